Source: an optimization exercise on an open RTL-to-GDS flow (aim: small area, a short achievable clock period and few clock cycles). Production flows keep margins and buffers that such runs may drop. RTL that was checked went through simulation tests only; none was proved equivalent to the original. The runs stand in the order in which they began. Some may have run side by side, so a run need not build on the results above it, and the first need not be the original design. Some runs may be left out. An edit can pass the tests and still lose a function that they never use. No functional check of the RTL was part of runs 4, 5 and 9 to 14. Power figures rest on the tool's default switching activity, not on a simulated workload.

### flow/design.v
module iec61937_framer (
    input             clk,
    input             rst,
    input             cmd_valid,
    output            cmd_ready,
    input      [7:0]  cmd_op,
    input      [31:0] cmd_arg,
    input      [31:0] cmd_dur,
    input      [31:0] cmd_cap,
    input             au_valid,
    output            au_ready,
    input      [7:0]  au_data,
    output            out_valid,
    input             out_ready,
    output     [7:0]  out_data,
    output            rsp_valid,
    output     [3:0]  rsp_status,
    output     [31:0] rsp_out_len,
    output            rsp_consumed,
    output            mem_we,
    output            mem_re,
    output     [18:0] mem_addr,
    output     [7:0]  mem_wdata,
    input      [7:0]  mem_rdata
);
    localparam [7:0] PRE0 = 8'hF8, PRE1 = 8'h72, PRE2 = 8'h4E, PRE3 = 8'h1F;
    localparam SPACING = 16;
    localparam SHS     = 8;
    localparam AFL     = 1024;
    localparam MAXDUR  = 4096;
    localparam FWB     = 327680;
    localparam MINSPLIT = 8;
    localparam [3:0] ST_OK = 4'd0, ST_NULL = 4'd5, ST_DUR = 4'd6, ST_BUF = 4'd7, ST_BAD = 4'd8;
    localparam [2:0] S_IDLE  = 3'd0,
                     S_EXEC  = 3'd1,
                     S_STORE = 3'd2,
                     S_PLAN  = 3'd3,
                     S_EMIT  = 3'd4,
                     S_MAINT = 3'd5,
                     S_RESP  = 3'd6;
    reg [2:0]  state;
    reg [7:0]  op;
    reg [31:0] arg;
    reg [31:0] dur;
    reg [31:0] cap;
    reg        f_open;
    reg        f_rate16;           
    reg [18:0] f_pwrite;           
    reg [18:0] f_rbase;            
    reg [2:0]  f_count;
    reg [18:0] f_len [0:4];
    reg [12:0] f_dur [0:4];
    reg [12:0] f_odur;             
    reg [31:0] f_pcm;              
    reg        f_pend;             
    reg [3:0]  r_status;
    reg        r_burst;
    reg        r_consumed;
    reg [18:0] st_cnt;
    reg [2:0]  pl_k;
    reg [20:0] pl_used;
    reg [13:0] pl_dsum;
    reg [19:0] pl_tot;
    reg [16:0] em_pos;
    reg [16:0] em_pdl;
    reg        em_split;
    reg [2:0]  em_n;
    reg [12:0] em_pd;
    reg [23:0] em_off;
    reg [2:0]  em_i;
    reg [16:0] em_pj;
    reg        em_rd;              
    wire [16:0] period   = f_rate16 ? 17'd65536 : 17'd16384;
    wire [7:0]  pc_hi    = f_rate16 ? 8'h18 : 8'h08;
    wire [16:0] a0       = period - 17'd8 - SPACING - (f_pend ? 17'd0 : SHS);
    wire [18:0] pk_len    = f_len[pl_k];
    wire [12:0] pk_dur    = f_dur[pl_k];
    wire [13:0] pk_dsum   = pl_dsum + pk_dur;
    wire [20:0] pk_used   = pl_used + pk_len + SHS;
    wire        pk_durok  = pk_dsum <= {1'b0, f_odur};
    wire        pk_fits   = pk_used <= {4'd0, a0};
    wire        pk_split  = (pl_used + SHS + MINSPLIT) <= {4'd0, a0};
    wire        pk_take   = (pl_k < f_count) && pk_durok && (pk_fits || pk_split);
    wire [16:0] pl_cap    = a0 - {11'd0, pl_k, 3'd0};
    wire        pl_split  = pl_tot > {3'd0, pl_cap};
    wire [16:0] pl_pdl    = pl_split ? pl_cap : pl_tot[16:0];
    wire [2:0]  pl_n      = pl_k - {2'd0, f_pend};
    wire [16:0] pl_x      = pl_pdl + {10'd0, pl_n + 3'd1, 3'd0};
    wire [16:0] pl_x7     = pl_x + 17'd7;
    wire [16:0] sub_end  = 17'd8 + {11'd0, em_n, 3'd0};
    wire [16:0] term_end = sub_end + 17'd8;
    wire [16:0] pay_end  = term_end + em_pdl;
    wire        in_hdr   = em_pos < 17'd8;
    wire        in_sub   = !in_hdr && em_pos < sub_end;
    wire        in_pay   = em_pos >= term_end && em_pos < pay_end;
    wire [2:0]  sb       = em_pos[2:0];
    wire [23:0] sub_len  = {5'd0, f_len[em_i]};
    reg [7:0] hdr_byte;
    always @(*) begin
        case (em_pos[2:0])
            3'd0: hdr_byte = PRE0;
            3'd1: hdr_byte = PRE1;
            3'd2: hdr_byte = PRE2;
            3'd3: hdr_byte = PRE3;
            3'd4: hdr_byte = pc_hi;
            3'd5: hdr_byte = 8'h39;
            3'd6: hdr_byte = {3'd0, em_pd[12:8]};
            default: hdr_byte = em_pd[7:0];
        endcase
    end
    reg [7:0] sub_byte;
    always @(*) begin
        case (sb)
            3'd0: sub_byte = em_off[23:16];
            3'd1: sub_byte = em_off[15:8];
            3'd2: sub_byte = em_off[7:0];
            3'd3: sub_byte = sub_len[23:16];
            3'd4: sub_byte = sub_len[15:8];
            3'd5: sub_byte = sub_len[7:0];
            3'd6: sub_byte = f_pcm[15:8];
            default: sub_byte = f_pcm[7:0];
        endcase
    end
    reg [7:0] emit_byte;
    always @(*) begin
        if (in_hdr)      emit_byte = hdr_byte;
        else if (in_sub) emit_byte = sub_byte;
        else if (in_pay) emit_byte = mem_rdata;
        else             emit_byte = 8'h00;
    end
    wire emit_show = (state == S_EMIT) && (!in_pay || em_rd);
    wire out_fire  = emit_show && out_ready;
    wire last_byte = em_pos == period - 17'd1;
    assign cmd_ready    = (state == S_IDLE);
    assign au_ready     = (state == S_STORE) && (st_cnt != arg[18:0]);
    assign out_valid    = emit_show;
    assign out_data     = emit_byte;
    assign rsp_valid    = (state == S_RESP);
    assign rsp_status   = r_status;
    assign rsp_out_len  = r_burst ? {15'd0, period} : 32'd0;
    assign rsp_consumed = r_consumed;
    assign mem_we    = au_ready && au_valid;
    assign mem_re    = (state == S_EMIT) && in_pay && !em_rd;
    assign mem_addr  = (state == S_STORE) ? (f_rbase + f_pwrite + st_cnt) : (f_rbase + em_pj[16:0]);
    assign mem_wdata = au_data;
    wire [18:0] rem_len = pl_tot[18:0] - {2'd0, em_pdl};
    reg  [18:0] nt_len [0:4];
    reg  [12:0] nt_dur [0:4];
    integer j;
    always @(*) begin
        for (j = 0; j < 5; j = j + 1) begin
            nt_len[j] = f_len[j];
            nt_dur[j] = f_dur[j];
            if (em_split) begin
                if (j == 0) begin
                    nt_len[j] = rem_len;
                    nt_dur[j] = 13'd0;
                end else if (j + pl_k - 1 < 5) begin
                    nt_len[j] = f_len[j + pl_k - 1];
                    nt_dur[j] = f_dur[j + pl_k - 1];
                end
            end else if (j + pl_k < 5) begin
                nt_len[j] = f_len[j + pl_k];
                nt_dur[j] = f_dur[j + pl_k];
            end
        end
    end
    wire [32:0] store_end = {14'd0, f_pwrite} + {1'b0, cmd_arg};
    integer i;
    always @(posedge clk) begin
        if (rst) begin
            state  <= S_IDLE;
            f_open <= 1'b0;
        end else begin
            case (state)
                S_IDLE: begin
                    if (cmd_valid) begin
                        op    <= cmd_op;
                        arg   <= cmd_arg;
                        dur   <= cmd_dur;
                        cap   <= cmd_cap;
                        state <= S_EXEC;
                    end
                end
                S_EXEC: begin
                    r_burst    <= 1'b0;
                    r_consumed <= 1'b0;
                    r_status   <= ST_OK;
                    state      <= S_RESP;
                    case (op)
                        8'h20: begin
                            if (arg == 32'd4 || arg == 32'd16) begin
                                f_open   <= 1'b1;
                                f_rate16 <= (arg == 32'd16);
                                f_pwrite <= 19'd0;
                                f_rbase  <= 19'd0;
                                f_count  <= 3'd0;
                                f_odur   <= 13'd0;
                                f_pcm    <= 32'd0;
                                f_pend   <= 1'b0;
                            end else begin
                                r_status <= ST_NULL;
                            end
                        end
                        8'h21: begin
                            if (!f_open)
                                r_status <= ST_NULL;
                            else if (dur > MAXDUR)
                                r_status <= ST_DUR;
                            else if (cap < {15'd0, period})
                                r_status <= ST_BUF;
                            else if (f_odur < AFL) begin
                                if (f_count == 3'd5 || ({14'd0, f_pwrite} + {1'b0, arg}) > FWB)
                                    r_status <= ST_BUF;
                                else begin
                                    st_cnt <= 19'd0;
                                    state  <= S_STORE;
                                end
                            end else begin
                                pl_k    <= 3'd0;
                                pl_used <= 21'd0;
                                pl_dsum <= 14'd0;
                                pl_tot  <= 20'd0;
                                state   <= S_PLAN;
                            end
                        end
                        8'h22: begin
                            f_open <= 1'b0;
                        end
                        default: begin
                            r_status <= ST_BAD;
                        end
                    endcase
                end
                S_STORE: begin
                    if (st_cnt == arg[18:0]) begin
                        f_len[f_count] <= arg[18:0];
                        f_dur[f_count] <= dur[12:0];
                        f_pwrite       <= f_pwrite + arg[18:0];
                        f_count        <= f_count + 3'd1;
                        f_odur         <= f_odur + dur[12:0];
                        r_consumed     <= 1'b1;
                        if (f_odur + dur[12:0] < AFL) begin
                            state <= S_RESP;
                        end else begin
                            pl_k    <= 3'd0;
                            pl_used <= 21'd0;
                            pl_dsum <= 14'd0;
                            pl_tot  <= 20'd0;
                            state   <= S_PLAN;
                        end
                    end else if (au_valid) begin
                        st_cnt <= st_cnt + 19'd1;
                    end
                end
                S_PLAN: begin
                    if (pk_take && !(pl_used > {4'd0, a0})) begin
                        pl_k    <= pl_k + 3'd1;
                        pl_used <= pk_used;
                        pl_dsum <= pk_dsum;
                        pl_tot  <= pl_tot + {1'b0, pk_len};
                    end else if (pl_k == 3'd0 && r_consumed) begin
                        state <= S_RESP;
                    end else begin
                        em_pos   <= 17'd0;
                        em_pdl   <= pl_pdl;
                        em_split <= pl_split;
                        em_n     <= pl_n;
                        em_pd    <= pl_x7[15:3];
                        em_off   <= {7'd0, 17'd8 + {11'd0, pl_n + 3'd1, 3'd0}}
                                    + (f_pend ? {5'd0, f_len[0]} : 24'd0);
                        em_i     <= {2'd0, f_pend};
                        em_pj    <= 17'd0;
                        em_rd    <= 1'b0;
                        state    <= S_EMIT;
                    end
                end
                S_EMIT: begin
                    if (mem_re)
                        em_rd <= 1'b1;
                    if (out_fire) begin
                        em_pos <= em_pos + 17'd1;
                        if (in_pay) begin
                            em_pj <= em_pj + 17'd1;
                            em_rd <= 1'b0;
                        end
                        if (in_sub && sb == 3'd7) begin
                            em_off <= em_off + sub_len;
                            f_pcm  <= f_pcm + {19'd0, f_dur[em_i]};
                            em_i   <= em_i + 3'd1;
                        end
                        if (last_byte)
                            state <= S_MAINT;
                    end
                end
                S_MAINT: begin
                    for (i = 0; i < 5; i = i + 1) begin
                        f_len[i] <= nt_len[i];
                        f_dur[i] <= nt_dur[i];
                    end
                    f_count  <= em_split ? (f_count - pl_k + 3'd1) : (f_count - pl_k);
                    f_pend   <= em_split;
                    f_pwrite <= f_pwrite - {2'd0, em_pdl};
                    f_rbase  <= f_rbase + {2'd0, em_pdl};
                    f_odur   <= f_odur - AFL;
                    f_pcm    <= f_pcm - AFL;
                    r_burst  <= 1'b1;
                    state    <= S_RESP;
                end
                S_RESP: begin
                    state <= S_IDLE;
                end
                default: state <= S_IDLE;
            endcase
        end
    end
endmodule
### flow/run.sh
#!/bin/bash
# synth_recipe.tcl (not shown) runs the flow's synth.tcl, then flattens the netlist and writes it again
# the make line also repeats each setting of config.mk as NAME=value (left out here)
make -C /OpenROAD-flow-scripts/flow DESIGN_CONFIG=/design/flow/config.mk WORK_HOME=/design/flow/orfs CLKGATE_MAP_FILE= SYNTH_SCRIPT=/design/flow/synth_recipe.tcl finish
### flow/config.mk
export PLATFORM = sky130hd
export DESIGN_NAME = iec61937_framer
export DESIGN_NICKNAME = iec61937_framer
export VERILOG_FILES = /design/flow/design.v
export SDC_FILE = /design/flow/constraint.sdc
export NUM_CORES = 4
export LEC_CHECK = 0
export CAP_MARGIN = 20
export CORE_MARGIN = 2
export CORE_UTILIZATION = 40
export PLACE_DENSITY = 0.6
export SLEW_MARGIN = 20
### flow/constraint.sdc
create_clock -name core_clock -period 8.0 [get_ports {clk}]
set_input_delay 1.6000 -clock core_clock [delete_from_list [all_inputs] [get_ports {clk}]]
set_output_delay 1.6000 -clock core_clock [all_outputs]
set_load 0.01 [all_outputs]
==> impl_metrics.ini, run 1 <==
[run_status]
status = finished clean

[final_layout]
fill_cells = 12400
drive_gt1_share_pct = 12.1
final_util_pct = 44.8
area_delta_synth_final_pct = 11.1
final_nets = 5859

[min_path]
worstHoldStart = em_i[1]
holdPathStages = 2
hp-class = reg -> reg

[pwr]
p_sw_uw = 6350
power_frac_clock_pct = 24.1
pwr-share-seq_pct = 27.5
p_total_uw = 15500
power_density_nw_per_um2 = 263
vdd_drop_max_mv = 0.176
share_comb_of_total_power_pct = 48.3
sw_frac_of_total_pct = 41.0
p_leak_uw = 0.0220
p_int_uw = 9150

[sta]
worst-slew-pin-transition_ns = 1.08
max_freq_ghz = 0.134
post-route-period-util_pct = 93.5
finClkSkew_ns = 0.0235
setup-violations-final = 0
rsz0062_at_grt = false
hold_viol = 0
fin_setup_tns_ns = 0
maxSlewViolCount = 0
fin_ws_ns = 0.523
period_needed_ns = 7.48
relSlewSlack_pct = 27.4

[floorplan]
fp-row-count = 133
chipWidth_um = 368
die_h_um = 368
coreArea_sq_um = 131000
floorplan.initialDensity_pct = 40.3
io_pins = 203
die_area_sq_um = 135000

[setup_path]
start_kind = flop
path_class = reg -> out
cp_max_fo = 11
slowest_delay_ns = 0.56
crit_path_end_kind = output port
critPathArrivalTime_ns = 5.88
slowest_stage = clkdlybuf4s50_1
path_cells = inv_1, ha_1, xor2_1, inv_1, fa_1, inv_1, a21oi_1, o21bai_1, a21o_1, nor2b_1, nand2_1, xnor2_1, ha_1, a21o_1, a21o_1, a221oi_1, o221ai_1, o21bai_2, nor2_1, a22oi_1, a21oi_1, clkdlybuf4s50_1
cp.required_ns = 6.40
r2r_slack_ns = 0.93
worst-r2r-cell-count = 26

[synth]
yosys.cell_types.count = 97
synth_seq_area_share_pct = 34.2
synth_edf_count = 597
synth_async_sr_flop_share_pct = 0
yosysWarnings = 3
netlist_instances = 5397
syn_area_per_cell_sq_um = 9.81
syn_area_sq_um = 53000
synth-main-ff-cell = edfxtp_1
ys_seq_elements = 607

[clock_tree]
cts_tree = built
cts_post_setup_buffers_inserted = 0
cts.clk_slew.worst_paths_ns = 0.06
clkSinkCount = 607
clockBufferDepth = 3
htreeDepth = 3
clockRootBuffer = clkbuf_16
worstSkewPairLatency_ns = 0.68
cts_buffers = 77

[flow_run]
drv_cap = 0

[detailed_routing]
ant_nets = 0
viasPerCell = 6.25
post-route-drc-count = 0
wl_per_cell_um = 25.7
drt_iter0_drc = 5362
firstDrtPassIters = 6
routed_wl_mm = 185
vias = 45000

[global_route]
grt_first_pass_wirelength_mm = 275
gr-usage-all-layers_pct = 26.7
grt_pass1_vias = 43000
antenna_found_initial = 7
overflow = 0
grt_max_degree = 120

[place]
place_congestion = 0.942
pre_cts_ws_ns = 0.971
place_hpwl_mm = 127
numPortBuffers = 142
[registers in the layout, indices dropped and copies added, names as in the netlist, 14 cells and up, named ones only]
signal and cells:
em_pj 17, st_cnt 19, em_off 24, pl_used 21, cap 18, f_len 152, f_pcm 16, pl_dsum 14
f_pwrite 19, dur 32, f_rbase 19, em_pdl 17, em_pos 17, pl_tot 20, f_dur 104, arg 32
[power groups by stage]
stage	Combinational, uW	Clock [uW]	Sequential (uW)
after floorplan	5390	0	4100
after global placement	7240	0	4320
after detailed placement	7330	0	4330
after CTS	7370	3790	4260
after global routing	8140	3900	4290
final	7490	3740	4270
[cell usage after synthesis, drive strengths merged, types with 30 or more instances]
master / number / share of area (%)
a221o: 68 / 1.3
inv: 239 / 1.7
nand4: 44 / 0.55
xnor2: 154 / 2.5
clkbuf: 256 / 1.8
buf: 110 / 1.1
nor4: 32 / 0.39
a21o: 51 / 0.72
mux2i: 263 / 5.0
a21oi: 306 / 2.9
nand2: 531 / 3.8
and2: 44 / 0.52
a31oi: 31 / 0.37
mux2: 114 / 2.4
o211ai: 55 / 0.79
nor2b: 57 / 0.68
or3: 30 / 0.35
a211oi: 30 / 0.44
ha: 330 / 7.8
o21ai: 498 / 4.7
mux4: 242 / 10
nor2: 406 / 2.9
fa: 34 / 1.3
nand3: 124 / 1.2
nand2b: 57 / 0.67
nor3: 146 / 1.4
edfxtp: 597 / 34
and3: 54 / 0.64
xor2: 117 / 1.9
[worst max-delay path by stage]
| stage | from | to | slack [ns] | cells after the start |
|---|---|---|---|---|
| 3_5_place_dp | em_n[0] | out_data[4] | 0.97 | 22 |
| 2_1_floorplan | flop | flop | 0.12 | 22 |
| 6_report | em_n[0] | out_data[4] | 0.52 | 22 |
| 4_1_cts | em_n[0] | out_data[4] | 0.19 | 22 |
| 5_1_grt | em_n[0] | out_data[4] | 0.06 | 22 |
| 3_3_place_gp | em_n[0] | out_data[4] | 1.02 | 22 |
[layout by cell type (no fill, tap or decap), types with 153 or more instances in the layout]
cell type  count
a21oi_1      302
edfxtp_1     597
ha_1         327
inv_1        234
mux2i_1      263
mux4_2       242
nand2_1      527
nor2_1       399
o21ai_0      488
xnor2_1      153
[timing repair]
item | CTS | global route
hold endpoints to repair | 0 | 0
hold buffers | 0 | 0
endpoints found under the setup margin | 0 | 9
gates resized for setup | 0 | 1
[worst max-delay path, delay by kind of cell (launching register included)]
family	cells	cell delay, ns
AO/OA/AOI/OAI	10	1.92
buffers and inverters	4	0.86
XOR/XNOR	2	0.37
AND/OR/NAND/NOR	3	0.61
flip-flops	1	0.49
adder cells (fa/ha/maj)	3	0.97
[area by class of cell]
cell class                      instances  area [sq um]  share of cell area (%)
Sequential cell                       607         18100                    30.8
Clock buffer                           99          2080                    3.54
Timing Repair Buffer                  230          2160                    3.67
Multi-Input combinational cell       4213         32800                    55.8
Inverter                              241           905                    1.54
Antenna cell                            2          5.00                 0.00851
Clock inverter                         42           537                   0.912
Tap cell                             1755          2200                    3.73
[layer usage]
layer  wire, um  GRT usage (%)  vias to the layer above  part of all wire (%)
li1           -              -                    20200                     -
met1      73000           34.4                    21900                    39
met2      84300           42.6                     2370                    46
met3      17100           4.84                      475                   9.3
met4      10400           14.4                        2                   5.6
met5         11              0                        -                0.0059
[per-stage QoR]
| step | instance area, sq um | hold slack [ns] | std cells |
|---|---|---|---|
| finish | 58800 | 0.544 | 7189 |
| global route | 58800 | 0.601 | 7187 |
| CTS | 58800 | 0.541 | 7187 |
| detailed placement | 56200 | 0.528 | 7046 |
| global placement | 56200 | 0.521 | 7046 |
| floorplan | 53100 | 0.485 | 5427 |
[logic make-up (layout without fill, tap and decap cells)]
kind of cell / after synthesis / in the layout / share of synthesized area [%]
adder cells (fa/ha/maj): 364 / 364 / 9.08
other: 1 / 33 / 0.00708
multiplexers: 619 / 619 / 17.7
AND/OR/NAND/NOR: 1613 / 1613 / 14.3
AO/OA/AOI/OAI: 1315 / 1315 / 15.6
flip-flops: 607 / 607 / 34.2
buffers and inverters: 607 / 612 / 4.62
XOR/XNOR: 271 / 271 / 4.48
Testbench counts, summed over its fixed seeds: cycles 5,856,895.
==> run 2: changes to the inputs <==
==> flow/design.v (replaced) <==
module iec61937_framer (
    input             clk,
    input             rst,
    input             cmd_valid,
    output            cmd_ready,
    input      [7:0]  cmd_op,
    input      [31:0] cmd_arg,
    input      [31:0] cmd_dur,
    input      [31:0] cmd_cap,
    input             au_valid,
    output            au_ready,
    input      [7:0]  au_data,
    output            out_valid,
    input             out_ready,
    output     [7:0]  out_data,
    output            rsp_valid,
    output     [3:0]  rsp_status,
    output     [31:0] rsp_out_len,
    output            rsp_consumed,
    output            mem_we,
    output            mem_re,
    output     [18:0] mem_addr,
    output     [7:0]  mem_wdata,
    input      [7:0]  mem_rdata
);
    localparam [3:0] ST_OK = 4'd0, ST_NULL = 4'd5, ST_DUR = 4'd6, ST_BUF = 4'd7, ST_BAD = 4'd8;
    localparam IDLE = 0, DEC = 1, CAP1 = 2, CAP2 = 3, WR = 4, INTK = 5, PLAN0 = 6,
               FETCH = 7, EVAL = 8, PEND = 9, HDR = 10, SUB = 11, UPD = 12, RW0 = 13,
               TERM = 14, PAY = 15, ZERO = 16, ZDONE = 17, FIN = 18, RESP = 19;
    localparam NS = 20;
    reg [NS-1:0] st;
    reg          rdy;              
    reg        c_op20, c_op21, c_op22, c_argok, c_a16, c_big, c_durbad, c_ge16k, c_ge64k;
    reg [18:0] L;                  
    reg        Lz;                 
    reg        f_open, f_rate16, f_pend, mode;
    reg [2:0]  count, head;
    reg [12:0] odur;
    reg [15:0] pcm;
    reg [18:0] A, S;
    reg        eq;                 
    reg [20:0] R1;                 
    reg [16:0] R2;                 
    reg        r2z;
    reg [18:0] E_len;
    reg [12:0] E_dur;
    reg [2:0]  k, cur, tb;
    reg        tsel, split, stored_now, take_au, emit, pfirst;
    reg [16:0] pos;
    reg [7:0]  O, K, hold;
    reg        O_v, K_v, s1_v, we_r, we_pass;
    reg [3:0]  r_status;
    reg        r_burst, r_consumed;
    wire [16:0] period_m1 = f_rate16 ? 17'd65535 : 17'd16383;
    wire can_direct = !K_v && !s1_v;
    wire can_ram    = !K_v || !s1_v;
    wire tok_imm    = (st[HDR] || st[SUB] || st[TERM] || st[ZERO]) && can_direct;
    wire pay_ram    = st[PAY] && !r2z && !eq && can_ram;
    wire pay_au     = st[PAY] && !r2z && eq && take_au && !Lz && can_direct;
    wire free_in    = (st[INTK] || ((st[ZERO] || st[ZDONE]) && stored_now)) && !Lz;
    wire au_fire    = au_valid && (pay_au || free_in);
    wire pass_fire  = au_valid && pay_au;
    wire tok        = tok_imm || pass_fire || pay_ram;
    wire fetch_re   = st[FETCH] && (tb != 3'd5);
    wire [2:0]  n_sub = k - {2'd0, f_pend};
    wire [13:0] pd    = R2[16:3] + {10'd0, n_sub} + {13'd0, |R2[2:0]} + 14'd1;
    reg [7:0] imm;
    always @(*) begin
        imm = 8'h00;
        if (st[HDR]) begin
            case (pos[2:0])
                3'd0: imm = 8'hF8;
                3'd1: imm = 8'h72;
                3'd2: imm = 8'h4E;
                3'd3: imm = 8'h1F;
                3'd4: imm = f_rate16 ? 8'h18 : 8'h08;
                3'd5: imm = 8'h39;
                3'd6: imm = {2'd0, pd[13:8]};
                default: imm = pd[7:0];
            endcase
        end else if (st[SUB]) begin
            case (pos[2:0])
                3'd0: imm = {3'd0, R1[20:16]};
                3'd1: imm = R1[15:8];
                3'd2: imm = R1[7:0];
                3'd3: imm = {5'd0, E_len[18:16]};
                3'd4: imm = E_len[15:8];
                3'd5: imm = E_len[7:0];
                3'd6: imm = pcm[15:8];
                default: imm = pcm[7:0];
            endcase
        end
    end
    wire [7:0] push_data = s1_v ? mem_rdata : (st[PAY] ? au_data : imm);
    wire       push      = (s1_v && !K_v) || tok_imm || pass_fire;
    wire       pop       = O_v && out_ready;
    reg [7:0] nbyte;
    always @(*) begin
        case (tb)
            3'd0: nbyte = E_len[15:8];
            3'd1: nbyte = E_len[7:0];
            3'd2: nbyte = {3'd0, E_dur[12:8]};
            default: nbyte = E_dur[7:0];
        endcase
    end
    assign cmd_ready    = rdy;
    assign au_ready     = pay_au || free_in;
    assign out_valid    = O_v;
    assign out_data     = O;
    assign rsp_valid    = st[RESP];
    assign rsp_status   = r_status;
    assign rsp_out_len  = {15'd0, r_burst & f_rate16, 1'b0, r_burst & ~f_rate16, 14'd0};
    assign rsp_consumed = r_consumed;
    assign mem_we       = we_r;
    assign mem_re       = pay_ram || fetch_re;
    assign mem_addr     = tsel ? {3'b111, 10'd0, cur, tb} : A;
    assign mem_wdata    = hold;
    wire [18:0] A_inc   = (A == 19'h6FFFF) ? 19'd0 : A + 19'd1;
    wire [18:0] diff    = A - S;
    wire [18:0] stored  = (A < S) ? diff - 19'h10000 : diff;
    wire [20:0] capsum  = R1[19:0] + {1'b0, L};
    wire [16:0] a0      = f_rate16 ? (f_pend ? 17'd65512 : 17'd65504)
                                   : (f_pend ? 17'd16360 : 17'd16352);
    wire [20:0] ev_room = R1 - {2'd0, E_len} - 21'd8;
    wire [14:0] ev_drem = {1'b0, R2[13:0]} - {2'd0, E_dur};
    wire        ev_sp   = !R1[20] && (R1[19:4] != 16'd0);
    wire        ev_take = !ev_drem[14] && (!ev_room[20] || ev_sp);
    wire [16:0] cap_k   = a0 - {11'd0, k, 3'd0};
    wire [16:0] pdl     = cap_k - (split ? 17'd0 : R1[16:0]);
    wire [12:0] odur_add = odur + E_dur;
    reg [18:0] A_d, S_d, L_d;
    reg [16:0] R2_d;
    reg        swap;
    reg [NS-1:0] stn;
    integer i;
    always @(*) begin
        A_d = A; S_d = S; L_d = L; R2_d = R2;
        if (st[DEC] && c_op20 && c_argok) begin
            A_d = 19'd0; S_d = 19'd0;
        end
        if (swap) begin
            A_d = S; S_d = A;
        end
        if (pay_ram) begin
            A_d = A_inc; R2_d = R2 - 17'd1;
        end
        if (we_r && !tsel) begin
            A_d = A_inc;
            if (we_pass) S_d = A_inc;
        end
        if (au_fire) L_d = L - 19'd1;
        if (pass_fire) R2_d = R2 - 17'd1;
        if (rdy) L_d = cmd_arg[18:0];
        if (st[PLAN0]) R2_d = {4'd0, odur};
        if (st[EVAL] && ev_take) R2_d = {2'd0, ev_drem};
        if (st[PEND]) R2_d = pdl;
    end
    always @(*) begin
        swap = 1'b0;
        if (st[DEC] && c_op21 && f_open && !c_durbad && (f_rate16 ? c_ge64k : c_ge16k)
            && odur[12:10] == 3'd0 && count != 3'd5 && !mode)
            swap = 1'b1;                                     
        if (st[PEND] && mode && !(k == 3'd0 && stored_now))
            swap = 1'b1;                                     
        if (st[PAY] && r2z && stored_now && !take_au)
            swap = 1'b1;                                     
    end
    always @(posedge clk) begin
        eq  <= (A_d == S_d);
        r2z <= (R2_d == 17'd0);
        Lz  <= (L_d == 19'd0);
        A   <= A_d;
        S   <= S_d;
        L   <= L_d;
        R2  <= R2_d;
        if (swap) mode <= ~mode;
        if (st[PAY] && r2z && take_au) mode <= 1'b1;
        if (rdy) begin
            c_op20   <= cmd_op == 8'h20;
            c_op21   <= cmd_op == 8'h21;
            c_op22   <= cmd_op == 8'h22;
            c_argok  <= cmd_arg == 32'd4 || cmd_arg == 32'd16;
            c_a16    <= cmd_arg[4];
            c_big    <= |cmd_arg[31:19];
            c_durbad <= (|cmd_dur[31:13]) || (cmd_dur[12] && |cmd_dur[11:0]);
            c_ge16k  <= |cmd_cap[31:14];
            c_ge64k  <= |cmd_cap[31:16];
            E_len    <= cmd_arg[18:0];
            E_dur    <= cmd_dur[12:0];
        end
        if (K_v) begin
            if (pop) begin
                O   <= K;
                K_v <= 1'b0;
            end
        end else if (push) begin
            if (!O_v || pop) begin
                O   <= push_data;
                O_v <= 1'b1;
            end else begin
                K   <= push_data;
                K_v <= 1'b1;
            end
        end else if (pop) begin
            O_v <= 1'b0;
        end
        s1_v <= pay_ram || (s1_v && K_v);
        if (tok) pos <= pos + 17'd1;
        we_r    <= 1'b0;
        we_pass <= 1'b0;
        if (au_fire) begin
            hold    <= au_data;
            we_r    <= 1'b1;
            we_pass <= pass_fire;
        end
        if (st[FETCH]) begin
            tb <= tb + 3'd1;
            case (tb)
                3'd1: E_len[18:16] <= mem_rdata[2:0];
                3'd2: E_len[15:8]  <= mem_rdata;
                3'd3: E_len[7:0]   <= mem_rdata;
                3'd4: E_dur[12:8]  <= mem_rdata[4:0];
                3'd5: E_dur[7:0]   <= mem_rdata;
                default: ;
            endcase
        end
        stn = st;
        case (1'b1)
            st[IDLE], st[RESP]: begin
                if (cmd_valid) begin
                    stn = 1 << DEC;
                end else begin
                    stn = 1 << IDLE;
                    rdy <= 1'b1;
                end
            end
            st[DEC]: begin
                r_burst    <= 1'b0;
                r_consumed <= 1'b0;
                r_status   <= ST_OK;
                stored_now <= 1'b0;
                split      <= 1'b0;
                emit       <= 1'b0;
                take_au    <= 1'b0;
                stn         = 1 << RESP;
                if (c_op20) begin
                    if (c_argok) begin
                        f_open   <= 1'b1;
                        f_rate16 <= c_a16;
                        count    <= 3'd0;
                        odur     <= 13'd0;
                        pcm      <= 16'd0;
                        f_pend   <= 1'b0;
                    end else
                        r_status <= ST_NULL;
                end else if (c_op21) begin
                    if (!f_open)
                        r_status <= ST_NULL;
                    else if (c_durbad)
                        r_status <= ST_DUR;
                    else if (!(f_rate16 ? c_ge64k : c_ge16k))
                        r_status <= ST_BUF;
                    else if (odur[12:10] == 3'd0) begin
                        if (count == 3'd5)
                            r_status <= ST_BUF;
                        else
                            stn = 1 << CAP1;
                    end else
                        stn = 1 << PLAN0;
                end else if (c_op22) begin
                    f_open <= 1'b0;
                end else
                    r_status <= ST_BAD;
            end
            st[CAP1]: begin
                R1 <= {2'd0, stored};
                stn = 1 << CAP2;
            end
            st[CAP2]: begin
                if (c_big || capsum > 21'd327680) begin
                    r_status <= ST_BUF;
                    stn       = 1 << RESP;
                end else begin
                    stored_now <= 1'b1;
                    r_consumed <= 1'b1;
                    odur       <= odur_add;
                    cur        <= head + count;
                    count      <= count + 3'd1;
                    tsel       <= 1'b1;
                    tb         <= 3'd0;
                    stn         = 1 << WR;
                end
            end
            st[WR]: begin
                if (!we_r) begin
                    hold <= {5'd0, E_len[18:16]};
                    we_r <= 1'b1;
                end else if (tb != 3'd4) begin
                    hold <= nbyte;
                    we_r <= 1'b1;
                    tb   <= tb + 3'd1;
                end else begin
                    tsel <= 1'b0;
                    if (emit)
                        stn = 1 << TERM;
                    else if (odur[12:10] == 3'd0)
                        stn = 1 << INTK;
                    else
                        stn = 1 << PLAN0;
                end
            end
            st[INTK]: begin
                if (Lz)
                    stn = 1 << RESP;
            end
            st[PLAN0]: begin
                R1  <= {4'd0, a0};
                k   <= 3'd0;
                cur <= head;
                if (count == 3'd0)
                    stn = 1 << PEND;
                else begin
                    tsel <= 1'b1;
                    tb   <= 3'd0;
                    stn   = 1 << FETCH;
                end
            end
            st[FETCH]: begin
                if (tb == 3'd5) begin
                    tsel <= 1'b0;
                    if (!emit)
                        stn = 1 << EVAL;
                    else if (pfirst)
                        stn = 1 << UPD;
                    else
                        stn = 1 << SUB;
                end
            end
            st[EVAL]: begin
                if (ev_take) begin
                    R1  <= ev_room;
                    k   <= k + 3'd1;
                    cur <= cur + 3'd1;
                    if (ev_room[20]) begin
                        split <= 1'b1;
                        stn    = 1 << PEND;
                    end else if (k + 3'd1 == count)
                        stn = 1 << PEND;
                    else begin
                        tsel <= 1'b1;
                        tb   <= 3'd0;
                        stn   = 1 << FETCH;
                    end
                end else
                    stn = 1 << PEND;
            end
            st[PEND]: begin
                if (k == 3'd0 && stored_now)
                    stn = 1 << INTK;
                else begin
                    take_au <= stored_now && (k == count);
                    R1      <= {15'd0, n_sub + 3'd2, 3'd0};
                    pos     <= 17'd0;
                    emit    <= 1'b1;
                    pfirst  <= f_pend;
                    stn      = 1 << HDR;
                end
            end
            st[HDR]: begin
                if (tok_imm && pos[2:0] == 3'd7) begin
                    if (k == 3'd0)
                        stn = 1 << TERM;
                    else begin
                        cur  <= head;
                        tsel <= 1'b1;
                        tb   <= 3'd0;
                        stn   = 1 << FETCH;
                    end
                end
            end
            st[SUB]: begin
                if (tok_imm && pos[2:0] == 3'd7)
                    stn = 1 << UPD;
            end
            st[UPD]: begin
                R1     <= R1 + {2'd0, E_len};
                pcm    <= pcm + {3'd0, E_dur};
                k      <= k - 3'd1;
                pfirst <= 1'b0;
                if (k == 3'd1 && split)
                    stn = 1 << RW0;
                else begin
                    head  <= head + 3'd1;
                    count <= count - 3'd1;
                    if (k == 3'd1)
                        stn = 1 << TERM;
                    else begin
                        cur  <= head + 3'd1;
                        tsel <= 1'b1;
                        tb   <= 3'd0;
                        stn   = 1 << FETCH;
                    end
                end
            end
            st[RW0]: begin
                E_len <= R1[18:0] - (f_rate16 ? 19'd65520 : 19'd16368);
                E_dur <= 13'd0;
                cur   <= head;
                tsel  <= 1'b1;
                tb    <= 3'd0;
                stn    = 1 << WR;
            end
            st[TERM]: begin
                if (tok_imm && pos[2:0] == 3'd7)
                    stn = 1 << PAY;
            end
            st[PAY]: begin
                if (r2z)
                    stn = 1 << ZERO;
            end
            st[ZERO]: begin
                if (tok_imm && pos == period_m1)
                    stn = 1 << ZDONE;
            end
            st[ZDONE]: begin
                if ((Lz || !stored_now) && !O_v && !K_v && !s1_v)
                    stn = 1 << FIN;
            end
            st[FIN]: begin
                odur    <= odur - 13'd1024;
                pcm     <= pcm - 16'd1024;
                f_pend  <= split;
                r_burst <= 1'b1;
                stn      = 1 << RESP;
            end
            default: stn = 1 << IDLE;
        endcase
        st  <= stn;
        rdy <= stn[IDLE] | stn[RESP];
        if (rst) begin
            st     <= 1 << IDLE;
            rdy    <= 1'b1;
            f_open <= 1'b0;
            O_v    <= 1'b0;
            K_v    <= 1'b0;
            s1_v   <= 1'b0;
            we_r   <= 1'b0;
            tsel   <= 1'b0;
        end
    end
endmodule
==> impl_metrics.ini, run 2 <==
[global_route]
overflow = 0
grt_first_pass_wirelength_mm = 129
grt_max_degree = 81
antenna_found_initial = 1
gr-usage-all-layers_pct = 28.2
grt_pass1_vias = 21500

[setup_path]
start_kind = flop
slowest_delay_ns = 1.00
critPathArrivalTime_ns = 3.57
cp.required_ns = 6.40
cp_max_fo = 22
slowest_stage = dfxtp_1
path_cells = nand2b_1, a211oi_1, a21o_1, clkdlybuf4s50_1
crit_path_end_kind = output port
path_class = reg -> out

[detailed_routing]
post-route-drc-count = 0
ant_nets = 0
firstDrtPassIters = 6
routed_wl_mm = 86.2
viasPerCell = 6.05
vias = 22500
wl_per_cell_um = 23.2
drt_iter0_drc = 2097

[final_layout]
largest_register_ffs = 21
largest_register = R1
drive_gt1_share_pct = 5.44
layout_commonest_cell = nor2_1
final_cell_mix = nor2_1, inv_1, nand2_1
area_delta_synth_final_pct = 15.0
reg_top3 = R1: 21 flops, st: 20 flops
multi_input_area_sq_um = 15200
final_nets = 3253
finalNonFillerCells = 3714
final_util_pct = 46.5
antennaDiodeCount = 0
fill_cells = 5576
seqCellArea_sq_um = 6300

[floorplan]
die_area_sq_um = 59000
coreArea_sq_um = 56400
floorplan.initialDensity_pct = 40.5
chipWidth_um = 243
io_pins = 203
fp-row-count = 87
die_h_um = 243

[sta]
rsz0062_at_grt = false
maxSlewViolCount = 0
fin_setup_tns_ns = 0
hold_viol = 0
finClkSkew_ns = 0.0256
relSlewSlack_pct = 13.3
setup-violations-final = 0
post-route-period-util_pct = 64.7
worst-slew-pin-transition_ns = 1.29
holdWs_ns = 0.504
period_needed_ns = 5.17
max_freq_ghz = 0.193

[min_path]
hp-class = reg -> reg

[clock_tree]
cts_post_setup_buffers_inserted = 0
htreeDepth = 2
clockRootBuffer = clkbuf_16
cts_tree = built
cts_resized = 0
cts.clk_slew.worst_paths_ns = 0.06
worstSkewPairLatency_ns = 0.56
clkSinkCount = 265
clockBufferDepth = 3
cts_hold_buf = 0
cts_buffers = 34

[synth]
ys_seq_elements = 265
synth.largest_area_cell = dfxtp_1
yosys.cell_types.count = 101
synthTopCellsByCount = nor2_1, inv_1, nand2_1
synth_edf_count = 99
yosys-top-cells-area = dfxtp_1, edfxtp_1, ha_1
synth_top_area_share_pct = 14.6
synth_async_sr_flop_share_pct = 0
yosysWarnings = 1
syn_area_sq_um = 22800
yosysMostFrequentCell = nor2_1
syn_area_per_cell_sq_um = 8.06
synth-main-ff-cell = dfxtp_1
netlist_instances = 2830
synth_seq_area_share_pct = 27.6

[pwr]
vdd_drop_max_mv = 0.110
p_leak_uw = 0.0104
power_density_nw_per_um2 = 172

[place]
place_congestion = 0.969
place_hpwl_mm = 65.8
dp_cells = 3652
numPortBuffers = 158

[run_status]
status = finished clean

[flow_run]
drv_cap = 0
run 2: layer usage:
| layer | vias to the layer above | global-route usage [%] | part of all wire [%] | routed length [um] |
|---|---|---|---|---|
| li1 | 10500 | - | - | - |
| met1 | 10800 | 39.4 | 45 | 38500 |
| met2 | 1008 | 43.1 | 43 | 37200 |
| met3 | 172 | 4.54 | 8.3 | 7120 |
| met4 | 2 | 11.6 | 3.9 | 3350 |
| met5 | - | 0 | 0.013 | 11 |
run 2: power breakdown:
part,total [uW],switching [uW],internal [uW]
clock network,1670,667,998
registers,1590,117,1480
logic,1250,703,543
total,4510,1490,3020
run 2: worst max-delay path: cells and delay by family (launching register included):
kind	cells	cell delay, ns
AOI/OAI and AO/OA	2	0.94
buffers and inverters	1	0.57
and+or+nand+nor	1	0.50
DFF	1	1.00
run 2: stage by stage:
| step | total power [uW] | setup WS [ns] | cell area, sq um |
|---|---|---|---|
| after floorplan | 2440 | 1.17 | 22900 |
| after global placement | 2820 | 2.94 | 25000 |
| after detailed placement | 2840 | 2.93 | 25000 |
| after CTS | 4500 | 2.90 | 26200 |
| after global routing | 4710 | 2.56 | 26200 |
| final | 4510 | 2.83 | 26200 |
run 2: logic make-up (layout without fill, tap and decap cells):
kind of cell	Yosys count	in the layout	synth area share (%)
other cells	1	30	0.0164
simple gates	942	942	20.6
compound gates	790	790	23.1
buf+inv	359	458	6.45
fa+ha+maj	195	195	11.1
xor+xnor	199	199	7.64
flops	265	265	27.6
mux	79	79	3.57
run 2: path summary, 6_finish.rpt:
kind	cells after the start	startpoint	to	slack (ns)
setup / recovery	4	st[15]	mem_re	2.83
hold / removal	2	pos[9]	pos[9]	0.50
setup reg to reg	14	R1[9]	r2z	2.85
hold reg to reg	2	pos[9]	pos[9]	0.50
run 2: layout make-up:
cell class / count / area share, %
multi-input combinational: 2235 / 57.9
sequential: 265 / 24.0
timing repair buffer: 196 / 7.10
clock buffer: 44 / 3.86
tap: 756 / 3.60
inverter: 201 / 2.87
clock inverter: 17 / 0.691
Testbench counts for the RTL of run 2, summed over its fixed seeds: cycles 3,718,344.
==> run 3: changes to the inputs <==
--- a/flow/config.mk
+++ b/flow/config.mk
@@ -11,2 +11,3 @@
 export PLACE_DENSITY = 0.6
+export SETUP_SLACK_MARGIN = 5
 export SLEW_MARGIN = 20
==> impl_metrics.ini, run 3 <==
[setup_path]
r2r_slack_ns = 3.75
cp-endpoint = odur[9]
cp.required_ns = 8.28
worst-path-buf-inv = 2
path_depth = 14
critPathTopFamily = compound AO/OA/AOI/OAI gates
r2r-end = odur[9]
r2r-start = R1[0]
path_class = reg -> reg
crit_start = R1[0]
crit_path_end_kind = flop
worst-r2r-cell-count = 14
slowest_delay_ns = 0.54
start_kind = flop
critPathArrivalTime_ns = 4.53
cp_max_fo = 7
path_cells = ha_2, fa_2, a211o_1, a2111oi_4, o221ai_2, a21oi_2, mux2_4, a2111oi_4, o22a_2, o31a_4, a21oi_4, nor3b_4, buf_12, buf_12
slowest_stage = edfxtp_1

[synth]
synth_seq_area_share_pct = 27.6
yosys-top-cells-area = dfxtp_1, edfxtp_1, ha_1
syn_area_sq_um = 22800
syn_area_per_cell_sq_um = 8.06
yosys.cell_types.count = 101
synth-main-ff-cell = dfxtp_1
synth-simple-area-share_pct = 20.6
synthAdderAreaFrac_pct = 11.1
yosysMostFrequentCell = nor2_1
synth.largest_area_cell = dfxtp_1
synth_async_sr_flop_share_pct = 0
muxShareOfSynthArea_pct = 3.57
synth_top_area_share_pct = 14.6
synth-xor-area-share_pct = 7.64
synthTopCellsByCount = nor2_1, inv_1, nand2_1
synth_edf_count = 99
synth_comb_area_leader = compound AO/OA/AOI/OAI gates
netlist_instances = 2830
synth_compound_area_share_pct = 23.1
yosysWarnings = 1
ys_seq_elements = 265

[sta]
max_freq_ghz = 0.235
maxSlewViolCount = 0
setup-violations-final = 0
fin_setup_tns_ns = 0
rsz0062_at_grt = true
worst-slew-pin-transition_ns = 1.30
period_needed_ns = 4.25
finClkSkew_ns = 0.0348
hold_viol = 0
post-route-period-util_pct = 53.1
relSlewSlack_pct = 12.6

[pwr]
p_sw_uw = 1640
share_comb_of_total_power_pct = 32.1
p_leak_uw = 0.0122
power_density_nw_per_um2 = 159
sw_frac_of_total_pct = 33.5
p_total_uw = 4890
pwr-share-seq_pct = 32.7
power_frac_clock_pct = 35.1
vdd_drop_max_mv = 0.112
p_int_uw = 3260

[final_layout]
drive_gt1_share_pct = 22.4
final_cell_mix = nor2_1, nand2_1, buf_4
antennaDiodeCount = 0
layout_commonest_cell = nor2_1
largest_register = R1
reg_top3 = R1: 21 flops, st: 20 flops
final_nets = 3482
largest_register_ffs = 21
design_area_sq_um = 30700
area_delta_synth_final_pct = 34.5

[clock_tree]
cts_tree = built
worstSkewPairLatency_ns = 0.58
clockBufferDepth = 3
htreeDepth = 2
cts.clk_slew.worst_paths_ns = 0.06
cts_buffers = 35
cts_hold_buf = 0
clockRootBuffer = clkbuf_16
clkSinkCount = 265

[global_route]
grt_first_pass_wirelength_mm = 141
grt_pass1_vias = 23100
gr-usage-all-layers_pct = 30.8
antenna_found_initial = 1
overflow = 0
grt_max_degree = 59

[flow_run]
drv_cap = 0

[detailed_routing]
vias = 24200
ant_nets = 0
firstDrtPassIters = 6
post-route-drc-count = 0
viasPerCell = 6.14
wl_per_cell_um = 24.2
drt_iter0_drc = 2461
routed_wl_mm = 95.6

[floorplan]
chipWidth_um = 243
die_area_sq_um = 59000
coreArea_sq_um = 56400
fp-row-count = 87
die_h_um = 243
io_pins = 203
floorplan.initialDensity_pct = 40.5

[place]
place_hpwl_mm = 66.7
numPortBuffers = 158
dpl-instance-area_sq_um = 25500
place_congestion = 0.974

[run_status]
status = finished clean

[min_path]
hp-class = reg -> reg
==> run 3: cell types whose count changed in the layout (fill, tap and decap cells not counted), sizes merged, moves of 4 or more <==
| cell | previous run | this run |
|---|---|---|
| clkinv | 9 | 13 |
| clkdlybuf4s50 | 158 | 109 |
| inv | 203 | 194 |
| buf | 37 | 285 |
| dlygate4sd2 | 0 | 23 |
| clkinvlp | 3 | 7 |
==> run 3: how the worst min path moves through the flow <==
stage | startpoint | end | slack (ns) | cells after the start
finish | pos[9] | pos[9] | 0.51 | 2
CTS | pos[16] | pos[16] | 0.51 | 2
floorplan | c_a16 | f_rate16 | 0.40 | 0
global route | pos[9] | pos[9] | 0.54 | 2
detailed placement | pos[16] | pos[16] | 0.50 | 2
global placement | pos[9] | pos[9] | 0.47 | 2
==> run 3: routing by layer <==
layer  wire length (um)  vias to the layer above  track usage, %
met4               4670                        0            13.4
met5                  0                        -               0
met1              39300                    11700            40.3
met2              42800                     1231            49.2
met3               8840                      273            6.27
li1                   -                    11000               -
==> run 3: power by group through the flow <==
stage | combinational, uW | sequential [uW] | clock [uW]
after floorplan | 896 | 1570 | 0
after global placement | 1220 | 1620 | 0
after detailed placement | 1250 | 1620 | 0
after CTS | 1460 | 1600 | 1740
after global routing | 1690 | 1610 | 1790
final | 1570 | 1600 | 1720
==> run 3: per-stage QoR <==
step	hold slack (ns)	std cells	util, %	setup WS [ns]
floorplan	0.400	2859	-	4.00
global placement	0.469	3654	45.1	3.04
detailed placement	0.497	3654	45.1	2.98
CTS	0.510	3898	52.6	3.71
global route	0.543	3945	54.4	3.69
finish	0.507	3945	54.4	3.75
==> run 3: cells by family (layout without fill, tap and decap cells) <==
| group | Yosys count | after routing |
|---|---|---|
| muxes | 79 | 79 |
| and+or+nand+nor | 942 | 942 |
| DFF | 265 | 265 |
| buffers and inverters | 359 | 688 |
| AOI/OAI and AO/OA | 790 | 791 |
| adders and majority gates | 195 | 195 |
| other | 1 | 30 |
| xor gates and xnor gates | 199 | 199 |
==> run 3: cell type report <==
type,instances,area [sq um]
fillers,5157,25700
repair buffers,423,4060
clock inverters,19,285
inverters,201,810
multi-input cells,2236,17300
flip-flops and latches,265,6340
well taps,756,946
clock buffers,45,953
==> run 3: worst register-to-register path, delay by kind of cell, from the launching register on <==
kind / cells / cell delay [ns]
AOI/OAI and AO/OA: 8 / 1.88
adders and majority gates: 2 / 0.64
buffers and inverters: 2 / 0.29
DFF: 1 / 0.54
muxes: 1 / 0.33
and+or+nand+nor: 1 / 0.26
==> run 3: timing repair <==
action / CTS / global route
resized for setup: 475 / 147
cloned: 7 / 1
pin swaps: 159 / 120
setup endpoints to repair: 256 / 171
setup buffers: 173 / 46
==> run 4: changes to the inputs <==
--- a/flow/design.v
+++ b/flow/design.v
@@ -26,6 +26,29 @@
     localparam [3:0] ST_OK = 4'd0, ST_NULL = 4'd5, ST_DUR = 4'd6, ST_BUF = 4'd7, ST_BAD = 4'd8;
-    localparam IDLE = 0, DEC = 1, CAP1 = 2, CAP2 = 3, WR = 4, INTK = 5, PLAN0 = 6,
-               FETCH = 7, EVAL = 8, PEND = 9, HDR = 10, SUB = 11, UPD = 12, RW0 = 13,
-               TERM = 14, PAY = 15, ZERO = 16, ZDONE = 17, FIN = 18, RESP = 19;
-    localparam NS = 20;
+    localparam IDLE = 0, DEC = 1, CADD = 2, CCHK = 3, WR = 4, INTK = 5, PLAN0 = 6,
+               FETCH = 7, EV = 8, PEND = 9, HDR = 10, SUB = 11, UPD = 12, RW0 = 13,
+               ZC = 14, TERM = 15, PAY = 16, ZERO = 17, ZDONE = 18, FIN = 19, RESP = 20,
+               EV0 = 21, PD = 22;
+    localparam NS = 23;
+    function [18:0] inc19(input [18:0] a);
+        integer j;
+        reg c;
+        begin
+            c = 1'b1;
+            for (j = 0; j < 19; j = j + 1) begin
+                inc19[j] = a[j] ^ c;
+                c = c & a[j];
+            end
+        end
+    endfunction
+    function [18:0] dec19(input [18:0] a);
+        integer j;
+        reg b;
+        begin
+            b = 1'b1;
+            for (j = 0; j < 19; j = j + 1) begin
+                dec19[j] = a[j] ^ b;
+                b = b & ~a[j];
+            end
+        end
+    endfunction
     reg [NS-1:0] st;
@@ -44,7 +67,7 @@
     reg        r2z;
-    reg [18:0] E_len;
-    reg [12:0] E_dur;
-    reg [2:0]  k, cur, tb;
-    reg        tsel, split, stored_now, take_au, emit, pfirst;
-    reg [16:0] pos;
+    reg [31:0] E;                  
+    wire [18:0] E_len = E[31:13];
+    wire [12:0] E_dur = E[12:0];
+    reg [2:0]  k, cur, tb, bc;
+    reg        tsel, split, nt, stored_now, take_au, cw, emit, pfirst, f_fit, f_dur;
     reg [7:0]  O, K, hold;
@@ -53,6 +76,5 @@
     reg        r_burst, r_consumed;
-    wire [16:0] period_m1 = f_rate16 ? 17'd65535 : 17'd16383;
     wire can_direct = !K_v && !s1_v;
     wire can_ram    = !K_v || !s1_v;
-    wire tok_imm    = (st[HDR] || st[SUB] || st[TERM] || st[ZERO]) && can_direct;
+    wire tok_imm    = (st[HDR] || st[SUB] || st[TERM] || (st[ZERO] && !r2z)) && can_direct;
     wire pay_ram    = st[PAY] && !r2z && !eq && can_ram;
@@ -62,6 +84,40 @@
     wire pass_fire  = au_valid && pay_au;
-    wire tok        = tok_imm || pass_fire || pay_ram;
-    wire fetch_re   = st[FETCH] && (tb != 3'd5);
-    wire [2:0]  n_sub = k - {2'd0, f_pend};
-    wire [13:0] pd    = R2[16:3] + {10'd0, n_sub} + {13'd0, |R2[2:0]} + 14'd1;
+    wire fetch_re   = st[FETCH] && (tb != 3'd4);
+    wire r2_dec     = pay_ram || pass_fire || (st[ZERO] && tok_imm);
+    wire [2:0]  n_sub  = k - {2'd0, f_pend};
+    wire [3:0]  a0lo   = 4'd12 + {3'd0, f_pend} - {1'b0, k} - {3'd0, nt};
+    wire [16:0] capx   = {f_rate16 ? 10'h1FF : 10'h07F, a0lo, 3'd0};    
+    wire [16:0] per_m16 = f_rate16 ? 17'd65520 : 17'd16368;
+    wire [17:0] per     = f_rate16 ? 18'd65536 : 18'd16384;
+    reg  [20:0] x1;
+    reg         neg1, cin1;
+    always @(*) begin
+        x1 = {2'd0, E_len}; neg1 = 1'b0; cin1 = 1'b0;
+        if (st[FETCH]) begin                        
+            x1 = 21'd8; neg1 = 1'b1; cin1 = 1'b1;
+        end
+        if (st[EV0] || st[EV]) begin                
+            neg1 = 1'b1; cin1 = 1'b1;
+        end
+        if (st[PEND]) begin                         
+            x1 = {4'd0, capx}; neg1 = 1'b1;
+        end
+        if (st[RW0]) begin                          
+            x1 = {4'd0, per_m16}; neg1 = 1'b1; cin1 = 1'b1;
+        end
+        if (st[ZC]) begin                           
+            x1 = {3'd0, per}; neg1 = 1'b1;
+        end
+    end
+    wire [20:0] sum1 = R1 + (x1 ^ {21{neg1}}) + {20'd0, cin1};
+    reg  [15:0] y2;
+    always @(*) begin
+        y2 = pcm;
+        if (st[EV0] || st[EV])  y2 = {3'd0, R2[12:0]};
+        if (st[WR])  y2 = {3'd0, odur};
+    end
+    wire [16:0] sum2 = (st[EV0] || st[EV]) ? {1'b0, y2} - {4'd0, E_dur} : {1'b0, y2} + {4'd0, E_dur};
+    wire [4:0]  pd_lo = {1'b0, R2[6:3]} + {2'd0, n_sub} + {4'd0, |R2[2:0]} + 5'd1;
+    wire [9:0]  pd_hi = pd_lo[4] ? R2[16:7] + 10'd1 : R2[16:7];
+    wire [13:0] pd    = {pd_hi, pd_lo[3:0]};
     reg [7:0] imm;
@@ -70,3 +126,3 @@
         if (st[HDR]) begin
-            case (pos[2:0])
+            case (bc)
                 3'd0: imm = 8'hF8;
@@ -77,7 +133,7 @@
                 3'd5: imm = 8'h39;
-                3'd6: imm = {2'd0, pd[13:8]};
-                default: imm = pd[7:0];
+                3'd6: imm = R1[15:8];
+                default: imm = R1[7:0];
             endcase
         end else if (st[SUB]) begin
-            case (pos[2:0])
+            case (bc)
                 3'd0: imm = {3'd0, R1[20:16]};
@@ -96,11 +152,2 @@
     wire       pop       = O_v && out_ready;
-    reg [7:0] nbyte;
-    always @(*) begin
-        case (tb)
-            3'd0: nbyte = E_len[15:8];
-            3'd1: nbyte = E_len[7:0];
-            3'd2: nbyte = {3'd0, E_dur[12:8]};
-            default: nbyte = E_dur[7:0];
-        endcase
-    end
     assign cmd_ready    = rdy;
@@ -117,20 +164,20 @@
     assign mem_wdata    = hold;
-    wire [18:0] A_inc   = (A == 19'h6FFFF) ? 19'd0 : A + 19'd1;
-    wire [18:0] diff    = A - S;
-    wire [18:0] stored  = (A < S) ? diff - 19'h10000 : diff;
-    wire [20:0] capsum  = R1[19:0] + {1'b0, L};
-    wire [16:0] a0      = f_rate16 ? (f_pend ? 17'd65512 : 17'd65504)
-                                   : (f_pend ? 17'd16360 : 17'd16352);
-    wire [20:0] ev_room = R1 - {2'd0, E_len} - 21'd8;
-    wire [14:0] ev_drem = {1'b0, R2[13:0]} - {2'd0, E_dur};
-    wire        ev_sp   = !R1[20] && (R1[19:4] != 16'd0);
-    wire        ev_take = !ev_drem[14] && (!ev_room[20] || ev_sp);
-    wire [16:0] cap_k   = a0 - {11'd0, k, 3'd0};
-    wire [16:0] pdl     = cap_k - (split ? 17'd0 : R1[16:0]);
-    wire [12:0] odur_add = odur + E_dur;
+    wire [18:0] A_inc = (A == 19'h6FFFF) ? 19'd0 : inc19(A);
+    wire [18:0] L_dec = dec19(L);
+    wire [16:0] R2_dec = dec19({2'd0, R2});
+    wire        store_ok = c_op21 && f_open && !c_durbad && (f_rate16 ? c_ge64k : c_ge16k)
+                           && odur[12:10] == 3'd0 && count != 3'd5;
+    wire        ev_take  = f_dur && (f_fit || (!R1[20] && |R1[19:3]));
+    reg swap;
+    always @(*) begin
+        swap = 1'b0;
+        if (st[DEC] && store_ok && !mode)
+            swap = 1'b1;                                     
+        if (st[PEND] && mode && !(k == 3'd0 && stored_now))
+            swap = 1'b1;                                     
+        if (st[PAY] && r2z && stored_now && !take_au)
+            swap = 1'b1;                                     
+    end
     reg [18:0] A_d, S_d, L_d;
     reg [16:0] R2_d;
-    reg        swap;
-    reg [NS-1:0] stn;
-    integer i;
     always @(*) begin
@@ -138,3 +185,3 @@
         if (st[DEC] && c_op20 && c_argok) begin
-            A_d = 19'd0; S_d = 19'd0;
+            A_d = A & 19'h6FFFF; S_d = A & 19'h6FFFF;
         end
@@ -144,3 +191,3 @@
         if (pay_ram) begin
-            A_d = A_inc; R2_d = R2 - 17'd1;
+            A_d = A_inc;
         end
@@ -150,23 +197,27 @@
         end
-        if (au_fire) L_d = L - 19'd1;
-        if (pass_fire) R2_d = R2 - 17'd1;
+        if (au_fire) L_d = L_dec;
         if (rdy) L_d = cmd_arg[18:0];
+        if (r2_dec) R2_d = R2_dec;
+        if (st[DEC]) R2_d = {4'd0, E_dur};
         if (st[PLAN0]) R2_d = {4'd0, odur};
-        if (st[EVAL] && ev_take) R2_d = {2'd0, ev_drem};
-        if (st[PEND]) R2_d = pdl;
-    end
-    always @(*) begin
-        swap = 1'b0;
-        if (st[DEC] && c_op21 && f_open && !c_durbad && (f_rate16 ? c_ge64k : c_ge16k)
-            && odur[12:10] == 3'd0 && count != 3'd5 && !mode)
-            swap = 1'b1;                                     
-        if (st[PEND] && mode && !(k == 3'd0 && stored_now))
-            swap = 1'b1;                                     
-        if (st[PAY] && r2z && stored_now && !take_au)
-            swap = 1'b1;                                     
+        if (st[EV] && ev_take) R2_d = sum2;
+        if (st[PEND]) R2_d = split ? capx : ~sum1[16:0];
+        if (st[PAY] && r2z) R2_d = R1[16:0];
     end
+    reg [NS-1:0] stn;
     always @(posedge clk) begin
-        eq  <= (A_d == S_d);
-        r2z <= (R2_d == 17'd0);
-        Lz  <= (L_d == 19'd0);
+        if (st[DEC] && c_op20 && c_argok)
+            eq <= 1'b1;
+        else if (pay_ram || (we_r && !tsel && !we_pass))
+            eq <= (A_inc == S);
+        if (r2_dec)
+            r2z <= (R2 == 17'd1);
+        else if (st[PEND])
+            r2z <= !split && (&sum1[16:0]);
+        else if (st[PAY] && r2z)
+            r2z <= 1'b0;
+        if (rdy)
+            Lz <= (cmd_arg[18:0] == 19'd0);
+        else if (au_fire)
+            Lz <= (L == 19'd1);
         A   <= A_d;
@@ -187,4 +238,3 @@
             c_ge64k  <= |cmd_cap[31:16];
-            E_len    <= cmd_arg[18:0];
-            E_dur    <= cmd_dur[12:0];
+            E        <= {cmd_arg[18:0], cmd_dur[12:0]};
         end
@@ -207,3 +257,3 @@
         s1_v <= pay_ram || (s1_v && K_v);
-        if (tok) pos <= pos + 17'd1;
+        if (tok_imm) bc <= bc + 3'd1;
         we_r    <= 1'b0;
@@ -217,10 +267,6 @@
             tb <= tb + 3'd1;
-            case (tb)
-                3'd1: E_len[18:16] <= mem_rdata[2:0];
-                3'd2: E_len[15:8]  <= mem_rdata;
-                3'd3: E_len[7:0]   <= mem_rdata;
-                3'd4: E_dur[12:8]  <= mem_rdata[4:0];
-                3'd5: E_dur[7:0]   <= mem_rdata;
-                default: ;
-            endcase
+            if (tb == 3'd0 && !cw && !emit)
+                R1 <= sum1;                                  
+            if (tb != 3'd0)
+                E <= {E[23:0], mem_rdata};
         end
@@ -229,8 +275,6 @@
             st[IDLE], st[RESP]: begin
-                if (cmd_valid) begin
+                if (cmd_valid)
                     stn = 1 << DEC;
-                end else begin
+                else
                     stn = 1 << IDLE;
-                    rdy <= 1'b1;
-                end
             end
@@ -242,5 +286,10 @@
                 split      <= 1'b0;
+                nt         <= 1'b0;
                 emit       <= 1'b0;
+                cw         <= 1'b0;
                 take_au    <= 1'b0;
-                stn         = 1 << RESP;
+                R1         <= {2'd0, E_len};
+                k          <= 3'd0;
+                cur        <= head;
+                stn        = 1 << RESP;
                 if (c_op20) begin
@@ -265,4 +314,10 @@
                             r_status <= ST_BUF;
-                        else
-                            stn = 1 << CAP1;
+                        else if (count == 3'd0)
+                            stn = 1 << CCHK;
+                        else begin
+                            cw   <= 1'b1;
+                            tsel <= 1'b1;
+                            tb   <= 3'd0;
+                            stn  = 1 << FETCH;
+                        end
                     end else
@@ -274,10 +329,20 @@
             end
-            st[CAP1]: begin
-                R1 <= {2'd0, stored};
-                stn = 1 << CAP2;
+            st[CADD]: begin
+                R1  <= sum1;
+                k   <= k + 3'd1;
+                cur <= cur + 3'd1;
+                if (k + 3'd1 == count)
+                    stn = 1 << CCHK;
+                else begin
+                    tsel <= 1'b1;
+                    tb   <= 3'd0;
+                    stn  = 1 << FETCH;
+                end
             end
-            st[CAP2]: begin
-                if (c_big || capsum > 21'd327680) begin
+            st[CCHK]: begin
+                cw    <= 1'b0;
+                E     <= {L, R2[12:0]};
+                if (c_big || R1 > 21'd327680) begin
                     r_status <= ST_BUF;
-                    stn       = 1 << RESP;
+                    stn      = 1 << RESP;
                 end else begin
@@ -285,3 +350,2 @@
                     r_consumed <= 1'b1;
-                    odur       <= odur_add;
                     cur        <= head + count;
@@ -290,3 +354,3 @@
                     tb         <= 3'd0;
-                    stn         = 1 << WR;
+                    stn        = 1 << WR;
                 end
@@ -295,6 +359,10 @@
                 if (!we_r) begin
-                    hold <= {5'd0, E_len[18:16]};
+                    if (!emit)
+                        odur <= sum2[12:0];
+                    hold <= E[31:24];
+                    E    <= {E[23:0], 8'd0};
                     we_r <= 1'b1;
-                end else if (tb != 3'd4) begin
-                    hold <= nbyte;
+                end else if (tb != 3'd3) begin
+                    hold <= E[31:24];
+                    E    <= {E[23:0], 8'd0};
                     we_r <= 1'b1;
@@ -304,3 +372,3 @@
                     if (emit)
-                        stn = 1 << TERM;
+                        stn = 1 << ZC;
                     else if (odur[12:10] == 3'd0)
@@ -316,3 +384,3 @@
             st[PLAN0]: begin
-                R1  <= {4'd0, a0};
+                R1  <= {4'd0, f_rate16 ? 10'h1FF : 10'h07F, 4'd12 + {3'd0, f_pend}, 3'd0};
                 k   <= 3'd0;
@@ -324,3 +392,3 @@
                     tb   <= 3'd0;
-                    stn   = 1 << FETCH;
+                    stn  = 1 << FETCH;
                 end
@@ -328,6 +396,8 @@
             st[FETCH]: begin
-                if (tb == 3'd5) begin
+                if (tb == 3'd4) begin
                     tsel <= 1'b0;
-                    if (!emit)
-                        stn = 1 << EVAL;
+                    if (cw)
+                        stn = 1 << CADD;
+                    else if (!emit)
+                        stn = 1 << EV0;
                     else if (pfirst)
@@ -338,10 +408,15 @@
             end
-            st[EVAL]: begin
+            st[EV0]: begin
+                f_fit <= !sum1[20];
+                f_dur <= !sum2[16];
+                stn   = 1 << EV;
+            end
+            st[EV]: begin
                 if (ev_take) begin
-                    R1  <= ev_room;
+                    R1  <= sum1;
                     k   <= k + 3'd1;
                     cur <= cur + 3'd1;
-                    if (ev_room[20]) begin
+                    if (!f_fit) begin
                         split <= 1'b1;
-                        stn    = 1 << PEND;
+                        stn   = 1 << PEND;
                     end else if (k + 3'd1 == count)
@@ -351,6 +426,8 @@
                         tb   <= 3'd0;
-                        stn   = 1 << FETCH;
+                        stn  = 1 << FETCH;
                     end
-                end else
+                end else begin
+                    nt  <= 1'b1;
                     stn = 1 << PEND;
+                end
             end
@@ -361,13 +438,17 @@
                     take_au <= stored_now && (k == count);
-                    R1      <= {15'd0, n_sub + 3'd2, 3'd0};
-                    pos     <= 17'd0;
+                    bc      <= 3'd0;
                     emit    <= 1'b1;
                     pfirst  <= f_pend;
-                    stn      = 1 << HDR;
+                    stn     = 1 << PD;
                 end
             end
+            st[PD]: begin
+                R1  <= {7'd0, pd};
+                stn = 1 << HDR;
+            end
             st[HDR]: begin
-                if (tok_imm && pos[2:0] == 3'd7) begin
+                if (tok_imm && bc == 3'd7) begin
+                    R1 <= {15'd0, n_sub + 3'd2, 3'd0};
                     if (k == 3'd0)
-                        stn = 1 << TERM;
+                        stn = 1 << ZC;
                     else begin
@@ -376,3 +457,3 @@
                         tb   <= 3'd0;
-                        stn   = 1 << FETCH;
+                        stn  = 1 << FETCH;
                     end
@@ -381,3 +462,3 @@
             st[SUB]: begin
-                if (tok_imm && pos[2:0] == 3'd7)
+                if (tok_imm && bc == 3'd7)
                     stn = 1 << UPD;
@@ -385,4 +466,4 @@
             st[UPD]: begin
-                R1     <= R1 + {2'd0, E_len};
-                pcm    <= pcm + {3'd0, E_dur};
+                R1     <= sum1;
+                pcm    <= sum2[15:0];
                 k      <= k - 3'd1;
@@ -395,3 +476,3 @@
                     if (k == 3'd1)
-                        stn = 1 << TERM;
+                        stn = 1 << ZC;
                     else begin
@@ -400,3 +481,3 @@
                         tb   <= 3'd0;
-                        stn   = 1 << FETCH;
+                        stn  = 1 << FETCH;
                     end
@@ -405,4 +486,3 @@
             st[RW0]: begin
-                E_len <= R1[18:0] - (f_rate16 ? 19'd65520 : 19'd16368);
-                E_dur <= 13'd0;
+                E     <= {sum1[18:0], 13'd0};
                 cur   <= head;
@@ -410,6 +490,10 @@
                 tb    <= 3'd0;
-                stn    = 1 << WR;
+                stn   = 1 << WR;
+            end
+            st[ZC]: begin
+                R1  <= split ? 21'd16 : ~sum1;
+                stn = 1 << TERM;
             end
             st[TERM]: begin
-                if (tok_imm && pos[2:0] == 3'd7)
+                if (tok_imm && bc == 3'd7)
                     stn = 1 << PAY;
@@ -421,3 +505,3 @@
             st[ZERO]: begin
-                if (tok_imm && pos == period_m1)
+                if (r2z)
                     stn = 1 << ZDONE;
@@ -429,7 +513,7 @@
             st[FIN]: begin
-                odur    <= odur - 13'd1024;
-                pcm     <= pcm - 16'd1024;
-                f_pend  <= split;
-                r_burst <= 1'b1;
-                stn      = 1 << RESP;
+                odur[12:10] <= odur[12:10] - 3'd1;
+                pcm[15:10]  <= pcm[15:10] - 6'd1;
+                f_pend      <= split;
+                r_burst     <= 1'b1;
+                stn         = 1 << RESP;
             end
--- a/flow/config.mk
+++ b/flow/config.mk
@@ -11,3 +11,3 @@
 export PLACE_DENSITY = 0.6
-export SETUP_SLACK_MARGIN = 5
+export SETUP_SLACK_MARGIN = 2
 export SLEW_MARGIN = 20
==> impl_metrics.ini, run 4 <==
[clock_tree]
cts_post_setup_buffers_inserted = 0
clockBufferDepth = 3
clkSinkCount = 258
worstSkewPairLatency_ns = 0.57
cts.clk_slew.worst_paths_ns = 0.07
cts_buffers = 35
cts_tree = built
cts_hold_buf = 0
clockRootBuffer = clkbuf_16
cts_resized = 0
htreeDepth = 2

[floorplan]
coreArea_sq_um = 52700
io_pins = 203
die_h_um = 235
die_area_sq_um = 55200
chipWidth_um = 235
floorplan.initialDensity_pct = 40.5
fp-row-count = 84

[setup_path]
path_class = reg -> reg
start_kind = flop
critPathArrivalTime_ns = 6.29
slowest_stage = xnor2_1
slowest_delay_ns = 0.99
path_cells = buf_4, inv_1, nand2_1, or3_1, fa_1, fa_1, a211oi_2, o21a_1, o21ai_0, xnor2_1, o21ai_0, a22oi_1, o21ai_0, o211ai_1, a21oi_1
cp.required_ns = 8.45
cp_max_fo = 23
critPathMostFrequentCell = o21ai_0
worst-path-buf-inv = 2
crit_path_end_kind = flop
critPathTopFamily = compound AO/OA/AOI/OAI gates

[sta]
relSlewSlack_pct = 15.6
finClkSkew_ns = 0.0224
fin_setup_tns_ns = 0
setup-violations-final = 0
post-route-period-util_pct = 73.0
period_needed_ns = 5.84
worst-slew-pin-transition_ns = 1.26
hold_viol = 0
max_freq_ghz = 0.171
rsz0062_at_grt = false
maxSlewViolCount = 0

[final_layout]
final_cell_mix = nand2_1, o21ai_0, nor2_1
layout_commonest_cell = nand2_1
final_util_pct = 46.7
reg_top3 = E: 32 flops, st: 23 flops, R1: 21 flops
area_delta_synth_final_pct = 15.3
seqCellArea_sq_um = 6570
drive_gt1_share_pct = 6.77
largest_register_ffs = 32
final_nets = 2986
fill_cells = 5224
design_area_sq_um = 24600
largest_register = E
multi_input_area_sq_um = 13600

[place]
dpl-instance-area_sq_um = 23500
numPortBuffers = 158
place_hpwl_mm = 70.8
place_congestion = 1.06

[synth]
yosysMostFrequentCell = nand2_1
synth_async_sr_flop_share_pct = 0
synth_seq_area_share_pct = 30.7
synthTopCellsByCount = nand2_1, o21ai_0, nor2_1
yosys.cell_types.count = 100
synth_edf_count = 139
ys_seq_elements = 258
synth_top_area_share_pct = 19.6
netlist_instances = 2658
yosysWarnings = 1
synth-main-ff-cell = edfxtp_1
yosys-top-cells-area = edfxtp_1, dfxtp_1, ha_1
synth.largest_area_cell = edfxtp_1
syn_area_per_cell_sq_um = 8.03
syn_area_sq_um = 21300

[global_route]
gr-usage-all-layers_pct = 33.5
grt.met1_usage_pct = 45.4
use_met3_pct = 9.40
globalRouteMet2Util_pct = 48.7
grt_first_pass_wirelength_mm = 140
antenna_found_initial = 6
overflow = 0
grt_max_degree = 80
grt-busiest-layer = met2
grt_pass1_vias = 21200

[min_path]
hp-class = reg -> reg

[pwr]
power_density_nw_per_um2 = 220
power_frac_clock_pct = 29.3
sw_frac_of_total_pct = 42.2
p_sw_uw = 2280
p_int_uw = 3130
p_leak_uw = 0.00959
pwr-share-seq_pct = 33.6
p_total_uw = 5410
vdd_drop_max_mv = 0.150
share_comb_of_total_power_pct = 37.2

[detailed_routing]
routed_wl_mm = 95.9
wl_per_cell_um = 27.8
viasPerCell = 6.53
ant_nets = 0
vias = 22500
firstDrtPassIters = 8
drt_iter0_drc = 3098
post-route-drc-count = 0

[flow_run]
drv_cap = 0

[run_status]
status = finished clean
run 4: path summary, 6_finish.rpt:
kind / startpoint / slack [ns] / cells past startpoint / to
worst min-delay path: c_a16 / 0.42 / 0 / f_rate16
worst min register to register: c_a16 / 0.42 / 0 / f_rate16
worst max register to register: st[7] / 2.16 / 15 / R1[10]
worst max-delay path: st[7] / 2.16 / 15 / R1[10]
run 4: final cells by class:
| cell class | count | share of cell area, % |
|---|---|---|
| multi-input combinational | 2116 | 55.4 |
| sequential | 258 | 26.7 |
| timing repair buffer | 215 | 8.17 |
| clock buffer | 50 | 4.17 |
| tap | 688 | 3.50 |
| inverter | 111 | 1.69 |
| clock inverter | 13 | 0.412 |
| antenna | 1 | 0.0102 |
run 4: cell families (layout without fill, tap and decap cells):
group                    count (synthesis)  in the layout  synth area share (%)
AO/OA/AOI/OAI                          893            893                  27.2
AND/OR/NAND/NOR                        866            866                  19.2
buffers and inverters                  313            389                  6.17
flip-flops                             258            258                  30.7
adder cells (fa/ha/maj)                124            124                  7.52
XOR/XNOR                               105            105                  4.38
multiplexers                            98             98                  4.76
other                                    1             31                0.0176
run 4: stage by stage:
step / hold slack, ns / std cells / setup slack [ns]
final: 0.423 / 3452 / 2.16
after global routing: 0.435 / 3451 / 2.14
after CTS: 0.427 / 3451 / 2.30
after detailed placement: 0.415 / 3388 / 2.33
after global placement: 0.405 / 3388 / 2.37
after floorplan: 0.400 / 2687 / 3.40
run 4: power by group through the flow:
stage	combinational, uW	sequential, uW	clock, uW
2_1_floorplan	1240	1660	0
3_3_place_gp	1870	1830	0
3_5_place_dp	1900	1830	0
4_1_cts	1920	1800	1600
5_1_grt	2120	1820	1650
6_report	2010	1820	1590
run 4: metal layers:
| metal | wire [um] | share of wire, % | up-vias |
|---|---|---|---|
| met4 | 5320 | 5.5 | 4 |
| met1 | 39100 | 41 | 10800 |
| met3 | 11400 | 12 | 289 |
| li1 | - | - | 9995 |
| met5 | 31 | 0.032 | - |
| met2 | 40000 | 42 | 1411 |
==> run 5: changes to the inputs <==
--- a/flow/config.mk
+++ b/flow/config.mk
@@ -11,3 +11,3 @@
 export PLACE_DENSITY = 0.6
-export SETUP_SLACK_MARGIN = 2
+export SETUP_SLACK_MARGIN = 5
 export SLEW_MARGIN = 20
==> impl_metrics.ini, run 5 <==
[final_layout]
final_util_pct = 55.2
fill_cells = 4785
layout_commonest_cell = nand2_1
largest_register = E
final_cell_mix = nand2_1, nor2_1, o21ai_0
area_delta_synth_final_pct = 36.3
drive_gt1_share_pct = 25.0
reg_top3 = E: 32 flops, st: 23 flops, R1: 21 flops
final_nets = 3189
largest_register_ffs = 32

[floorplan]
io_pins = 203
fp-row-count = 84
chipWidth_um = 235
floorplan.initialDensity_pct = 40.5
die_h_um = 235
die_area_sq_um = 55200
coreArea_sq_um = 52700

[detailed_routing]
viasPerCell = 6.52
routed_wl_mm = 103
vias = 23800
drt_iter0_drc = 3250
ant_nets = 0
firstDrtPassIters = 9
post-route-drc-count = 0
wl_per_cell_um = 28.1

[synth]
synth_seq_area_share_pct = 30.7
yosys.cell_types.count = 100
ys_seq_elements = 258
netlist_instances = 2658
synth-simple-area-share_pct = 19.2
synth_top_area_share_pct = 19.6
synthAdderAreaFrac_pct = 7.52
syn_area_sq_um = 21300
yosys-top-cells-area = edfxtp_1, dfxtp_1, ha_1
synth_comb_area_leader = compound AO/OA/AOI/OAI gates
synth_async_sr_flop_share_pct = 0
yosysMostFrequentCell = nand2_1
syn_area_per_cell_sq_um = 8.03
synth_compound_area_share_pct = 27.2
synth.largest_area_cell = edfxtp_1
synth-main-ff-cell = edfxtp_1
synth_edf_count = 139
synth-xor-area-share_pct = 4.38
synthTopCellsByCount = nand2_1, o21ai_0, nor2_1
yosysWarnings = 1
muxShareOfSynthArea_pct = 4.76

[setup_path]
cp.required_ns = 8.45
critPathArrivalTime_ns = 4.88
cp_max_fo = 3
start_kind = flop
path_class = reg -> reg
crit_path_end_kind = flop

[pwr]
p_int_uw = 4140
p_sw_uw = 2930
power_density_nw_per_um2 = 243
vdd_drop_max_mv = 0.204
power_frac_clock_pct = 22.0
p_leak_uw = 0.0112
sw_frac_of_total_pct = 41.4
share_comb_of_total_power_pct = 52.2
pwr-share-seq_pct = 25.9

[sta]
finClkSkew_ns = 0.0432
fin_setup_tns_ns = 0
worst-slew-pin-transition_ns = 1.08
post-route-period-util_pct = 55.3
hold_viol = 0
relSlewSlack_pct = 27.7
rsz0062_at_grt = true
maxSlewViolCount = 0
period_needed_ns = 4.43
setup-violations-final = 0
max_freq_ghz = 0.226

[min_path]
hp-class = reg -> reg

[clock_tree]
cts_buffers = 34
clockBufferDepth = 3
clockRootBuffer = clkbuf_16
cts.clk_slew.worst_paths_ns = 0.06
htreeDepth = 2
cts_tree = built
worstSkewPairLatency_ns = 0.58
clkSinkCount = 258

[global_route]
overflow = 0
grt_first_pass_wirelength_mm = 146
gr-usage-all-layers_pct = 35.0
grt_max_degree = 65
antenna_found_initial = 5
grt_pass1_vias = 22100

[place]
place_congestion = 1.05
place_hpwl_mm = 71.1
numPortBuffers = 158

[flow_run]
drv_cap = 0

[run_status]
status = finished clean
-- run 5: cell count changes in the layout (fill, tap and decap cells not counted), sizes merged --
cell	change
buf	+225
bufbuf	+1
bufinv	+1
clkbuf	-4
clkdlybuf4s50	-48
clkinv	+1
clkinvlp	+4
diode	+2
dlygate4sd2	+24
inv	-2
-- run 5: critical path, stage by stage (launching register included) --
cell and delay (ns):
edfxtp_1 0.42, fa_2 0.38, ha_4 0.18, inv_4 0.05, ha_4 0.21, o21ai_2 0.10
nor2_1 0.05, nor2_1 0.16, xor2_1 0.19, ha_2 0.32, o21a_4 0.25, o2111ai_4 0.28
buf_4 0.17, buf_6 0.08, buf_6 0.07, nor2_1 0.03, a221o_1 0.30, a211oi_2 0.27
buf_4 0.16, or3_4 0.13, a31oi_4 0.09, o22ai_2 0.21, a211oi_2 0.05, o2bb2ai_1 0.16
-- run 5: what timing repair did --
action / 4_1_cts / 5_1_grt
resized for setup: 413 / 199
pin swaps: 90 / 89
setup buffers: 147 / 52
hold buffers: 0 / 0
cloned: 3 / 2
setup endpoints to repair: 317 / 229
-- run 5: per-layer routing --
layer  vias to the layer above  track usage, %  part of all wire, %
li1                      10400               -                    -
met1                     11500            46.2                   39
met2                      1549            52.0                   43
met3                       341            10.3                   12
met4                         4            17.5                  6.1
met5                         -               0                0.023
-- run 5: kinds of logic after synthesis --
logic type / count (synthesis)
compound gates: 893
other cells: 1
flops: 258
mux: 98
simple gates: 866
fa+ha+maj: 124
xor+xnor: 105
buf+inv: 313
-- run 5: worst paths after layout --
| path | from | to | slack (ns) | cells after the start |
|---|---|---|---|---|
| worst max-delay path | f_pend | R1[13] | 3.57 | 23 |
| worst min-delay path | tb[0] | tb[0] | 0.50 | 1 |
| worst max register to register | f_pend | R1[13] | 3.57 | 23 |
| worst min register to register | tb[0] | tb[0] | 0.50 | 1 |
-- run 5: through the flow --
step	worst slack (ns)	total power, uW	std cells	hold WS [ns]	instance area, sq um
floorplan	3.94	3070	2687	0.400	22300
global placement	2.94	3880	3388	0.485	24200
detailed placement	2.87	3900	3388	0.486	24200
CTS	3.64	6490	3599	0.494	27800
global route	3.39	7240	3653	0.523	29100
finish	3.57	7070	3656	0.500	29100
-- run 5: area by class of cell --
class	instances	area (sq um)	share of cell area, %
antenna	3	7.51	0.0258
clock buffer	45	933	3.21
clock inverter	16	154	0.529
inverter	111	440	1.51
multi-input combinational	2116	16000	54.9
sequential	258	6610	22.7
tap	688	861	2.96
timing repair buffer	418	4100	14.1
timing repair inverter	1	5.00	0.0172
-- run 5: power by group through the flow --
stage,clock (uW),combinational (uW),sequential (uW)
3_3_place_gp,0,2060,1820
4_1_cts,1560,3130,1800
2_1_floorplan,0,1400,1670
5_1_grt,1620,3800,1820
6_report,1550,3690,1830
3_5_place_dp,0,2080,1820
==> run 6: changes to the inputs <==
--- a/flow/design.v
+++ b/flow/design.v
@@ -29,13 +29,9 @@
                ZC = 14, TERM = 15, PAY = 16, ZERO = 17, ZDONE = 18, FIN = 19, RESP = 20,
-               EV0 = 21, PD = 22;
-    localparam NS = 23;
+               EV0 = 21, PD = 22, PW = 23;
+    localparam NS = 24;
     function [18:0] inc19(input [18:0] a);
         integer j;
-        reg c;
         begin
-            c = 1'b1;
-            for (j = 0; j < 19; j = j + 1) begin
-                inc19[j] = a[j] ^ c;
-                c = c & a[j];
-            end
+            for (j = 0; j < 19; j = j + 1)
+                inc19[j] = a[j] ^ (&(a | ~((19'd1 << j) - 19'd1)));
         end
@@ -44,9 +40,5 @@
         integer j;
-        reg b;
         begin
-            b = 1'b1;
-            for (j = 0; j < 19; j = j + 1) begin
-                dec19[j] = a[j] ^ b;
-                b = b & ~a[j];
-            end
+            for (j = 0; j < 19; j = j + 1)
+                dec19[j] = a[j] ^ ~(|(a & ((19'd1 << j) - 19'd1)));
         end
@@ -86,4 +78,4 @@
     wire r2_dec     = pay_ram || pass_fire || (st[ZERO] && tok_imm);
-    wire [2:0]  n_sub  = k - {2'd0, f_pend};
-    wire [3:0]  a0lo   = 4'd12 + {3'd0, f_pend} - {1'b0, k} - {3'd0, nt};
+    reg  [3:0]  a0lo;              
+    reg  [2:0]  n1;                
     wire [16:0] capx   = {f_rate16 ? 10'h1FF : 10'h07F, a0lo, 3'd0};    
@@ -119,3 +111,3 @@
     wire [16:0] sum2 = (st[EV0] || st[EV]) ? {1'b0, y2} - {4'd0, E_dur} : {1'b0, y2} + {4'd0, E_dur};
-    wire [4:0]  pd_lo = {1'b0, R2[6:3]} + {2'd0, n_sub} + {4'd0, |R2[2:0]} + 5'd1;
+    wire [4:0]  pd_lo = {1'b0, R2[6:3]} + {2'd0, n1} + {4'd0, |R2[2:0]};
     wire [9:0]  pd_hi = pd_lo[4] ? R2[16:7] + 10'd1 : R2[16:7];
@@ -208,2 +200,4 @@
     always @(posedge clk) begin
+        a0lo <= 4'd12 + {3'd0, f_pend} - {1'b0, k} - {3'd0, nt};
+        n1   <= k - {2'd0, f_pend} + 3'd1;
         if (st[DEC] && c_op20 && c_argok)
@@ -388,3 +382,3 @@
                 if (count == 3'd0)
-                    stn = 1 << PEND;
+                    stn = 1 << PW;
                 else begin
@@ -420,5 +414,5 @@
                         split <= 1'b1;
-                        stn   = 1 << PEND;
+                        stn   = 1 << PW;
                     end else if (k + 3'd1 == count)
-                        stn = 1 << PEND;
+                        stn = 1 << PW;
                     else begin
@@ -430,5 +424,6 @@
                     nt  <= 1'b1;
-                    stn = 1 << PEND;
+                    stn = 1 << PW;
                 end
             end
+            st[PW]: stn = 1 << PEND;
             st[PEND]: begin
@@ -450,3 +445,3 @@
                 if (tok_imm && bc == 3'd7) begin
-                    R1 <= {15'd0, n_sub + 3'd2, 3'd0};
+                    R1 <= {15'd0, n1 + 3'd1, 3'd0};
                     if (k == 3'd0)
==> impl_metrics.ini, run 6 <==
[run_status]
status = finished clean

[global_route]
grt_pass1_vias = 23600
antenna_found_initial = 5
overflow = 0
grt_first_pass_wirelength_mm = 159
gr-usage-all-layers_pct = 37.6
grt_max_degree = 65

[clock_tree]
clockRootBuffer = clkbuf_16
clockBufferDepth = 3
cts_tree = built
cts_hold_buf = 0
worstSkewPairLatency_ns = 0.57
cts_buffers = 34
cts.clk_slew.worst_paths_ns = 0.07
htreeDepth = 2
clkSinkCount = 266

[setup_path]
cp.required_ns = 8.44
crit_start = st[21]
r2r-end = R1[18]
path_depth = 17
worst-path-buf-inv = 3
cp_max_fo = 7
path_cells = or3_4, or2_4, fa_2, fa_2, a211oi_2, o211ai_1, nand4_1, buf_4, buf_6, a31o_4, o211ai_1, buf_4, a22oi_2, o211a_1, a211oi_1, nor4_1, nor3_1
path_class = reg -> reg
cp-endpoint = R1[18]
critPathTopFamily = simple AND/OR/NAND/NOR gates
start_kind = flop
crit_path_end_kind = flop
worst-r2r-cell-count = 17
critPathArrivalTime_ns = 4.62
r2r_slack_ns = 3.82
r2r-start = st[21]
slowest_delay_ns = 0.43
slowest_stage = or3_4

[detailed_routing]
viasPerCell = 6.61
routed_wl_mm = 112
vias = 25700
drt_iter0_drc = 3474
ant_nets = 0
wl_per_cell_um = 28.9
post-route-drc-count = 0
firstDrtPassIters = 9

[synth]
synth_seq_area_share_pct = 30.4
syn_area_sq_um = 22100
yosys-top-cells-area = edfxtp_1, dfxtp_1, o21ai_0
yosysMostFrequentCell = nand2_1
synthTopCellsByCount = nand2_1, nor2_1, o21ai_0
yosysWarnings = 1
synth.largest_area_cell = edfxtp_1
yosys.cell_types.count = 96
synth_edf_count = 139
syn_area_per_cell_sq_um = 7.79
synth_top_area_share_pct = 18.9
synth_async_sr_flop_share_pct = 0
synth-main-ff-cell = edfxtp_1
netlist_instances = 2840
ys_seq_elements = 266

[final_layout]
area_delta_synth_final_pct = 35.5
drive_gt1_share_pct = 24.8
final_util_pct = 54.6
layout_commonest_cell = nand2_1
largest_register = E
reg_top3 = E: 32 flops, st: 24 flops, R1: 21 flops
final_cell_mix = nand2_1, nor2_1, buf_4
largest_register_ffs = 32
final_nets = 3364
finalNonFillerCells = 3881

[pwr]
power_frac_clock_pct = 21.0
sw_frac_of_total_pct = 42.3
power_density_nw_per_um2 = 256
p_leak_uw = 0.0114
pwr-share-seq_pct = 24.9
share_comb_of_total_power_pct = 54.1
p_sw_uw = 3250
vdd_drop_max_mv = 0.223
p_total_uw = 7680
p_int_uw = 4430

[place]
pre_cts_ws_ns = 2.60
dp_cells = 3584
place_congestion = 1.04
place_hpwl_mm = 76.8
numPortBuffers = 158

[sta]
hold_viol = 0
finClkSkew_ns = 0.0219
setup-violations-final = 0
rsz0062_at_grt = true
post-route-period-util_pct = 52.3
maxSlewViolCount = 0
worst-slew-pin-transition_ns = 1.10
fin_setup_tns_ns = 0
relSlewSlack_pct = 26.7
period_needed_ns = 4.18
max_freq_ghz = 0.239
fin_ws_ns = 3.82

[floorplan]
die_h_um = 239
coreArea_sq_um = 54900
die_area_sq_um = 57200
floorplan.initialDensity_pct = 40.3
chipWidth_um = 239
fp-row-count = 86
io_pins = 203

[flow_run]
drv_cap = 0

[min_path]
hp-class = reg -> reg
[run 6: changes by cell type after synthesis, moves of 22 or more]
cell	change
clkbuf_1	+22
ha_1	-38
nand2_1	+39
nor2_1	+58
a21oi_1	+26
a211oi_1	-22
xnor2_1	+32
[run 6: cell families (layout without fill, tap and decap cells)]
| logic type | after synthesis | in the layout | share of synthesized area, % |
|---|---|---|---|
| xor+xnor | 137 | 138 | 5.52 |
| buf+inv | 319 | 624 | 6.04 |
| mux | 97 | 97 | 4.52 |
| other cells | 1 | 31 | 0.0170 |
| flops | 266 | 266 | 30.4 |
| compound gates | 950 | 950 | 27.3 |
| simple gates | 983 | 984 | 21.0 |
| fa+ha+maj | 87 | 87 | 5.19 |
[run 6: power by group through the flow]
stage | Sequential (uW) | Combinational (uW) | Clock, uW
2_1_floorplan | 1730 | 1430 | 0
3_3_place_gp | 1890 | 2290 | 0
3_5_place_dp | 1900 | 2320 | 0
4_1_cts | 1880 | 3480 | 1620
5_1_grt | 1910 | 4240 | 1670
6_report | 1910 | 4150 | 1610
[run 6: worst min-delay path by stage]
stage | from | end | slack, ns | cells past startpoint
after floorplan | c_a16 | f_rate16 | 0.40 | 0
after global placement | c_a16 | f_rate16 | 0.40 | 0
after detailed placement | c_a16 | f_rate16 | 0.40 | 0
after CTS | c_a16 | f_rate16 | 0.42 | 0
after global routing | c_a16 | f_rate16 | 0.44 | 0
final | c_a16 | f_rate16 | 0.42 | 0
[run 6: repair_timing]
item	CTS	global route
setup buffers	156	73
pin swaps	132	108
endpoints found under the setup margin	312	213
resized for setup	523	192
cloned	7	0
[run 6: cell type report]
type | instances | area, sq um
Inverter | 92 | 378
Antenna cell | 1 | 2.50
Timing Repair Buffer | 472 | 4560
Clock inverter | 18 | 210
Tap cell | 704 | 881
Clock buffer | 42 | 901
Fill cell | 5067 | 24900
Multi-Input combinational cell | 2286 | 16200
Sequential cell | 266 | 6800
[run 6: per-stage QoR]
stage               hold WS (ns)  instance area, sq um
floorplan                  0.400                 22400
global placement           0.402                 24500
detailed placement         0.405                 24500
CTS                        0.418                 28600
global route               0.437                 30000
finish                     0.420                 30000
[run 6: routing by layer]
metal | up-vias | share of wire (%) | track usage [%]
met5 | - | 0.037 | 0.173
met1 | 12300 | 39 | 49.3
li1 | 11100 | - | -
met2 | 1835 | 43 | 56.1
met3 | 386 | 12 | 10.1
met4 | 6 | 6.4 | 20.4
Testbench counts for the RTL of run 6, summed over its fixed seeds: cycles 3,718,747.
==> run 7: changes to the inputs <==
--- a/flow/design.v
+++ b/flow/design.v
@@ -29,4 +29,4 @@
                ZC = 14, TERM = 15, PAY = 16, ZERO = 17, ZDONE = 18, FIN = 19, RESP = 20,
-               EV0 = 21, PD = 22, PW = 23;
-    localparam NS = 24;
+               EV0 = 21, PD = 22, PW = 23, EV1 = 24, CADD0 = 25, UPL = 26, ZC0 = 27;
+    localparam NS = 28;
     function [18:0] inc19(input [18:0] a);
@@ -83,30 +83,10 @@
     wire [17:0] per     = f_rate16 ? 18'd65536 : 18'd16384;
-    reg  [20:0] x1;
-    reg         neg1, cin1;
-    always @(*) begin
-        x1 = {2'd0, E_len}; neg1 = 1'b0; cin1 = 1'b0;
-        if (st[FETCH]) begin                        
-            x1 = 21'd8; neg1 = 1'b1; cin1 = 1'b1;
-        end
-        if (st[EV0] || st[EV]) begin                
-            neg1 = 1'b1; cin1 = 1'b1;
-        end
-        if (st[PEND]) begin                         
-            x1 = {4'd0, capx}; neg1 = 1'b1;
-        end
-        if (st[RW0]) begin                          
-            x1 = {4'd0, per_m16}; neg1 = 1'b1; cin1 = 1'b1;
-        end
-        if (st[ZC]) begin                           
-            x1 = {3'd0, per}; neg1 = 1'b1;
-        end
-    end
-    wire [20:0] sum1 = R1 + (x1 ^ {21{neg1}}) + {20'd0, cin1};
-    reg  [15:0] y2;
-    always @(*) begin
-        y2 = pcm;
-        if (st[EV0] || st[EV])  y2 = {3'd0, R2[12:0]};
-        if (st[WR])  y2 = {3'd0, odur};
-    end
-    wire [16:0] sum2 = (st[EV0] || st[EV]) ? {1'b0, y2} - {4'd0, E_dur} : {1'b0, y2} + {4'd0, E_dur};
+    reg  [20:0] X;
+    reg         cx;
+    reg  [16:0] Y;
+    reg         cy, sel_r2, sel_odur;
+    wire [20:0] sum1 = R1 + X + {20'd0, cx};
+    wire [16:0] y2   = sel_r2 ? {4'd0, R2[12:0]} : sel_odur ? {4'd0, odur} : {1'b0, pcm};
+    wire [16:0] sum2 = y2 + Y + {16'd0, cy};
+    wire [3:0]  a0lo_c = 4'd12 + {3'd0, f_pend} - {1'b0, k} - {3'd0, nt};
     wire [4:0]  pd_lo = {1'b0, R2[6:3]} + {2'd0, n1} + {4'd0, |R2[2:0]};
@@ -200,3 +180,3 @@
     always @(posedge clk) begin
-        a0lo <= 4'd12 + {3'd0, f_pend} - {1'b0, k} - {3'd0, nt};
+        a0lo <= a0lo_c;
         n1   <= k - {2'd0, f_pend} + 3'd1;
@@ -261,4 +241,8 @@
             tb <= tb + 3'd1;
-            if (tb == 3'd0 && !cw && !emit)
-                R1 <= sum1;                                  
+            if (tb == 3'd0) begin
+                X  <= ~21'd8;                                
+                cx <= 1'b1;
+            end
+            if (tb == 3'd1 && !cw && !emit)
+                R1 <= sum1;
             if (tb != 3'd0)
@@ -338,2 +322,6 @@
                 E     <= {L, R2[12:0]};
+                Y        <= {4'd0, R2[12:0]};
+                cy       <= 1'b0;
+                sel_r2   <= 1'b0;
+                sel_odur <= 1'b1;
                 if (c_big || R1 > 21'd327680) begin
@@ -366,3 +354,3 @@
                     if (emit)
-                        stn = 1 << ZC;
+                        stn = 1 << ZC0;
                     else if (odur[12:10] == 3'd0)
@@ -393,3 +381,3 @@
                     if (cw)
-                        stn = 1 << CADD;
+                        stn = 1 << CADD0;
                     else if (!emit)
@@ -397,3 +385,3 @@
                     else if (pfirst)
-                        stn = 1 << UPD;
+                        stn = 1 << UPL;
                     else
@@ -403,2 +391,11 @@
             st[EV0]: begin
+                X        <= ~{2'd0, E_len};
+                cx       <= 1'b1;
+                Y        <= ~{4'd0, E_dur};
+                cy       <= 1'b1;
+                sel_r2   <= 1'b1;
+                sel_odur <= 1'b0;
+                stn      = 1 << EV1;
+            end
+            st[EV1]: begin
                 f_fit <= !sum1[20];
@@ -407,2 +404,22 @@
             end
+            st[CADD0]: begin
+                X   <= {2'd0, E_len};
+                cx  <= 1'b0;
+                stn = 1 << CADD;
+            end
+            st[SUB], st[UPL]: begin
+                X        <= {2'd0, E_len};
+                cx       <= 1'b0;
+                Y        <= {4'd0, E_dur};
+                cy       <= 1'b0;
+                sel_r2   <= 1'b0;
+                sel_odur <= 1'b0;
+                if (st[UPL] || (tok_imm && bc == 3'd7))
+                    stn = 1 << UPD;
+            end
+            st[ZC0]: begin
+                X   <= ~{3'd0, (f_rate16 ? 18'd65536 : 18'd16384)};
+                cx  <= 1'b0;
+                stn = 1 << ZC;
+            end
             st[EV]: begin
@@ -427,3 +444,7 @@
             end
-            st[PW]: stn = 1 << PEND;
+            st[PW]: begin
+                X   <= ~{4'd0, f_rate16 ? 10'h1FF : 10'h07F, a0lo_c, 3'd0};
+                cx  <= 1'b0;
+                stn = 1 << PEND;
+            end
             st[PEND]: begin
@@ -447,3 +468,3 @@
                     if (k == 3'd0)
-                        stn = 1 << ZC;
+                        stn = 1 << ZC0;
                     else begin
@@ -456,6 +477,2 @@
             end
-            st[SUB]: begin
-                if (tok_imm && bc == 3'd7)
-                    stn = 1 << UPD;
-            end
             st[UPD]: begin
@@ -465,2 +482,4 @@
                 pfirst <= 1'b0;
+                X  <= ~{4'd0, per_m16};
+                cx <= 1'b1;
                 if (k == 3'd1 && split)
@@ -471,3 +490,3 @@
                     if (k == 3'd1)
-                        stn = 1 << ZC;
+                        stn = 1 << ZC0;
                     else begin
==> impl_metrics.ini, run 7 <==
[run_status]
status = finished clean

[clock_tree]
clockBufferDepth = 3
clockRootBuffer = clkbuf_16
clkSinkCount = 307
cts_hold_buf = 0
htreeDepth = 2
cts_tree = built
cts.clk_slew.worst_paths_ns = 0.06
cts_buffers = 41
worstSkewPairLatency_ns = 0.58

[synth]
yosysMostFrequentCell = nand2_1
yosys.cell_types.count = 90
yosys-top-cells-area = edfxtp_1, dfxtp_1, o21ai_0
synth_edf_count = 154
synth_top_area_share_pct = 19.8
ys_seq_elements = 307
yosysWarnings = 1
syn_area_sq_um = 23300
synth.largest_area_cell = edfxtp_1
synth_seq_area_share_pct = 33.0
netlist_instances = 2951
synth-main-ff-cell = edfxtp_1
synth_async_sr_flop_share_pct = 0
syn_area_per_cell_sq_um = 7.90
synthTopCellsByCount = nand2_1, o21ai_0, nor2_1

[setup_path]
start_kind = flop
path_cells = nand2b_4, or4_4, a31oi_4, buf_6
crit_start = r2z
cp-endpoint = au_ready
r2r_slack_ns = 4.42
r2r-end = R2[16]
crit_path_end_kind = output port
worst-r2r-cell-count = 15
path_class = reg -> out
critPathArrivalTime_ns = 2.02
critPathTopFamily = simple AND/OR/NAND/NOR gates
r2r-start = sel_odur
slowest_stage = edfxtp_1
cp.required_ns = 6.40
worst-path-buf-inv = 1
cp_max_fo = 2
path_depth = 4
slowest_delay_ns = 0.48

[place]
numPortBuffers = 158
place_hpwl_mm = 78.7
place_congestion = 1.04

[detailed_routing]
post-route-drc-count = 0
ant_nets = 0
routed_wl_mm = 113
firstDrtPassIters = 7
viasPerCell = 6.54
vias = 26100
wl_per_cell_um = 28.5
drt_iter0_drc = 3350

[pwr]
p_leak_uw = 0.0112
pwr-share-seq_pct = 27.3
sw_frac_of_total_pct = 41.8
power_density_nw_per_um2 = 268
power_frac_clock_pct = 24.0
vdd_drop_max_mv = 0.370
share_comb_of_total_power_pct = 48.7
p_int_uw = 4660
p_sw_uw = 3350
p_total_uw = 8010

[final_layout]
final_util_pct = 51.8
layout_commonest_cell = nand2_1
final_cell_mix = nand2_1, o21ai_0, nor2_1
largest_register_ffs = 32
reg_top3 = E: 32 flops, st: 28 flops
largest_register = E
area_delta_synth_final_pct = 28.2
final_nets = 3387
drive_gt1_share_pct = 19.5

[sta]
relSlewSlack_pct = 33.9
finClkSkew_ns = 0.0316
post-route-period-util_pct = 45.3
maxSlewViolCount = 0
period_needed_ns = 3.62
setup-violations-final = 0
fin_setup_tns_ns = 0
max_freq_ghz = 0.276
rsz0062_at_grt = true
worst-slew-pin-transition_ns = 0.981
hold_viol = 0

[global_route]
gr-usage-all-layers_pct = 36.2
overflow = 0
grt_max_degree = 66
grt_pass1_vias = 24100
antenna_found_initial = 7
grt_first_pass_wirelength_mm = 162

[min_path]
hp-class = reg -> reg
holdPathStages = 0

[floorplan]
die_h_um = 245
floorplan.initialDensity_pct = 40.4
fp-row-count = 88
coreArea_sq_um = 57700
chipWidth_um = 245
die_area_sq_um = 60200
io_pins = 203

[flow_run]
drv_cap = 0
==> run 7: cell count changes in the layout (fill, tap and decap cells not counted), sizes merged, moves of 10 or more <==
cell and change:
buf -83, o21ai +52, dfxtp +26, nand2 +26, a221oi -19, clkbuf +15
edfxtp +15, a211oi +12, nor3 +12, o31ai -11, a21boi -10, a22oi -10
==> run 7: kinds of logic after synthesis <==
family | Yosys count | synth area share (%)
XOR/XNOR | 125 | 4.70
adder cells (fa/ha/maj) | 84 | 4.80
AO/OA/AOI/OAI | 975 | 26.3
buffers and inverters | 319 | 5.73
flip-flops | 307 | 33.0
other | 1 | 0.0161
AND/OR/NAND/NOR | 1042 | 21.1
multiplexers | 98 | 4.36
==> run 7: power groups by stage <==
stage	logic (uW)	clock network, uW	registers [uW]
floorplan	1600	0	1990
global placement	2610	0	2180
detailed placement	2640	0	2190
CTS	3370	1930	2150
global route	4000	1980	2180
finish	3900	1930	2180
==> run 7: how the worst min path moves through the flow <==
stage | start | end | slack (ns)
after floorplan | c_a16 | f_rate16 | 0.40
after global placement | c_a16 | f_rate16 | 0.41
after detailed placement | c_a16 | f_rate16 | 0.42
after CTS | c_a16 | f_rate16 | 0.43
after global routing | c_a16 | f_rate16 | 0.43
final | c_a16 | f_rate16 | 0.43
==> run 7: timing repair <==
action | 4_1_cts | 5_1_grt
resized for setup | 369 | 152
pin swaps | 83 | 77
setup buffers | 111 | 48
cloned | 1 | 1
endpoints found under the hold margin | 0 | 0
endpoints found under the setup margin | 309 | 193
==> run 7: final cells by class <==
class / count / area [sq um]
inverters: 87 / 342
diodes: 6 / 15.0
clock buffers: 58 / 1170
fillers: 5514 / 27800
well taps: 765 / 957
repair buffers: 386 / 3580
multi-input cells: 2355 / 15800
flip-flops and latches: 307 / 7770
clock inverters: 17 / 201
==> run 7: stage by stage <==
stage,std cells,worst slack (ns),hold WS (ns),cell area [sq um]
floorplan,2980,4.64,0.400,23500
finish,3981,4.38,0.427,29900
global route,3975,4.34,0.434,29900
detailed placement,3739,3.51,0.416,25600
global placement,3739,3.49,0.406,25600
CTS,3926,4.40,0.429,28900
==> run 7: per-layer routing <==
metal,part of all wire (%),up-vias,GRT usage [%],wire [um]
met5,0.047,-,0,53
met4,7.2,8,22.4,8180
met3,12,423,9.37,13600
met2,41,1808,52.8,46800
met1,39,12500,47.6,44700
li1,-,11300,-,-
Testbench counts for the RTL of run 7, summed over its fixed seeds: cycles 3,719,236.
==> run 8: changes to the inputs <==
--- a/flow/config.mk
+++ b/flow/config.mk
@@ -13 +13,2 @@
 export SLEW_MARGIN = 20
+export TNS_END_PERCENT = 15
==> impl_metrics.ini, run 8 <==
[run_status]
status = finished clean

[synth]
synth_seq_area_share_pct = 33.0
synth_comb_area_leader = compound AO/OA/AOI/OAI gates
muxShareOfSynthArea_pct = 4.36
synth_top_area_share_pct = 19.8
yosysMostFrequentCell = nand2_1
yosys.cell_types.count = 90
synth-simple-area-share_pct = 21.1
synthTopCellsByCount = nand2_1, o21ai_0, nor2_1
synth_async_sr_flop_share_pct = 0
syn_area_per_cell_sq_um = 7.90
synthAdderAreaFrac_pct = 4.80
ys_seq_elements = 307
syn_area_sq_um = 23300
synth-xor-area-share_pct = 4.70
synth.largest_area_cell = edfxtp_1
yosys-top-cells-area = edfxtp_1, dfxtp_1, o21ai_0
synth-main-ff-cell = edfxtp_1
netlist_instances = 2951
yosysWarnings = 1
synth_compound_area_share_pct = 26.3
synth_edf_count = 154

[pwr]
p_total_uw = 7540
p_leak_uw = 0.0106
power_density_nw_per_um2 = 263
vdd_drop_max_mv = 0.508

[detailed_routing]
routed_wl_mm = 114
drt_iter0_drc = 3265
wl_per_cell_um = 29.3
vias = 25400
post-route-drc-count = 0
firstDrtPassIters = 7
viasPerCell = 6.50
ant_nets = 0

[final_layout]
largest_register = E
multi_input_area_sq_um = 15300
fill_cells = 5577
area_delta_synth_final_pct = 22.8
drive_gt1_share_pct = 14.9
design_area_sq_um = 28600
largest_register_ffs = 32
seqCellArea_sq_um = 7770
final_nets = 3314
final_cell_mix = nand2_1, o21ai_0, nor2_1
reg_top3 = E: 32 flops, st: 28 flops
layout_commonest_cell = nand2_1
final_util_pct = 49.6

[setup_path]
r2r_slack_ns = 4.45
crit_start = r2z
worst-r2r-cell-count = 15
slowest_delay_ns = 0.46
r2r-start = sel_odur
cp.required_ns = 6.40
cp_max_fo = 3
start_kind = flop
critPathArrivalTime_ns = 2.03
cp-endpoint = au_ready
path_class = reg -> out
r2r-end = R2[16]
slowest_stage = edfxtp_1
crit_path_end_kind = output port
path_cells = nand2b_4, or4_4, a31oi_4, buf_2

[sta]
setup-violations-final = 0
relSlewSlack_pct = 23.7
worst-slew-pin-transition_ns = 1.13
finClkSkew_ns = 0.0219
hold_viol = 0
max_freq_ghz = 0.276
maxSlewViolCount = 0
post-route-period-util_pct = 45.4
rsz0062_at_grt = true
fin_ws_ns = 4.37
period_needed_ns = 3.63
fin_setup_tns_ns = 0

[clock_tree]
htreeDepth = 2
worstSkewPairLatency_ns = 0.59
clkSinkCount = 307
cts_tree = built
clockRootBuffer = clkbuf_16
clockBufferDepth = 3
cts_hold_buf = 0
cts_buffers = 40
cts.clk_slew.worst_paths_ns = 0.07

[place]
place_hpwl_mm = 82.1
place_congestion = 1.02
numPortBuffers = 158
dpl-instance-area_sq_um = 25600
pre_cts_ws_ns = 3.55

[global_route]
grt_max_degree = 66
overflow = 0
antenna_found_initial = 2
grt_pass1_vias = 23500
gr-usage-all-layers_pct = 36.7
grt_first_pass_wirelength_mm = 163

[floorplan]
die_area_sq_um = 60200
floorplan.initialDensity_pct = 40.4
io_pins = 203
die_h_um = 245
coreArea_sq_um = 57700
chipWidth_um = 245
fp-row-count = 88

[min_path]
holdPathStages = 0
hp-class = reg -> reg

[flow_run]
drv_cap = 0
-- run 8: critical path, delay by kind of cell (launching register included) --
kind	cells	cell delay [ns]
DFF	1	0.46
and+or+nand+nor	2	0.65
AOI/OAI and AO/OA	1	0.17
buffers and inverters	1	0.16
-- run 8: worst min-delay path by stage --
stage | startpoint | endpoint | slack [ns]
4_1_cts | c_a16 | f_rate16 | 0.44
5_1_grt | c_a16 | f_rate16 | 0.44
6_report | c_a16 | f_rate16 | 0.43
2_1_floorplan | c_a16 | f_rate16 | 0.40
3_5_place_dp | c_a16 | f_rate16 | 0.42
3_3_place_gp | c_a16 | f_rate16 | 0.41
-- run 8: cell families after synthesis --
logic type,after synthesis
xor+xnor,125
mux,98
flops,307
simple gates,1042
buf+inv,319
other cells,1
fa+ha+maj,84
compound gates,975
-- run 8: report_power, final --
| part | leakage (uW) | total (uW) | switching, uW | internal [uW] |
|---|---|---|---|---|
| sequential | 0.00270 | 2160 | 330 | 1830 |
| combinational | 0.00727 | 3450 | 2090 | 1360 |
| clock | 0.000666 | 1930 | 787 | 1150 |
| total | 0.0106 | 7540 | 3200 | 4340 |
-- run 8: per-layer routing --
metal  vias to the layer above  wire length [um]  GRT usage (%)
met3                       349             12500           9.42
li1                      11200                 -              -
met2                      1644             48100           53.9
met1                     12200             46600           49.0
met5                         -                 0              0
met4                         0              7090           20.2
-- run 8: what timing repair did --
item	4_1_cts	5_1_grt
endpoints found under the setup margin	325	281
pin swaps	56	30
resized for setup	242	88
setup buffers	63	23
hold endpoints to repair	0	0
-- run 8: per-stage QoR --
step                cells  hold WS, ns
finish               3905        0.434
CTS                  3878        0.441
floorplan            2980        0.400
detailed placement   3742        0.420
global route         3901        0.435
global placement     3741        0.409
-- run 8: cell type report --
| class | instances | area share, % |
|---|---|---|
| well taps | 765 | 3.34 |
| diodes | 4 | 0.0350 |
| clock buffers | 53 | 3.91 |
| multi-input cells | 2354 | 53.5 |
| clock inverters | 20 | 0.835 |
| repair buffers | 315 | 10.1 |
| flip-flops and latches | 307 | 27.1 |
| inverters | 87 | 1.17 |
==> run 9: changes to the inputs <==
--- a/flow/design.v
+++ b/flow/design.v
@@ -72,7 +72,8 @@
     wire pay_ram    = st[PAY] && !r2z && !eq && can_ram;
-    wire pay_au     = st[PAY] && !r2z && eq && take_au && !Lz && can_direct;
-    wire free_in    = (st[INTK] || ((st[ZERO] || st[ZDONE]) && stored_now)) && !Lz;
+    reg  free_st, pass_st, fre;     
+    wire pay_au     = pass_st && !r2z && eq && !Lz && can_direct;
+    wire free_in    = free_st && !Lz;
     wire au_fire    = au_valid && (pay_au || free_in);
     wire pass_fire  = au_valid && pay_au;
-    wire fetch_re   = st[FETCH] && (tb != 3'd4);
+    wire fetch_re   = fre;
     wire r2_dec     = pay_ram || pass_fire || (st[ZERO] && tok_imm);
@@ -172,5 +173,4 @@
         if (r2_dec) R2_d = R2_dec;
-        if (st[DEC]) R2_d = {4'd0, E_dur};
-        if (st[PLAN0]) R2_d = {4'd0, odur};
-        if (st[EV] && ev_take) R2_d = sum2;
+        if ((st[EV] && ev_take) || (st[FETCH] && tb == 3'd1 && !cw && !emit && k == 3'd0))
+            R2_d = sum2;
         if (st[PEND]) R2_d = split ? capx : ~sum1[16:0];
@@ -259,2 +259,6 @@
             st[DEC]: begin
+                Y          <= {4'd0, E_dur};
+                cy         <= 1'b0;
+                sel_r2     <= 1'b0;
+                sel_odur   <= 1'b1;
                 r_burst    <= 1'b0;
@@ -321,7 +325,3 @@
                 cw    <= 1'b0;
-                E     <= {L, R2[12:0]};
-                Y        <= {4'd0, R2[12:0]};
-                cy       <= 1'b0;
-                sel_r2   <= 1'b0;
-                sel_odur <= 1'b1;
+                E     <= {L, Y[12:0]};
                 if (c_big || R1 > 21'd327680) begin
@@ -366,2 +366,6 @@
             st[PLAN0]: begin
+                Y          <= 17'd0;
+                cy         <= 1'b0;
+                sel_r2     <= 1'b0;
+                sel_odur   <= 1'b1;
                 R1  <= {4'd0, f_rate16 ? 10'h1FF : 10'h07F, 4'd12 + {3'd0, f_pend}, 3'd0};
@@ -536,2 +540,5 @@
         st  <= stn;
+        free_st <= stn[INTK] || ((stn[ZERO] || stn[ZDONE]) && stored_now);
+        pass_st <= stn[PAY] && take_au;
+        fre     <= stn[FETCH] && (!st[FETCH] || tb != 3'd3);
         rdy <= stn[IDLE] | stn[RESP];
@@ -546,2 +553,5 @@
             tsel   <= 1'b0;
+            free_st <= 1'b0;
+            pass_st <= 1'b0;
+            fre    <= 1'b0;
         end
==> impl_metrics.ini, run 9 <==
[setup_path]
start_kind = flop
cp_max_fo = 3
path_class = reg -> reg
cp.required_ns = 8.45
critPathArrivalTime_ns = 4.12
worst-r2r-cell-count = 14
crit_path_end_kind = flop

[sta]
max_freq_ghz = 0.273
period_needed_ns = 3.67
setup-violations-final = 0
post-route-period-util_pct = 45.9
rsz0062_at_grt = true
fin_setup_tns_ns = 0
relSlewSlack_pct = 27.0
fin_ws_ns = 4.33
holdWs_ns = 0.419
maxSlewViolCount = 0
hold_viol = 0
worst-slew-pin-transition_ns = 1.08
finClkSkew_ns = 0.0135

[place]
place_hpwl_mm = 77.0
pre_cts_ws_ns = 3.66
place_congestion = 0.989
numPortBuffers = 158

[synth]
synth_async_sr_flop_share_pct = 0
synthAdderAreaFrac_pct = 4.82
yosys-top-cells-area = edfxtp_1, dfxtp_1, o21ai_0
synth-xor-area-share_pct = 4.17
synthTopCellsByCount = nand2_1, o21ai_0, nor2_1
ys_seq_elements = 310
yosys.cell_types.count = 105
synth_seq_area_share_pct = 33.4
synth_top_area_share_pct = 19.9
muxShareOfSynthArea_pct = 4.93
synth_compound_area_share_pct = 25.7
synth_edf_count = 154
synth_comb_area_leader = compound AO/OA/AOI/OAI gates
synth.largest_area_cell = edfxtp_1
netlist_instances = 2890
yosysMostFrequentCell = nand2_1
syn_area_sq_um = 23200
syn_area_per_cell_sq_um = 8.03
synth-main-ff-cell = dfxtp_1
synth-simple-area-share_pct = 21.5
yosysWarnings = 1

[detailed_routing]
drt_iter0_drc = 3268
wl_per_cell_um = 28.1
firstDrtPassIters = 7
ant_nets = 0
routed_wl_mm = 108
vias = 24900
viasPerCell = 6.48
post-route-drc-count = 0

[clock_tree]
cts_tree = built
worstSkewPairLatency_ns = 0.58
cts_buffers = 39
clockBufferDepth = 3
htreeDepth = 2
cts.clk_slew.worst_paths_ns = 0.06
clkSinkCount = 310
clockRootBuffer = clkbuf_16

[final_layout]
area_delta_synth_final_pct = 22.5
largest_register = E
final_cell_mix = o21ai_0, nand2_1, nor2_1
drive_gt1_share_pct = 14.5
fill_cells = 5552
antennaDiodeCount = 0
layout_commonest_cell = o21ai_0
multi_input_area_sq_um = 15200
final_util_pct = 49.4
seqCellArea_sq_um = 7790
largest_register_ffs = 32
reg_top3 = E: 32 flops, st: 28 flops
final_nets = 3252

[min_path]
holdPathStages = 0
hp-class = reg -> reg

[global_route]
overflow = 0
grt_max_degree = 74
gr-usage-all-layers_pct = 34.8
grt_first_pass_wirelength_mm = 155
antenna_found_initial = 0
grt_pass1_vias = 23000

[flow_run]
drv_cap = 0

[floorplan]
floorplan.initialDensity_pct = 40.3
io_pins = 203
die_h_um = 245
fp-row-count = 88
coreArea_sq_um = 57600
die_area_sq_um = 60000
chipWidth_um = 245

[pwr]
p_leak_uw = 0.0107
vdd_drop_max_mv = 0.524
power_density_nw_per_um2 = 256

[run_status]
status = finished clean
## run 9: worst max-delay path, stage by stage (launching register included)
cell	delay, ns
dfxtp_4	0.38
fa_2	0.41
inv_2	0.07
fa_2	0.22
nor2b_4	0.05
o31a_1	0.33
or4_4	0.46
a21oi_4	0.21
xor2_2	0.16
buf_6	0.17
mux2_4	0.31
a22oi_2	0.31
o221ai_4	0.20
a31oi_1	0.18
a31oi_1	0.06
## run 9: repair_timing
action / 4_1_cts / 5_1_grt
hold buffers: 0 / 0
endpoints found under the setup margin: 365 / 350
setup buffers: 42 / 31
gates resized for setup: 123 / 132
pin swaps: 18 / 49
## run 9: layout make-up
type                       instances  area share (%)
sequential                       310            27.4
tap                              765            3.37
clock inverter                    18           0.757
clock buffer                      53            3.91
multi-input combinational       2306            53.5
timing repair buffer             300            9.86
inverter                          86            1.18
## run 9: routing by layer
metal  vias to the layer above  track usage, %  part of all wire (%)
li1                      11000               -                     -
met4                         0            17.7                   6.1
met5                         -               0                     0
met2                      1539            51.0                    42
met1                     12100            47.4                    41
met3                       291            8.32                    11
## run 9: final timing paths
path                    to  slack [ns]   from
setup / recovery     R1[8]        4.33  R1[0]
hold / removal    f_rate16        0.42  c_a16
setup reg to reg     R1[8]        4.33  R1[0]
hold reg to reg   f_rate16        0.42  c_a16
## run 9: stage by stage
stage	instances	instance area [sq um]	total power (uW)
2_1_floorplan	2919	23400	3470
3_3_place_gp	3694	25500	4730
3_5_place_dp	3694	25500	4740
4_1_cts	3807	27600	6900
5_1_grt	3838	28400	7440
6_report	3838	28400	7270
## run 9: cell families after synthesis
logic type | after synthesis
other | 1
muxes | 109
and+or+nand+nor | 1041
buffers and inverters | 303
AOI/OAI and AO/OA | 934
adders and majority gates | 84
DFF | 310
xor gates and xnor gates | 108
## run 9: report_power, final
part / internal [uW] / leakage [uW] / total [uW] / switching [uW]
clock: 1130 / 0.000648 / 1900 / 763
sequential: 1840 / 0.00270 / 2230 / 388
combinational: 1210 / 0.00736 / 3140 / 1930
==> run 10: changes to the inputs <==
--- a/flow/config.mk
+++ b/flow/config.mk
@@ -13,2 +13,2 @@
 export SLEW_MARGIN = 20
-export TNS_END_PERCENT = 15
+export TNS_END_PERCENT = 3
==> impl_metrics.ini, run 10 <==
[run_status]
status = finished clean

[setup_path]
cp.required_ns = 8.44
start_kind = flop
path_class = reg -> reg
critPathArrivalTime_ns = 4.14
cp_max_fo = 7
crit_path_end_kind = flop

[pwr]
power_frac_clock_pct = 27.1
sw_frac_of_total_pct = 42.1
p_leak_uw = 0.0106
power_density_nw_per_um2 = 248
vdd_drop_max_mv = 0.251
share_comb_of_total_power_pct = 40.9
p_sw_uw = 2930
p_int_uw = 4030
pwr-share-seq_pct = 32.1

[place]
numPortBuffers = 158
place_congestion = 1.03
pre_cts_ws_ns = 3.72
place_hpwl_mm = 74.7
dpl-instance-area_sq_um = 25400

[floorplan]
coreArea_sq_um = 57600
die_h_um = 245
chipWidth_um = 245
floorplan.initialDensity_pct = 40.3
fp-row-count = 88
io_pins = 203
die_area_sq_um = 60000

[clock_tree]
clkSinkCount = 310
clockRootBuffer = clkbuf_16
cts_tree = built
clockBufferDepth = 3
htreeDepth = 2
cts_buffers = 41
cts_hold_buf = 0
worstSkewPairLatency_ns = 0.59
cts.clk_slew.worst_paths_ns = 0.06

[final_layout]
reg_top3 = E: 32 flops, st: 28 flops
layout_commonest_cell = nand2_1
drive_gt1_share_pct = 13.0
final_util_pct = 48.8
design_area_sq_um = 28100
final_cell_mix = nand2_1, o21ai_0, nor2_1
largest_register_ffs = 32
largest_register = E
final_nets = 3241
fill_cells = 5552
area_delta_synth_final_pct = 21.0

[synth]
yosysMostFrequentCell = nand2_1
synth_seq_area_share_pct = 33.4
syn_area_per_cell_sq_um = 8.03
synth_edf_count = 154
ys_seq_elements = 310
yosys.cell_types.count = 105
synth.largest_area_cell = edfxtp_1
synth_async_sr_flop_share_pct = 0
syn_area_sq_um = 23200
synthTopCellsByCount = nand2_1, o21ai_0, nor2_1
yosysWarnings = 1
netlist_instances = 2890
synth_top_area_share_pct = 19.9
yosys-top-cells-area = edfxtp_1, dfxtp_1, o21ai_0
synth-main-ff-cell = dfxtp_1

[detailed_routing]
firstDrtPassIters = 6
routed_wl_mm = 104
drt_iter0_drc = 2907
viasPerCell = 6.42
post-route-drc-count = 0
wl_per_cell_um = 27.2
ant_nets = 0
vias = 24600

[flow_run]
drv_cap = 0

[sta]
maxSlewViolCount = 0
post-route-period-util_pct = 46.2
setup-violations-final = 0
fin_setup_tns_ns = 0
rsz0062_at_grt = true
worst-slew-pin-transition_ns = 1.11
relSlewSlack_pct = 25.8
fin_ws_ns = 4.30
max_freq_ghz = 0.270
period_needed_ns = 3.70
hold_viol = 0
finClkSkew_ns = 0.0211

[global_route]
grt_pass1_vias = 22800
grt_first_pass_wirelength_mm = 151
gr-usage-all-layers_pct = 33.6
grt_max_degree = 75
overflow = 0
antenna_found_initial = 3

[min_path]
hp-class = reg -> reg
run 10: cell types whose count changed in the layout (fill, tap and decap cells not counted), sizes merged:
cell           change
buf               -20
bufinv             -4
clkdlybuf4s50      +6
inv                +4
clkinvlp           -3
diode              +1
clkbuf             +9
run 10: area by class of cell:
class	instances	area, sq um	area share (%)
Clock buffer	61	1230	4.37
Sequential cell	310	7790	27.7
Timing Repair Buffer	287	2650	9.44
Inverter	86	327	1.16
Tap cell	765	957	3.41
Clock inverter	15	115	0.410
Multi-Input combinational cell	2306	15000	53.5
Antenna cell	1	2.50	0.00891
run 10: per-stage QoR:
| step | cells | hold slack, ns | power [uW] |
|---|---|---|---|
| floorplan | 2919 | 0.400 | 3470 |
| global placement | 3686 | 0.403 | 4540 |
| detailed placement | 3686 | 0.410 | 4580 |
| CTS | 3795 | 0.431 | 6630 |
| global route | 3830 | 0.438 | 7140 |
| finish | 3831 | 0.426 | 6960 |
run 10: power groups by stage:
stage	combinational (uW)	clock, uW	sequential [uW]
floorplan	1470	0	2000
global placement	2320	0	2220
detailed placement	2350	0	2220
CTS	2550	1890	2190
global route	2960	1950	2230
finish	2840	1880	2230
run 10: final timing paths:
| check | from | end | slack [ns] | cells after the start |
|---|---|---|---|---|
| max | R1[12] | rdy | 4.30 | 10 |
| min | c_a16 | f_rate16 | 0.43 | 0 |
| max reg2reg | R1[12] | rdy | 4.30 | 10 |
| min reg2reg | c_a16 | f_rate16 | 0.43 | 0 |
run 10: logic make-up (layout without fill, tap and decap cells):
group / Yosys count / count (layout) / synth area share (%)
compound gates: 934 / 934 / 25.7
xor+xnor: 108 / 108 / 4.17
fa+ha+maj: 84 / 84 / 4.82
buf+inv: 303 / 449 / 5.47
flops: 310 / 310 / 33.4
mux: 109 / 109 / 4.93
other cells: 1 / 31 / 0.0162
simple gates: 1041 / 1041 / 21.5
run 10: per-layer routing:
metal | wire length [um] | track usage (%) | up-vias
met5 | 13 | 0 | -
met4 | 6880 | 19.2 | 2
met3 | 11800 | 7.45 | 306
met2 | 44400 | 50.0 | 1483
met1 | 41200 | 44.8 | 11900
li1 | - | - | 10900
run 10: timing repair:
action | 4_1_cts | 5_1_grt
endpoints found under the setup margin | 372 | 355
setup buffers | 33 | 34
gates cloned | 0 | 1
pin swaps | 13 | 40
resized for setup | 70 | 104
run 10: worst max-delay path: stages, from the launching register on:
cell and delay [ns]:
dfxtp_1 0.53, nor4_1 0.37, nand4_1 0.32, o41ai_1 0.30, o21ai_0 0.15, a2111oi_2 0.89
nand2b_1 0.33, nor2_1 0.07, o21a_1 0.26, a21oi_1 0.22, nand2_1 0.11
==> run 11: changes to the inputs <==
--- a/flow/design.v
+++ b/flow/design.v
@@ -29,4 +29,5 @@
                ZC = 14, TERM = 15, PAY = 16, ZERO = 17, ZDONE = 18, FIN = 19, RESP = 20,
-               EV0 = 21, PD = 22, PW = 23, EV1 = 24, CADD0 = 25, UPL = 26, ZC0 = 27;
-    localparam NS = 28;
+               EV0 = 21, PD = 22, PW = 23, EV1 = 24, CADD0 = 25, UPL = 26, ZC0 = 27,
+               CCHK0 = 28;
+    localparam NS = 29;
     function [18:0] inc19(input [18:0] a);
@@ -72,2 +73,3 @@
     wire pay_ram    = st[PAY] && !r2z && !eq && can_ram;
+    reg  kz, k1, klast, capbad;     
     reg  free_st, pass_st, fre;     
@@ -148,3 +150,3 @@
             swap = 1'b1;                                     
-        if (st[PEND] && mode && !(k == 3'd0 && stored_now))
+        if (st[PEND] && mode && !(kz && stored_now))
             swap = 1'b1;                                     
@@ -173,3 +175,3 @@
         if (r2_dec) R2_d = R2_dec;
-        if ((st[EV] && ev_take) || (st[FETCH] && tb == 3'd1 && !cw && !emit && k == 3'd0))
+        if ((st[EV] && ev_take) || (st[FETCH] && tb == 3'd1 && !cw && !emit && kz))
             R2_d = sum2;
@@ -181,2 +183,5 @@
         a0lo <= a0lo_c;
+        kz    <= (k == 3'd0);
+        k1    <= (k == 3'd1);
+        klast <= (k + 3'd1 == count);
         n1   <= k - {2'd0, f_pend} + 3'd1;
@@ -297,3 +302,3 @@
                         else if (count == 3'd0)
-                            stn = 1 << CCHK;
+                            stn = 1 << CCHK0;
                         else begin
@@ -315,4 +320,4 @@
                 cur <= cur + 3'd1;
-                if (k + 3'd1 == count)
-                    stn = 1 << CCHK;
+                if (klast)
+                    stn = 1 << CCHK0;
                 else begin
@@ -323,2 +328,6 @@
             end
+            st[CCHK0]: begin
+                capbad <= c_big || R1 > 21'd327680;
+                stn    = 1 << CCHK;
+            end
             st[CCHK]: begin
@@ -326,3 +335,3 @@
                 E     <= {L, Y[12:0]};
-                if (c_big || R1 > 21'd327680) begin
+                if (capbad) begin
                     r_status <= ST_BUF;
@@ -436,3 +445,3 @@
                         stn   = 1 << PW;
-                    end else if (k + 3'd1 == count)
+                    end else if (klast)
                         stn = 1 << PW;
@@ -454,3 +463,3 @@
             st[PEND]: begin
-                if (k == 3'd0 && stored_now)
+                if (kz && stored_now)
                     stn = 1 << INTK;
@@ -471,3 +480,3 @@
                     R1 <= {15'd0, n1 + 3'd1, 3'd0};
-                    if (k == 3'd0)
+                    if (kz)
                         stn = 1 << ZC0;
@@ -488,3 +497,3 @@
                 cx <= 1'b1;
-                if (k == 3'd1 && split)
+                if (k1 && split)
                     stn = 1 << RW0;
@@ -493,3 +502,3 @@
                     count <= count - 3'd1;
-                    if (k == 3'd1)
+                    if (k1)
                         stn = 1 << ZC0;
--- a/flow/config.mk
+++ b/flow/config.mk
@@ -13,2 +13,2 @@
 export SLEW_MARGIN = 20
-export TNS_END_PERCENT = 3
+export TNS_END_PERCENT = 40
==> impl_metrics.ini, run 11 <==
[final_layout]
area_delta_synth_final_pct = 28.4
final_nets = 3348
largest_register = E
drive_gt1_share_pct = 19.2
reg_top3 = E: 32 flops, st: 29 flops
final_util_pct = 51.9
largest_register_ffs = 32
layout_commonest_cell = nor2_1
final_cell_mix = nor2_1, nand2_1, o21ai_0

[clock_tree]
clkSinkCount = 315
clockRootBuffer = clkbuf_16
htreeDepth = 2
cts_buffers = 41
clockBufferDepth = 3
cts_tree = built
worstSkewPairLatency_ns = 0.59
cts.clk_slew.worst_paths_ns = 0.06

[synth]
yosys.cell_types.count = 80
synth_async_sr_flop_share_pct = 0
yosysMostFrequentCell = nor2_1
yosys-top-cells-area = edfxtp_1, dfxtp_1, o21ai_0
synthTopCellsByCount = nor2_1, nand2_1, o21ai_0
netlist_instances = 2929
syn_area_per_cell_sq_um = 7.94
synth_seq_area_share_pct = 33.8
yosysWarnings = 1
synth-main-ff-cell = dfxtp_1
synth.largest_area_cell = edfxtp_1
synth_edf_count = 155
synth_top_area_share_pct = 20.0
ys_seq_elements = 315
syn_area_sq_um = 23300

[sta]
relSlewSlack_pct = 23.3
post-route-period-util_pct = 45.1
period_needed_ns = 3.61
worst-slew-pin-transition_ns = 1.15
maxSlewViolCount = 0
finClkSkew_ns = 0.0234
fin_setup_tns_ns = 0
setup-violations-final = 0
max_freq_ghz = 0.277
rsz0062_at_grt = true
hold_viol = 0

[flow_run]
drv_cap = 0

[global_route]
antenna_found_initial = 3
grt_first_pass_wirelength_mm = 160
gr-usage-all-layers_pct = 35.9
grt_pass1_vias = 23300
grt_max_degree = 74
overflow = 0

[setup_path]
cp_max_fo = 2
path_class = reg -> out
worst-r2r-cell-count = 16
cp.required_ns = 6.40
r2r_slack_ns = 4.44
start_kind = flop
crit_path_end_kind = output port
critPathArrivalTime_ns = 2.01
r2r-end = R2[16]
r2r-start = sel_odur

[place]
place_congestion = 1.03
place_hpwl_mm = 80.2
numPortBuffers = 158

[detailed_routing]
ant_nets = 0
wl_per_cell_um = 28.5
vias = 25400
firstDrtPassIters = 9
routed_wl_mm = 112
drt_iter0_drc = 3554
post-route-drc-count = 0
viasPerCell = 6.45

[floorplan]
die_area_sq_um = 60100
coreArea_sq_um = 57600
io_pins = 203
fp-row-count = 88
chipWidth_um = 245
floorplan.initialDensity_pct = 40.4
die_h_um = 245

[run_status]
status = finished clean

[min_path]
hp-class = reg -> reg
holdPathStages = 0
hold_end = f_rate16
worstHoldStart = c_a16

[pwr]
p_leak_uw = 0.0113
p_total_uw = 7460
vdd_drop_max_mv = 0.516
power_density_nw_per_um2 = 250
-- run 11: metrics by stage --
step | cells | setup WS, ns | cell area, sq um | hold WS, ns
after global routing | 3937 | 4.29 | 29900 | 0.438
after floorplan | 2958 | 4.67 | 23500 | 0.400
after CTS | 3896 | 4.33 | 28800 | 0.426
after detailed placement | 3731 | 3.78 | 25600 | 0.412
final | 3938 | 4.39 | 29900 | 0.423
after global placement | 3731 | 3.85 | 25600 | 0.409
-- run 11: where the power goes --
group / leakage, uW / total, uW / internal [uW] / switching (uW)
logic: 0.00786 / 3270 / 1260 / 2000
registers: 0.00276 / 2170 / 1860 / 314
clock network: 0.000696 / 2020 / 1210 / 816
total: 0.0113 / 7460 / 4320 / 3130
-- run 11: worst max path at each step --
stage              from       end  slack [ns]  cells past startpoint
2_1_floorplan     Y[15]    R2[15]        4.67                     15
3_3_place_gp   au_valid       r2z        3.85                      9
3_5_place_dp   au_valid       r2z        3.78                      9
4_1_cts             r2z  au_ready        4.33                      6
5_1_grt        sel_odur    R2[16]        4.29                     16
6_report            r2z  au_ready        4.39                      6
-- run 11: worst max-delay path, stage by stage (launching register included) --
cell	delay [ns]
edfxtp_1	0.47
buf_6	0.16
buf_6	0.11
nor4b_4	0.27
a21oi_2	0.10
nor2_2	0.15
buf_2	0.16
-- run 11: final cells by class --
type                            count  area (sq um)
Clock buffer                       56          1180
Tap cell                          765           957
Inverter                           91           362
Antenna cell                        1          2.50
Sequential cell                   315          7910
Fill cell                        5420         27700
Multi-Input combinational cell   2331         15800
Timing Repair Buffer              359          3370
Clock inverter                     20           250
-- run 11: metal layers --
metal  vias up  global-route usage (%)  share of wire, %
met3       278                    8.54                11
met4         2                    17.3               5.2
met1     12400                    49.2                41
met5         -                       0             0.011
met2      1544                    52.8                43
li1      11200                       -                 -
-- run 11: kinds of logic after synthesis --
logic type | count (synthesis) | share of synthesized area (%)
other | 1 | 0.0161
DFF | 315 | 33.8
muxes | 109 | 4.86
xor gates and xnor gates | 114 | 4.29
buffers and inverters | 312 | 5.55
adders and majority gates | 84 | 4.81
and+or+nand+nor | 1049 | 21.1
AOI/OAI and AO/OA | 945 | 25.6
-- run 11: timing repair --
| action | CTS | global route |
|---|---|---|
| pin swaps | 67 | 77 |
| setup endpoints to repair | 298 | 253 |
| resized for setup | 343 | 193 |
| setup buffers | 88 | 40 |
| hold endpoints to repair | 0 | 0 |
| hold buffers | 0 | 0 |
| cloned | 1 | 1 |
==> run 12: changes to the inputs <==
--- a/flow/config.mk
+++ b/flow/config.mk
@@ -13,2 +13,2 @@
 export SLEW_MARGIN = 20
-export TNS_END_PERCENT = 40
+export TNS_END_PERCENT = 15
==> impl_metrics.ini, run 12 <==
[setup_path]
start_kind = input pin
critPathMostFrequentCell = nor4_1
worst-path-buf-inv = 1
cp_max_fo = 2
slowest_delay_ns = 1.11
critPathTopFamily = simple AND/OR/NAND/NOR gates
slowest_stage = nor4_1
cp.required_ns = 8.21
crit_path_end_kind = flop
path_cells = clkdlybuf4s50_1, nor4_1, nand4_1, nor4_1
path_class = in -> reg
critPathArrivalTime_ns = 3.83

[synth]
netlist_instances = 2929
yosysMostFrequentCell = nor2_1
syn_area_per_cell_sq_um = 7.94
synth.largest_area_cell = edfxtp_1
synth_async_sr_flop_share_pct = 0
yosysWarnings = 1
synth_edf_count = 155
synthTopCellsByCount = nor2_1, nand2_1, o21ai_0
yosys.cell_types.count = 80
synth-main-ff-cell = dfxtp_1
synth_top_area_share_pct = 20.0
ys_seq_elements = 315
yosys-top-cells-area = edfxtp_1, dfxtp_1, o21ai_0
synth_seq_area_share_pct = 33.8
syn_area_sq_um = 23300

[pwr]
sw_frac_of_total_pct = 41.5
pwr-share-seq_pct = 30.8
p_leak_uw = 0.0108
p_sw_uw = 2950
p_int_uw = 4150
power_frac_clock_pct = 27.8
share_comb_of_total_power_pct = 41.4
power_density_nw_per_um2 = 247
vdd_drop_max_mv = 0.412

[place]
dpl-instance-area_sq_um = 25600
numPortBuffers = 158
place_congestion = 1.04
place_hpwl_mm = 78.3

[sta]
relSlewSlack_pct = 17.1
rsz0062_at_grt = true
fin_setup_tns_ns = 0
post-route-period-util_pct = 45.3
worst-slew-pin-transition_ns = 1.23
max_freq_ghz = 0.276
hold_viol = 0
maxSlewViolCount = 0
finClkSkew_ns = 0.0141
period_needed_ns = 3.63
setup-violations-final = 0

[final_layout]
final_nets = 3303
area_delta_synth_final_pct = 23.4
layout_commonest_cell = nor2_1
reg_top3 = E: 32 flops, st: 29 flops
drive_gt1_share_pct = 14.4
design_area_sq_um = 28700
final_cell_mix = nor2_1, nand2_1, o21ai_0
largest_register_ffs = 32
largest_register = E

[clock_tree]
cts_tree = built
htreeDepth = 2
cts_buffers = 41
cts.clk_slew.worst_paths_ns = 0.06
clockBufferDepth = 3
worstSkewPairLatency_ns = 0.58
clockRootBuffer = clkbuf_16
clkSinkCount = 315

[floorplan]
floorplan.initialDensity_pct = 40.4
die_area_sq_um = 60100
coreArea_sq_um = 57600
chipWidth_um = 245
die_h_um = 245
io_pins = 203
fp-row-count = 88

[detailed_routing]
firstDrtPassIters = 6
drt_iter0_drc = 3743
ant_nets = 0
routed_wl_mm = 109
viasPerCell = 6.49
post-route-drc-count = 0
wl_per_cell_um = 28.0
vias = 25300

[global_route]
antenna_found_initial = 6
grt_first_pass_wirelength_mm = 156
overflow = 0
grt_pass1_vias = 23400
gr-usage-all-layers_pct = 34.8
grt_max_degree = 83

[flow_run]
drv_cap = 0

[run_status]
status = finished clean

[min_path]
hp-class = reg -> reg
## run 12: timing repair
| action | in CTS | in global routing |
|---|---|---|
| gates resized for setup | 149 | 110 |
| hold buffers | 0 | 0 |
| setup buffers | 45 | 40 |
| pin swaps | 26 | 38 |
| setup endpoints to repair | 315 | 289 |
| cloned | 1 | 1 |
## run 12: routing by layer
| layer | part of all wire [%] | wire [um] | up-vias | track usage, % |
|---|---|---|---|---|
| met1 | 41 | 44100 | 12200 | 47.1 |
| li1 | - | - | 11100 | - |
| met2 | 42 | 45600 | 1620 | 51.1 |
| met4 | 6.4 | 6950 | 4 | 18.1 |
| met3 | 11 | 12300 | 360 | 8.59 |
| met5 | 0.013 | 14 | - | 0 |
## run 12: final cells by class
type / instances / area [sq um]
Fill cell: 5535 / 28900
Multi-Input combinational cell: 2331 / 15100
Sequential cell: 315 / 7900
Timing Repair Buffer: 314 / 2950
Clock buffer: 51 / 1150
Tap cell: 765 / 957
Inverter: 91 / 363
Clock inverter: 25 / 251
Antenna cell: 1 / 2.50
## run 12: through the flow
stage / hold WS [ns] / utilization [%] / std cells / power (uW) / setup WS, ns
2_1_floorplan: 0.400 / - / 2958 / 3310 / 4.67
6_report: 0.423 / 49.9 / 3893 / 7100 / 4.37
5_1_grt: 0.431 / 49.9 / 3893 / 7230 / 4.30
4_1_cts: 0.427 / 48.5 / 3851 / 6840 / 4.34
3_3_place_gp: 0.416 / 44.4 / 3729 / 4350 / 3.48
3_5_place_dp: 0.412 / 44.4 / 3729 / 4380 / 3.85
## run 12: logic make-up after synthesis
family | share of synthesized area [%]
flops | 33.8
xor+xnor | 4.29
other cells | 0.0161
buf+inv | 5.55
mux | 4.86
simple gates | 21.1
compound gates | 25.6
fa+ha+maj | 4.81
## run 12: power by group through the flow
stage / logic (uW) / clock network, uW / registers, uW
floorplan: 1300 / 0 / 2010
global placement: 2170 / 0 / 2190
detailed placement: 2190 / 0 / 2190
CTS: 2700 / 1980 / 2160
global route: 3000 / 2040 / 2190
finish: 2940 / 1970 / 2180
## run 12: path summary, 6_finish.rpt
kind / startpoint / end / slack [ns] / cells past startpoint
worst max-delay path: cmd_arg[25] / c_argok / 4.37 / 4
worst min-delay path: c_a16 / f_rate16 / 0.42 / 0
worst max register to register: sel_odur / R2[15] / 4.39 / 16
worst min register to register: c_a16 / f_rate16 / 0.42 / 0
==> run 13: changes to the inputs <==
--- a/flow/config.mk
+++ b/flow/config.mk
@@ -11,3 +11,3 @@
 export PLACE_DENSITY = 0.6
-export SETUP_SLACK_MARGIN = 5
+export SETUP_SLACK_MARGIN = 4.4
 export SLEW_MARGIN = 20
==> impl_metrics.ini, run 13 <==
[detailed_routing]
ant_nets = 0
wl_per_cell_um = 27.4
drt_iter0_drc = 3748
routed_wl_mm = 105
vias = 24900
viasPerCell = 6.47
post-route-drc-count = 0
firstDrtPassIters = 7

[clock_tree]
worstSkewPairLatency_ns = 0.59
cts.clk_slew.worst_paths_ns = 0.05
htreeDepth = 2
clockBufferDepth = 3
cts_buffers = 40
cts_tree = built
clkSinkCount = 315
clockRootBuffer = clkbuf_16

[global_route]
grt-busiest-layer = met2
antenna_found_initial = 5
grt.met1_usage_pct = 46.1
grt_first_pass_wirelength_mm = 153
grt_max_degree = 82
overflow = 0
grt_pass1_vias = 23200
gr-usage-all-layers_pct = 33.9
use_met3_pct = 8.46
globalRouteMet2Util_pct = 48.8

[min_path]
worstHoldStart = c_a16
hp-class = reg -> reg

[final_layout]
largest_register = E
finalNonFillerCells = 3854
final_cell_mix = nor2_1, nand2_1, o21ai_0
area_delta_synth_final_pct = 19.4
reg_top3 = E: 32 flops, st: 29 flops
largest_register_ffs = 32
final_nets = 3265
drive_gt1_share_pct = 10.3
layout_commonest_cell = nor2_1
design_area_sq_um = 27800

[run_status]
status = finished clean

[synth]
yosys.cell_types.count = 80
synthTopCellsByCount = nor2_1, nand2_1, o21ai_0
synth-main-ff-cell = dfxtp_1
synth_seq_area_share_pct = 33.8
syn_area_sq_um = 23300
yosysMostFrequentCell = nor2_1
syn_area_per_cell_sq_um = 7.94
synth_async_sr_flop_share_pct = 0
synth_edf_count = 155
synth_top_area_share_pct = 20.0
synth.largest_area_cell = edfxtp_1
netlist_instances = 2929
yosysWarnings = 1
ys_seq_elements = 315
yosys-top-cells-area = edfxtp_1, dfxtp_1, o21ai_0

[setup_path]
start_kind = flop
cp.required_ns = 6.40
slowest_stage = dfxtp_1
path_cells = mux2_2, clkdlybuf4s50_1
cp_max_fo = 9
critPathArrivalTime_ns = 2.17
slowest_delay_ns = 0.77
r2r-start = tb[0]
crit_start = tb[2]
path_class = reg -> out
crit_path_end_kind = output port

[floorplan]
coreArea_sq_um = 57600
fp-row-count = 88
io_pins = 203
chipWidth_um = 245
die_h_um = 245
die_area_sq_um = 60100
floorplan.initialDensity_pct = 40.4

[sta]
max_freq_ghz = 0.265
hold_viol = 0
setup-violations-final = 0
relSlewSlack_pct = 8.21
finClkSkew_ns = 0.0234
worst-slew-pin-transition_ns = 1.37
period_needed_ns = 3.77
post-route-period-util_pct = 47.1
rsz0062_at_grt = true
maxSlewViolCount = 0
fin_setup_tns_ns = 0

[flow_run]
drv_cap = 0

[pwr]
p_total_uw = 6620
p_leak_uw = 0.0105
power_density_nw_per_um2 = 238
vdd_drop_max_mv = 0.386

[place]
dpl-instance-area_sq_um = 25500
numPortBuffers = 158
dp_cells = 3724
place_congestion = 1.03
place_hpwl_mm = 76.3
-- run 13: cell counts after synthesis --
Identical to the previous run, type by type.
-- run 13: repair_timing --
action | in CTS | in global routing
resized for setup | 39 | 71
setup buffers | 12 | 41
setup endpoints to repair | 127 | 169
pin swaps | 2 | 21
gates cloned | 1 | 1
hold buffers | 0 | 0
-- run 13: power by group --
part | switching [uW] | internal, uW
Combinational | 1630 | 909
Clock | 783 | 1140
Sequential | 318 | 1850
-- run 13: path summary, 6_finish.rpt --
check	endpoint	slack (ns)	depth (start not counted)
hold reg to reg	f_rate16	0.42	0
setup / recovery	mem_addr[2]	4.23	2
setup reg to reg	st[26]	4.25	11
hold / removal	f_rate16	0.42	0
-- run 13: stage by stage --
step | utilization [%] | setup WS [ns] | hold WS, ns
CTS | 47.1 | 4.05 | 0.417
floorplan | - | 4.36 | 0.400
global route | 48.2 | 4.06 | 0.431
detailed placement | 44.3 | 3.48 | 0.405
global placement | 44.3 | 3.54 | 0.407
finish | 48.3 | 4.23 | 0.416
-- run 13: cell families (layout without fill, tap and decap cells) --
group	count (synthesis)	after routing	share of synthesized area (%)
fa+ha+maj	84	84	4.81
xor+xnor	114	114	4.29
buf+inv	312	442	5.55
flops	315	315	33.8
mux	109	109	4.86
other cells	1	31	0.0161
compound gates	945	945	25.6
simple gates	1049	1049	21.1
-- run 13: area by class of cell --
cell class | count | area, sq um
fill | 5564 | 29800
multi-input combinational | 2331 | 14700
sequential | 315 | 7880
timing repair buffer | 277 | 2570
clock buffer | 56 | 1150
tap | 765 | 957
inverter | 91 | 343
clock inverter | 18 | 199
antenna | 1 | 2.50
-- run 13: worst max-delay path, delay by kind of cell, from the launching register on --
kind	cells	cell delay (ns)
buffers and inverters	1	0.54
muxes	1	0.29
DFF	1	0.77
-- run 13: per-layer routing --
metal / routed length [um] / vias up
li1: - / 11000
met1: 42200 / 11900
met2: 43800 / 1651
met3: 12500 / 344
met4: 6920 / 4
met5: 69 / -
==> run 14: changes to the inputs <==
--- a/flow/config.mk
+++ b/flow/config.mk
@@ -9,4 +9,4 @@
 export CORE_MARGIN = 2
-export CORE_UTILIZATION = 40
-export PLACE_DENSITY = 0.6
+export CORE_UTILIZATION = 55
+export PLACE_DENSITY = 0.7
 export SETUP_SLACK_MARGIN = 4.4
==> impl_metrics.ini, run 14 <==
[run_status]
status = finished clean

[setup_path]
crit_path_end_kind = flop
start_kind = flop
cp_max_fo = 16
slowest_delay_ns = 0.64
cp.required_ns = 8.51
path_cells = or4_1, nor2_1, nand2_1, o21ai_2, o21bai_1, o21bai_1, a41o_1, a21oi_1, nor2_1
critPathTopFamily = compound AO/OA/AOI/OAI gates
critPathArrivalTime_ns = 4.32
slowest_stage = or4_1
path_class = reg -> reg
worst-path-buf-inv = 0

[floorplan]
fp-row-count = 75
die_h_um = 210
coreArea_sq_um = 41900
die_area_sq_um = 44000
io_pins = 203
floorplan.initialDensity_pct = 55.6
chipWidth_um = 210

[pwr]
p_total_uw = 6430
power_density_nw_per_um2 = 238
vdd_drop_max_mv = 0.478
p_leak_uw = 0.0102

[synth]
yosysWarnings = 1
synth-main-ff-cell = dfxtp_1
synth_edf_count = 155
synthTopCellsByCount = nor2_1, nand2_1, o21ai_0
yosys-top-cells-area = edfxtp_1, dfxtp_1, o21ai_0
synth.largest_area_cell = edfxtp_1
syn_area_sq_um = 23300
yosysMostFrequentCell = nor2_1
netlist_instances = 2929
yosys.cell_types.count = 80
synth_seq_area_share_pct = 33.8
synth_async_sr_flop_share_pct = 0
syn_area_per_cell_sq_um = 7.94
synth_top_area_share_pct = 20.0
ys_seq_elements = 315

[global_route]
grt_max_degree = 74
gr-usage-all-layers_pct = 43.9
grt_first_pass_wirelength_mm = 145
overflow = 0
grt_pass1_vias = 23200
antenna_found_initial = 2

[final_layout]
multi_input_area_sq_um = 14600
area_delta_synth_final_pct = 16.3
reg_top3 = E: 32 flops, st: 29 flops
final_cell_mix = nor2_1, nand2_1, o21ai_0
final_nets = 3230
seqCellArea_sq_um = 7880
drive_gt1_share_pct = 9.01
largest_register = E
largest_register_ffs = 32
fill_cells = 3643
layout_commonest_cell = nor2_1

[detailed_routing]
wl_per_cell_um = 27.8
firstDrtPassIters = 10
ant_nets = 0
vias = 25200
routed_wl_mm = 99.9
viasPerCell = 7.02
post-route-drc-count = 0
drt_iter0_drc = 4071

[clock_tree]
clkSinkCount = 315
cts_buffers = 38
htreeDepth = 2
cts.clk_slew.worst_paths_ns = 0.07
worstSkewPairLatency_ns = 0.58
clockRootBuffer = clkbuf_16
cts_tree = built
clockBufferDepth = 3

[sta]
rsz0062_at_grt = true
fin_setup_tns_ns = 0
relSlewSlack_pct = 19.2
max_freq_ghz = 0.262
post-route-period-util_pct = 47.6
worst-slew-pin-transition_ns = 1.20
maxSlewViolCount = 0
setup-violations-final = 0
period_needed_ns = 3.81
hold_viol = 0
finClkSkew_ns = 0.0252

[flow_run]
drv_cap = 0

[min_path]
hp-class = reg -> reg

[place]
place_congestion = 1.10
numPortBuffers = 158
place_hpwl_mm = 72.6
==> run 14: cell count changes in the layout (fill, tap and decap cells not counted), sizes merged <==
cell           before  now
bufinv              4    3
buf               118   85
clkinv             15    8
diode               1    3
clkdlybuf4s15       0    1
clkinvlp            1    2
clkbuf             57   59
==> run 14: cell type report <==
cell class | instances | area share (%)
multi-input combinational | 2331 | 54.0
clock inverter | 11 | 0.509
inverter | 91 | 1.27
clock buffer | 59 | 4.19
sequential | 315 | 29.1
tap | 539 | 2.49
antenna | 3 | 0.0277
timing repair buffer | 244 | 8.44
==> run 14: kinds of logic after synthesis <==
| group | Yosys count | synth area share [%] |
|---|---|---|
| fa+ha+maj | 84 | 4.81 |
| mux | 109 | 4.86 |
| simple gates | 1049 | 21.1 |
| other cells | 1 | 0.0161 |
| xor+xnor | 114 | 4.29 |
| flops | 315 | 33.8 |
| buf+inv | 312 | 5.55 |
| compound gates | 945 | 25.6 |
==> run 14: path summary, 6_finish.rpt <==
| kind | start | cells past startpoint | to | slack (ns) |
|---|---|---|---|---|
| hold / removal | c_a16 | 0 | f_rate16 | 0.44 |
| hold reg to reg | c_a16 | 0 | f_rate16 | 0.44 |
| setup reg to reg | st[5] | 9 | st[11] | 4.19 |
| setup / recovery | st[5] | 9 | st[11] | 4.19 |
==> run 14: metal layers <==
metal,routed length [um],GRT usage (%),up-vias
met3,14500,13.8,430
met2,41000,63.2,1960
met4,7020,24.9,0
li1,-,-,11000
met1,37400,58.2,11900
met5,0,0,-
==> run 14: where the power goes <==
group	leakage [uW]	switching (uW)	internal, uW
logic	0.00686	1560	872
clock network	0.000615	737	1070
registers	0.00275	336	1850
==> run 14: repair_timing <==
action / in CTS / in global routing
setup buffers: 10 / 17
hold buffers: 0 / 0
gates cloned: 1 / 0
gates resized for setup: 35 / 59
setup endpoints to repair: 101 / 151
pin swaps: 3 / 14
==> run 14: worst register-to-register path, cell delays in order, from the launching register on <==
cell and delay, ns:
dfxtp_1 0.54, or4_1 0.65, nor2_1 0.40, nand2_1 0.38, o21ai_2 0.46, o21bai_1 0.48
o21bai_1 0.40, a41o_1 0.25, a21oi_1 0.09, nor2_1 0.10
==> run 14: stage by stage <==
step                      instances  util (%)  cell area (sq um)  hold WS [ns]  setup slack [ns]
final                          3593      64.7              27100         0.442              4.19
after global routing           3590      64.6              27100         0.468              4.13
after CTS                      3573      63.8              26700         0.449              4.22
after detailed placement       3492      60.2              25200         0.436              3.78
after global placement         3492      60.2              25200         0.426              3.85
after floorplan                2958         -              23400         0.400              4.36
==> run 15: changes to the inputs <==
--- a/flow/design.v
+++ b/flow/design.v
@@ -30,4 +30,4 @@
                EV0 = 21, PD = 22, PW = 23, EV1 = 24, CADD0 = 25, UPL = 26, ZC0 = 27,
-               CCHK0 = 28;
-    localparam NS = 29;
+               CCHK0 = 28, PD0 = 29;
+    localparam NS = 30;
     function [18:0] inc19(input [18:0] a);
@@ -57,4 +57,4 @@
     reg        eq;                 
-    reg [20:0] R1;                 
-    reg [16:0] R2;                 
+    reg [19:0] R1;                 
+    reg [15:0] R2;                 
     reg        r2z;
@@ -86,13 +86,10 @@
     wire [17:0] per     = f_rate16 ? 18'd65536 : 18'd16384;
-    reg  [20:0] X;
+    reg  [19:0] X;
     reg         cx;
-    reg  [16:0] Y;
+    reg  [15:0] Y;
     reg         cy, sel_r2, sel_odur;
-    wire [20:0] sum1 = R1 + X + {20'd0, cx};
-    wire [16:0] y2   = sel_r2 ? {4'd0, R2[12:0]} : sel_odur ? {4'd0, odur} : {1'b0, pcm};
-    wire [16:0] sum2 = y2 + Y + {16'd0, cy};
+    wire [19:0] sum1 = R1 + X + {19'd0, cx};
+    wire [15:0] y2   = sel_r2 ? {3'd0, R2[12:0]} : sel_odur ? {3'd0, odur} : pcm;
+    wire [15:0] sum2 = y2 + Y + {15'd0, cy};
     wire [3:0]  a0lo_c = 4'd12 + {3'd0, f_pend} - {1'b0, k} - {3'd0, nt};
-    wire [4:0]  pd_lo = {1'b0, R2[6:3]} + {2'd0, n1} + {4'd0, |R2[2:0]};
-    wire [9:0]  pd_hi = pd_lo[4] ? R2[16:7] + 10'd1 : R2[16:7];
-    wire [13:0] pd    = {pd_hi, pd_lo[3:0]};
     reg [7:0] imm;
@@ -113,3 +110,3 @@
             case (bc)
-                3'd0: imm = {3'd0, R1[20:16]};
+                3'd0: imm = {4'd0, R1[19:16]};
                 3'd1: imm = R1[15:8];
@@ -141,6 +138,6 @@
     wire [18:0] L_dec = dec19(L);
-    wire [16:0] R2_dec = dec19({2'd0, R2});
+    wire [15:0] R2_dec = dec19({3'd0, R2});
     wire        store_ok = c_op21 && f_open && !c_durbad && (f_rate16 ? c_ge64k : c_ge16k)
                            && odur[12:10] == 3'd0 && count != 3'd5;
-    wire        ev_take  = f_dur && (f_fit || (!R1[20] && |R1[19:3]));
+    wire        ev_take  = f_dur && (f_fit || (!R1[19] && |R1[18:3]));
     reg swap;
@@ -156,3 +153,3 @@
     reg [18:0] A_d, S_d, L_d;
-    reg [16:0] R2_d;
+    reg [15:0] R2_d;
     always @(*) begin
@@ -177,4 +174,4 @@
             R2_d = sum2;
-        if (st[PEND]) R2_d = split ? capx : ~sum1[16:0];
-        if (st[PAY] && r2z) R2_d = R1[16:0];
+        if (st[PEND]) R2_d = split ? capx[15:0] : ~sum1[15:0];
+        if (st[PAY] && r2z) R2_d = ~R1[15:0];
     end
@@ -192,5 +189,5 @@
         if (r2_dec)
-            r2z <= (R2 == 17'd1);
+            r2z <= (R2 == 16'd1);
         else if (st[PEND])
-            r2z <= !split && (&sum1[16:0]);
+            r2z <= !split && (&sum1[15:0]);
         else if (st[PAY] && r2z)
@@ -217,3 +214,4 @@
             c_ge64k  <= |cmd_cap[31:16];
-            E        <= {cmd_arg[18:0], cmd_dur[12:0]};
+            R1       <= {1'b0, cmd_arg[18:0]};
+            Y        <= {3'd0, cmd_dur[12:0]};
         end
@@ -247,3 +245,3 @@
             if (tb == 3'd0) begin
-                X  <= ~21'd8;                                
+                X  <= ~20'd8;                                
                 cx <= 1'b1;
@@ -264,3 +262,2 @@
             st[DEC]: begin
-                Y          <= {4'd0, E_dur};
                 cy         <= 1'b0;
@@ -277,3 +274,2 @@
                 take_au    <= 1'b0;
-                R1         <= {2'd0, E_len};
                 k          <= 3'd0;
@@ -329,3 +325,3 @@
             st[CCHK0]: begin
-                capbad <= c_big || R1 > 21'd327680;
+                capbad <= c_big || R1 > 20'd327680;
                 stn    = 1 << CCHK;
@@ -375,3 +371,3 @@
             st[PLAN0]: begin
-                Y          <= 17'd0;
+                Y          <= 16'd0;
                 cy         <= 1'b0;
@@ -379,3 +375,3 @@
                 sel_odur   <= 1'b1;
-                R1  <= {4'd0, f_rate16 ? 10'h1FF : 10'h07F, 4'd12 + {3'd0, f_pend}, 3'd0};
+                R1  <= {3'd0, f_rate16 ? 10'h1FF : 10'h07F, 4'd12 + {3'd0, f_pend}, 3'd0};
                 k   <= 3'd0;
@@ -404,5 +400,5 @@
             st[EV0]: begin
-                X        <= ~{2'd0, E_len};
+                X        <= ~{1'b0, E_len};
                 cx       <= 1'b1;
-                Y        <= ~{4'd0, E_dur};
+                Y        <= ~{3'd0, E_dur};
                 cy       <= 1'b1;
@@ -413,4 +409,4 @@
             st[EV1]: begin
-                f_fit <= !sum1[20];
-                f_dur <= !sum2[16];
+                f_fit <= !sum1[19];
+                f_dur <= !sum2[15];
                 stn   = 1 << EV;
@@ -418,3 +414,3 @@
             st[CADD0]: begin
-                X   <= {2'd0, E_len};
+                X   <= {1'b0, E_len};
                 cx  <= 1'b0;
@@ -423,5 +419,5 @@
             st[SUB], st[UPL]: begin
-                X        <= {2'd0, E_len};
+                X        <= {1'b0, E_len};
                 cx       <= 1'b0;
-                Y        <= {4'd0, E_dur};
+                Y        <= {3'd0, E_dur};
                 cy       <= 1'b0;
@@ -433,3 +429,3 @@
             st[ZC0]: begin
-                X   <= ~{3'd0, (f_rate16 ? 18'd65536 : 18'd16384)};
+                X   <= ~{2'd0, (f_rate16 ? 18'd65536 : 18'd16384)};
                 cx  <= 1'b0;
@@ -458,3 +454,3 @@
             st[PW]: begin
-                X   <= ~{4'd0, f_rate16 ? 10'h1FF : 10'h07F, a0lo_c, 3'd0};
+                X   <= ~{3'd0, f_rate16 ? 10'h1FF : 10'h07F, a0lo_c, 3'd0};
                 cx  <= 1'b0;
@@ -470,7 +466,13 @@
                     pfirst  <= f_pend;
-                    stn     = 1 << PD;
+                    stn     = 1 << PD0;
                 end
             end
+            st[PD0]: begin
+                X   <= {7'd0, R2[15:3]};
+                cx  <= |R2[2:0];
+                R1  <= {17'd0, n1};
+                stn = 1 << PD;
+            end
             st[PD]: begin
-                R1  <= {7'd0, pd};
+                R1  <= sum1;
                 stn = 1 << HDR;
@@ -479,3 +481,3 @@
                 if (tok_imm && bc == 3'd7) begin
-                    R1 <= {15'd0, n1 + 3'd1, 3'd0};
+                    R1 <= {14'd0, n1 + 3'd1, 3'd0};
                     if (kz)
@@ -495,3 +497,3 @@
                 pfirst <= 1'b0;
-                X  <= ~{4'd0, per_m16};
+                X  <= ~{3'd0, per_m16};
                 cx <= 1'b1;
@@ -520,3 +522,3 @@
             st[ZC]: begin
-                R1  <= split ? 21'd16 : ~sum1;
+                R1  <= split ? ~20'd16 : sum1;        
                 stn = 1 << TERM;
--- a/flow/config.mk
+++ b/flow/config.mk
@@ -9,5 +9,7 @@
 export CORE_MARGIN = 2
-export CORE_UTILIZATION = 55
-export PLACE_DENSITY = 0.7
-export SETUP_SLACK_MARGIN = 4.4
+export CORE_UTILIZATION = 40
+export CTS_BUF_LIST = sky130_fd_sc_hd__clkbuf_8
+export CTS_CLUSTER_SIZE = 30
+export PLACE_DENSITY = 0.6
+export SETUP_SLACK_MARGIN = 5
 export SLEW_MARGIN = 20
==> impl_metrics.ini, run 15 <==
[clock_tree]
clockRootBuffer = clkbuf_8
cts_hold_buf = 0
htreeDepth = 2
cts_tree = built
clockBufferDepth = 3
worstSkewPairLatency_ns = 0.73
cts_buffers = 60
cts.clk_slew.worst_paths_ns = 0.06
clkSinkCount = 316

[setup_path]
crit_start = r2z
path_cells = buf_6, nand2b_4, or2_4, a21oi_4, or2_4, buf_6
slowest_delay_ns = 0.40
crit_path_end_kind = output port
slowest_stage = edfxtp_1
r2r-start = sel_odur
cp.required_ns = 6.40
cp_max_fo = 2
path_class = reg -> out
critPathArrivalTime_ns = 2.08
start_kind = flop

[final_layout]
reg_top3 = E: 32 flops, st: 30 flops
drive_gt1_share_pct = 15.3
largest_register = E
final_nets = 3288
final_cell_mix = nand2_1, nor2_1, o21ai_0
layout_commonest_cell = nand2_1
area_delta_synth_final_pct = 22.9
largest_register_ffs = 32

[detailed_routing]
vias = 25200
firstDrtPassIters = 8
routed_wl_mm = 112
ant_nets = 0
wl_per_cell_um = 28.8
post-route-drc-count = 0
viasPerCell = 6.47
drt_iter0_drc = 3034

[synth]
synth_edf_count = 141
ys_seq_elements = 316
yosysWarnings = 1
synth_seq_area_share_pct = 33.9
syn_area_sq_um = 22800
yosys.cell_types.count = 88
netlist_instances = 2871
synth_async_sr_flop_share_pct = 0
synthTopCellsByCount = nand2_1, nor2_1, o21ai_0
yosysMostFrequentCell = nand2_1
synth.largest_area_cell = edfxtp_1
synth-main-ff-cell = dfxtp_1
yosys-top-cells-area = edfxtp_1, dfxtp_1, o21ai_0
syn_area_per_cell_sq_um = 7.94
synth_top_area_share_pct = 18.6

[pwr]
vdd_drop_max_mv = 0.278
p_leak_uw = 0.0109
p_total_uw = 6470
power_density_nw_per_um2 = 231

[sta]
rsz0062_at_grt = true
hold_viol = 0
max_freq_ghz = 0.272
post-route-period-util_pct = 45.9
period_needed_ns = 3.68
maxSlewViolCount = 0
relSlewSlack_pct = 21.2
holdWs_ns = 0.438
setup-violations-final = 0
fin_setup_tns_ns = 0
worst-slew-pin-transition_ns = 1.18
finClkSkew_ns = 0.0587

[global_route]
grt_pass1_vias = 23400
grt_first_pass_wirelength_mm = 160
antenna_found_initial = 3
overflow = 0
gr-usage-all-layers_pct = 36.3
grt_max_degree = 48

[min_path]
hp-class = reg -> reg
worstHoldStart = c_a16

[flow_run]
drv_cap = 0

[floorplan]
die_area_sq_um = 58900
floorplan.initialDensity_pct = 40.4
fp-row-count = 87
io_pins = 203
coreArea_sq_um = 56400
chipWidth_um = 243
die_h_um = 243

[run_status]
status = finished clean

[place]
place_congestion = 1.02
place_hpwl_mm = 82.2
numPortBuffers = 158
run 15: path summary, 6_finish.rpt:
check,to,slack (ns),cells past startpoint
hold reg to reg,f_rate16,0.44,0
setup reg to reg,pcm[15],4.47,15
setup / recovery,mem_re,4.32,6
hold / removal,f_rate16,0.44,0
run 15: where the power goes:
part / total [uW] / internal, uW / leakage (uW) / switching, uW
registers: 2260 / 1880 / 0.00276 / 376
logic: 2420 / 911 / 0.00743 / 1510
clock network: 1790 / 980 / 0.000743 / 806
run 15: repair_timing:
action | 4_1_cts | 5_1_grt
pin swaps | 14 | 38
cloned | 0 | 1
gates resized for setup | 144 | 128
setup buffers | 43 | 62
endpoints found under the setup margin | 318 | 317
run 15: area by class of cell:
class | count | area, sq um
timing repair buffer | 336 | 2990
antenna | 3 | 7.51
inverter | 92 | 357
tap | 756 | 946
clock inverter | 31 | 231
fill | 5555 | 28400
sequential | 316 | 7770
multi-input combinational | 2277 | 14600
clock buffer | 79 | 1090
run 15: kinds of logic (layout without fill, tap and decap cells):
family | Yosys count | after routing | synth area share, %
other | 1 | 33 | 0.0165
XOR/XNOR | 102 | 102 | 3.92
adder cells (fa/ha/maj) | 80 | 80 | 4.62
AO/OA/AOI/OAI | 958 | 958 | 26.9
AND/OR/NAND/NOR | 1017 | 1017 | 20.8
multiplexers | 90 | 90 | 4.08
flip-flops | 316 | 316 | 33.9
buffers and inverters | 307 | 538 | 5.63
run 15: worst max-delay path: cells and delay by family (launching register included):
kind,cells,cell delay (ns)
buffers and inverters,2,0.24
AND/OR/NAND/NOR,3,0.54
flip-flops,1,0.40
AO/OA/AOI/OAI,1,0.18
run 15: layer usage:
metal / track usage [%] / vias up / part of all wire (%)
met5: 0 / - / 0.022
met4: 19.7 / 4 / 6.1
met3: 9.31 / 337 / 11
met2: 54.1 / 1596 / 43
met1: 48.1 / 12200 / 40
li1: - / 11100 / -
run 15: metrics by stage:
stage	instance area, sq um	setup WS [ns]	utilization (%)	std cells
final	28000	4.32	49.7	3890
after global routing	28000	4.28	49.7	3888
after CTS	27100	4.26	48.0	3824
after detailed placement	25100	3.62	44.5	3671
after global placement	25100	3.61	44.4	3669
after floorplan	23000	4.91	-	2900
Testbench counts for the RTL of run 15, summed over its fixed seeds: cycles 3,719,591.
==> run 16: changes to the inputs <==
--- a/flow/config.mk
+++ b/flow/config.mk
@@ -10,4 +10,2 @@
 export CORE_UTILIZATION = 40
-export CTS_BUF_LIST = sky130_fd_sc_hd__clkbuf_8
-export CTS_CLUSTER_SIZE = 30
 export PLACE_DENSITY = 0.6
==> impl_metrics.ini, run 16 <==
[detailed_routing]
ant_nets = 0
vias = 25200
firstDrtPassIters = 8
drt_iter0_drc = 3185
post-route-drc-count = 0
wl_per_cell_um = 29.1
viasPerCell = 6.55
routed_wl_mm = 112

[clock_tree]
clkSinkCount = 316
clockRootBuffer = clkbuf_16
cts_tree = built
cts.clk_slew.worst_paths_ns = 0.06
htreeDepth = 2
worstSkewPairLatency_ns = 0.60
cts_buffers = 41
clockBufferDepth = 3

[global_route]
grt_pass1_vias = 23300
grt_first_pass_wirelength_mm = 160
grt_max_degree = 48
gr-usage-all-layers_pct = 36.4
overflow = 0
antenna_found_initial = 5

[place]
place_hpwl_mm = 82.2
dpl-instance-area_sq_um = 25100
place_congestion = 1.02
numPortBuffers = 158

[min_path]
hold_end = f_rate16
holdPathStages = 0
worstHoldStart = c_a16
hp-class = reg -> reg

[pwr]
power_frac_clock_pct = 29.7
power_density_nw_per_um2 = 239
pwr-share-seq_pct = 33.4
p_int_uw = 4040
p_sw_uw = 2720
vdd_drop_max_mv = 0.293
p_leak_uw = 0.0109
share_comb_of_total_power_pct = 37.0
sw_frac_of_total_pct = 40.3

[sta]
max_freq_ghz = 0.282
hold_viol = 0
rsz0062_at_grt = true
post-route-period-util_pct = 44.4
maxSlewViolCount = 0
period_needed_ns = 3.55
setup-violations-final = 0
holdWs_ns = 0.441
worst-slew-pin-transition_ns = 1.15
relSlewSlack_pct = 23.5
finClkSkew_ns = 0.0127
fin_setup_tns_ns = 0

[synth]
synth_seq_area_share_pct = 33.9
synth.largest_area_cell = edfxtp_1
yosys.cell_types.count = 88
synth_edf_count = 141
synth_async_sr_flop_share_pct = 0
yosysWarnings = 1
synth-main-ff-cell = dfxtp_1
syn_area_per_cell_sq_um = 7.94
synth_top_area_share_pct = 18.6
synthTopCellsByCount = nand2_1, nor2_1, o21ai_0
yosysMostFrequentCell = nand2_1
yosys-top-cells-area = edfxtp_1, dfxtp_1, o21ai_0
ys_seq_elements = 316
netlist_instances = 2871
syn_area_sq_um = 22800

[setup_path]
cp_max_fo = 2
r2r-start = R1[0]
path_class = reg -> out
cp.required_ns = 6.40
crit_path_end_kind = output port
worst-r2r-cell-count = 14
r2r-end = R1[8]
start_kind = flop
critPathArrivalTime_ns = 1.95
r2r_slack_ns = 4.48
crit_start = r2z

[final_layout]
layout_commonest_cell = nand2_1
largest_register = E
fill_cells = 5501
final_nets = 3270
drive_gt1_share_pct = 14.9
final_cell_mix = nand2_1, nor2_1, a21oi_1
design_area_sq_um = 28300
antennaDiodeCount = 0
area_delta_synth_final_pct = 24.2
largest_register_ffs = 32
reg_top3 = E: 32 flops, st: 30 flops
seqCellArea_sq_um = 7760
multi_input_area_sq_um = 14700

[run_status]
status = finished clean

[floorplan]
die_area_sq_um = 58900
io_pins = 203
chipWidth_um = 243
coreArea_sq_um = 56400
fp-row-count = 87
die_h_um = 243
floorplan.initialDensity_pct = 40.4

[flow_run]
drv_cap = 0
==> run 16: cell types whose count changed in the layout (fill, tap and decap cells not counted), sizes merged <==
cell,change
clkdlybuf4s50,+7
clkbuf,-18
diode,-3
inv,-12
clkinv,-3
bufinv,-2
dlymetal6s2s,+2
buf,-9
==> run 16: critical path, stage by stage, from the launching register on <==
cell and delay, ns:
edfxtp_1 0.42, buf_6 0.15, nand2b_4 0.14, or2_4 0.25, a21oi_4 0.17, or2_4 0.15, buf_6 0.09
==> run 16: worst max-delay path by stage <==
stage,to,slack [ns],depth (start not counted)
4_1_cts,mem_re,4.41,6
5_1_grt,R2[14],4.39,16
6_report,mem_re,4.45,6
3_5_place_dp,c_argok,3.62,5
2_1_floorplan,R2[12],4.91,16
3_3_place_gp,r2z,3.61,9
==> run 16: layout make-up <==
cell class                 count  share of cell area, %
tap                          756                   3.34
multi-input combinational   2277                   52.0
inverter                      92                   1.26
clock buffer                  60                   4.65
clock inverter                14                  0.451
sequential                   316                   27.4
timing repair buffer         337                   10.8
==> run 16: layer usage <==
layer	track usage (%)	vias to the layer above	wire (um)
met4	19.1	4	6860
met3	9.19	363	12400
met5	0.0817	-	27
met1	48.5	12100	45000
li1	-	11000	-
met2	54.3	1702	47700
==> run 16: logic make-up (layout without fill, tap and decap cells) <==
group,after synthesis,count (layout),share of synthesized area (%)
buffers and inverters,307,503,5.63
xor gates and xnor gates,102,102,3.92
adders and majority gates,80,80,4.62
and+or+nand+nor,1017,1017,20.8
muxes,90,90,4.08
DFF,316,316,33.9
AOI/OAI and AO/OA,958,958,26.9
other,1,30,0.0165
==> run 16: through the flow <==
| step | worst slack, ns | std cells | utilization (%) | power (uW) |
|---|---|---|---|---|
| after floorplan | 4.91 | 2900 | - | 3200 |
| after global placement | 3.61 | 3669 | 44.4 | 4180 |
| after detailed placement | 3.62 | 3671 | 44.5 | 4200 |
| after CTS | 4.41 | 3793 | 48.4 | 6470 |
| after global routing | 4.39 | 3852 | 50.2 | 6930 |
| final | 4.45 | 3852 | 50.2 | 6760 |
==> run 16: timing repair <==
item	CTS	global route
gates cloned	0	1
setup endpoints to repair	321	325
setup buffers	48	58
hold buffers	0	0
pin swaps	26	44
resized for setup	109	157
==> run 16: power by group through the flow <==
stage | Clock (uW) | Sequential, uW | Combinational, uW
floorplan | 0 | 2050 | 1150
global placement | 0 | 2260 | 1920
detailed placement | 0 | 2260 | 1940
CTS | 2010 | 2230 | 2230
global route | 2070 | 2260 | 2600
finish | 2010 | 2260 | 2500
==> run 17: changes to the inputs <==
--- a/flow/design.v
+++ b/flow/design.v
@@ -60,5 +60,2 @@
     reg        r2z;
-    reg [31:0] E;                  
-    wire [18:0] E_len = E[31:13];
-    wire [12:0] E_dur = E[12:0];
     reg [2:0]  k, cur, tb, bc;
@@ -89,2 +86,4 @@
     reg  [15:0] Y;
+    reg         sub8;              
+    wire [31:0] T = {X[18:0], Y[12:0]};
     reg         cy, sel_r2, sel_odur;
@@ -113,5 +112,5 @@
                 3'd2: imm = R1[7:0];
-                3'd3: imm = {5'd0, E_len[18:16]};
-                3'd4: imm = E_len[15:8];
-                3'd5: imm = E_len[7:0];
+                3'd3: imm = {5'd0, X[18:16]};
+                3'd4: imm = X[15:8];
+                3'd5: imm = X[7:0];
                 3'd6: imm = pcm[15:8];
@@ -176,2 +175,3 @@
         if (st[PAY] && r2z) R2_d = ~R1[15:0];
+        if (rdy) R2_d = {3'd0, cmd_dur[12:0]};
     end
@@ -215,3 +215,2 @@
             R1       <= {1'b0, cmd_arg[18:0]};
-            Y        <= {3'd0, cmd_dur[12:0]};
         end
@@ -245,9 +244,11 @@
             if (tb == 3'd0) begin
-                X  <= ~20'd8;                                
-                cx <= 1'b1;
+                if (sub8)
+                    R1 <= sum1;                              
+                sub8 <= 1'b0;
+                cx   <= 1'b0;
+            end
+            if (tb != 3'd0) begin
+                X <= {1'b0, T[23:5]};
+                Y <= {3'd0, T[4:0], mem_rdata};
             end
-            if (tb == 3'd1 && !cw && !emit)
-                R1 <= sum1;
-            if (tb != 3'd0)
-                E <= {E[23:0], mem_rdata};
         end
@@ -330,3 +331,4 @@
                 cw    <= 1'b0;
-                E     <= {L, Y[12:0]};
+                X     <= {1'b0, L};
+                Y     <= {3'd0, R2[12:0]};
                 if (capbad) begin
@@ -348,8 +350,10 @@
                         odur <= sum2[12:0];
-                    hold <= E[31:24];
-                    E    <= {E[23:0], 8'd0};
+                    hold <= T[31:24];
+                    X    <= {1'b0, T[23:5]};
+                    Y    <= {3'd0, T[4:0], 8'd0};
                     we_r <= 1'b1;
                 end else if (tb != 3'd3) begin
-                    hold <= E[31:24];
-                    E    <= {E[23:0], 8'd0};
+                    hold <= T[31:24];
+                    X    <= {1'b0, T[23:5]};
+                    Y    <= {3'd0, T[4:0], 8'd0};
                     we_r <= 1'b1;
@@ -375,7 +379,10 @@
                 sel_odur   <= 1'b1;
-                R1  <= {3'd0, f_rate16 ? 10'h1FF : 10'h07F, 4'd12 + {3'd0, f_pend}, 3'd0};
+                R1  <= {3'd0, f_rate16 ? 10'h1FF : 10'h07F, 4'd11 + {3'd0, f_pend}, 3'd0};   
+                sub8 <= 1'b0;
                 k   <= 3'd0;
                 cur <= head;
-                if (count == 3'd0)
+                if (count == 3'd0) begin
+                    nt  <= 1'b1;                     
                     stn = 1 << PW;
+                end
                 else begin
@@ -390,3 +397,3 @@
                     if (cw)
-                        stn = 1 << CADD0;
+                        stn = 1 << CADD;
                     else if (!emit)
@@ -400,5 +407,5 @@
             st[EV0]: begin
-                X        <= ~{1'b0, E_len};
+                X        <= ~X;
                 cx       <= 1'b1;
-                Y        <= ~{3'd0, E_dur};
+                Y        <= ~Y;
                 cy       <= 1'b1;
@@ -413,11 +420,4 @@
             end
-            st[CADD0]: begin
-                X   <= {1'b0, E_len};
-                cx  <= 1'b0;
-                stn = 1 << CADD;
-            end
             st[SUB], st[UPL]: begin
-                X        <= {1'b0, E_len};
                 cx       <= 1'b0;
-                Y        <= {3'd0, E_dur};
                 cy       <= 1'b0;
@@ -444,2 +444,5 @@
                     else begin
+                        X    <= ~20'd8;
+                        cx   <= 1'b1;
+                        sub8 <= 1'b1;
                         tsel <= 1'b1;
@@ -515,3 +518,4 @@
             st[RW0]: begin
-                E     <= {sum1[18:0], 13'd0};
+                X     <= {1'b0, sum1[18:0]};
+                Y     <= 16'd0;
                 cur   <= head;
==> impl_metrics.ini, run 17 <==
[run_status]
status = finished clean

[sta]
worst-slew-pin-transition_ns = 1.17
max_freq_ghz = 0.297
setup-violations-final = 0
fin_ws_ns = 4.63
fin_setup_tns_ns = 0
hold_viol = 0
finClkSkew_ns = 0.0232
post-route-period-util_pct = 42.1
rsz0062_at_grt = true
relSlewSlack_pct = 21.9
maxSlewViolCount = 0
period_needed_ns = 3.37

[synth]
yosysMostFrequentCell = nor2_1
yosys.cell_types.count = 104
syn_area_sq_um = 22700
syn_area_per_cell_sq_um = 7.79
synth_edf_count = 138
ys_seq_elements = 284
yosysWarnings = 1
synth_seq_area_share_pct = 31.2
synth_top_area_share_pct = 18.3
synth_async_sr_flop_share_pct = 0
synthTopCellsByCount = nor2_1, nand2_1, o21ai_0
yosys-top-cells-area = edfxtp_1, dfxtp_1, o21ai_0
synth-main-ff-cell = dfxtp_1
netlist_instances = 2911
synth.largest_area_cell = edfxtp_1

[setup_path]
start_kind = flop
crit_path_end_kind = output port
worst-r2r-cell-count = 15
critPathArrivalTime_ns = 1.77
slowest_stage = edfxtp_1
path_cells = buf_6, inv_6, nand4_1, o32ai_2, buf_2
cp.required_ns = 6.40
slowest_delay_ns = 0.37
cp_max_fo = 4
path_class = reg -> out

[final_layout]
area_delta_synth_final_pct = 24.9
final_cell_mix = nor2_1, nand2_1, a21oi_1
final_nets = 3301
reg_top3 = st: 29 flops, R1: 20 flops, X: 20 flops
largest_register_ffs = 29
largest_register = st
layout_commonest_cell = nor2_1
drive_gt1_share_pct = 17.1

[detailed_routing]
firstDrtPassIters = 8
viasPerCell = 6.60
vias = 25600
post-route-drc-count = 0
ant_nets = 0
wl_per_cell_um = 30.0
routed_wl_mm = 116
drt_iter0_drc = 3433

[place]
place_congestion = 0.997
pre_cts_ws_ns = 3.78
place_hpwl_mm = 84.1
numPortBuffers = 158

[global_route]
grt_first_pass_wirelength_mm = 164
grt_pass1_vias = 23500
grt_max_degree = 70
overflow = 0
gr-usage-all-layers_pct = 37.7
antenna_found_initial = 4

[clock_tree]
htreeDepth = 2
clockBufferDepth = 3
cts_buffers = 37
cts.clk_slew.worst_paths_ns = 0.06
cts_hold_buf = 0
clkSinkCount = 284
worstSkewPairLatency_ns = 0.59
cts_tree = built
clockRootBuffer = clkbuf_16

[flow_run]
drv_cap = 0

[pwr]
vdd_drop_max_mv = 0.317
power_density_nw_per_um2 = 246
p_leak_uw = 0.0108

[floorplan]
floorplan.initialDensity_pct = 40.4
fp-row-count = 87
io_pins = 203
die_area_sq_um = 58600
die_h_um = 242
chipWidth_um = 242
coreArea_sq_um = 56200

[min_path]
holdPathStages = 0
hp-class = reg -> reg
[run 17: cell count changes in the layout (fill, tap and decap cells not counted), moves of 13 or more]
cell / previous run / this run
nor2_1: 292 / 309
a221oi_1: 34 / 20
a31oi_1: 24 / 45
nand2_1: 307 / 293
a211oi_1: 34 / 56
dfxtp_1: 161 / 109
dfxtp_2: 11 / 24
[run 17: timing repair]
item	in CTS	in global routing
gates cloned	0	2
setup endpoints to repair	322	272
gates resized for setup	238	141
pin swaps	54	48
setup buffers	66	40
[run 17: logic make-up after synthesis]
group,after synthesis,share of synthesized area (%)
AOI/OAI and AO/OA,1000,28.6
adders and majority gates,80,4.65
xor gates and xnor gates,93,3.59
and+or+nand+nor,1031,21.3
buffers and inverters,319,5.92
DFF,284,31.2
other,1,0.0165
muxes,103,4.73
[run 17: cell type report]
cell class                 count  area, sq um
multi-input combinational   2337        15400
fill                        5521        27900
clock buffer                  55         1100
sequential                   284         7150
clock inverter                13          119
inverter                      96          379
tap                          756          946
timing repair buffer         340         3170
antenna                        2         5.00
[run 17: layer usage]
layer	share of wire, %	wire (um)	global-route usage, %	vias up
li1	-	-	-	11200
met1	39	45900	50.3	12300
met2	42	48500	55.2	1807
met3	12	13800	9.63	358
met4	6.8	7900	21.3	4
met5	0.095	110	0	-
[run 17: path summary, 6_finish.rpt]
| check | to | slack (ns) | start |
|---|---|---|---|
| worst min register to register | f_rate16 | 0.43 | c_a16 |
| worst max register to register | R2[14] | 4.65 | sel_odur |
| worst max-delay path | au_ready | 4.63 | r2z |
| worst min-delay path | f_rate16 | 0.43 | c_a16 |
[run 17: power breakdown]
group	internal (uW)	total [uW]	leakage [uW]	switching, uW
registers	1710	2050	0.00252	341
logic	1230	3200	0.00772	1960
clock network	995	1720	0.000602	726
total	3940	6970	0.0108	3030
[run 17: worst max-delay path: cells and delay by family (launching register included)]
family / cells / cell delay [ns]
buffers and inverters: 3 / 0.41
AO/OA/AOI/OAI: 1 / 0.26
flip-flops: 1 / 0.37
AND/OR/NAND/NOR: 1 / 0.14
[run 17: metrics by stage]
stage                     instances  utilization, %  power (uW)  hold WS (ns)  area (sq um)
after floorplan                2940               -        3340         0.400         22800
after global placement         3705            44.4        4480         0.407         25000
after detailed placement       3705            44.4        4510         0.423         25000
after CTS                      3839            48.7        6580         0.440         27400
after global routing           3881            50.4        7150         0.451         28300
final                          3883            50.4        6970         0.434         28300
Testbench counts for the RTL of run 17, summed over its fixed seeds: cycles 3,719,504.
==> run 18: changes to the inputs <==
--- a/flow/config.mk
+++ b/flow/config.mk
@@ -13,2 +13,2 @@
 export SLEW_MARGIN = 20
-export TNS_END_PERCENT = 15
+export TNS_END_PERCENT = 5
==> impl_metrics.ini, run 18 <==
[run_status]
status = finished clean

[place]
numPortBuffers = 158
place_congestion = 1.04
place_hpwl_mm = 81.9

[synth]
synth_seq_area_share_pct = 31.2
synthTopCellsByCount = nor2_1, nand2_1, o21ai_0
yosys-top-cells-area = edfxtp_1, dfxtp_1, o21ai_0
yosys.cell_types.count = 104
synth-main-ff-cell = dfxtp_1
synth_edf_count = 138
syn_area_per_cell_sq_um = 7.79
synth.largest_area_cell = edfxtp_1
yosysMostFrequentCell = nor2_1
ys_seq_elements = 284
netlist_instances = 2911
syn_area_sq_um = 22700
yosysWarnings = 1
synth_top_area_share_pct = 18.3
synth_async_sr_flop_share_pct = 0

[detailed_routing]
ant_nets = 0
post-route-drc-count = 0
viasPerCell = 6.58
wl_per_cell_um = 29.6
drt_iter0_drc = 3544
routed_wl_mm = 114
firstDrtPassIters = 8
vias = 25200

[global_route]
antenna_found_initial = 1
grt_first_pass_wirelength_mm = 161
grt_pass1_vias = 23400
grt_max_degree = 61
gr-usage-all-layers_pct = 36.9
overflow = 0

[sta]
post-route-period-util_pct = 42.8
setup-violations-final = 0
max_freq_ghz = 0.292
worst-slew-pin-transition_ns = 1.09
maxSlewViolCount = 0
hold_viol = 0
period_needed_ns = 3.43
rsz0062_at_grt = true
fin_setup_tns_ns = 0
finClkSkew_ns = 0.0211
relSlewSlack_pct = 27.0

[setup_path]
slowest_stage = nand4bb_1
critPathTopFamily = compound AO/OA/AOI/OAI gates
worst-path-buf-inv = 1
slowest_delay_ns = 0.53
cp.required_ns = 8.44
path_class = reg -> reg
critPathMostFrequentCell = ha_1
cp_max_fo = 5
start_kind = flop
path_cells = ha_1, ha_1, nand4bb_1, nand2_1, inv_1, o21ai_0, a21oi_1, a311o_1, a221oi_2, o211ai_1
crit_path_end_kind = flop
critPathArrivalTime_ns = 3.87

[final_layout]
largest_register = st
final_cell_mix = nor2_1, nand2_1, a21oi_1
fill_cells = 5610
largest_register_ffs = 29
layout_commonest_cell = nor2_1
area_delta_synth_final_pct = 20.7
reg_top3 = st: 29 flops, R1: 20 flops, X: 20 flops
final_util_pct = 48.7
final_nets = 3251
drive_gt1_share_pct = 13.4

[pwr]
pwr-share-seq_pct = 31.9
share_comb_of_total_power_pct = 42.4
power_frac_clock_pct = 25.7
vdd_drop_max_mv = 0.336
p_leak_uw = 0.0105
p_int_uw = 3730
p_sw_uw = 2870
sw_frac_of_total_pct = 43.5
power_density_nw_per_um2 = 241

[clock_tree]
htreeDepth = 2
cts_buffers = 38
worstSkewPairLatency_ns = 0.58
cts_tree = built
cts.clk_slew.worst_paths_ns = 0.06
clockBufferDepth = 3
clockRootBuffer = clkbuf_16
clkSinkCount = 284
cts_hold_buf = 0

[floorplan]
floorplan.initialDensity_pct = 40.4
chipWidth_um = 242
die_area_sq_um = 58600
io_pins = 203
coreArea_sq_um = 56200
die_h_um = 242
fp-row-count = 87

[flow_run]
drv_cap = 0

[min_path]
hp-class = reg -> reg
==> run 18: routing by layer <==
metal / wire, um / vias to the layer above / global-route usage, %
met2: 48300 / 1715 / 55.4
met5: 8 / - / 0
met3: 12900 / 308 / 7.85
met4: 6780 / 2 / 19.4
li1: - / 11100 / -
met1: 45700 / 12100 / 49.7
==> run 18: cells by family (layout without fill, tap and decap cells) <==
| group | after synthesis | after routing | share of synthesized area (%) |
|---|---|---|---|
| AO/OA/AOI/OAI | 1000 | 1000 | 28.6 |
| XOR/XNOR | 93 | 93 | 3.59 |
| adder cells (fa/ha/maj) | 80 | 80 | 4.65 |
| buffers and inverters | 319 | 455 | 5.92 |
| flip-flops | 284 | 284 | 31.2 |
| multiplexers | 103 | 103 | 4.73 |
| other | 1 | 34 | 0.0165 |
| AND/OR/NAND/NOR | 1031 | 1031 | 21.3 |
==> run 18: final timing paths <==
path | cells past startpoint | to | slack, ns | from
max | 10 | R1[12] | 4.57 | bc[0]
min | 0 | f_rate16 | 0.43 | c_a16
max reg2reg | 10 | R1[12] | 4.57 | bc[0]
min reg2reg | 0 | f_rate16 | 0.43 | c_a16
==> run 18: repair_timing <==
| action | 4_1_cts | 5_1_grt |
|---|---|---|
| gates resized for setup | 118 | 111 |
| endpoints found under the setup margin | 328 | 285 |
| gates cloned | 0 | 2 |
| setup buffers | 43 | 23 |
| pin swaps | 16 | 28 |
==> run 18: final cells by class <==
type / instances / area [sq um] / share of cell area, %
inverters: 96 / 373 / 1.36
clock inverters: 19 / 134 / 0.489
well taps: 756 / 946 / 3.46
flip-flops and latches: 284 / 7170 / 26.2
repair buffers: 289 / 2710 / 9.89
diodes: 4 / 10.0 / 0.0366
clock buffers: 51 / 1060 / 3.88
multi-input cells: 2337 / 15000 / 54.7
==> run 18: power groups by stage <==
stage | logic [uW] | clock network (uW) | registers [uW]
final | 2800 | 1700 | 2110
after detailed placement | 2320 | 0 | 2100
after global placement | 2290 | 0 | 2090
after CTS | 2550 | 1710 | 2060
after floorplan | 1470 | 0 | 1870
after global routing | 2930 | 1760 | 2100
==> run 18: stage by stage <==
| step | setup slack (ns) | hold slack [ns] | std cells | instance area, sq um | power (uW) |
|---|---|---|---|---|---|
| 3_3_place_gp | 3.59 | 0.406 | 3694 | 24900 | 4390 |
| 6_report | 4.57 | 0.426 | 3836 | 27400 | 6610 |
| 5_1_grt | 4.53 | 0.434 | 3832 | 27300 | 6780 |
| 3_5_place_dp | 3.50 | 0.414 | 3694 | 24900 | 4420 |
| 4_1_cts | 4.59 | 0.428 | 3807 | 26700 | 6320 |
| 2_1_floorplan | 4.91 | 0.400 | 2940 | 22800 | 3340 |

port drivers added, routing unchanged:
In the flow no input, the clock included, has a driving cell. The finished layouts below were timed again as built, in two steps. Step 1 sets driving cells, clkbuf_16 on the clock port and buf_2 on the other inputs (assumed; they add their load-dependent delay and slew). Step 2 also shifts input and output timing later by t, the mid clock arrival at the registers, as if the neighbouring blocks saw the same clock. Slacks: ideal / step 1 / step 2; pairs: ideal / step 1.
run | shift t [ns] | slack for setup (ns) | hold slack, ns
run 1 | 0.746 | 0.523 / 0.447 / 0.934 | 0.544 / 0.544 / 0.544
run 2 | 0.606 | 2.827 / 2.766 / 2.846 | 0.504 / 0.504 / 0.504
run 3 | 0.623 | 3.754 / 3.754 / 3.754 | 0.507 / 0.507 / 0.507
run 4 | 0.618 | 2.160 / 2.160 / 2.160 | 0.423 / 0.423 / 0.423
run 5 | 0.620 | 3.574 / 3.574 / 3.574 | 0.500 / 0.500 / 0.500
run 6 | 0.617 | 3.818 / 3.818 / 3.818 | 0.420 / 0.420 / 0.420
run 7 | 0.633 | 4.378 / 4.312 / 4.361 | 0.427 / 0.427 / 0.427
run 8 | 0.647 | 4.371 / 4.303 / 4.051 | 0.434 / 0.434 / 0.434
run 9 | 0.627 | 4.331 / 4.331 / 3.921 | 0.419 / 0.419 / 0.419
run 10 | 0.633 | 4.303 / 4.303 / 3.848 | 0.426 / 0.426 / 0.426
run 11 | 0.645 | 4.392 / 4.326 / 4.230 | 0.423 / 0.423 / 0.423
run 12 | 0.637 | 4.373 / 4.381 / 3.773 | 0.423 / 0.423 / 0.423
run 13 | 0.637 | 4.230 / 4.172 / 3.838 | 0.416 / 0.416 / 0.416
run 14 | 0.622 | 4.189 / 4.189 / 3.846 | 0.442 / 0.442 / 0.442
run 15 | 0.766 | 4.324 / 4.263 / 3.985 | 0.438 / 0.438 / 0.438
run 16 | 0.653 | 4.448 / 4.384 / 3.893 | 0.441 / 0.441 / 0.441
run 17 | 0.641 | 4.629 / 4.563 / 4.178 | 0.434 / 0.434 / 0.434
run 18 | 0.635 | 4.572 / 4.546 / 4.115 | 0.426 / 0.426 / 0.426
After both steps setup and hold are still met in every run listed. The setup slack of run 12, which loses most, moves by +0.008 ns with the drivers and by -0.600 ns with both steps.
